Context: an optimization exercise on an open-source flow, tuned for small area. The choices shown serve that exercise and are no tape-out recipe. RTL that was checked went through simulation tests only; none was proved equivalent to the original. Order is by start time. A run may have started before the one above it ended, and the first run may already hold edits. Not every run is shown, and edits may drop behaviour that the tests do not exercise. No functional check of the RTL was part of run 2. The clock port is modelled as an ideal driver; clocking choices that lean on that would not hold on a real chip.

**config.mk**
```make
export PLATFORM = sky130hd
export DESIGN_NAME = triple_codec
export DESIGN_NICKNAME = triple_codec
export VERILOG_FILES = /design/flow/design.v
export SDC_FILE = /design/flow/constraint.sdc
export NUM_CORES = 4
export LEC_CHECK = 0
export CAP_MARGIN = 20
export CORE_MARGIN = 2
export CORE_UTILIZATION = 40
export SLEW_MARGIN = 20
```
**constraint.sdc**
```tcl
create_clock -name core_clock -period 10.0 [get_ports {clk}]
set_input_delay 2.0000 -clock core_clock [delete_from_list [all_inputs] [get_ports {clk}]]
set_output_delay 2.0000 -clock core_clock [all_outputs]
set_load 0.01 [all_outputs]
```
**design.v**
```verilog
module triple_tx #(
    parameter CHANNEL_COUNT = 112
) (
    input  wire         clk,
    input  wire         rst,
    input  wire         tx_valid,
    output wire         tx_ready,
    input  wire         tx_fd,
    input  wire [7:0]   tx_channel,
    input  wire [31:0]  tx_id,
    input  wire         tx_ext,
    input  wire         tx_rtr,
    input  wire         tx_brs,
    input  wire         tx_esi,
    input  wire [7:0]   tx_len,
    input  wire [511:0] tx_data,
    output wire         txo_valid,
    input  wire         txo_ready,
    output wire [7:0]   txo_byte,
    output wire         txo_last,
    output reg          tx_err_valid,
    output reg  [1:0]   tx_err_code
);
    localparam [7:0] START  = 8'h0F;
    localparam [7:0] END    = 8'hEF;
    localparam [7:0] ESCAPE = 8'h1F;
    localparam [7:0] TX_CAN = 8'h81;
    localparam [1:0] S_IDLE  = 2'd0;
    localparam [1:0] S_CHECK = 2'd1;
    localparam [1:0] S_SEND  = 2'd2;
    localparam [1:0] ERR_INVALID_LENGTH = 2'd1;
    localparam [1:0] ERR_CHANNEL_RANGE  = 2'd2;
    function is_special;
        input [7:0] b;
        begin
            is_special = (b == START) || (b == END) || (b == ESCAPE);
        end
    endfunction
    reg  [1:0]   state;
    reg          fd_q;
    reg  [7:0]   chan_q;
    reg  [31:0]  id_q;
    reg          ext_q;
    reg          rtr_q;
    reg          brs_q;
    reg          esi_q;
    reg  [7:0]   len_q;
    reg  [511:0] data_q;
    reg  [7:0]   L_q;        
    reg  [7:0]   flag_q;     
    reg  [7:0]   chanb_q;    
    reg  [7:0]   pos;        
    reg          esc_sent;   
    reg          len_ok;
    reg  [3:0]   code;
    always @* begin
        len_ok = 1'b0;
        code   = 4'd0;
        if (len_q <= 8'd8) begin
            len_ok = 1'b1;
            code   = len_q[3:0];
        end else if (fd_q) begin
            case (len_q)
                8'd12: begin len_ok = 1'b1; code = 4'h9; end
                8'd16: begin len_ok = 1'b1; code = 4'hA; end
                8'd20: begin len_ok = 1'b1; code = 4'hB; end
                8'd24: begin len_ok = 1'b1; code = 4'hC; end
                8'd32: begin len_ok = 1'b1; code = 4'hD; end
                8'd48: begin len_ok = 1'b1; code = 4'hE; end
                8'd64: begin len_ok = 1'b1; code = 4'hF; end
                default: begin len_ok = 1'b0; code = 4'h0; end
            endcase
        end
    end
    wire       chan_ok = (chan_q < CHANNEL_COUNT);
    wire [7:0] flag    = {ext_q, rtr_q, fd_q, fd_q & brs_q, code};
    wire [7:0] chanb   = {fd_q & esi_q, chan_q[6:0]};
    reg  [127:0] sp;
    reg  [7:0]   lvl [0:127];
    reg  [7:0]   nspec;
    integer i;
    always @* begin
        sp = 128'd0;
        for (i = 0; i < 4; i = i + 1)
            sp[i] = is_special(id_q[8*i +: 8]);
        sp[4] = is_special(flag);
        sp[5] = is_special(chanb);
        for (i = 0; i < 64; i = i + 1)
            sp[6 + i] = (i < len_q) && is_special(data_q[8*i +: 8]);
        for (i = 0; i < 128; i = i + 1)
            lvl[i] = {7'd0, sp[i]};
        for (i = 0; i < 64; i = i + 1) lvl[i] = lvl[2*i] + lvl[2*i + 1];
        for (i = 0; i < 32; i = i + 1) lvl[i] = lvl[2*i] + lvl[2*i + 1];
        for (i = 0; i < 16; i = i + 1) lvl[i] = lvl[2*i] + lvl[2*i + 1];
        for (i = 0; i < 8;  i = i + 1) lvl[i] = lvl[2*i] + lvl[2*i + 1];
        for (i = 0; i < 4;  i = i + 1) lvl[i] = lvl[2*i] + lvl[2*i + 1];
        for (i = 0; i < 2;  i = i + 1) lvl[i] = lvl[2*i] + lvl[2*i + 1];
        nspec = lvl[0] + lvl[1];
    end
    wire [7:0] L_calc = 8'd10 + len_q + nspec;
    wire [7:0] last_pos = len_q + 8'd9;
    wire [7:0] k        = pos - 8'd2;      
    wire [7:0] dk       = pos - 8'd9;      
    reg  [7:0] cur;
    always @* begin
        if (pos == 8'd0)
            cur = START;
        else if (pos == 8'd1)
            cur = L_q;
        else if (pos == last_pos)
            cur = END;
        else begin
            case (k)
                8'd0:    cur = TX_CAN;
                8'd1:    cur = id_q[31:24];
                8'd2:    cur = id_q[23:16];
                8'd3:    cur = id_q[15:8];
                8'd4:    cur = id_q[7:0];
                8'd5:    cur = flag_q;
                8'd6:    cur = chanb_q;
                default: cur = data_q[8*dk[5:0] +: 8];
            endcase
        end
    end
    wire stuffable = (pos != 8'd0) && (pos != last_pos);
    wire need_esc  = stuffable && is_special(cur) && !esc_sent;
    assign tx_ready  = (state == S_IDLE);
    assign txo_valid = (state == S_SEND);
    assign txo_byte  = need_esc ? ESCAPE : cur;
    assign txo_last  = (pos == last_pos) && (state == S_SEND);
    always @(posedge clk) begin
        if (rst) begin
            state        <= S_IDLE;
            pos          <= 8'd0;
            esc_sent     <= 1'b0;
            tx_err_valid <= 1'b0;
            tx_err_code  <= 2'd0;
        end else begin
            tx_err_valid <= 1'b0;
            case (state)
                S_IDLE: begin
                    if (tx_valid) begin
                        fd_q   <= tx_fd;
                        chan_q <= tx_channel;
                        id_q   <= tx_id;
                        ext_q  <= tx_ext;
                        rtr_q  <= tx_rtr;
                        brs_q  <= tx_brs;
                        esi_q  <= tx_esi;
                        len_q  <= tx_len;
                        data_q <= tx_data;
                        state  <= S_CHECK;
                    end
                end
                S_CHECK: begin
                    if (!len_ok) begin
                        tx_err_valid <= 1'b1;
                        tx_err_code  <= ERR_INVALID_LENGTH;
                        state        <= S_IDLE;
                    end else if (!chan_ok) begin
                        tx_err_valid <= 1'b1;
                        tx_err_code  <= ERR_CHANNEL_RANGE;
                        state        <= S_IDLE;
                    end else begin
                        L_q      <= L_calc;
                        flag_q   <= flag;
                        chanb_q  <= chanb;
                        pos      <= 8'd0;
                        esc_sent <= 1'b0;
                        state    <= S_SEND;
                    end
                end
                S_SEND: begin
                    if (txo_ready) begin
                        if (need_esc) begin
                            esc_sent <= 1'b1;
                        end else begin
                            esc_sent <= 1'b0;
                            if (pos == last_pos)
                                state <= S_IDLE;
                            else
                                pos <= pos + 8'd1;
                        end
                    end
                end
                default: state <= S_IDLE;
            endcase
        end
    end
endmodule
module triple_rx #(
    parameter MTU = 100
) (
    input  wire         clk,
    input  wire         rst,
    input  wire         rx_in_valid,
    input  wire [7:0]   rx_in_byte,
    output reg          rx_valid,
    output reg  [2:0]   rx_kind,
    output reg  [7:0]   rx_info,
    output reg  [7:0]   rx_raw_len,
    output reg  [7:0]   rx_ulen,
    output reg  [6:0]   rx_channel,
    output reg  [31:0]  rx_id,
    output reg          rx_ext,
    output reg          rx_rtr,
    output reg          rx_brs,
    output reg          rx_esi,
    output reg  [6:0]   rx_len,
    output reg  [511:0] rx_data,
    output reg          rx_overflow
);
    localparam [7:0] END    = 8'hEF;
    localparam [7:0] ESCAPE = 8'h1F;
    localparam [2:0] K_CLASSIC   = 3'd0;
    localparam [2:0] K_FD        = 3'd1;
    localparam [2:0] K_STATUS    = 3'd2;
    localparam [2:0] K_FWVERSION = 3'd3;
    localparam [2:0] K_TRUNCATED = 3'd4;
    localparam [2:0] K_UNRECCMD  = 3'd5;
    localparam [2:0] K_INVLEN    = 3'd6;
    reg  [7:0]         count;      
    reg                err;        
    reg                prev_esc;   
    reg                uesc;       
    reg  [7:0]         ulen;       
    reg  [8*MTU-1:0]   ubuf;       
    wire [7:0] b        = rx_in_byte;
    wire       boundary = (b == END) && !prev_esc;
    wire       full     = (count == MTU);
    wire       store    = !err && !full;           
    wire       uwrite   = store && (uesc || (b != ESCAPE));
    wire [7:0] count_n  = count + {7'd0, store};
    wire [7:0] ulen_n   = ulen + {7'd0, uwrite};
    reg  [7:0] u [0:MTU-1];
    integer i;
    always @* begin
        for (i = 0; i < MTU; i = i + 1)
            u[i] = (uwrite && (ulen == i)) ? b : ubuf[8*i +: 8];
    end
    reg  [2:0]  d_kind;
    reg  [7:0]  d_info;
    reg  [7:0]  d_length;
    reg  [7:0]  d_flag;
    reg  [7:0]  d_chan;
    always @* begin
        d_kind   = K_TRUNCATED;
        d_info   = ulen_n;
        d_flag   = u[7];
        d_chan   = u[8];
        d_length = 8'd0;
        if (d_flag[5]) begin
            case (d_flag[3:0])
                4'h9:    d_length = 8'd12;
                4'hA:    d_length = 8'd16;
                4'hB:    d_length = 8'd20;
                4'hC:    d_length = 8'd24;
                4'hD:    d_length = 8'd32;
                4'hE:    d_length = 8'd48;
                4'hF:    d_length = 8'd64;
                default: d_length = {4'd0, d_flag[3:0]};
            endcase
        end else begin
            d_length = {4'd0, d_flag[3:0]};
        end
        if (ulen_n < 8'd3) begin
            d_kind = K_TRUNCATED;
            d_info = ulen_n;
        end else if (u[2] == 8'h8A) begin
            d_kind = K_STATUS;
            d_info = 8'd0;
        end else if (u[2] == 8'h90) begin
            d_kind = K_FWVERSION;
            d_info = 8'd0;
        end else if (u[2] != 8'h81) begin
            d_kind = K_UNRECCMD;
            d_info = u[2];
        end else if (ulen_n < 8'd9) begin
            d_kind = K_TRUNCATED;
            d_info = ulen_n;
        end else if (!d_flag[5] && (d_flag[3:0] > 4'd8)) begin
            d_kind = K_INVLEN;
            d_info = {4'd0, d_flag[3:0]};
        end else if (ulen_n < 8'd9 + d_length) begin
            d_kind = K_TRUNCATED;
            d_info = ulen_n;
        end else begin
            d_kind = d_flag[5] ? K_FD : K_CLASSIC;
            d_info = 8'd0;
        end
    end
    always @(posedge clk) begin
        if (rst) begin
            count       <= 8'd0;
            err         <= 1'b0;
            prev_esc    <= 1'b0;
            uesc        <= 1'b0;
            ulen        <= 8'd0;
            rx_valid    <= 1'b0;
            rx_overflow <= 1'b0;
        end else begin
            rx_valid    <= 1'b0;
            rx_overflow <= 1'b0;
            if (rx_in_valid) begin
                if (store) begin
                    for (i = 0; i < MTU; i = i + 1)
                        if (uwrite && (ulen == i))
                            ubuf[8*i +: 8] <= b;
                    count <= count_n;
                    ulen  <= ulen_n;
                    uesc  <= uesc ? 1'b0 : (b == ESCAPE);
                end else if (!err) begin
                    err         <= 1'b1;
                    rx_overflow <= 1'b1;
                end
                if (boundary) begin
                    if (store) begin
                        rx_valid   <= 1'b1;
                        rx_kind    <= d_kind;
                        rx_info    <= d_info;
                        rx_raw_len <= count_n;
                        rx_ulen    <= ulen_n;
                        rx_channel <= d_chan[6:0];
                        rx_id      <= {u[3], u[4], u[5], u[6]};
                        rx_ext     <= d_flag[7];
                        rx_rtr     <= d_flag[6];
                        rx_brs     <= d_flag[4];
                        rx_esi     <= d_chan[7];
                        rx_len     <= d_length[6:0];
                        for (i = 0; i < 64; i = i + 1)
                            rx_data[8*i +: 8] <= u[9 + i];
                    end
                    err      <= 1'b0;
                    count    <= 8'd0;
                    ulen     <= 8'd0;
                    uesc     <= 1'b0;
                    prev_esc <= 1'b0;
                end else begin
                    prev_esc <= (b == ESCAPE);
                end
            end
        end
    end
endmodule
module triple_codec (
    input  wire         clk,
    input  wire         rst,
    input  wire         tx_valid,
    output wire         tx_ready,
    input  wire         tx_fd,
    input  wire [7:0]   tx_channel,
    input  wire [31:0]  tx_id,
    input  wire         tx_ext,
    input  wire         tx_rtr,
    input  wire         tx_brs,
    input  wire         tx_esi,
    input  wire [7:0]   tx_len,
    input  wire [511:0] tx_data,
    output wire         txo_valid,
    input  wire         txo_ready,
    output wire [7:0]   txo_byte,
    output wire         txo_last,
    output wire         tx_err_valid,
    output wire [1:0]   tx_err_code,
    input  wire         rx_in_valid,
    input  wire [7:0]   rx_in_byte,
    output wire         rx_valid,
    output wire [2:0]   rx_kind,
    output wire [7:0]   rx_info,
    output wire [7:0]   rx_raw_len,
    output wire [7:0]   rx_ulen,
    output wire [6:0]   rx_channel,
    output wire [31:0]  rx_id,
    output wire         rx_ext,
    output wire         rx_rtr,
    output wire         rx_brs,
    output wire         rx_esi,
    output wire [6:0]   rx_len,
    output wire [511:0] rx_data,
    output wire         rx_overflow
);
    triple_tx #(.CHANNEL_COUNT(112)) u_tx (
        .clk          (clk),
        .rst          (rst),
        .tx_valid     (tx_valid),
        .tx_ready     (tx_ready),
        .tx_fd        (tx_fd),
        .tx_channel   (tx_channel),
        .tx_id        (tx_id),
        .tx_ext       (tx_ext),
        .tx_rtr       (tx_rtr),
        .tx_brs       (tx_brs),
        .tx_esi       (tx_esi),
        .tx_len       (tx_len),
        .tx_data      (tx_data),
        .txo_valid    (txo_valid),
        .txo_ready    (txo_ready),
        .txo_byte     (txo_byte),
        .txo_last     (txo_last),
        .tx_err_valid (tx_err_valid),
        .tx_err_code  (tx_err_code)
    );
    triple_rx #(.MTU(100)) u_rx (
        .clk         (clk),
        .rst         (rst),
        .rx_in_valid (rx_in_valid),
        .rx_in_byte  (rx_in_byte),
        .rx_valid    (rx_valid),
        .rx_kind     (rx_kind),
        .rx_info     (rx_info),
        .rx_raw_len  (rx_raw_len),
        .rx_ulen     (rx_ulen),
        .rx_channel  (rx_channel),
        .rx_id       (rx_id),
        .rx_ext      (rx_ext),
        .rx_rtr      (rx_rtr),
        .rx_brs      (rx_brs),
        .rx_esi      (rx_esi),
        .rx_len      (rx_len),
        .rx_data     (rx_data),
        .rx_overflow (rx_overflow)
    );
endmodule
```
**run.sh**
```bash
#!/bin/bash
# synth_recipe.tcl (not shown) runs the flow's synth.tcl, then flattens the netlist and writes it again
# the make line also repeats each setting of config.mk as NAME=value (left out here)
make -C /OpenROAD-flow-scripts/flow DESIGN_CONFIG=/design/flow/config.mk WORK_HOME=/design/flow/orfs CLKGATE_MAP_FILE= SYNTH_SCRIPT=/design/flow/synth_recipe.tcl finish
```
==> results of run 1 <==
-- routing by layer --
| layer | part of all wire | GRT usage |
|---|---|---|
| met4 | 0.046 | 0.1191 |
| met5 | 0.00034 | 0 |
| met3 | 0.060 | 0.05182 |
| met2 | 0.54 | 0.4940 |
| met1 | 0.35 | 0.2917 |
-- through the flow --
stage                     worst slack [ns]  hold slack (ns)
final                                1.270           0.4596
after global routing                 1.004           0.4704
after detailed placement             1.622           0.4552
after floorplan                     -13.29           0.4223
after global placement               1.745           0.4395
after CTS                            1.162           0.4656
-- worst max-delay path, cell delays in order, from the launching register on --
cell             delay [ns]
dfxtp_4                0.71
inv_1                  0.41
ha_4                   0.62
buf_12                 0.36
mux4_2                 0.63
mux4_1                 0.71
a22o_1                 0.29
o41ai_1                0.70
or4b_2                 0.29
nor3_2                 0.09
nor2_1                 0.30
clkdlybuf4s50_1        0.61
-- flip-flops by register name (all words and copies together), names as in the netlist, 3 cells and up --
name,flops
u_tx.pos,8
u_rx.rx_id,32
u_tx.L_q,8
u_rx.rx_kind,3
u_rx.rx_data,512
u_tx.id_q,32
u_rx.count,8
u_rx.rx_raw_len,8
u_tx.chanb_q,8
u_rx.rx_channel,7
u_rx.rx_info,8
u_tx.data_q,512
u_rx.ubuf,568
u_tx.chan_q,8
u_rx.rx_ulen,8
u_tx.len_q,8
u_rx.rx_len,7
u_rx.ulen,8
u_tx.flag_q,8
-- how the worst max path moves through the flow --
stage	end	slack, ns	cells after the start
detailed placement	u_tx.L_q[7]	1.62	29
global placement	u_tx.L_q[7]	1.75	29
floorplan	u_rx.rx_brs	-13.29	3
CTS	txo_byte[4]	1.16	14
global route	txo_byte[4]	1.00	14
finish	txo_byte[6]	1.27	11
-- area by class of cell --
class | count | area [um^2]
Fill cell | 14776 | 87400
Sequential cell | 1781 | 53130
Clock inverter | 99 | 970.9
Timing Repair Buffer | 1238 | 12380
Antenna cell | 23 | 57.56
Inverter | 146 | 548.0
Multi-Input combinational cell | 1851 | 18640
Clock buffer | 238 | 4838
Tap cell | 2370 | 2965
-- cells in the final DEF (no fill, tap or decap), types with 10 or more instances in the layout --
master           count
or3_1               21
dfxtp_1             34
clkdlybuf4s50_1   1174
nand3_1             43
a221oi_1            22
and3_1              16
a2111oi_0           22
xor2_1              12
inv_1              146
nor4_1              15
bufinv_16           10
clkinv_2            27
a211oi_1            10
clkbuf_16          185
buf_4               52
nand4b_1            68
fa_1                70
o21ai_0             34
xnor2_1             30
mux2_2             568
and2_1              12
ha_1                84
a21oi_1             58
clkinv_1            43
o31ai_1             14
clkbuf_1            52
diode_2             23
nand4_1             76
a22o_1              14
mux2i_1             21
mux4_2             144
nor3_1              52
nor3b_1             12
nand2b_1            15
nand2_1            138
buf_12              12
nor2b_1             11
o31a_1              47
nor2_1              78
edfxtp_1          1746
-- cell families after synthesis --
logic type,count (synthesis)
AO/OA/AOI/OAI,301
XOR/XNOR,45
adder cells (fa/ha/maj),155
buffers and inverters,314
flip-flops,1781
multiplexers,737
other,1
AND/OR/NAND/NOR,612
==> summary.md, run 1 <==
| Metric | Value |
|---|---|
| DIE AREA | `185800 um^2` |
| Least-Margin Pin Slew | `approximately 1.1 ns` |
| Register area share after synthesis | `0.7282` |
| Crit path DAT | `6.73 ns` |
| Largest family of logic cells by synthesized area | `multiplexers` |
| 1st-iter DRT viols | `a little under 4k` |
| Post-synth top cells | `edfxtp_1, mux2_2, inv_1` |
| Register bit total from synthesis | `1781` |
| Max Transition Viols Final | `0` |
| Final Hold Fails | `0` |
| Setup_tns | `0 ns` |
| Vias in the first global route | `between 40k and 50k` |
| I/O Pins | `1183` |
| IO Port Bufs | `1182` |
| # Max-Cap Violations | `0` |
| Worst r2r dst | `u_tx.L_q[7]` |
| Yosys top cell area share | `0.7186` |
| Gr ovfl total | `0` |
| First-pass GRT wire length | `343.4 mm` |
| Synth top area cells | `edfxtp_1, mux2_2, mux4_2` |
| Post-synth top flop | `edfxtp_1` |
| Largest net degree at the start of global routing | `between 150 and 200` |
| Syn_area_per_cell | `18.49 um^2` |
| RSZ-0062 raised after global routing | `no` |
| Hold Path End | `u_tx.chanb_q[0]` |
| Setup repair bufs after CTS | `0` |
| Clock tree buffer depth | `3` |
| Finished Cell Area | `around 94000 um^2` |
| Post-synthesis cell area | `72960 um^2` |
| Final core utilization | `0.5170` |
| Initial antenna violation count | `36` |
| Non-filler cells in the finished layout | `roughly 7.7k` |
| Gr usage total | `0.2658` |
| Worst reg2reg setup slack | `1.64 ns` |
| Die width | `roughly 430 um` |
| Area delta synth->final | `28.20%` |
| Via count | `around 43k` |
| Critical path launch point type | `flop` |
| Critical R2R Launch | `u_tx.len_q[1]` |
| Crit path max fanout | `54` |
| Antenna-violating nets left | `0` |
| CTS sink count | `1781` |
| Min cycle time layout | `roughly 8.7 ns` |
| YS warnings | `4` |
| Gp weighted congestion | `0.9332` |
| Slew HR | `0.2485` |
| FMAX | `0.1146 GHz` |
| Most common cell in the netlist | `edfxtp_1` |
| Starting Density | `0.4033` |
| Setup violators final | `0` |
| Hpwl dp | `190.2 mm` |
| Async S/R FF share, synth | `0` |
| Clock buffer count from CTS | `roughly 190` |
| Clock skew | `around 0.035 ns` |
| Post-DP Area | `a little under 90000 um^2` |
| Num rows | `roughly 160` |
| R2R cell count | `29` |
| Number of synthesized flops with an enable pin | `1746` |
| Compound-Gate Fraction of Synth Area | `0.03083` |
| Crit. End Element | `primary output` |
| Status | `no timing/DRC/antenna violations` |
| Remaining DRCs | `0` |
| CTS Root Cell | `clkbuf_16` |
| Die Ht | `431.1 um` |
| Critical Path RT | `8.00 ns` |
| Hold Path Cell Cnt | `0` |
| TritonCTS clock tree | `built` |
| XOR/XNOR Fraction of Synth Area | `0.005762` |
| CP Class | `flop to primary output` |
| Cell variety after synth | `84` |
| DR WL/cell | `32.67 um` |
| H-tree depth | `4` |
| Hold buffers post-CTS | `0` |
| Post-synthesis adder-cell area fraction | `0.03378` |
| Core area | `between 150000 and 200000 um^2` |
| Share of layout cells above drive strength 1 | `0.1973` |
| Wirelength, routed | `253.0 mm` |
| Post-synthesis simple-gate area fraction | `0.04687` |
| Dpl cells | `7386` |
| Drt pass-1 iters | `6` |
| Nets@finish | `5936` |
| Final worst path period share | `0.8730` |
| Synthesized netlist cell count | `3946` |
| Worst-skew pair later-pin latency | `0.85 ns` |
| Vias per cell | `5.541` |
| Critical hold path startpoint | `u_tx.chan_q[0]` |
| Worst Hold Class | `flop to flop` |
| Crit path from | `u_tx.pos[0]` |
| Synth area leader | `edfxtp_1` |
| PostCTS Resize Cnt | `0` |
| Reg clk slew, reported paths | `0.06 ns` |
| Post-synthesis mux area share | `0.1364` |
Power of run 1 is not shown: the default activity estimate is doubtful for this run.
==> inputs of run 2 (changes only) <==
==> design.v (replaced) <==
module triple_tx #(
    parameter CHANNEL_COUNT = 112
) (
    input  wire         clk,
    input  wire         rst,
    input  wire         tx_valid,
    output wire         tx_ready,
    input  wire         tx_fd,
    input  wire [7:0]   tx_channel,
    input  wire [31:0]  tx_id,
    input  wire         tx_ext,
    input  wire         tx_rtr,
    input  wire         tx_brs,
    input  wire         tx_esi,
    input  wire [7:0]   tx_len,
    input  wire [511:0] tx_data,
    output wire         txo_valid,
    input  wire         txo_ready,
    output reg  [7:0]   txo_byte,
    output wire         txo_last,
    output reg          tx_err_valid,
    output reg  [1:0]   tx_err_code
);
    localparam [7:0] START  = 8'h0F;
    localparam [7:0] END    = 8'hEF;
    localparam [7:0] ESCAPE = 8'h1F;
    localparam [7:0] TX_CAN = 8'h81;
    localparam [2:0] S_IDLE  = 3'd0;
    localparam [2:0] S_SCAN  = 3'd1;
    localparam [2:0] S_START = 3'd2;
    localparam [2:0] S_LEN   = 3'd3;
    localparam [2:0] S_CMD   = 3'd4;
    localparam [2:0] S_BODY  = 3'd5;
    localparam [2:0] S_END   = 3'd6;
    localparam [1:0] ERR_INVALID_LENGTH = 2'd1;
    localparam [1:0] ERR_CHANNEL_RANGE  = 2'd2;
    function is_special;
        input [7:0] b;
        begin
            is_special = (b == START) || (b == END) || (b == ESCAPE);
        end
    endfunction
    reg  [2:0]   state;
    wire         idle = (state == S_IDLE);
    reg          len_ok;
    reg  [3:0]   code;
    always @* begin
        len_ok = 1'b0;
        code   = 4'd0;
        if (tx_len <= 8'd8) begin
            len_ok = 1'b1;
            code   = tx_len[3:0];
        end else if (tx_fd) begin
            case (tx_len)
                8'd12: begin len_ok = 1'b1; code = 4'h9; end
                8'd16: begin len_ok = 1'b1; code = 4'hA; end
                8'd20: begin len_ok = 1'b1; code = 4'hB; end
                8'd24: begin len_ok = 1'b1; code = 4'hC; end
                8'd32: begin len_ok = 1'b1; code = 4'hD; end
                8'd48: begin len_ok = 1'b1; code = 4'hE; end
                8'd64: begin len_ok = 1'b1; code = 4'hF; end
                default: begin len_ok = 1'b0; code = 4'h0; end
            endcase
        end
    end
    wire chan_ok = (tx_channel < CHANNEL_COUNT);
    reg  [8*70-1:0] bb;
    reg  [6:0]      len_q;    
    reg  [7:0]      L_q;      
    reg  [6:0]      k;        
    reg             esc_sent;
    always @(posedge clk) begin
        if (idle) begin
            bb[8*0 +: 8]  <= tx_id[31:24];
            bb[8*1 +: 8]  <= tx_id[23:16];
            bb[8*2 +: 8]  <= tx_id[15:8];
            bb[8*3 +: 8]  <= tx_id[7:0];
            bb[8*4 +: 8]  <= {tx_ext, tx_rtr, tx_fd, tx_fd & tx_brs, code};
            bb[8*5 +: 8]  <= {tx_fd & tx_esi, tx_channel[6:0]};
            bb[8*70-1:48] <= tx_data;
            len_q         <= tx_len[6:0];
        end
    end
    wire [7:0] cur_b   = bb[8*k +: 8];
    wire       k_last  = (k == len_q + 7'd5);
    reg  [7:0] cur;
    always @* begin
        case (state)
            S_START: cur = START;
            S_LEN:   cur = L_q;
            S_CMD:   cur = TX_CAN;
            S_END:   cur = END;
            default: cur = cur_b;
        endcase
    end
    wire cur_special = is_special(cur);
    wire stuffable   = (state == S_LEN) || (state == S_BODY);
    wire need_esc    = stuffable && cur_special && !esc_sent;
    assign tx_ready  = idle;
    assign txo_valid = (state != S_IDLE) && (state != S_SCAN);
    assign txo_last  = (state == S_END);
    always @* txo_byte = need_esc ? ESCAPE : cur;
    always @(posedge clk) begin
        if (rst) begin
            state        <= S_IDLE;
            tx_err_valid <= 1'b0;
        end else begin
            tx_err_valid <= 1'b0;
            case (state)
                S_IDLE: begin
                    k        <= 7'd0;
                    esc_sent <= 1'b0;
                    L_q      <= tx_len + 8'd10;
                    if (tx_valid) begin
                        if (!len_ok) begin
                            tx_err_valid <= 1'b1;
                            tx_err_code  <= ERR_INVALID_LENGTH;
                        end else if (!chan_ok) begin
                            tx_err_valid <= 1'b1;
                            tx_err_code  <= ERR_CHANNEL_RANGE;
                        end else begin
                            state <= S_SCAN;
                        end
                    end
                end
                S_SCAN: begin
                    if (cur_special)
                        L_q <= L_q + 8'd1;
                    if (k_last) begin
                        k     <= 7'd0;
                        state <= S_START;
                    end else begin
                        k <= k + 7'd1;
                    end
                end
                default: begin
                    if (txo_ready) begin
                        if (need_esc) begin
                            esc_sent <= 1'b1;
                        end else begin
                            esc_sent <= 1'b0;
                            case (state)
                                S_START: state <= S_LEN;
                                S_LEN:   state <= S_CMD;
                                S_CMD:   state <= S_BODY;
                                S_BODY: begin
                                    if (k_last) state <= S_END;
                                    k <= k + 7'd1;
                                end
                                default: state <= S_IDLE;
                            endcase
                        end
                    end
                end
            endcase
        end
    end
endmodule
module triple_rx #(
    parameter MTU = 100
) (
    input  wire         clk,
    input  wire         rst,
    input  wire         rx_in_valid,
    input  wire [7:0]   rx_in_byte,
    output reg          rx_valid,
    output reg  [2:0]   rx_kind,
    output reg  [7:0]   rx_info,
    output wire [7:0]   rx_raw_len,
    output wire [7:0]   rx_ulen,
    output wire [6:0]   rx_channel,
    output wire [31:0]  rx_id,
    output wire         rx_ext,
    output wire         rx_rtr,
    output wire         rx_brs,
    output wire         rx_esi,
    output reg  [6:0]   rx_len,
    output wire [511:0] rx_data,
    output reg          rx_overflow
);
    localparam [7:0] END    = 8'hEF;
    localparam [7:0] ESCAPE = 8'h1F;
    localparam [2:0] K_CLASSIC   = 3'd0;
    localparam [2:0] K_FD        = 3'd1;
    localparam [2:0] K_STATUS    = 3'd2;
    localparam [2:0] K_FWVERSION = 3'd3;
    localparam [2:0] K_TRUNCATED = 3'd4;
    localparam [2:0] K_UNRECCMD  = 3'd5;
    localparam [2:0] K_INVLEN    = 3'd6;
    localparam LO = 2;     
    localparam HI = 72;    
    reg  [6:0]   count;      
    reg  [6:0]   ulen;       
    reg          fresh;      
    reg          err;        
    reg          prev_esc;   
    reg          uesc;       
    reg  [8*(HI+1)-1:8*LO] ubuf;
    wire [7:0] b        = rx_in_byte;
    wire       b_esc    = (b == ESCAPE);
    wire       boundary = (b == END) && !prev_esc;
    wire [6:0] count_c  = fresh ? 7'd0 : count;
    wire [6:0] ulen_c   = fresh ? 7'd0 : ulen;
    wire       full     = (count_c == MTU);
    wire       store    = !err && !full;
    wire       uwrite   = store && (uesc || !b_esc);
    integer i;
    always @(posedge clk) begin
        if (rx_in_valid && uwrite)
            for (i = LO; i <= HI; i = i + 1)
                if (ulen_c == i)
                    ubuf[8*i +: 8] <= b;
    end
    always @(posedge clk) begin
        if (rst) begin
            fresh       <= 1'b1;
            err         <= 1'b0;
            prev_esc    <= 1'b0;
            uesc        <= 1'b0;
            rx_valid    <= 1'b0;
            rx_overflow <= 1'b0;
        end else begin
            rx_valid    <= 1'b0;
            rx_overflow <= 1'b0;
            if (rx_in_valid) begin
                count <= count_c + {6'd0, store};
                ulen  <= ulen_c + {6'd0, uwrite};
                fresh <= 1'b0;
                if (store)
                    uesc <= uesc ? 1'b0 : b_esc;
                else if (!err) begin
                    err         <= 1'b1;
                    rx_overflow <= 1'b1;
                end
                if (boundary) begin
                    rx_valid <= store;
                    err      <= 1'b0;
                    fresh    <= 1'b1;
                    uesc     <= 1'b0;
                    prev_esc <= 1'b0;
                end else begin
                    prev_esc <= b_esc;
                end
            end
        end
    end
    wire [7:0] cmd  = ubuf[8*2 +: 8];
    wire [7:0] flag = ubuf[8*7 +: 8];
    wire [7:0] chan = ubuf[8*8 +: 8];
    reg  [6:0] length;
    always @* begin
        length = {3'd0, flag[3:0]};
        if (flag[5]) begin
            case (flag[3:0])
                4'h9: length = 7'd12;
                4'hA: length = 7'd16;
                4'hB: length = 7'd20;
                4'hC: length = 7'd24;
                4'hD: length = 7'd32;
                4'hE: length = 7'd48;
                4'hF: length = 7'd64;
                default: length = {3'd0, flag[3:0]};
            endcase
        end
        rx_len = length;
        if (ulen < 7'd3) begin
            rx_kind = K_TRUNCATED;
            rx_info = {1'b0, ulen};
        end else if (cmd == 8'h8A) begin
            rx_kind = K_STATUS;
            rx_info = 8'd0;
        end else if (cmd == 8'h90) begin
            rx_kind = K_FWVERSION;
            rx_info = 8'd0;
        end else if (cmd != 8'h81) begin
            rx_kind = K_UNRECCMD;
            rx_info = cmd;
        end else if (ulen < 7'd9) begin
            rx_kind = K_TRUNCATED;
            rx_info = {1'b0, ulen};
        end else if (!flag[5] && (flag[3:0] > 4'd8)) begin
            rx_kind = K_INVLEN;
            rx_info = {4'd0, flag[3:0]};
        end else if (ulen < 7'd9 + length) begin
            rx_kind = K_TRUNCATED;
            rx_info = {1'b0, ulen};
        end else begin
            rx_kind = flag[5] ? K_FD : K_CLASSIC;
            rx_info = 8'd0;
        end
    end
    assign rx_raw_len = {1'b0, count};
    assign rx_ulen    = {1'b0, ulen};
    assign rx_channel = chan[6:0];
    assign rx_esi     = chan[7];
    assign rx_ext     = flag[7];
    assign rx_rtr     = flag[6];
    assign rx_brs     = flag[4];
    assign rx_id      = {ubuf[8*3 +: 8], ubuf[8*4 +: 8], ubuf[8*5 +: 8], ubuf[8*6 +: 8]};
    genvar g;
    generate
        for (g = 0; g < 64; g = g + 1) begin : g_data
            assign rx_data[8*g +: 8] = ubuf[8*(9 + g) +: 8];
        end
    endgenerate
endmodule
module triple_codec (
    input  wire         clk,
    input  wire         rst,
    input  wire         tx_valid,
    output wire         tx_ready,
    input  wire         tx_fd,
    input  wire [7:0]   tx_channel,
    input  wire [31:0]  tx_id,
    input  wire         tx_ext,
    input  wire         tx_rtr,
    input  wire         tx_brs,
    input  wire         tx_esi,
    input  wire [7:0]   tx_len,
    input  wire [511:0] tx_data,
    output wire         txo_valid,
    input  wire         txo_ready,
    output wire [7:0]   txo_byte,
    output wire         txo_last,
    output wire         tx_err_valid,
    output wire [1:0]   tx_err_code,
    input  wire         rx_in_valid,
    input  wire [7:0]   rx_in_byte,
    output wire         rx_valid,
    output wire [2:0]   rx_kind,
    output wire [7:0]   rx_info,
    output wire [7:0]   rx_raw_len,
    output wire [7:0]   rx_ulen,
    output wire [6:0]   rx_channel,
    output wire [31:0]  rx_id,
    output wire         rx_ext,
    output wire         rx_rtr,
    output wire         rx_brs,
    output wire         rx_esi,
    output wire [6:0]   rx_len,
    output wire [511:0] rx_data,
    output wire         rx_overflow
);
    triple_tx #(.CHANNEL_COUNT(112)) u_tx (
        .clk          (clk),
        .rst          (rst),
        .tx_valid     (tx_valid),
        .tx_ready     (tx_ready),
        .tx_fd        (tx_fd),
        .tx_channel   (tx_channel),
        .tx_id        (tx_id),
        .tx_ext       (tx_ext),
        .tx_rtr       (tx_rtr),
        .tx_brs       (tx_brs),
        .tx_esi       (tx_esi),
        .tx_len       (tx_len),
        .tx_data      (tx_data),
        .txo_valid    (txo_valid),
        .txo_ready    (txo_ready),
        .txo_byte     (txo_byte),
        .txo_last     (txo_last),
        .tx_err_valid (tx_err_valid),
        .tx_err_code  (tx_err_code)
    );
    triple_rx #(.MTU(100)) u_rx (
        .clk         (clk),
        .rst         (rst),
        .rx_in_valid (rx_in_valid),
        .rx_in_byte  (rx_in_byte),
        .rx_valid    (rx_valid),
        .rx_kind     (rx_kind),
        .rx_info     (rx_info),
        .rx_raw_len  (rx_raw_len),
        .rx_ulen     (rx_ulen),
        .rx_channel  (rx_channel),
        .rx_id       (rx_id),
        .rx_ext      (rx_ext),
        .rx_rtr      (rx_rtr),
        .rx_brs      (rx_brs),
        .rx_esi      (rx_esi),
        .rx_len      (rx_len),
        .rx_data     (rx_data),
        .rx_overflow (rx_overflow)
    );
endmodule
==> run 2 against run 1 <==
Still clean. Synthesized cell count fell by 46%. Fmax rose by 11%. First-iteration DRC count fell by 39%. Core utilization increased by 4.8 points. Design area fell by 35%. Area after synthesis fell by 41%. Die area down 41%. Clock skew rose by 0.00095 ns. Sequential cell count is 604 lower. Cell count decreased by 37%. Register-to-register slack better by 3.2 ns. Critical path type unchanged.
==> summary.md, run 2 <==
| Metric | Value |
|---|---|
| Antenna-violating nets left | `0 (unchanged)` |
| Nets@finish | `3973 (-33%)` |
| Most common cell in the netlist | `edfxtp_1` |
| 1st-iter DRT viols | `2330 (-39%)` |
| Clock buffer count from CTS | `117 (-37%)` |
| CP Class | `flop to primary output` |
| Syn_area_per_cell | `20.27 um^2 (+9.6%)` |
| Clock tree buffer depth | `3 (unchanged)` |
| WP buf/inv | `3 (unchanged)` |
| Slew HR | `0.2532 (+0.004637)` |
| RSZ-0062 raised after global routing | `no` |
| Min cycle time layout | `7.856 ns (-0.8737 ns)` |
| Register area | `35250 um^2 (-34%)` |
| Vias in the first global route | `27.03k (-37%)` |
| Reg clk slew, reported paths | `0.06 ns (about the same)` |
| Drt pass-1 iters | `5 (-1)` |
| Clock skew | `0.03618 ns (+0.0009542 ns)` |
| IO Port Bufs | `1180 (-0.17%)` |
| CTS Root Cell | `clkbuf_16` |
| Dpl cells | `4660 (-37%)` |
| Status | `no timing/DRC/antenna violations` |
| Top Registers | `u_rx.ubuf (568), u_tx.bb (560), u_tx.L_q (8)` |
| Register bit total from synthesis | `1177 (-34%)` |
| PostCTS Resize Cnt | `0 (unchanged)` |
| Most used cell, CP | `buf_4` |
| Remaining DRCs | `0 (unchanged)` |
| I/O Pins | `1183 (unchanged)` |
| Setup repair bufs after CTS | `0 (unchanged)` |
| FMAX | `0.1273 GHz (+11%)` |
| Synth area leader | `edfxtp_1` |
| Non-filler cells in the finished layout | `4904 (-37%)` |
| Num rows | `120 (-23%)` |
| Share of layout cells above drive strength 1 | `0.1048 (-0.09243)` |
| CTS sink count | `1177 (-34%)` |
| Worst Hold Class | `flop to flop` |
| Number of synthesized flops with an enable pin | `1167 (-33%)` |
| Cell variety after synth | `82 (-2.4%)` |
| Critical path launch point type | `flop` |
| H-tree depth | `3 (-1)` |
| Top reg by flops | `u_rx.ubuf` |
| DIE AREA | `110500 um^2 (-41%)` |
| Gp weighted congestion | `0.9147 (-2.0%)` |
| Setup_tns | `0 ns (unchanged)` |
| DR WL/cell | `32.65 um (about the same)` |
| Yosys top cell area share | `0.8126 (+0.09405)` |
| Gr ovfl total | `0 (unchanged)` |
| CP cell instances | `buf_4 -> buf_4 -> mux4_2 -> a22oi_2 -> a21oi_1 -> a2111oi_2 -> o221ai_1 -> or4b_4 -> a211oi_1 -> and2_1 -> or2_2 -> clkdlybuf4s50_1` |
| Die Ht | `332.3 um (-23%)` |
| Synthesized netlist cell count | `2127 (-46%)` |
| Final worst path period share | `0.7856 (-0.08737)` |
| Wirelength, routed | `160.1 mm (-37%)` |
| YS warnings | `2 (-2)` |
| Synth top area cells | `edfxtp_1, mux4_2, mux2i_1` |
| Max Transition Viols Final | `0 (unchanged)` |
| Via count | `26.53k (-38%)` |
| Commonest non-fill, non-tap cell in the layout | `clkdlybuf4s50_1` |
| Number of flip-flops in the largest register | `568 (unchanged)` |
| Post-synthesis cell area | `43120 um^2 (-41%)` |
| Hold buffers post-CTS | `0 (unchanged)` |
| Vias per cell | `5.409 (-2.4%)` |
| Crit path DAT | `5.86 ns (-0.87 ns)` |
| Worst-skew pair later-pin latency | `0.72 ns (-0.13 ns)` |
| Die width | `332.3 um (-23%)` |
| Core area | `107100 um^2 (-41%)` |
| Area delta synth->final | `40.14%` |
| Critical Path RT | `8.00 ns (about the same)` |
| Post-synth top cells | `edfxtp_1, nor2_1, mux4_2` |
| Async S/R FF share, synth | `0 (unchanged)` |
| Least-Margin Pin Slew | `1.113 ns (-0.004197 ns)` |
| Smallest hold slack | `0.4761 ns (+0.01655 ns)` |
| Most frequent cells in the layout | `clkdlybuf4s50_1, edfxtp_1, nor2_1, clkbuf_16, mux4_2` |
| Final WS setup | `2.144 ns (+0.8737 ns)` |
| Gr usage total | `0.2844 (+0.01853)` |
| TritonCTS clock tree | `built` |
| Critical-path top delay cell | `buf_4` |
| Final Hold Fails | `0 (unchanged)` |
| First-pass GRT wire length | `218.2 mm (-36%)` |
| Crit. End Element | `primary output` |
| Fill cell count | `8192 (-45%)` |
| # Max-Cap Violations | `0 (unchanged)` |
| Post-synth top flop | `edfxtp_1` |
| CP delay by family, top | `buffers and inverters` |
| Largest net degree at the start of global routing | `126 (-35%)` |
| Starting Density | `0.4028 (-0.0004230)` |
| Initial antenna violation count | `44 (+22%)` |
| Pre-CTS setup slack | `2.836 ns (+1.214 ns)` |
| Setup violators final | `0 (unchanged)` |
| Hpwl dp | `122.9 mm (-35%)` |
| Crit path max fanout | `37 (-31%)` |
| Register area share after synthesis | `0.8173 (+0.08909)` |
| Multi-input logic area | `7343 um^2 (-61%)` |
| Critical Path Max Stage Delay | `0.65 ns (-0.06 ns)` |
run 2: cell count changes in the layout (fill, tap and decap cells not counted), moves of 44 or more:
| cell | previous run | this run |
|---|---|---|
| clkbuf_16 | 185 | 118 |
| edfxtp_1 | 1746 | 1167 |
| fa_1 | 70 | 0 |
| ha_1 | 84 | 17 |
| inv_1 | 146 | 15 |
| mux2_2 | 568 | 28 |
| mux4_2 | 144 | 91 |
| nand2_1 | 138 | 60 |
| nand4_1 | 76 | 11 |
| nand4b_1 | 68 | 2 |
| nor2_1 | 78 | 137 |
| o31a_1 | 47 | 3 |
run 2: final timing paths:
| path | from | end | slack [ns] | cells past startpoint |
|---|---|---|---|---|
| worst max register to register | u_tx.k[0] | u_tx.L_q[2] | 4.84 | 11 |
| worst min register to register | u_rx.prev_esc | u_rx.prev_esc | 0.48 | 2 |
| worst min-delay path | u_rx.prev_esc | u_rx.prev_esc | 0.48 | 2 |
| worst max-delay path | u_tx.k[0] | txo_byte[4] | 2.14 | 12 |
run 2: cells by family (layout without fill, tap and decap cells):
group                      after synthesis  after routing  share of synthesized area
AOI/OAI and AO/OA                      220            220                    0.03699
xor gates and xnor gates                41             41                   0.008327
adders and majority gates               17             17                   0.004932
buffers and inverters                  105           1449                    0.01358
DFF                                   1177           1177                     0.8173
muxes                                  191            191                    0.07608
other                                    1             31                 0.00008696
and+or+nand+nor                        375            375                    0.04274
run 2: cell type report:
class                      instances  area share
sequential                      1177      0.5832
timing repair buffer            1216      0.1998
multi-input combinational        846      0.1215
clock buffer                     131     0.04967
tap                             1403     0.02905
clock inverter                    82     0.01433
inverter                          20    0.001242
antenna                           29    0.001201
run 2: tightest hold or removal path, cell delays in order, from the launching register on:
cell and delay, ns:
dfxtp_1 0.31, nand2_1 0.06, a21oi_1 0.06
run 2: per-layer routing:
| layer | vias to the layer above | global-route usage | share of wire |
|---|---|---|---|
| li1 | 11136 | - | - |
| met1 | 13654 | 0.3046 | 0.34 |
| met3 | 298 | 0.05708 | 0.066 |
| met4 | 14 | 0.1321 | 0.047 |
| met5 | - | 0 | 0.00071 |
| met2 | 1426 | 0.5346 | 0.55 |
run 2: stage by stage:
stage | area, um^2 | util
detailed placement | 56460 | 0.5274
global placement | 56450 | 0.5273
CTS | 60330 | 0.5635
finish | 60430 | 0.5645
floorplan | 43170 | -
global route | 60430 | 0.5645
Power of run 2 is not shown: the default activity estimate is doubtful for this run.
==> inputs of run 3 (changes only) <==
--- a/design.v
+++ b/design.v
@@ -66,5 +66,4 @@
     wire chan_ok = (tx_channel < CHANNEL_COUNT);
     reg  [8*70-1:0] bb;
-    reg  [6:0]      len_q;    
     reg  [7:0]      L_q;      
     reg  [6:0]      k;        
@@ -79,9 +78,25 @@
             bb[8*5 +: 8]  <= {tx_fd & tx_esi, tx_channel[6:0]};
             bb[8*70-1:48] <= tx_data;
-            len_q         <= tx_len[6:0];
         end
     end
     wire [7:0] cur_b   = bb[8*k +: 8];
-    wire       k_last  = (k == len_q + 7'd5);
+    wire [3:0] cap_code = bb[8*4 +: 4];
+    wire       cap_fd   = bb[8*4 + 5];
+    reg  [6:0] last_k;
+    always @* begin
+        last_k = 7'd5 + {3'd0, cap_code};
+        if (cap_fd)
+            case (cap_code)
+                4'h9: last_k = 7'd5 + 7'd12;
+                4'hA: last_k = 7'd5 + 7'd16;
+                4'hB: last_k = 7'd5 + 7'd20;
+                4'hC: last_k = 7'd5 + 7'd24;
+                4'hD: last_k = 7'd5 + 7'd32;
+                4'hE: last_k = 7'd5 + 7'd48;
+                4'hF: last_k = 7'd5 + 7'd64;
+                default: ;
+            endcase
+    end
+    wire       k_last  = (k == last_k);
     reg  [7:0] cur;
     always @* begin
@@ -111,5 +126,5 @@
                     k        <= 7'd0;
                     esc_sent <= 1'b0;
-                    L_q      <= tx_len + 8'd10;
+                    L_q      <= 8'd4;
                     if (tx_valid) begin
                         if (!len_ok) begin
@@ -125,6 +140,5 @@
                 end
                 S_SCAN: begin
-                    if (cur_special)
-                        L_q <= L_q + 8'd1;
+                    L_q <= L_q + {6'd0, cur_special, !cur_special};
                     if (k_last) begin
                         k     <= 7'd0;
==> flow/run.sh (new file) <==
#!/bin/bash
# Standard ORFS layout, with the port buffers made of the smallest buffer
# cell (sky130_fd_sc_hd__buf_1) instead of the cell buffer_ports picks
# by default. Everything else is the standard flow's own flow (standard.sh).
set -euo pipefail
export BUFFER_PORTS_ARGS="-buffer_cell sky130_fd_sc_hd__buf_1"
bash standard.sh > standard.log 2>&1
==> standard.sh (new file) <==
#!/bin/bash
# synth_recipe.tcl (not shown) runs the flow's synth.tcl, then flattens the netlist and writes it again
# the make line also repeats each setting of config.mk as NAME=value (left out here)
make -C /OpenROAD-flow-scripts/flow DESIGN_CONFIG=/design/flow/config.mk WORK_HOME=/design/flow/orfs CLKGATE_MAP_FILE= SYNTH_SCRIPT=/design/flow/synth_recipe.tcl "${@:-finish}"
removed: run.sh
==> run 3 against run 2 <==
Non-clock buffer count is 1 higher. Sequential share of layout area rose by 8.0 points. First-iteration DRC count up 1.5%. Sequential cell count shrank 7. Synthesized cell count up 0.28%. Hold slack improved by 0.064 ns. Routed wire length decreased by 12%. Still clean on timing, DRC and antenna.
==> summary.md, run 3 <==
| Metric | Value |
|---|---|
| First-pass GRT wire length | `195.0 mm (-11%)` |
| DR WL met3 | `10.26 mm (-2.4%)` |
| Reg clk slew, reported paths | `0.07 ns (about the same)` |
| Fill cell count | `9059 (+11%)` |
| R2R cell count | `12 (+1)` |
| Gr ovfl total | `0 (unchanged)` |
| Vias per cell | `5.268 (-2.6%)` |
| Num rows | `120 (unchanged)` |
| CTS Root Cell | `clkbuf_16` |
| Hpwl dp | `104.8 mm (-15%)` |
| Critical Path Max Stage Delay | `0.61 ns (-0.04 ns)` |
| Die Ht | `331.7 um (-0.19%)` |
| Clock skew | `0.05719 ns (+0.02101 ns)` |
| Largest net degree at the start of global routing | `172 (+37%)` |
| Slew HR | `0.2734 (+0.02019)` |
| Most common cell in the netlist | `edfxtp_1` |
| Async S/R FF share, synth | `0 (unchanged)` |
| Register bit total from synthesis | `1170 (-0.59%)` |
| DIE AREA | `110000 um^2 (-0.38%)` |
| Gp weighted congestion | `0.9154 (about the same)` |
| Via count | `25.91k (-2.3%)` |
| Register area share after synthesis | `0.8156 (-0.001704)` |
| CP cell instances | `buf_12 -> mux4_2 -> mux4_2 -> mux2i_1 -> o211ai_1 -> nor3_2 -> o211ai_2 -> nor2_2 -> nor2_1 -> buf_1` |
| Final WS setup | `3.050 ns (+0.9056 ns)` |
| Most used cell, CP | `mux4_2` |
| CTS sink count | `1170 (-0.59%)` |
| YS warnings | `2 (unchanged)` |
| Vias in the first global route | `25.54k (-5.5%)` |
| Post-synth top flop | `edfxtp_1` |
| Final Hold Fails | `0 (unchanged)` |
| Crit path DAT | `4.95 ns (-0.91 ns)` |
| Critical-path top delay cell | `mux4_2` |
| Gr usage total | `0.2504 (-0.03400)` |
| Top reg by flops | `u_rx.ubuf` |
| Hold buffers post-CTS | `0 (unchanged)` |
| Max Transition Viols Final | `0 (unchanged)` |
| DR WL/cell | `28.78 um (-12%)` |
| Min cycle time layout | `6.950 ns (-0.9056 ns)` |
| Top Registers | `u_rx.ubuf (568), u_tx.bb (560), u_tx.L_q (8)` |
| Share of layout cells above drive strength 1 | `0.1016 (-0.003231)` |
| Cell variety after synth | `88 (+7.3%)` |
| IO Port Bufs | `1180 (unchanged)` |
| Synth top area cells | `edfxtp_1, mux4_2, mux2i_1` |
| Crit path max fanout | `112 (+200%)` |
| Area delta synth->final | `22.93%` |
| Status | `no timing/DRC/antenna violations` |
| Syn_area_per_cell | `20.14 um^2 (-0.67%)` |
| H-tree depth | `3 (unchanged)` |
| Setup repair bufs after CTS | `0 (unchanged)` |
| Post-synthesis cell area | `42960 um^2 (-0.39%)` |
| Final core utilization | `0.4947 (-0.06987)` |
| Synth area leader | `edfxtp_1` |
| Top Metal Used | `met5` |
| Number of flip-flops in the largest register | `568 (unchanged)` |
| Hold Path Cell Cnt | `2 (unchanged)` |
| Worst-skew pair later-pin latency | `0.73 ns (about the same)` |
| Met2 WL | `75.93 mm (-14%)` |
| Pre-CTS setup slack | `3.807 ns (+0.9718 ns)` |
| Commonest non-fill, non-tap cell in the layout | `buf_1` |
| Wirelength, routed | `141.5 mm (-12%)` |
| Yosys top cell area share | `0.8109 (-0.001722)` |
| TritonCTS clock tree | `built` |
| Wire length on met1 | `49.04 mm (-8.9%)` |
| PostCTS Resize Cnt | `0 (unchanged)` |
| Critical path launch point type | `flop` |
| Antenna-violating nets left | `0 (unchanged)` |
| Worst Hold Class | `flop to flop` |
| CP delay by family, top | `multiplexers` |
| Final worst path period share | `0.6950 (-0.09056)` |
| Drt pass-1 iters | `7 (+2)` |
| Core area | `106800 um^2 (-0.28%)` |
| Number of synthesized flops with an enable pin | `1160 (-0.60%)` |
| Least-Margin Pin Slew | `1.090 ns (-0.02275 ns)` |
| Critical Path RT | `8.00 ns (about the same)` |
| Most frequent cells in the layout | `buf_1, edfxtp_1, nor2_1, clkbuf_16, mux4_2` |
| Clock buffer count from CTS | `115 (-1.7%)` |
| Starting Density | `0.4024 (-0.0004374)` |
| Crit. End Element | `primary output` |
| Clock tree buffer depth | `3 (unchanged)` |
| WP buf/inv | `2 (-1)` |
| Initial antenna violation count | `43 (-2.3%)` |
| # Max-Cap Violations | `0 (unchanged)` |
| FMAX | `0.1439 GHz (+13%)` |
| Crit. path cell count | `10 (-2)` |
| Nets@finish | `3987 (+0.35%)` |
| RSZ-0062 raised after global routing | `no` |
| Setup violators final | `0 (unchanged)` |
| Synthesized netlist cell count | `2133 (+0.28%)` |
| Die width | `331.7 um (-0.19%)` |
| Post-synth top cells | `edfxtp_1, nor2_1, mux4_2` |
| I/O Pins | `1183 (unchanged)` |
| CP Class | `flop to primary output` |
| 1st-iter DRT viols | `2365 (+1.5%)` |
| Remaining DRCs | `0 (unchanged)` |
==> run 3: cell families after synthesis <==
group,Yosys count,synth area share
xor gates and xnor gates,32,0.006524
and+or+nand+nor,395,0.04378
adders and majority gates,20,0.006000
DFF,1170,0.8156
buffers and inverters,110,0.01500
muxes,205,0.07995
AOI/OAI and AO/OA,200,0.03309
other,1,0.00008730
==> run 3: tightest hold or removal path: stages (launching register included) <==
cell,delay [ns]
dfxtp_1,0.34
a32oi_1,0.07
nor2_1,0.09
==> run 3: per-layer routing <==
layer,up-vias,track usage
li1,11110,-
met5,-,0
met1,13149,0.2815
met3,242,0.05406
met2,1386,0.4514
met4,18,0.1198
==> run 3: final timing paths <==
path / endpoint / slack [ns] / start
worst min-delay path: u_rx.uesc / 0.54 / u_rx.uesc
worst max register to register: u_tx.L_q[4] / 5.06 / u_tx.k[0]
worst min register to register: u_rx.uesc / 0.54 / u_rx.uesc
worst max-delay path: txo_byte[7] / 3.05 / u_tx.k[0]
==> run 3: area by class of cell <==
cell class / instances / area, um^2 / share of cell area
diodes: 30 / 75.07 / 0.001422
clock buffers: 139 / 2968 / 0.05620
clock inverters: 73 / 809.5 / 0.01533
inverters: 31 / 116.4 / 0.002204
multi-input cells: 854 / 7305 / 0.1383
flip-flops and latches: 1170 / 35030 / 0.6635
well taps: 1403 / 1755 / 0.03324
repair buffers: 1217 / 4742 / 0.08980
==> run 3: per-stage QoR <==
stage	area [um^2]	instances	hold slack (ns)	TNS, ns
after floorplan	43030	2134	0.4545	-2547.53
after global placement	48950	4675	0.4687	0
after detailed placement	48950	4675	0.5082	0
after CTS	52730	4887	0.5240	0
after global routing	52790	4912	0.5971	0
final	52810	4917	0.5401	0
Power of run 3 is not shown: the default activity estimate is doubtful for this run.
==> inputs of run 4 (changes only) <==
--- a/config.mk
+++ b/config.mk
@@ -9,3 +9,4 @@
 export CORE_MARGIN = 2
 export CORE_UTILIZATION = 40
+export CTS_BUF_LIST = sky130_fd_sc_hd__clkbuf_4
 export SLEW_MARGIN = 20
==> run 4 against run 3 <==
Critical path type unchanged. Worst setup slack lost 0.52 ns. First-iteration DRC count shrank 10%. Cell count grew 5.5%. Sequential share of layout area grew 0.14 points. Routed wire length grew 1.0%. Design area shrank 0.21%.
==> summary.md, run 4 <==
| Metric | Value |
|---|---|
| Largest net degree at the start of global routing | `172 (unchanged)` |
| RSZ-0062 raised after global routing | `no` |
| Fill cell count | `9241 (+2.0%)` |
| Crit path max fanout | `112 (unchanged)` |
| Yosys top cell area share | `0.8109 (unchanged)` |
| Vias in the first global route | `27.24k (+6.7%)` |
| Antenna-violating nets left | `0 (unchanged)` |
| I/O Pins | `1183 (unchanged)` |
| Worst reg2reg setup slack | `4.97 ns (-0.09 ns)` |
| Final WS setup | `2.531 ns (-0.5186 ns)` |
| Number of synthesized flops with an enable pin | `1160 (unchanged)` |
| Area delta synth->final | `22.67%` |
| Slew HR | `0.2651 (-0.008251)` |
| Critical path launch point type | `flop` |
| CP cell instances | `buf_12 -> mux4_2 -> mux4_2 -> mux2i_1 -> o211ai_1 -> nor3_2 -> o211ai_2 -> nor2_2 -> nor2_1 -> buf_1` |
| CP delay by family, top | `multiplexers` |
| Wirelength, routed | `143.0 mm (+1.0%)` |
| Vias per cell | `5.214 (-1.0%)` |
| Syn_area_per_cell | `20.14 um^2 (unchanged)` |
| Register bit total from synthesis | `1170 (unchanged)` |
| Die Ht | `331.7 um (unchanged)` |
| Most frequent cells in the layout | `buf_1, edfxtp_1, clkbuf_4, nor2_1, mux4_2` |
| Core area | `106800 um^2 (unchanged)` |
| Crit. End Element | `primary output` |
| Clock buffer count from CTS | `314 (+170%)` |
| Share of layout cells above drive strength 1 | `0.1684 (+0.06679)` |
| Top reg by flops | `u_rx.ubuf` |
| Least-Margin Pin Slew | `1.102 ns (+0.01238 ns)` |
| Reg clk slew, reported paths | `0.07 ns (about the same)` |
| DIE AREA | `110000 um^2 (unchanged)` |
| Pre-CTS setup slack | `3.807 ns (unchanged)` |
| FMAX | `0.1339 GHz (-6.9%)` |
| IO Port Bufs | `1180 (unchanged)` |
| Synth area leader | `edfxtp_1` |
| Crit path DAT | `5.47 ns (+0.52 ns)` |
| Gp weighted congestion | `0.9154 (unchanged)` |
| YS warnings | `2 (unchanged)` |
| Nets@finish | `4186 (+5.0%)` |
| Number of flip-flops in the largest register | `568 (unchanged)` |
| Hpwl dp | `104.8 mm (unchanged)` |
| Status | `no timing/DRC/antenna violations` |
| Setup violators final | `0 (unchanged)` |
| Synth top area cells | `edfxtp_1, mux4_2, mux2i_1` |
| Post-synthesis cell area | `42960 um^2 (unchanged)` |
| Clock tree buffer depth | `4 (+1)` |
| Cell variety after synth | `88 (unchanged)` |
| First-pass GRT wire length | `199.0 mm (+2.1%)` |
| Drt pass-1 iters | `5 (-2)` |
| Critical Path RT | `8.00 ns (about the same)` |
| Hold buffers post-CTS | `0 (unchanged)` |
| Final core utilization | `0.4936 (-0.001054)` |
| # Max-Cap Violations | `0 (unchanged)` |
| Num rows | `120 (unchanged)` |
| Critical-path top delay cell | `mux2i_1` |
| Worst-skew pair later-pin latency | `1.21 ns (+0.48 ns)` |
| Most used cell, CP | `mux4_2` |
| Setup repair bufs after CTS | `0 (unchanged)` |
| Via count | `27.06k (+4.4%)` |
| Commonest non-fill, non-tap cell in the layout | `buf_1` |
| 1st-iter DRT viols | `2125 (-10%)` |
| Min cycle time layout | `7.469 ns (+0.5186 ns)` |
| Final Hold Fails | `0 (unchanged)` |
| Register area share after synthesis | `0.8156 (unchanged)` |
| Gr usage total | `0.2553 (+0.004935)` |
| Critical Path Max Stage Delay | `0.62 ns (about the same)` |
| Starting Density | `0.4024 (unchanged)` |
| Most common cell in the netlist | `edfxtp_1` |
| CP Class | `flop to primary output` |
| CTS sink count | `1170 (unchanged)` |
| DR WL/cell | `27.55 um (-4.3%)` |
| Synthesized netlist cell count | `2133 (unchanged)` |
| Final worst path period share | `0.7469 (+0.05186)` |
| Die width | `331.7 um (unchanged)` |
| Clock skew | `0.1037 ns (+0.04651 ns)` |
| Top Registers | `u_rx.ubuf (568), u_tx.bb (560), u_tx.L_q (8)` |
| Async S/R FF share, synth | `0 (unchanged)` |
| Max Transition Viols Final | `0 (unchanged)` |
| Post-synth top cells | `edfxtp_1, nor2_1, mux4_2` |
| Post-synth top flop | `edfxtp_1` |
| CTS Root Cell | `clkbuf_4` |
| H-tree depth | `5 (+2)` |
| Remaining DRCs | `0 (unchanged)` |
| Worst Hold Class | `flop to flop` |
| WP buf/inv | `2 (unchanged)` |
| PostCTS Resize Cnt | `0 (unchanged)` |
| Initial antenna violation count | `39 (-9.3%)` |
| Gr ovfl total | `0 (unchanged)` |
| TritonCTS clock tree | `built` |
run 4: area by class of cell:
cell class | count | area [um^2] | area share
Sequential cell | 1170 | 35030 | 0.6649
Multi-Input combinational cell | 854 | 7305 | 0.1386
Timing Repair Buffer | 1217 | 4742 | 0.08999
Clock buffer | 423 | 3176 | 0.06027
Tap cell | 1403 | 1755 | 0.03331
Clock inverter | 64 | 496.7 | 0.009427
Inverter | 31 | 116.4 | 0.002208
Antenna cell | 27 | 67.56 | 0.001282
run 4: kinds of logic after synthesis:
logic type / share of synthesized area
simple gates: 0.04378
mux: 0.07995
other cells: 0.00008730
fa+ha+maj: 0.006000
buf+inv: 0.01500
compound gates: 0.03309
xor+xnor: 0.006524
flops: 0.8156
run 4: worst paths after layout:
path,depth (start not counted),endpoint,from
max,10,txo_byte[7],u_tx.k[0]
min,2,u_rx.uesc,u_rx.uesc
max reg2reg,12,u_tx.L_q[4],u_tx.k[0]
min reg2reg,2,u_rx.uesc,u_rx.uesc
run 4: through the flow:
step	cell area, um^2	cells	hold slack [ns]	setup TNS, ns
6_report	52690	5189	0.5376	0
4_1_cts	52630	5162	0.5240	0
2_1_floorplan	43030	2134	0.4545	-2547.53
3_5_place_dp	48950	4675	0.5082	0
5_1_grt	52690	5187	0.5982	0
3_3_place_gp	48950	4675	0.4687	0
run 4: routing by layer:
metal,routed length (um),GRT usage,share of wire
met1,49440,0.2784,0.35
met2,76100,0.4543,0.53
met3,10920,0.07403,0.076
met5,106,0,0.00074
met4,6414,0.1247,0.045
run 4: worst reg2reg max path: stages (launching register included):
cell and delay (ns):
edfxtp_1 0.40, buf_12 0.50, mux4_2 0.88, mux4_2 0.50, mux2i_1 0.62, o211ai_1 0.24
nor3_2 0.36, o211ai_2 0.17, ha_1 0.29, fa_1 0.48, nand3_1 0.12, xor2_1 0.15
nor2_1 0.06
Power of run 4 is not shown: the default activity estimate is doubtful for this run.
==> inputs of run 5 (changes only) <==
--- a/config.mk
+++ b/config.mk
@@ -9,4 +9,6 @@
 export CORE_MARGIN = 2
 export CORE_UTILIZATION = 40
-export CTS_BUF_LIST = sky130_fd_sc_hd__clkbuf_4
+export CTS_BUF_LIST = sky130_fd_sc_hd__clkbuf_8
+export CTS_CLUSTER_DIAMETER = 60
+export CTS_CLUSTER_SIZE = 20
 export SLEW_MARGIN = 20
==> run 5 against run 4 <==
Non-clock buffer count did not move. Die area did not move. Largest cell class unchanged. Via count fell by 5.0%. Fmax rose by 8.3%. Area after synthesis did not move. Sequential cell count did not move. Sequential share of layout area rose by 2.0 points. Worst setup slack improved by 0.57 ns. Still clean on timing, DRC and antenna.
==> summary.md, run 5 <==
| Metric | Value |
|---|---|
| Slew HR | `0.2786 (+0.01345)` |
| Post-synth top cells | `edfxtp_1, nor2_1, mux4_2` |
| Critical Path Max Stage Delay | `0.76 ns (+0.14 ns)` |
| Most common cell in the netlist | `edfxtp_1` |
| Setup violators final | `0 (unchanged)` |
| Clock buffer count from CTS | `94 (-70%)` |
| Nets@finish | `3966 (-5.3%)` |
| Vias per cell | `5.271 (+1.1%)` |
| Reg clk slew, reported paths | `0.10 ns (+0.03 ns)` |
| Core area | `106800 um^2 (unchanged)` |
| Clock skew | `0.05750 ns (-0.04621 ns)` |
| Most used cell, CP | `buf_4` |
| Final worst path period share | `0.6900 (-0.05695)` |
| Register area | `35030 um^2 (unchanged)` |
| Synth area leader | `edfxtp_1` |
| CP delay by family, top | `buffers and inverters` |
| Die width | `331.7 um (unchanged)` |
| Die Ht | `331.7 um (unchanged)` |
| Wirelength, routed | `140.5 mm (-1.7%)` |
| Starting Density | `0.4024 (unchanged)` |
| Remaining DRCs | `0 (unchanged)` |
| Hold buffers post-CTS | `0 (unchanged)` |
| YS warnings | `2 (unchanged)` |
| Yosys top cell area share | `0.8109 (unchanged)` |
| Max Transition Viols Final | `0 (unchanged)` |
| Syn_area_per_cell | `20.14 um^2 (unchanged)` |
| Dpl cells | `4675 (unchanged)` |
| WP buf/inv | `3 (+1)` |
| Final Hold Fails | `0 (unchanged)` |
| Register area share after synthesis | `0.8156 (unchanged)` |
| Multi-input logic area | `7305 um^2 (unchanged)` |
| PostCTS Resize Cnt | `0 (unchanged)` |
| FMAX | `0.1449 GHz (+8.3%)` |
| DIE AREA | `110000 um^2 (unchanged)` |
| Register bit total from synthesis | `1170 (unchanged)` |
| CP Class | `flop to primary output` |
| Critical Path RT | `8.00 ns (about the same)` |
| Vias in the first global route | `25.17k (-7.6%)` |
| RSZ-0062 raised after global routing | `no` |
| H-tree depth | `3 (-2)` |
| Async S/R FF share, synth | `0 (unchanged)` |
| Min cycle time layout | `6.900 ns (-0.5695 ns)` |
| Pre-CTS setup slack | `3.807 ns (unchanged)` |
| Non-filler cells in the finished layout | `4877 (-6.0%)` |
| Number of flip-flops in the largest register | `568 (unchanged)` |
| Clock tree buffer depth | `3 (-1)` |
| Area delta synth->final | `19.15%` |
| Largest net degree at the start of global routing | `172 (unchanged)` |
| Synth top area cells | `edfxtp_1, mux4_2, mux2i_1` |
| Cell variety after synth | `88 (unchanged)` |
| Crit path DAT | `4.90 ns (-0.57 ns)` |
| First-pass GRT wire length | `193.4 mm (-2.8%)` |
| Number of synthesized flops with an enable pin | `1160 (unchanged)` |
| # Max-Cap Violations | `0 (unchanged)` |
| IO Port Bufs | `1180 (unchanged)` |
| Worst Hold Class | `flop to flop` |
| Most frequent cells in the layout | `buf_1, edfxtp_1, nor2_1, mux4_2, clkbuf_8` |
| Status | `no timing/DRC/antenna violations` |
| DR WL/cell | `28.81 um (+4.6%)` |
| Setup repair bufs after CTS | `0 (unchanged)` |
| Synthesized netlist cell count | `2133 (unchanged)` |
| Top reg by flops | `u_rx.ubuf` |
| TritonCTS clock tree | `built` |
| Share of layout cells above drive strength 1 | `0.1002 (-0.06819)` |
| Fill cell count | `9232 (-0.097%)` |
| Gp weighted congestion | `0.9154 (unchanged)` |
| Post-synth top flop | `edfxtp_1` |
| Crit path max fanout | `43 (-62%)` |
| I/O Pins | `1183 (unchanged)` |
| 1st-iter DRT viols | `2444 (+15%)` |
| Crit. End Element | `primary output` |
| Commonest non-fill, non-tap cell in the layout | `buf_1` |
| Drt pass-1 iters | `6 (+1)` |
| Smallest hold slack | `0.5387 ns (+0.001091 ns)` |
| Via count | `25.71k (-5.0%)` |
| Critical path launch point type | `flop` |
| Critical-path top delay cell | `buf_4` |
| Top Registers | `u_rx.ubuf (568), u_tx.bb (560), u_tx.L_q (8)` |
| Initial antenna violation count | `43 (+10%)` |
| CTS sink count | `1170 (unchanged)` |
| Antenna-violating nets left | `0 (unchanged)` |
| Gr usage total | `0.2489 (-0.006426)` |
| CP cell instances | `buf_4 -> buf_4 -> mux4_2 -> mux2i_1 -> o211ai_1 -> o311ai_0 -> and3_1 -> a211oi_2 -> o211ai_2 -> nor2_2 -> nor2_1 -> buf_1` |
| Gr ovfl total | `0 (unchanged)` |
| CTS Root Cell | `clkbuf_8` |
| Hpwl dp | `104.8 mm (unchanged)` |
| Post-synthesis cell area | `42960 um^2 (unchanged)` |
| Num rows | `120 (unchanged)` |
| Worst-skew pair later-pin latency | `0.80 ns (-0.41 ns)` |
| Final WS setup | `3.100 ns (+0.5695 ns)` |
| Least-Margin Pin Slew | `1.082 ns (-0.02018 ns)` |
## run 5: final timing paths
check / end / slack (ns) / from / cells after the start
max: txo_byte[7] / 3.10 / u_tx.k[0] / 12
min: u_rx.uesc / 0.54 / u_rx.uesc / 2
max reg2reg: u_tx.L_q[4] / 5.16 / u_tx.k[0] / 14
min reg2reg: u_rx.uesc / 0.54 / u_rx.uesc / 2
## run 5: worst register-to-register path: cells and delay by family, from the launching register on
| family | cells | cell delay, ns |
|---|---|---|
| AND/OR/NAND/NOR | 3 | 0.42 |
| flip-flops | 1 | 0.40 |
| buffers and inverters | 2 | 1.28 |
| AO/OA/AOI/OAI | 4 | 1.06 |
| adder cells (fa/ha/maj) | 2 | 0.77 |
| XOR/XNOR | 1 | 0.15 |
| multiplexers | 2 | 0.52 |
## run 5: layout make-up
type | count | share of cell area
Inverter | 31 | 0.002273
Timing Repair Buffer | 1217 | 0.09265
Tap cell | 1403 | 0.03430
Clock inverter | 74 | 0.01596
Antenna cell | 31 | 0.001516
Sequential cell | 1170 | 0.6845
Multi-Input combinational cell | 854 | 0.1427
Clock buffer | 97 | 0.02608
## run 5: stage by stage
stage / setup TNS, ns / util / area [um^2]
finish: 0 / 0.4795 / 51180
global route: 0 / 0.4793 / 51170
CTS: 0 / 0.4787 / 51110
detailed placement: 0 / 0.4586 / 48950
global placement: 0 / 0.4585 / 48950
floorplan: -2547.53 / - / 43030
## run 5: cell families after synthesis
family | Yosys count | share of synthesized area
AOI/OAI and AO/OA | 200 | 0.03309
xor gates and xnor gates | 32 | 0.006524
adders and majority gates | 20 | 0.006000
buffers and inverters | 110 | 0.01500
DFF | 1170 | 0.8156
muxes | 205 | 0.07995
other | 1 | 0.00008730
and+or+nand+nor | 395 | 0.04378
## run 5: per-layer routing
layer	track usage	vias to the layer above	share of wire	wire length [um]
met5	0	-	0.00095	133
met4	0.1192	18	0.045	6307
met3	0.05430	255	0.074	10380
met2	0.4477	1371	0.53	75100
met1	0.2803	13045	0.35	48590
li1	-	11020	-	-
Power of run 5 is not shown: the default activity estimate is doubtful for this run.
==> inputs of run 6 (changes only) <==
--- a/config.mk
+++ b/config.mk
@@ -9,6 +9,6 @@
 export CORE_MARGIN = 2
 export CORE_UTILIZATION = 40
-export CTS_BUF_LIST = sky130_fd_sc_hd__clkbuf_8
-export CTS_CLUSTER_DIAMETER = 60
-export CTS_CLUSTER_SIZE = 20
+export CTS_BUF_LIST = sky130_fd_sc_hd__clkbuf_16
+export CTS_CLUSTER_DIAMETER = 80
+export CTS_CLUSTER_SIZE = 30
 export SLEW_MARGIN = 20
==> run 6 against run 5 <==
Via count decreased by 1.5%. Die area is the same. First-iteration DRC count down 2.7%. Non-clock buffer count is the same. Largest cell class unchanged.
==> summary.md, run 6 <==
| Metric | Value |
|---|---|
| Most used cell, CP | `mux4_2` |
| Die width | `331.7 um (unchanged)` |
| Die Ht | `331.7 um (unchanged)` |
| Reg clk slew, reported paths | `0.10 ns (about the same)` |
| Commonest non-fill, non-tap cell in the layout | `buf_1` |
| Critical-path top delay cell | `mux4_2` |
| Min cycle time layout | `6.964 ns (+0.06441 ns)` |
| Critical Path Max Stage Delay | `0.60 ns (-0.16 ns)` |
| Multi-input logic area | `7305 um^2 (unchanged)` |
| Cell variety after synth | `88 (unchanged)` |
| Async S/R FF share, synth | `0 (unchanged)` |
| Smallest hold slack | `0.5436 ns (+0.004880 ns)` |
| CP Class | `flop to primary output` |
| Via count | `25.31k (-1.5%)` |
| 1st-iter DRT viols | `2379 (-2.7%)` |
| Synth top area cells | `edfxtp_1, mux4_2, mux2i_1` |
| CP cell instances | `buf_12 -> mux4_2 -> mux4_2 -> mux2i_1 -> o211ai_1 -> nor3_2 -> o211ai_2 -> nor2_2 -> nor2_1 -> buf_1` |
| Clock buffer count from CTS | `51 (-46%)` |
| Wirelength, routed | `139.5 mm (-0.75%)` |
| Hold buffers post-CTS | `0 (unchanged)` |
| First-pass GRT wire length | `191.8 mm (-0.81%)` |
| Crit path max fanout | `112 (+160%)` |
| TritonCTS clock tree | `built` |
| DR WL/cell | `29.22 um (+1.4%)` |
| CTS Root Cell | `clkbuf_16` |
| Syn_area_per_cell | `20.14 um^2 (unchanged)` |
| Most common cell in the netlist | `edfxtp_1` |
| RSZ-0062 raised after global routing | `no` |
| Antenna-violating nets left | `0 (unchanged)` |
| Most frequent cells in the layout | `buf_1, edfxtp_1, nor2_1, mux4_2, nand2_1` |
| Gp weighted congestion | `0.9154 (unchanged)` |
| Remaining DRCs | `0 (unchanged)` |
| PostCTS Resize Cnt | `0 (unchanged)` |
| Vias in the first global route | `24.83k (-1.3%)` |
| FMAX | `0.1436 GHz (-0.93%)` |
| Crit. End Element | `primary output` |
| Number of flip-flops in the largest register | `568 (unchanged)` |
| Setup repair bufs after CTS | `0 (unchanged)` |
| Hpwl dp | `104.8 mm (unchanged)` |
| Worst-skew pair later-pin latency | `0.68 ns (-0.12 ns)` |
| Worst Hold Class | `flop to flop` |
| Slew HR | `0.2705 (-0.008057)` |
| Gr ovfl total | `0 (unchanged)` |
| Register area share after synthesis | `0.8156 (unchanged)` |
| Core area | `106800 um^2 (unchanged)` |
| Top Registers | `u_rx.ubuf (568), u_tx.bb (560), u_tx.L_q (8)` |
| CTS sink count | `1170 (unchanged)` |
| Yosys top cell area share | `0.8109 (unchanged)` |
| Final Hold Fails | `0 (unchanged)` |
| WP buf/inv | `2 (-1)` |
| Critical Path RT | `8.00 ns (about the same)` |
| Fill cell count | `9250 (+0.19%)` |
| Initial antenna violation count | `40 (-7.0%)` |
| CP delay by family, top | `multiplexers` |
| Post-synth top cells | `edfxtp_1, nor2_1, mux4_2` |
| Synth area leader | `edfxtp_1` |
| Final worst path period share | `0.6964 (+0.006441)` |
| IO Port Bufs | `1180 (unchanged)` |
| Gr usage total | `0.2465 (-0.002393)` |
| Vias per cell | `5.304 (+0.62%)` |
| Top reg by flops | `u_rx.ubuf` |
| Nets@finish | `3923 (-1.1%)` |
| Setup violators final | `0 (unchanged)` |
| I/O Pins | `1183 (unchanged)` |
| Post-synthesis cell area | `42960 um^2 (unchanged)` |
| Number of synthesized flops with an enable pin | `1160 (unchanged)` |
| Largest net degree at the start of global routing | `172 (unchanged)` |
| H-tree depth | `2 (-1)` |
| Share of layout cells above drive strength 1 | `0.07743 (-0.02277)` |
| Num rows | `120 (unchanged)` |
| Clock tree buffer depth | `3 (unchanged)` |
| Synthesized netlist cell count | `2133 (unchanged)` |
| Setup_tns | `0 ns (unchanged)` |
| Crit path DAT | `4.96 ns (+0.06 ns)` |
| Drt pass-1 iters | `6 (unchanged)` |
| Post-synth top flop | `edfxtp_1` |
| Starting Density | `0.4024 (unchanged)` |
| Critical path launch point type | `flop` |
| # Max-Cap Violations | `0 (unchanged)` |
| DIE AREA | `110000 um^2 (unchanged)` |
| Area delta synth->final | `17.81%` |
| YS warnings | `2 (unchanged)` |
| Status | `no timing/DRC/antenna violations` |
| Clock skew | `0.04379 ns (-0.01371 ns)` |
| Least-Margin Pin Slew | `1.094 ns (+0.01209 ns)` |
| Register bit total from synthesis | `1170 (unchanged)` |
| Max Transition Viols Final | `0 (unchanged)` |
| Register area | `35030 um^2 (unchanged)` |
-- run 6: cell counts after synthesis --
Identical to the previous run, type by type.
-- run 6: through the flow --
| stage | cell area, um^2 | instances | setup slack, ns | util |
|---|---|---|---|---|
| after floorplan | 43030 | 2134 | -5.495 | - |
| after global routing | 50600 | 4769 | 2.780 | 0.4740 |
| final | 50610 | 4772 | 3.036 | 0.4741 |
| after detailed placement | 48950 | 4675 | 3.807 | 0.4586 |
| after global placement | 48950 | 4675 | 3.857 | 0.4585 |
| after CTS | 50550 | 4748 | 3.031 | 0.4735 |
-- run 6: logic make-up after synthesis --
group,share of synthesized area
DFF,0.8156
and+or+nand+nor,0.04378
muxes,0.07995
AOI/OAI and AO/OA,0.03309
buffers and inverters,0.01500
xor gates and xnor gates,0.006524
adders and majority gates,0.006000
other,0.00008730
-- run 6: final cells by class --
class                   instances  share of cell area
diodes                         24            0.001187
clock buffers                  51             0.02522
clock inverters                22            0.006255
inverters                      31            0.002299
multi-input cells             854              0.1443
flip-flops and latches       1170              0.6923
well taps                    1403             0.03469
repair buffers               1217             0.09371
-- run 6: worst register-to-register path, stage by stage, from the launching register on --
cell,delay (ns)
edfxtp_1,0.43
buf_12,0.53
mux4_2,0.84
mux4_2,0.50
mux2i_1,0.57
o211ai_1,0.23
nor3_2,0.36
o211ai_2,0.17
ha_1,0.29
fa_1,0.48
nand3_1,0.12
xor2_1,0.15
nor2_1,0.06
-- run 6: final timing paths --
check	startpoint	depth (start not counted)	slack, ns	end
worst max register to register	u_tx.k[0]	12	5.04	u_tx.L_q[4]
worst max-delay path	u_tx.k[0]	10	3.04	txo_byte[7]
worst min register to register	u_rx.uesc	2	0.54	u_rx.uesc
worst min-delay path	u_rx.uesc	2	0.54	u_rx.uesc
-- run 6: per-layer routing --
metal | part of all wire | global-route usage
met5 | 0.00075 | 0
met2 | 0.53 | 0.4477
met4 | 0.046 | 0.1079
met1 | 0.35 | 0.2799
met3 | 0.068 | 0.05085
Power of run 6 is not shown: the default activity estimate is doubtful for this run.
==> inputs of run 7 (changes only) <==
--- a/design.v
+++ b/design.v
@@ -20,5 +20,5 @@
     output wire         txo_last,
     output reg          tx_err_valid,
-    output reg  [1:0]   tx_err_code
+    output wire [1:0]   tx_err_code
 );
     localparam [7:0] START  = 8'h0F;
@@ -42,4 +42,5 @@
     endfunction
     reg  [2:0]   state;
+    reg          err_chan;   
     wire         idle = (state == S_IDLE);
     reg          len_ok;
@@ -80,5 +81,21 @@
         end
     end
-    wire [7:0] cur_b   = bb[8*k +: 8];
+    wire [8*72-1:0]  m0 = {bb[8*70-1:8*68], bb};
+    wire [8*18-1:0]  m1;
+    wire [8*5-1:0]   m2;
+    wire [8*2-1:0]   m3;
+    genvar g;
+    generate
+        for (g = 0; g < 18; g = g + 1) begin : g_m1
+            assign m1[8*g +: 8] = m0[32*g + 8*k[1:0] +: 8];
+        end
+        for (g = 0; g < 4; g = g + 1) begin : g_m2
+            assign m2[8*g +: 8] = m1[32*g + 8*k[3:2] +: 8];
+        end
+        assign m2[8*4 +: 8] = k[2] ? m1[8*17 +: 8] : m1[8*16 +: 8];
+    endgenerate
+    assign m3[7:0]  = m2[8*k[5:4] +: 8];
+    assign m3[15:8] = m2[8*4 +: 8];
+    wire [7:0] cur_b = k[6] ? m3[15:8] : m3[7:0];
     wire [3:0] cap_code = bb[8*4 +: 4];
     wire       cap_fd   = bb[8*4 + 5];
@@ -112,4 +129,5 @@
     wire stuffable   = (state == S_LEN) || (state == S_BODY);
     wire need_esc    = stuffable && cur_special && !esc_sent;
+    assign tx_err_code = err_chan ? ERR_CHANNEL_RANGE : ERR_INVALID_LENGTH;
     assign tx_ready  = idle;
     assign txo_valid = (state != S_IDLE) && (state != S_SCAN);
@@ -130,8 +148,8 @@
                         if (!len_ok) begin
                             tx_err_valid <= 1'b1;
-                            tx_err_code  <= ERR_INVALID_LENGTH;
+                            err_chan     <= 1'b0;
                         end else if (!chan_ok) begin
                             tx_err_valid <= 1'b1;
-                            tx_err_code  <= ERR_CHANNEL_RANGE;
+                            err_chan     <= 1'b1;
                         end else begin
                             state <= S_SCAN;
--- a/config.mk
+++ b/config.mk
@@ -10,5 +10,5 @@
 export CORE_UTILIZATION = 40
 export CTS_BUF_LIST = sky130_fd_sc_hd__clkbuf_16
-export CTS_CLUSTER_DIAMETER = 80
-export CTS_CLUSTER_SIZE = 30
+export CTS_CLUSTER_DIAMETER = 60
+export CTS_CLUSTER_SIZE = 24
 export SLEW_MARGIN = 20
==> run 7 against run 6 <==
First-iteration DRC count is 5.2% lower. Core utilization is 1.7 points higher. Critical path depth is 1 higher. Fmax is 1.6% lower.
==> summary.md, run 7 <==
| Metric | Value |
|---|---|
| Area delta synth->final | `21.39%` |
| I/O Pins | `1183 (unchanged)` |
| Number of flip-flops in the largest register | `568 (unchanged)` |
| # Max-Cap Violations | `0 (unchanged)` |
| Clock tree buffer depth | `3 (unchanged)` |
| Crit path DAT | `5.08 ns (+0.12 ns)` |
| Clock buffer count from CTS | `86 (+69%)` |
| RSZ-0062 raised after global routing | `no` |
| DIE AREA | `109500 um^2 (-0.47%)` |
| Status | `no timing/DRC/antenna violations` |
| Gr ovfl total | `0 (unchanged)` |
| Hold buffers post-CTS | `0 (unchanged)` |
| Critical Path RT | `8.00 ns (about the same)` |
| Syn_area_per_cell | `20.24 um^2 (+0.51%)` |
| Final Hold Fails | `0 (unchanged)` |
| Wirelength, routed | `142.5 mm (+2.1%)` |
| Reg clk slew, reported paths | `0.07 ns (-0.03 ns)` |
| Synth area leader | `edfxtp_1` |
| 1st-iter DRT viols | `2256 (-5.2%)` |
| Number of synthesized flops with an enable pin | `1159 (-0.086%)` |
| Least-Margin Pin Slew | `1.099 ns (+0.005228 ns)` |
| Synthesized netlist cell count | `2112 (-0.98%)` |
| Synth top area cells | `edfxtp_1, mux4_2, mux2i_1` |
| Dpl cells | `4630 (-0.96%)` |
| Post-synthesis cell area | `42750 um^2 (-0.47%)` |
| Non-filler cells in the finished layout | `4818 (+0.96%)` |
| Top Registers | `u_rx.ubuf (568), u_tx.bb (560), u_tx.L_q (8)` |
| DR WL/cell | `29.57 um (+1.2%)` |
| Compound-Gate Fraction of Synth Area | `0.03202 (-0.001071)` |
| Worst-skew pair later-pin latency | `0.70 ns (+0.02 ns)` |
| Async S/R FF share, synth | `0 (unchanged)` |
| First-pass GRT wire length | `189.5 mm (-1.2%)` |
| Nets@finish | `3925 (+0.051%)` |
| Most frequent cells in the layout | `buf_1, edfxtp_1, nor2_1, mux4_2, mux2i_1` |
| PostCTS Resize Cnt | `0 (unchanged)` |
| Yosys top cell area share | `0.8141 (+0.003166)` |
| Final worst path period share | `0.7079 (+0.01154)` |
| Gr usage total | `0.2499 (+0.003409)` |
| Via count | `25.35k (+0.15%)` |
| H-tree depth | `3 (+1)` |
| Crit path max fanout | `99 (-12%)` |
| YS warnings | `2 (unchanged)` |
| Initial antenna violation count | `42 (+5.0%)` |
| Register bit total from synthesis | `1169 (-0.085%)` |
| Critical path launch point type | `flop` |
| Gp weighted congestion | `0.9108 (-0.50%)` |
| Commonest non-fill, non-tap cell in the layout | `buf_1` |
| Die Ht | `330.9 um (-0.24%)` |
| Max Transition Viols Final | `0 (unchanged)` |
| Post-synthesis mux area share | `0.08104 (+0.001084)` |
| Largest family of logic cells by synthesized area | `multiplexers` |
| Min cycle time layout | `7.079 ns (+0.1154 ns)` |
| Post-synthesis adder-cell area fraction | `0.006029 (+0.00002862)` |
| Setup repair bufs after CTS | `0 (unchanged)` |
| Num rows | `119 (-0.83%)` |
| Post-synthesis simple-gate area fraction | `0.04097 (-0.002806)` |
| Fill cell count | `8964 (-3.1%)` |
| Antenna-violating nets left | `0 (unchanged)` |
| Share of layout cells above drive strength 1 | `0.09503 (+0.01760)` |
| Smallest hold slack | `0.4868 ns (-0.05684 ns)` |
| Core area | `105700 um^2 (-0.97%)` |
| Starting Density | `0.4044 (+0.002024)` |
| TritonCTS clock tree | `built` |
| Slew HR | `0.2670 (-0.003486)` |
| Largest net degree at the start of global routing | `174 (+1.2%)` |
| Setup violators final | `0 (unchanged)` |
| Register area share after synthesis | `0.8188 (+0.003188)` |
| Die width | `330.9 um (-0.24%)` |
| Hpwl dp | `107.6 mm (+2.7%)` |
| FMAX | `0.1413 GHz (-1.6%)` |
| Vias per cell | `5.262 (-0.80%)` |
| Vias in the first global route | `24.65k (-0.73%)` |
| Top reg by flops | `u_rx.ubuf` |
| CTS Root Cell | `clkbuf_16` |
| Clock skew | `0.03611 ns (-0.007677 ns)` |
| CP Class | `flop to primary output` |
| Post-synth top flop | `edfxtp_1` |
| CTS sink count | `1169 (-0.085%)` |
| Most common cell in the netlist | `edfxtp_1` |
| Post-synth top cells | `edfxtp_1, nor2_1, mux4_2` |
| Worst Hold Class | `flop to flop` |
| IO Port Bufs | `1180 (unchanged)` |
| Drt pass-1 iters | `5 (-1)` |
| XOR/XNOR Fraction of Synth Area | `0.006556 (+0.00003112)` |
| Cell variety after synth | `80 (-9.1%)` |
| Remaining DRCs | `0 (unchanged)` |
| Crit. End Element | `primary output` |
-- run 7: layer usage --
layer / wire length, um / vias to the layer above / GRT usage / part of all wire
li1: - / 10935 / - / -
met1: 48720 / 12859 / 0.2757 / 0.34
met2: 77770 / 1285 / 0.4554 / 0.55
met3: 9066 / 253 / 0.04701 / 0.064
met4: 6779 / 18 / 0.1325 / 0.048
met5: 118 / - / 0 / 0.00083
-- run 7: worst max-delay path, cell delays in order (launching register included) --
cell and delay, ns:
edfxtp_1 0.56, buf_12 0.45, and2_1 0.91, a21oi_1 0.14, a221oi_1 0.49, a311oi_1 0.10
a311oi_1 0.52, nor4_2 0.10, o211ai_2 0.30, nor2_2 0.11, nor2_1 0.48, buf_1 0.22
-- run 7: path summary, 6_finish.rpt --
path | cells past startpoint | slack [ns] | start | to
hold reg to reg | 2 | 0.49 | u_rx.uesc | u_rx.uesc
hold / removal | 2 | 0.49 | u_rx.uesc | u_rx.uesc
setup / recovery | 11 | 2.92 | u_tx.k[1] | txo_byte[7]
setup reg to reg | 13 | 5.04 | u_tx.k[1] | u_tx.L_q[4]
-- run 7: logic make-up after synthesis --
kind of cell,after synthesis
flip-flops,1169
multiplexers,213
AND/OR/NAND/NOR,365
adder cells (fa/ha/maj),20
buffers and inverters,112
AO/OA/AOI/OAI,200
other,1
XOR/XNOR,32
-- run 7: stage by stage --
stage / cell area [um^2] / setup slack (ns) / utilization / TNS, ns
after floorplan: 42790 / -0.5999 / - / -1.054
after global placement: 48730 / 3.619 / 0.4610 / 0
after detailed placement: 48730 / 3.569 / 0.4610 / 0
after CTS: 51820 / 2.818 / 0.4902 / 0
after global routing: 51890 / 2.760 / 0.4909 / 0
final: 51900 / 2.921 / 0.4909 / 0
-- run 7: area by class of cell --
cell class                      instances  area (um^2)  share of cell area
Inverter                               31        121.4            0.002339
Timing Repair Buffer                 1207         4708             0.09072
Clock buffer                           87         2177             0.04195
Antenna cell                           28        70.07            0.001350
Tap cell                             1391         1740             0.03354
Clock inverter                         73        915.9             0.01765
Sequential cell                      1169        35000              0.6745
Multi-Input combinational cell        832         7159              0.1380
Power of run 7 is not shown: the default activity estimate is doubtful for this run.
==> inputs of run 8 (changes only) <==
--- a/config.mk
+++ b/config.mk
@@ -8,7 +8,7 @@
 export CAP_MARGIN = 20
 export CORE_MARGIN = 2
-export CORE_UTILIZATION = 40
+export CORE_UTILIZATION = 65
 export CTS_BUF_LIST = sky130_fd_sc_hd__clkbuf_16
-export CTS_CLUSTER_DIAMETER = 60
-export CTS_CLUSTER_SIZE = 24
+export CTS_CLUSTER_DIAMETER = 80
+export CTS_CLUSTER_SIZE = 30
 export SLEW_MARGIN = 20
==> run 8 against run 7 <==
The flow now stops in 3_2_place_iop. Synthesized cell count stayed put. Area after synthesis stayed put.
==> summary.md, run 8 <==
| Metric | Value |
|---|---|
| Status | `stopped before the end` |
| Failed at | `3_2_place_iop` |
| Tool error | `[ERROR PPL-0024] Number of IO pins (1183) exceeds maximum number of available positions (938). Increase the die perimeter from 1041.84um to 1608.88um.` |
| Die width | `260.5 um (-21%)` |
| Die Ht | `260.5 um (-21%)` |
| Synth top area cells | `edfxtp_1, mux4_2, mux2i_1` |
| Starting Density | `0.6538 (+0.2494)` |
| Synthesized netlist cell count | `2112 (unchanged)` |
| Post-synth top cells | `edfxtp_1, nor2_1, mux4_2` |
| Post-synthesis cell area | `42750 um^2 (unchanged)` |
| Num rows | `94 (-21%)` |
| Register area share after synthesis | `0.8188 (unchanged)` |
| Most common cell in the netlist | `edfxtp_1` |
| Yosys top cell area share | `0.8141 (unchanged)` |
| Number of synthesized flops with an enable pin | `1159 (unchanged)` |
| Syn_area_per_cell | `20.24 um^2 (unchanged)` |
| Async S/R FF share, synth | `0 (unchanged)` |
| Post-synth top flop | `edfxtp_1` |
| YS warnings | `2 (unchanged)` |
| Synth area leader | `edfxtp_1` |
| Cell variety after synth | `80 (unchanged)` |
| Register bit total from synthesis | `1169 (unchanged)` |
[run 8: cell counts after synthesis]
Identical to the previous run, type by type.
[run 8: cells by family after synthesis]
kind of cell	after synthesis	synth area share
xor+xnor	32	0.006556
simple gates	365	0.04097
mux	213	0.08104
compound gates	200	0.03202
other cells	1	0.00008771
fa+ha+maj	20	0.006029
buf+inv	112	0.01455
flops	1169	0.8188
==> inputs of run 9 (changes only) <==
--- a/config.mk
+++ b/config.mk
@@ -8,5 +8,5 @@
 export CAP_MARGIN = 20
 export CORE_MARGIN = 2
-export CORE_UTILIZATION = 65
+export CORE_UTILIZATION = 40
 export CTS_BUF_LIST = sky130_fd_sc_hd__clkbuf_16
 export CTS_CLUSTER_DIAMETER = 80
==> run 9 against run 8 <==
The run now finishes clean. Area after synthesis unchanged. Synthesized cell count did not move.
==> summary.md, run 9 <==
| Metric | Value |
|---|---|
| Status | `no timing/DRC/antenna violations` |
| Synth area leader | `edfxtp_1` |
| Share of layout cells above drive strength 1 | `0.07214` |
| Most used cell, CP | `a311oi_1` |
| Critical R2R Launch | `u_tx.k[1]` |
| Synthesized netlist cell count | `2112 (unchanged)` |
| Initial antenna violation count | `34` |
| CTS sink count | `1169` |
| DIE AREA | `~110000 um^2` |
| Largest family of logic cells by synthesized area | `multiplexers` |
| Post-synthesis cell area | `42750 um^2 (unchanged)` |
| Slew HR | `0.2951` |
| Synth top area cells | `edfxtp_1, mux4_2, mux2i_1` |
| Worst Hold Class | `flop to flop` |
| Compound-Gate Fraction of Synth Area | `0.03202 (unchanged)` |
| CP delay by family, top | `simple AND/OR/NAND/NOR gates` |
| Most frequent cells in the layout | `buf_1, edfxtp_1, nor2_1, mux4_2, mux2i_1` |
| Crit path DAT | `just over 5 ns` |
| CP cell instances | `buf_12 -> and2_1 -> a21oi_1 -> a221oi_1 -> a311oi_1 -> a311oi_1 -> nor4_2 -> o211ai_2 -> nor2_2 -> nor2_1 -> buf_1` |
| Vias per cell | `5.280` |
| Least-Margin Pin Slew | `1.057 ns` |
| First-pass GRT wire length | `187.7 mm` |
| Async S/R FF share, synth | `0 (unchanged)` |
| Commonest non-fill, non-tap cell in the layout | `buf_1` |
| Min cycle time layout | `7.126 ns` |
| Crit path max fanout | `99` |
| WP buf/inv | `2` |
| Hpwl dp | `approximately 110 mm` |
| Gr usage total | `0.2471` |
| RSZ-0062 raised after global routing | `no` |
| Remaining DRCs | `0` |
| Post-synthesis simple-gate area fraction | `0.04097 (unchanged)` |
| # Max-Cap Violations | `0` |
| Critical path launch point type | `flop` |
| Largest net degree at the start of global routing | `174` |
| Multi-input logic area | `7159 um^2` |
| Clock skew | `between 0.03 and 0.04 ns` |
| Fill cell count | `between 9k and 10k` |
| Num rows | `119 (+27%)` |
| Via count | `24.96k` |
| Crit. End Element | `primary output` |
| Die Ht | `330.9 um (+27%)` |
| Register area share after synthesis | `0.8188 (unchanged)` |
| Max Transition Viols Final | `0` |
| CTS Root Cell | `clkbuf_16` |
| Finished Cell Area | `50370 um^2` |
| CP Class | `flop to primary output` |
| Final Hold Fails | `0` |
| Clock buffer count from CTS | `50` |
| Register area | `around 35000 um^2` |
| Wirelength, routed | `141.3 mm` |
| Starting Density | `0.4044 (-0.2494)` |
| XOR/XNOR Fraction of Synth Area | `0.006556 (unchanged)` |
| PostCTS Resize Cnt | `0` |
| Number of flip-flops in the largest register | `568` |
| FMAX | `0.1403 GHz` |
| Gp weighted congestion | `0.9108` |
| Post-synth top flop | `edfxtp_1` |
| Yosys top cell area share | `0.8141 (unchanged)` |
| Setup violators final | `0` |
| Post-synth top cells | `edfxtp_1, nor2_1, mux4_2` |
| Critical Path RT | `8.00 ns` |
| Area delta synth->final | `17.81%` |
| Post-DP Area | `48730 um^2` |
| I/O Pins | `1183` |
| TritonCTS clock tree | `built` |
| Nets@finish | `3889` |
| Post-synthesis mux area share | `0.08104 (unchanged)` |
| Top Registers | `u_rx.ubuf (568), u_tx.bb (560), u_tx.L_q (8)` |
| Critical hold path startpoint | `u_rx.uesc` |
| YS warnings | `2 (unchanged)` |
| Vias in the first global route | `between 20k and 25k` |
| Clock tree buffer depth | `3` |
| Top reg by flops | `u_rx.ubuf` |
| Critical-path top delay cell | `and2_1` |
| 1st-iter DRT viols | `around 2.4k` |
| Core area | `105700 um^2` |
| Register bit total from synthesis | `1169 (unchanged)` |
| Antenna-violating nets left | `0` |
| Post-synthesis adder-cell area fraction | `0.006029 (unchanged)` |
| Final worst path period share | `0.7126` |
| Die width | `330.9 um (+27%)` |
| Reg clk slew, reported paths | `about 0.10 ns` |
| IO Port Bufs | `1180` |
| Cell variety after synth | `80 (unchanged)` |
| Critical Path Max Stage Delay | `0.92 ns` |
| Setup repair bufs after CTS | `0` |
| Drt pass-1 iters | `5` |
| Hold buffers post-CTS | `0` |
| Most common cell in the netlist | `edfxtp_1` |
| H-tree depth | `2` |
| DR WL/cell | `29.90 um` |
| Syn_area_per_cell | `20.24 um^2 (unchanged)` |
| Number of synthesized flops with an enable pin | `1159 (unchanged)` |
| Worst-skew pair later-pin latency | `between 0.6 and 0.7 ns` |
| Gr ovfl total | `0` |
| Crit path from | `u_tx.k[1]` |
[run 9: worst reg2reg max path: stages, from the launching register on]
cell and delay, ns:
edfxtp_1 0.58, buf_12 0.49, and2_1 0.92, a21oi_1 0.14, a221oi_1 0.51, a311oi_1 0.11, a311oi_1 0.52, and3_1 0.28
o211ai_2 0.14, ha_1 0.32, fa_1 0.48, nand3_1 0.11, xor2_1 0.15, nor2_1 0.05
[run 9: cell families after synthesis]
family,count (synthesis)
AOI/OAI and AO/OA,200
xor gates and xnor gates,32
adders and majority gates,20
buffers and inverters,112
DFF,1169
muxes,213
other,1
and+or+nand+nor,365
[run 9: worst paths after layout]
check,end,cells after the start,slack (ns)
min,u_rx.uesc,2,0.49
min reg2reg,u_rx.uesc,2,0.49
max,txo_byte[7],11,2.87
max reg2reg,u_tx.L_q[4],13,4.98
[run 9: final cells by class]
type                    count  area share
repair buffers           1207     0.09348
flip-flops and latches   1169      0.6950
multi-input cells         832      0.1421
clock buffers              50     0.02484
well taps                1391     0.03455
inverters                  31    0.002410
diodes                     23    0.001143
clock inverters            24    0.006459
[run 9: per-layer routing]
metal / GRT usage / up-vias / routed length, um
li1: - / 10767 / -
met1: 0.2757 / 12729 / 48160
met2: 0.4554 / 1215 / 76870
met3: 0.04252 / 233 / 9126
met4: 0.1194 / 16 / 7080
met5: 0 / - / 103
[run 9: through the flow]
| step | setup TNS, ns | std cells | hold WS, ns | util | setup slack, ns |
|---|---|---|---|---|---|
| 4_1_cts | 0 | 4704 | 0.4989 | 0.4759 | 2.801 |
| 5_1_grt | 0 | 4725 | 0.5574 | 0.4764 | 2.716 |
| 6_report | 0 | 4727 | 0.4922 | 0.4765 | 2.874 |
| 3_5_place_dp | 0 | 4630 | 0.4742 | 0.4610 | 3.569 |
| 3_3_place_gp | 0 | 4630 | 0.4697 | 0.4610 | 3.619 |
| 2_1_floorplan | -1.054 | 2113 | 0.4545 | - | -0.5999 |
Power of run 9 is not shown: the default activity estimate is doubtful for this run.
==> inputs of run 10 (changes only) <==
==> flow/run.sh (replaced) <==
#!/bin/bash
# Standard ORFS layout, with the port buffers made of the smallest buffer
# cell (sky130_fd_sc_hd__buf_1) instead of the cell buffer_ports picks
# by default, and clock tree synthesis with larger sink clusters and
# buffers inserted along long trunk wires.
set -euo pipefail
export BUFFER_PORTS_ARGS="-buffer_cell sky130_fd_sc_hd__buf_1"
export CTS_ARGS="-sink_clustering_enable -repair_clock_nets -sink_clustering_size 30 -sink_clustering_max_diameter 80 -buf_list sky130_fd_sc_hd__clkbuf_16 -distance_between_buffers 60"
bash standard.sh > standard.log 2>&1
==> run 10 against run 9 <==
Via count increased by 0.32%. Register-to-register slack gained 0.03 ns. Sequential share of layout area shrank 0.062 points. Hold slack hardly changed. Die area is the same. Critical path type unchanged. Largest cell class unchanged.
==> summary.md, run 10 <==
| Metric | Value |
|---|---|
| Status | `no timing/DRC/antenna violations` |
| Clock buffer count from CTS | `52 (+4.0%)` |
| CTS Root Cell | `clkbuf_16` |
| RSZ-0062 raised after global routing | `no` |
| CTS sink count | `1169 (unchanged)` |
| Initial antenna violation count | `35 (+2.9%)` |
| Top reg by flops | `u_rx.ubuf` |
| DR WL/cell | `29.84 um (-0.19%)` |
| H-tree depth | `2 (unchanged)` |
| Starting Density | `0.4044 (unchanged)` |
| Area delta synth->final | `17.92% (about the same)` |
| Most frequent cells in the layout | `buf_1, edfxtp_1, nor2_1, mux4_2, mux2i_1` |
| Critical R2R Launch | `u_tx.k[1]` |
| Drt pass-1 iters | `5 (unchanged)` |
| Register bit total from synthesis | `1169 (unchanged)` |
| Register area | `35000 um^2 (unchanged)` |
| Worst-skew pair later-pin latency | `0.75 ns (+0.06 ns)` |
| Die width | `330.9 um (unchanged)` |
| Worst Hold Class | `flop to flop` |
| Wirelength, routed | `141.2 mm (about the same)` |
| Die Ht | `330.9 um (unchanged)` |
| Finished Cell Area | `50410 um^2 (about the same)` |
| Fill cell count | `9084 (-0.11%)` |
| Multi-input logic area | `7159 um^2 (unchanged)` |
| FMAX | `0.1397 GHz (-0.49%)` |
| # Max-Cap Violations | `0 (unchanged)` |
| Post-DP Area | `48730 um^2 (unchanged)` |
| Slew HR | `0.2905 (-0.004537)` |
| I/O Pins | `1183 (unchanged)` |
| Critical Path RT | `8.00 ns (about the same)` |
| Number of flip-flops in the largest register | `568 (unchanged)` |
| Register area share after synthesis | `0.8188 (unchanged)` |
| Hold buffers post-CTS | `0 (unchanged)` |
| Top Registers | `u_rx.ubuf (568), u_tx.bb (560), u_tx.L_q (8)` |
| Final Hold Fails | `0 (unchanged)` |
| Remaining DRCs | `0 (unchanged)` |
| Num rows | `119 (unchanged)` |
| Vias in the first global route | `24.14k (+0.033%)` |
| Setup repair bufs after CTS | `0 (unchanged)` |
| Commonest non-fill, non-tap cell in the layout | `buf_1` |
| YS warnings | `2 (unchanged)` |
| Gr usage total | `0.2455 (-0.001607)` |
| Most common cell in the netlist | `edfxtp_1` |
| Syn_area_per_cell | `20.24 um^2 (unchanged)` |
| Gr ovfl total | `0 (unchanged)` |
| IO Port Bufs | `1180 (unchanged)` |
| Worst r2r dst | `u_tx.L_q[4]` |
| Post-synth top cells | `edfxtp_1, nor2_1, mux4_2` |
| Post-synth top flop | `edfxtp_1` |
| R2R cell count | `13 (unchanged)` |
| Max Transition Viols Final | `0 (unchanged)` |
| Hold Path Cell Cnt | `2 (unchanged)` |
| Synth area leader | `edfxtp_1` |
| Synth top area cells | `edfxtp_1, mux4_2, mux2i_1` |
| CP Class | `flop to primary output` |
| Crit. End Element | `primary output` |
| Clock tree buffer depth | `4 (+1)` |
| PostCTS Resize Cnt | `0 (unchanged)` |
| Antenna-violating nets left | `0 (unchanged)` |
| Async S/R FF share, synth | `0 (unchanged)` |
| Worst reg2reg setup slack | `5.01 ns (+0.03 ns)` |
| Gp weighted congestion | `0.9108 (unchanged)` |
| 1st-iter DRT viols | `2424 (-1.0%)` |
| Setup violators final | `0 (unchanged)` |
| Vias per cell | `5.292 (+0.21%)` |
| Critical path launch point type | `flop` |
| Crit path from | `u_tx.k[1]` |
| Post-synthesis cell area | `42750 um^2 (unchanged)` |
| Cell variety after synth | `80 (unchanged)` |
| TritonCTS clock tree | `built` |
| Hpwl dp | `107.6 mm (unchanged)` |
| Min cycle time layout | `7.161 ns (+0.03484 ns)` |
| Via count | `25.04k (+0.32%)` |
| Share of layout cells above drive strength 1 | `0.07214 (unchanged)` |
| Final core utilization | `0.4769 (about the same)` |
| Synthesized netlist cell count | `2112 (unchanged)` |
| Worst setup endpoint | `txo_byte[7]` |
| Number of synthesized flops with an enable pin | `1159 (unchanged)` |
| Crit path max fanout | `99 (unchanged)` |
| Least-Margin Pin Slew | `1.064 ns (+0.006806 ns)` |
| Crit path DAT | `5.16 ns (+0.03 ns)` |
| Core area | `105700 um^2 (unchanged)` |
| Yosys top cell area share | `0.8141 (unchanged)` |
| Final worst path period share | `0.7161 (+0.003484)` |
| Largest net degree at the start of global routing | `174 (unchanged)` |
| Reg clk slew, reported paths | `0.10 ns (about the same)` |
| First-pass GRT wire length | `187.6 mm (about the same)` |
| DIE AREA | `109500 um^2 (unchanged)` |
| Nets@finish | `3891 (+0.051%)` |
| Clock skew | `0.02999 ns (-0.002459 ns)` |
## run 10: cell counts after synthesis
Identical to the previous run, type by type.
## run 10: how the worst min path moves through the flow
| stage | slack, ns | startpoint | endpoint |
|---|---|---|---|
| final | 0.49 | u_rx.uesc | u_rx.uesc |
| after global routing | 0.56 | u_rx.uesc | u_rx.uesc |
| after CTS | 0.50 | u_rx.uesc | u_rx.uesc |
| after detailed placement | 0.47 | u_rx.uesc | u_rx.uesc |
| after global placement | 0.47 | u_rx.uesc | u_rx.uesc |
| after floorplan | 0.45 | u_rx.uesc | u_rx.uesc |
## run 10: layout make-up
class / count / share of cell area
Sequential cell: 1169 / 0.6944
Multi-Input combinational cell: 832 / 0.1420
Timing Repair Buffer: 1207 / 0.09339
Tap cell: 1391 / 0.03452
Clock buffer: 52 / 0.02581
Clock inverter: 22 / 0.006105
Inverter: 31 / 0.002407
Antenna cell: 28 / 0.001390
## run 10: cell families after synthesis
group           after synthesis  share of synthesized area
fa+ha+maj                    20                   0.006029
flops                      1169                     0.8188
xor+xnor                     32                   0.006556
other cells                   1                 0.00008771
compound gates              200                    0.03202
simple gates                365                    0.04097
mux                         213                    0.08104
buf+inv                     112                    0.01455
## run 10: routing by layer
layer / part of all wire / vias to the layer above / global-route usage
li1: - / 10779 / -
met1: 0.34 / 12782 / 0.2754
met2: 0.54 / 1225 / 0.4551
met3: 0.063 / 242 / 0.04150
met4: 0.050 / 12 / 0.1105
met5: 0.00057 / - / 0
## run 10: per-stage QoR
| stage | setup slack [ns] | cells | setup TNS [ns] | hold slack (ns) |
|---|---|---|---|---|
| after detailed placement | 3.569 | 4630 | 0 | 0.4742 |
| after CTS | 2.768 | 4704 | 0 | 0.4989 |
| after floorplan | -0.5999 | 2113 | -1.054 | 0.4545 |
| after global routing | 2.663 | 4728 | 0 | 0.5574 |
| after global placement | 3.619 | 4630 | 0 | 0.4697 |
| final | 2.839 | 4732 | 0 | 0.4920 |
## run 10: worst max-delay path, cell delays in order (launching register included)
cell and delay [ns]:
edfxtp_1 0.57, buf_12 0.48, and2_1 0.91, a21oi_1 0.17
a221oi_1 0.50, a311oi_1 0.09, a311oi_1 0.48, nor4_2 0.12
o211ai_2 0.30, nor2_2 0.11, nor2_1 0.47, buf_1 0.21
Power of run 10 is not shown: the default activity estimate is doubtful for this run.
==> inputs of run 11 (changes only) <==
==> flow/run.sh (replaced) <==
#!/bin/bash
# Standard ORFS layout, with the port buffers made of the smallest buffer
# cell (sky130_fd_sc_hd__buf_1) instead of the cell buffer_ports picks
# by default. Everything else is the standard flow's own flow (standard.sh).
set -euo pipefail
export BUFFER_PORTS_ARGS="-buffer_cell sky130_fd_sc_hd__buf_1"
bash standard.sh > standard.log 2>&1
--- a/config.mk
+++ b/config.mk
@@ -6,5 +6,5 @@
 export NUM_CORES = 4
 export LEC_CHECK = 0
-export CAP_MARGIN = 20
+export CAP_MARGIN = 0
 export CORE_MARGIN = 2
 export CORE_UTILIZATION = 40
@@ -12,3 +12,3 @@
 export CTS_CLUSTER_DIAMETER = 80
 export CTS_CLUSTER_SIZE = 30
-export SLEW_MARGIN = 20
+export SLEW_MARGIN = 0
==> run 11 against run 10 <==
Fmax rose by 0.23%. Routed wire length barely moved. Cell count down 0.11%. Clock skew rose by 0.00051 ns. Hold slack barely moved. Highest routed layer unchanged. Core utilization about the same. Global-route usage is 0.16 points higher. Still clean. First-iteration DRC count grew 2.4%. Register-to-register slack worse by 0.05 ns.
==> summary.md, run 11 <==
| Metric | Value |
|---|---|
| Drt pass-1 iters | `5 (unchanged)` |
| Finished Cell Area | `50360 um^2 (about the same)` |
| Top reg by flops | `u_rx.ubuf` |
| Clock skew | `0.03049 ns (+0.0005055 ns)` |
| Clock buffer count from CTS | `50 (-3.8%)` |
| I/O Pins | `1183 (unchanged)` |
| CTS Root Cell | `clkbuf_16` |
| Least-Margin Pin Slew | `1.124 ns (+0.05997 ns)` |
| Critical-path top delay cell | `and2_1` |
| Met1 capacity usage during global routing | `0.2757 (about the same)` |
| Yosys top cell area share | `0.8141 (unchanged)` |
| Syn_area_per_cell | `20.24 um^2 (unchanged)` |
| Share of layout cells above drive strength 1 | `0.07214 (unchanged)` |
| Core area | `105700 um^2 (unchanged)` |
| Top Registers | `u_rx.ubuf (568), u_tx.bb (560), u_tx.L_q (8)` |
| Worst-skew pair later-pin latency | `0.69 ns (-0.06 ns)` |
| Remaining DRCs | `0 (unchanged)` |
| Hpwl dp | `107.6 mm (unchanged)` |
| Setup repair bufs after CTS | `0 (unchanged)` |
| Crit. End Element | `primary output` |
| 1st-iter DRT viols | `2483 (+2.4%)` |
| Worst Hold Class | `flop to flop` |
| Vias in the first global route | `24.13k (-0.033%)` |
| Most used cell, CP | `a311oi_1` |
| Min cycle time layout | `7.145 ns (-0.01613 ns)` |
| Initial antenna violation count | `34 (-2.9%)` |
| Wirelength, routed | `141.3 mm (about the same)` |
| Register bit total from synthesis | `1169 (unchanged)` |
| M2 GR Usage | `0.4554 (about the same)` |
| TritonCTS clock tree | `built` |
| Nets@finish | `3889 (-0.051%)` |
| Critical Path RT | `8.00 ns (about the same)` |
| Clock tree buffer depth | `3 (-1)` |
| Gr usage total | `0.2471 (+0.001607)` |
| CTS sink count | `1169 (unchanged)` |
| Largest net degree at the start of global routing | `174 (unchanged)` |
| Number of synthesized flops with an enable pin | `1159 (unchanged)` |
| Non-filler cells in the finished layout | `4727 (-0.11%)` |
| Post-DP Area | `48730 um^2 (unchanged)` |
| DIE AREA | `109500 um^2 (unchanged)` |
| Async S/R FF share, synth | `0 (unchanged)` |
| Fill cell count | `9096 (+0.13%)` |
| Register area share after synthesis | `0.8188 (unchanged)` |
| Post-synth top cells | `edfxtp_1, nor2_1, mux4_2` |
| Setup violators final | `0 (unchanged)` |
| Status | `no timing/DRC/antenna violations` |
| Synthesized netlist cell count | `2112 (unchanged)` |
| Most frequent cells in the layout | `buf_1, edfxtp_1, nor2_1, mux4_2, mux2i_1` |
| CP Class | `flop to primary output` |
| Post-synth top flop | `edfxtp_1` |
| Met3 Use GR | `0.04252 (+0.001018)` |
| Die width | `330.9 um (unchanged)` |
| Critical path launch point type | `flop` |
| PostCTS Resize Cnt | `0 (unchanged)` |
| Commonest non-fill, non-tap cell in the layout | `buf_1` |
| Die Ht | `330.9 um (unchanged)` |
| DR WL/cell | `29.89 um (+0.15%)` |
| Hold buffers post-CTS | `0 (unchanged)` |
| # Max-Cap Violations | `0 (unchanged)` |
| IO Port Bufs | `1180 (unchanged)` |
| Num rows | `119 (unchanged)` |
| Crit path DAT | `5.14 ns (-0.02 ns)` |
| Gp weighted congestion | `0.9108 (unchanged)` |
| Cell variety after synth | `80 (unchanged)` |
| Slew HR | `0.2506 (-0.03998)` |
| RSZ-0062 raised after global routing | `no` |
| Starting Density | `0.4044 (unchanged)` |
| GRT busiest layer | `met2` |
| Antenna-violating nets left | `0 (unchanged)` |
| CP cell instances | `buf_12 -> and2_1 -> a21oi_1 -> a221oi_1 -> a311oi_1 -> a311oi_1 -> nor4_2 -> o211ai_2 -> nor2_2 -> nor2_1 -> buf_1` |
| YS warnings | `2 (unchanged)` |
| Max Transition Viols Final | `0 (unchanged)` |
| Final worst path period share | `0.7145 (-0.001613)` |
| Number of flip-flops in the largest register | `568 (unchanged)` |
| Dpl cells | `4630 (unchanged)` |
| Vias per cell | `5.274 (-0.34%)` |
| Synth top area cells | `edfxtp_1, mux4_2, mux2i_1` |
| Critical Path Max Stage Delay | `0.93 ns (+0.02 ns)` |
| Post-synthesis cell area | `42750 um^2 (unchanged)` |
| Synth area leader | `edfxtp_1` |
| Most common cell in the netlist | `edfxtp_1` |
| H-tree depth | `2 (unchanged)` |
| First-pass GRT wire length | `187.7 mm (about the same)` |
| Via count | `24.93k (-0.45%)` |
| Gr ovfl total | `0 (unchanged)` |
| Crit path max fanout | `99 (unchanged)` |
| Reg clk slew, reported paths | `0.10 ns (about the same)` |
| Final Hold Fails | `0 (unchanged)` |
| Area delta synth->final | `17.81% (about the same)` |
| FMAX | `0.1400 GHz (+0.23%)` |
==> run 11: worst paths after layout <==
kind	cells after the start	slack, ns	to	from
min reg2reg	2	0.49	u_rx.uesc	u_rx.uesc
max	11	2.86	txo_byte[7]	u_tx.k[1]
max reg2reg	13	4.96	u_tx.L_q[4]	u_tx.k[1]
min	2	0.49	u_rx.uesc	u_rx.uesc
==> run 11: cells by family (layout without fill, tap and decap cells) <==
kind of cell | count (synthesis) | after routing | synth area share
flip-flops | 1169 | 1169 | 0.8188
other | 1 | 25 | 0.00008771
adder cells (fa/ha/maj) | 20 | 20 | 0.006029
AO/OA/AOI/OAI | 200 | 200 | 0.03202
XOR/XNOR | 32 | 32 | 0.006556
buffers and inverters | 112 | 1312 | 0.01455
multiplexers | 213 | 213 | 0.08104
AND/OR/NAND/NOR | 365 | 365 | 0.04097
==> run 11: cell type report <==
cell class                      instances  area, um^2  share of cell area
Sequential cell                      1169       35000              0.6950
Multi-Input combinational cell        832        7159              0.1422
Timing Repair Buffer                 1207        4705             0.09341
Tap cell                             1391        1740             0.03456
Clock buffer                           50        1251             0.02484
Clock inverter                         24       325.3            0.006459
Inverter                               31       121.4            0.002410
Antenna cell                           23       57.56            0.001143
==> run 11: stage by stage <==
stage	hold WS [ns]	util	setup TNS [ns]	worst slack, ns
finish	0.4922	0.4764	0	2.855
global route	0.5574	0.4764	0	2.716
CTS	0.4989	0.4759	0	2.801
detailed placement	0.4742	0.4610	0	3.569
global placement	0.4697	0.4610	0	3.619
floorplan	0.4545	-	-1.054	-0.5999
==> run 11: routing by layer <==
metal	up-vias	wire length (um)
met5	-	101
met3	245	8843
met4	16	7121
met2	1182	76810
li1	10769	-
met1	12716	48410
==> run 11: worst max-delay path: cells and delay by family (launching register included) <==
family | cells | cell delay, ns
AND/OR/NAND/NOR | 4 | 1.60
flip-flops | 1 | 0.58
AO/OA/AOI/OAI | 5 | 1.59
buffers and inverters | 2 | 0.70
Power of run 11 is not shown: the default activity estimate is doubtful for this run.
==> inputs of run 12 (changes only) <==
--- a/design.v
+++ b/design.v
@@ -68,5 +68,6 @@
     reg  [8*70-1:0] bb;
     reg  [7:0]      L_q;      
-    reg  [6:0]      k;        
+    reg  [7:0]      k_lo;     
+    reg  [3:0]      k_hi;     
     reg             esc_sent;
     always @(posedge clk) begin
@@ -81,21 +82,16 @@
         end
     end
-    wire [8*72-1:0]  m0 = {bb[8*70-1:8*68], bb};
-    wire [8*18-1:0]  m1;
-    wire [8*5-1:0]   m2;
-    wire [8*2-1:0]   m3;
-    genvar g;
-    generate
-        for (g = 0; g < 18; g = g + 1) begin : g_m1
-            assign m1[8*g +: 8] = m0[32*g + 8*k[1:0] +: 8];
-        end
-        for (g = 0; g < 4; g = g + 1) begin : g_m2
-            assign m2[8*g +: 8] = m1[32*g + 8*k[3:2] +: 8];
-        end
-        assign m2[8*4 +: 8] = k[2] ? m1[8*17 +: 8] : m1[8*16 +: 8];
-    endgenerate
-    assign m3[7:0]  = m2[8*k[5:4] +: 8];
-    assign m3[15:8] = m2[8*4 +: 8];
-    wire [7:0] cur_b = k[6] ? m3[15:8] : m3[7:0];
+    reg  [8*9-1:0] grp;
+    integer gi, bi;
+    always @* begin
+        grp = {8*9{1'b0}};
+        for (gi = 0; gi < 9; gi = gi + 1)
+            for (bi = 0; bi < 8; bi = bi + 1)
+                if (8*gi + bi < 70)
+                    grp[8*gi +: 8] = grp[8*gi +: 8]
+                                   | ({8{k_lo[bi]}} & bb[8*(8*gi + bi) +: 8]);
+    end
+    wire [8*16-1:0] grp_x = {{8*7{1'b0}}, grp};
+    wire [7:0]      cur_b = grp_x[8*k_hi +: 8];
     wire [3:0] cap_code = bb[8*4 +: 4];
     wire       cap_fd   = bb[8*4 + 5];
@@ -115,5 +111,5 @@
             endcase
     end
-    wire       k_last  = (k == last_k);
+    wire       k_last  = (k_hi == last_k[6:3]) && k_lo[last_k[2:0]];
     reg  [7:0] cur;
     always @* begin
@@ -142,5 +138,6 @@
             case (state)
                 S_IDLE: begin
-                    k        <= 7'd0;
+                    k_lo     <= 8'd1;
+                    k_hi     <= 4'd0;
                     esc_sent <= 1'b0;
                     L_q      <= 8'd4;
@@ -160,8 +157,10 @@
                     L_q <= L_q + {6'd0, cur_special, !cur_special};
                     if (k_last) begin
-                        k     <= 7'd0;
+                        k_lo  <= 8'd1;
+                        k_hi  <= 4'd0;
                         state <= S_START;
                     end else begin
-                        k <= k + 7'd1;
+                        k_lo <= {k_lo[6:0], k_lo[7]};
+                        k_hi <= k_hi + {3'd0, k_lo[7]};
                     end
                 end
@@ -178,5 +177,6 @@
                                 S_BODY: begin
                                     if (k_last) state <= S_END;
-                                    k <= k + 7'd1;
+                                    k_lo <= {k_lo[6:0], k_lo[7]};
+                                    k_hi <= k_hi + {3'd0, k_lo[7]};
                                 end
                                 default: state <= S_IDLE;
--- a/config.mk
+++ b/config.mk
@@ -6,5 +6,5 @@
 export NUM_CORES = 4
 export LEC_CHECK = 0
-export CAP_MARGIN = 0
+export CAP_MARGIN = 20
 export CORE_MARGIN = 2
 export CORE_UTILIZATION = 40
@@ -12,3 +12,3 @@
 export CTS_CLUSTER_DIAMETER = 80
 export CTS_CLUSTER_SIZE = 30
-export SLEW_MARGIN = 0
+export SLEW_MARGIN = 20
==> run 12 against run 11 <==
The flow now stops in 3_2_place_iop. Area after synthesis down 2.7%. Synthesized cell count up 3.0%.
==> summary.md, run 12 <==
| Metric | Value |
|---|---|
| Async S/R FF share, synth | `0 (unchanged)` |
| Most common cell in the netlist | `edfxtp_1` |
| Register bit total from synthesis | `1174 (+0.43%)` |
| Yosys top cell area share | `0.8405 (+0.02644)` |
| Status | `stopped before the end` |
| Tool error | `[ERROR PPL-0024] Number of IO pins (1183) exceeds maximum number of available positions (1178). Increase the die perimeter from 1305.74um to 1608.88um.` |
| Post-synth top flop | `edfxtp_1` |
| Post-synthesis cell area | `41590 um^2 (-2.7%)` |
| Synthesized netlist cell count | `2176 (+3.0%)` |
| YS warnings | `2 (unchanged)` |
| Cell variety after synth | `81 (+1.3%)` |
| Post-synth top cells | `edfxtp_1, a22oi_1, nor2_1` |
| Synth top area cells | `edfxtp_1, a22oi_1, nor2_1` |
| Starting Density | `0.4024 (-0.002030)` |
| Num rows | `118 (-0.84%)` |
| Syn_area_per_cell | `19.11 um^2 (-5.6%)` |
| Synth area leader | `edfxtp_1` |
| Register area share after synthesis | `0.8453 (+0.02657)` |
| Die Ht | `326.4 um (-1.4%)` |
| Number of synthesized flops with an enable pin | `1164 (+0.43%)` |
| Die width | `326.4 um (-1.4%)` |
| Failed at | `3_2_place_iop` |
## run 12: cell types whose count changed after synthesis, sizes merged, moves of 15 or more
cell    delta
a222oi    +32
a22oi    +105
buf       +29
mux2      -15
nand4     +23
mux4     -102
a22o      +41
nor2      -22
a221oi    +38
mux2i     -86
nand3     +20
## run 12: kinds of logic after synthesis
group                    Yosys count  synth area share
flip-flops                      1174            0.8453
AO/OA/AOI/OAI                    422           0.07895
AND/OR/NAND/NOR                  396           0.04715
buffers and inverters            125           0.01354
XOR/XNOR                          26          0.005476
adder cells (fa/ha/maj)           22          0.006800
multiplexers                      10          0.002678
other                              1        0.00009017
==> inputs of run 13 (changes only) <==
--- a/config.mk
+++ b/config.mk
@@ -8,5 +8,5 @@
 export CAP_MARGIN = 20
 export CORE_MARGIN = 2
-export CORE_UTILIZATION = 40
+export CORE_UTILIZATION = 36
 export CTS_BUF_LIST = sky130_fd_sc_hd__clkbuf_16
 export CTS_CLUSTER_DIAMETER = 80
==> run 13 against run 12 <==
Now clean on timing, DRC and antenna. Area after synthesis is the same. Synthesized cell count is the same.
==> summary.md, run 13 <==
| Metric | Value |
|---|---|
| Crit path DAT | `5.12 ns` |
| Final core utilization | `0.4325` |
| Cell variety after synth | `81 (unchanged)` |
| Top Registers | `u_rx.ubuf (568), u_tx.bb (560)` |
| Critical R2R Launch | `u_tx.k_lo[2]` |
| Gr ovfl total | `0` |
| Critical path launch point type | `flop` |
| # Max-Cap Violations | `0` |
| Hold buffers post-CTS | `0` |
| Gr usage total | `0.2190` |
| Die Ht | `343.9 um (+5.3%)` |
| DR WL/cell | `roughly 28 um` |
| Synth area leader | `edfxtp_1` |
| Setup repair bufs after CTS | `0` |
| Yosys top cell area share | `0.8405 (unchanged)` |
| Post-synthesis cell area | `41590 um^2 (unchanged)` |
| Vias in the first global route | `24.51k` |
| Antenna-violating nets left | `0` |
| Post-synth top flop | `edfxtp_1` |
| Crit path max fanout | `39` |
| Register area share after synthesis | `0.8453 (unchanged)` |
| Largest net degree at the start of global routing | `192` |
| YS warnings | `2 (unchanged)` |
| Syn_area_per_cell | `19.11 um^2 (unchanged)` |
| Crit path from | `u_tx.k_lo[2]` |
| Die width | `343.9 um (+5.3%)` |
| Fill cell count | `10.31k` |
| Share of layout cells above drive strength 1 | `0.03967` |
| Commonest non-fill, non-tap cell in the layout | `buf_1` |
| TritonCTS clock tree | `built` |
| Least-Margin Pin Slew | `~1.3 ns` |
| Synthesized netlist cell count | `2176 (unchanged)` |
| Remaining DRCs | `0` |
| Setup violators final | `0` |
| Starting Density | `0.3632 (-0.03919)` |
| Worst Hold Class | `flop to flop` |
| Initial antenna violation count | `26` |
| Register bit total from synthesis | `1174 (unchanged)` |
| Number of synthesized flops with an enable pin | `1164 (unchanged)` |
| Final worst path period share | `0.7117` |
| Hpwl dp | `100.9 mm` |
| Wirelength, routed | `137.2 mm` |
| PostCTS Resize Cnt | `0` |
| Final Hold Fails | `0` |
| Clock buffer count from CTS | `52` |
| CTS sink count | `1174` |
| Most frequent cells in the layout | `buf_1, edfxtp_1, a22oi_1, nor2_1, nand2_1` |
| Smallest hold slack | `0.4749 ns` |
| Most common cell in the netlist | `edfxtp_1` |
| Area delta synth->final | `19.09%` |
| Crit. End Element | `primary output` |
| IO Port Bufs | `1180` |
| Number of flip-flops in the largest register | `568` |
| DIE AREA | `between 100000 and 150000 um^2` |
| Nets@finish | `3947` |
| Clock skew | `roughly 0.05 ns` |
| Top reg by flops | `u_rx.ubuf` |
| Async S/R FF share, synth | `0 (unchanged)` |
| Drt pass-1 iters | `9` |
| I/O Pins | `1183` |
| Post-synth top cells | `edfxtp_1, a22oi_1, nor2_1` |
| Synth top area cells | `edfxtp_1, a22oi_1, nor2_1` |
| FMAX | `0.1405 GHz` |
| RSZ-0062 raised after global routing | `no` |
| CP Class | `flop to primary output` |
| Gp weighted congestion | `0.8756` |
| Via count | `25.90k` |
| First-pass GRT wire length | `183.7 mm` |
| Worst reg2reg setup slack | `between 4 and 5 ns` |
| Critical Path RT | `8.00 ns` |
| Max Transition Viols Final | `0` |
| Worst r2r dst | `u_tx.L_q[4]` |
| Slew HR | `0.1435` |
| Finished Cell Area | `about 50000 um^2` |
| CTS Root Cell | `clkbuf_16` |
| H-tree depth | `2` |
| Worst-skew pair later-pin latency | `0.70 ns` |
| Clock tree buffer depth | `3` |
| Min cycle time layout | `7.117 ns` |
| 1st-iter DRT viols | `~2.6k` |
| Status | `no timing/DRC/antenna violations` |
| R2R cell count | `15` |
| Post-DP Area | `between 40000 and 50000 um^2` |
| Core area | `around 110000 um^2` |
| Worst setup endpoint | `txo_byte[4]` |
| Vias per cell | `5.273` |
| Reg clk slew, reported paths | `between 0.1 and 0.15 ns` |
| Num rows | `124 (+5.1%)` |
## run 13: cell counts after synthesis
No cell type changed its count.
## run 13: kinds of logic after synthesis
group                    synth area share
AO/OA/AOI/OAI                     0.07895
other                          0.00009017
multiplexers                     0.002678
AND/OR/NAND/NOR                   0.04715
adder cells (fa/ha/maj)          0.006800
buffers and inverters             0.01354
XOR/XNOR                         0.005476
flip-flops                         0.8453
## run 13: routing by layer
layer,track usage,vias to the layer above,share of wire
li1,-,11135,-
met1,0.2582,13140,0.36
met2,0.4019,1393,0.53
met3,0.03288,225,0.068
met4,0.08306,4,0.040
met5,0,-,0.00020
## run 13: worst min-delay path by stage
stage / cells past startpoint / slack (ns) / end / start
2_1_floorplan: 2 / 0.43 / u_rx.uesc / u_rx.uesc
3_3_place_gp: 2 / 0.44 / u_rx.uesc / u_rx.uesc
3_5_place_dp: 2 / 0.45 / u_rx.uesc / u_rx.uesc
4_1_cts: 2 / 0.47 / u_rx.uesc / u_rx.uesc
5_1_grt: 2 / 0.50 / u_rx.uesc / u_rx.uesc
6_report: 2 / 0.47 / u_rx.uesc / u_rx.uesc
## run 13: final cells by class
class	count	area (um^2)	share of cell area
Sequential cell	1174	35160	0.7098
Multi-Input combinational cell	878	5884	0.1188
Timing Repair Buffer	1221	4760	0.09610
Tap cell	1512	1892	0.03820
Clock buffer	54	1351	0.02729
Clock inverter	31	355.3	0.007175
Inverter	20	75.07	0.001516
Antenna cell	21	52.55	0.001061
## run 13: per-stage QoR
step / instances / setup TNS [ns] / worst slack [ns]
after floorplan: 2177 / -2390.49 / -5.266
after global placement: 4804 / 0 / 3.650
after detailed placement: 4805 / 0 / 3.576
after CTS: 4890 / 0 / 2.802
after global routing: 4908 / 0 / 2.689
final: 4911 / 0 / 2.883
## run 13: critical path, stage by stage, from the launching register on
cell,delay (ns)
edfxtp_1,0.33
buf_4,0.44
buf_4,0.54
a222oi_1,0.20
and3_1,0.19
a221oi_1,0.94
a311oi_1,0.10
o41ai_1,0.44
o2111a_1,0.26
o2111a_2,0.26
and2_1,0.21
nand2b_1,0.22
buf_1,0.21
Power of run 13 is not shown: the default activity estimate is doubtful for this run.
==> inputs of run 14 (changes only) <==
==> flow/run.sh (replaced) <==
#!/bin/bash
# Standard ORFS layout, with the port buffers made of the smallest buffer
# cell (sky130_fd_sc_hd__buf_1) instead of the cell buffer_ports picks
# by default, and clock tree synthesis characterized for a lower slew
# target with larger sink clusters.
set -euo pipefail
export BUFFER_PORTS_ARGS="-buffer_cell sky130_fd_sc_hd__buf_1"
export PRE_CTS_TCL="$(pwd)/flow/cts_pre.tcl"
export CTS_ARGS="-sink_clustering_enable -repair_clock_nets -sink_clustering_size 30 -sink_clustering_max_diameter 80 -buf_list sky130_fd_sc_hd__clkbuf_16"
bash standard.sh > standard.log 2>&1
==> flow/cts_pre.tcl (new file) <==
configure_cts_characterization -max_slew 0.08
==> run 14 against run 13 <==
Clock skew unchanged. First-iteration DRC count unchanged. Register-to-register slack about the same. Worst setup slack unchanged. Fmax unchanged. Die area unchanged. Hold slack unchanged. Global-route usage unchanged. Non-clock buffer count unchanged. Still clean on timing, DRC and antenna. Via count unchanged. Area after synthesis unchanged. Largest cell class unchanged. Design area unchanged.
==> summary.md, run 14 <==
| Metric | Value |
|---|---|
| DR WL/cell | `27.95 um (unchanged)` |
| Wirelength, routed | `137.2 mm (unchanged)` |
| Post-synth top cells | `edfxtp_1, a22oi_1, nor2_1` |
| Clock skew | `0.05132 ns (unchanged)` |
| Area delta synth->final | `19.09% (unchanged)` |
| Synth top area cells | `edfxtp_1, a22oi_1, nor2_1` |
| Top Registers | `u_rx.ubuf (568), u_tx.bb (560)` |
| Die Ht | `343.9 um (unchanged)` |
| Top reg by flops | `u_rx.ubuf` |
| FMAX | `0.1405 GHz (unchanged)` |
| Crit path max fanout | `39 (unchanged)` |
| Commonest non-fill, non-tap cell in the layout | `buf_1` |
| Reg clk slew, reported paths | `0.11 ns (about the same)` |
| Gr ovfl total | `0 (unchanged)` |
| Hold Path Cell Cnt | `2 (unchanged)` |
| Remaining DRCs | `0 (unchanged)` |
| Synth area leader | `edfxtp_1` |
| YS warnings | `2 (unchanged)` |
| Number of flip-flops in the largest register | `568 (unchanged)` |
| CP Class | `flop to primary output` |
| First-pass GRT wire length | `183.7 mm (unchanged)` |
| Gp weighted congestion | `0.8756 (unchanged)` |
| Critical Path RT | `8.00 ns (about the same)` |
| Gr usage total | `0.2190 (unchanged)` |
| Critical path launch point type | `flop` |
| Hold buffers post-CTS | `0 (unchanged)` |
| Worst r2r dst | `u_tx.L_q[4]` |
| Share of layout cells above drive strength 1 | `0.03967 (unchanged)` |
| Least-Margin Pin Slew | `1.285 ns (unchanged)` |
| Drt pass-1 iters | `9 (unchanged)` |
| I/O Pins | `1183 (unchanged)` |
| Synthesized netlist cell count | `2176 (unchanged)` |
| Min cycle time layout | `7.117 ns (unchanged)` |
| Syn_area_per_cell | `19.11 um^2 (unchanged)` |
| PostCTS Resize Cnt | `0 (unchanged)` |
| Setup repair bufs after CTS | `0 (unchanged)` |
| Nets@finish | `3947 (unchanged)` |
| Starting Density | `0.3632 (unchanged)` |
| Yosys top cell area share | `0.8405 (unchanged)` |
| CTS sink count | `1174 (unchanged)` |
| Register bit total from synthesis | `1174 (unchanged)` |
| Setup violators final | `0 (unchanged)` |
| Antenna-violating nets left | `0 (unchanged)` |
| Worst reg2reg setup slack | `4.84 ns (about the same)` |
| Num rows | `124 (unchanged)` |
| Worst-skew pair later-pin latency | `0.70 ns (about the same)` |
| Cell variety after synth | `81 (unchanged)` |
| Clock buffer count from CTS | `52 (unchanged)` |
| RSZ-0062 raised after global routing | `no` |
| Final worst path period share | `0.7117 (unchanged)` |
| TritonCTS clock tree | `built` |
| Post-synthesis cell area | `41590 um^2 (unchanged)` |
| Initial antenna violation count | `26 (unchanged)` |
| Status | `no timing/DRC/antenna violations` |
| Vias in the first global route | `24.51k (unchanged)` |
| Final Hold Fails | `0 (unchanged)` |
| Async S/R FF share, synth | `0 (unchanged)` |
| Crit path from | `u_tx.k_lo[2]` |
| Hold Path End | `u_rx.uesc` |
| IO Port Bufs | `1180 (unchanged)` |
| Max Transition Viols Final | `0 (unchanged)` |
| R2R cell count | `15 (unchanged)` |
| # Max-Cap Violations | `0 (unchanged)` |
| Register area share after synthesis | `0.8453 (unchanged)` |
| Slew HR | `0.1435 (unchanged)` |
| Via count | `25.90k (unchanged)` |
| Die width | `343.9 um (unchanged)` |
| Worst Hold Class | `flop to flop` |
| Critical hold path startpoint | `u_rx.uesc` |
| Core area | `114500 um^2 (unchanged)` |
| Smallest hold slack | `0.4749 ns (unchanged)` |
| Critical R2R Launch | `u_tx.k_lo[2]` |
| Most frequent cells in the layout | `buf_1, edfxtp_1, a22oi_1, nor2_1, nand2_1` |
| Crit path DAT | `5.12 ns (about the same)` |
| Vias per cell | `5.273 (unchanged)` |
| Register area | `35160 um^2 (unchanged)` |
| Post-synth top flop | `edfxtp_1` |
| Number of synthesized flops with an enable pin | `1164 (unchanged)` |
| Crit. End Element | `primary output` |
| Largest net degree at the start of global routing | `192 (unchanged)` |
| Multi-input logic area | `5884 um^2 (unchanged)` |
| Fill cell count | `10.31k (unchanged)` |
| Most common cell in the netlist | `edfxtp_1` |
| 1st-iter DRT viols | `2561 (unchanged)` |
| DIE AREA | `118300 um^2 (unchanged)` |
| Hpwl dp | `100.9 mm (unchanged)` |
run 14: cell counts in the layout (fill, tap and decap cells not counted):
No cell type changed its count.
run 14: layout make-up:
class,instances,area share
Inverter,20,0.001516
Antenna cell,21,0.001061
Multi-Input combinational cell,878,0.1188
Sequential cell,1174,0.7098
Clock inverter,31,0.007175
Clock buffer,54,0.02729
Tap cell,1512,0.03820
Timing Repair Buffer,1221,0.09610
run 14: critical path: stages, from the launching register on:
cell and delay (ns):
edfxtp_1 0.33, buf_4 0.44, buf_4 0.54, a222oi_1 0.20, and3_1 0.19, a221oi_1 0.94
a311oi_1 0.10, o41ai_1 0.44, o2111a_1 0.26, o2111a_2 0.26, and2_1 0.21, nand2b_1 0.22
buf_1 0.21
run 14: worst max-delay path by stage:
| stage | end | cells past startpoint |
|---|---|---|
| floorplan | tx_ready | 2 |
| global placement | txo_byte[4] | 12 |
| detailed placement | txo_byte[4] | 12 |
| CTS | txo_byte[4] | 12 |
| global route | txo_byte[4] | 12 |
| finish | txo_byte[4] | 12 |
run 14: metrics by stage:
| step | cell area [um^2] | instances | setup slack (ns) | utilization | TNS, ns |
|---|---|---|---|---|---|
| 2_1_floorplan | 41630 | 2177 | -5.266 | - | -2390.49 |
| 3_3_place_gp | 47760 | 4804 | 3.650 | 0.4171 | 0 |
| 3_5_place_dp | 47770 | 4805 | 3.576 | 0.4172 | 0 |
| 4_1_cts | 49470 | 4890 | 2.802 | 0.4321 | 0 |
| 5_1_grt | 49520 | 4908 | 2.689 | 0.4325 | 0 |
| 6_report | 49530 | 4911 | 2.883 | 0.4325 | 0 |
run 14: per-layer routing:
| layer | GRT usage | vias to the layer above | part of all wire |
|---|---|---|---|
| li1 | - | 11135 | - |
| met1 | 0.2582 | 13140 | 0.36 |
| met2 | 0.4019 | 1393 | 0.53 |
| met3 | 0.03288 | 225 | 0.068 |
| met4 | 0.08306 | 4 | 0.040 |
| met5 | 0 | - | 0.00020 |
run 14: kinds of logic (layout without fill, tap and decap cells):
family	Yosys count	in the layout	share of synthesized area
other	1	23	0.00009017
DFF	1174	1174	0.8453
adders and majority gates	22	22	0.006800
AOI/OAI and AO/OA	422	422	0.07895
xor gates and xnor gates	26	26	0.005476
and+or+nand+nor	396	396	0.04715
buffers and inverters	125	1326	0.01354
muxes	10	10	0.002678
Power of run 14 is not shown: the default activity estimate is doubtful for this run.
==> inputs of run 15 (changes only) <==
==> flow/run.sh (replaced) <==
#!/bin/bash
# Standard ORFS layout, with the port buffers made of the smallest buffer
# cell (sky130_fd_sc_hd__buf_1) instead of the cell buffer_ports picks
# by default. Everything else is the standard flow's own flow (standard.sh).
set -euo pipefail
export BUFFER_PORTS_ARGS="-buffer_cell sky130_fd_sc_hd__buf_1"
bash standard.sh > standard.log 2>&1
--- a/config.mk
+++ b/config.mk
@@ -12,3 +12,4 @@
 export CTS_CLUSTER_DIAMETER = 80
 export CTS_CLUSTER_SIZE = 30
+export GPL_TIMING_DRIVEN = 0
 export SLEW_MARGIN = 20
removed: flow/cts_pre.tcl
==> run 15 against run 14 <==
Clock skew up 0.0045 ns. Sequential cell count stayed put. Non-clock buffer count rose by 117. Sequential share of layout area fell by 1.8 points. Routed wire length is 8.3% higher. Synthesized cell count is the same. Global-route usage is 2.0 points higher. Largest cell class unchanged. Critical path depth increased by 1. Via count up 2.0%. Critical path type unchanged. Worst setup slack lost 0.048 ns. Register-to-register slack better by 0.10 ns. Still clean. First-iteration DRC count shrank 3.5%.
==> summary.md, run 15 <==
| Metric | Value |
|---|---|
| Gr ovfl total | `0 (unchanged)` |
| Critical path launch point type | `flop` |
| Async S/R FF share, synth | `0 (unchanged)` |
| Setup repair bufs after CTS | `0 (unchanged)` |
| TritonCTS clock tree | `built` |
| Critical Path Max Stage Delay | `0.92 ns (-0.02 ns)` |
| First-pass GRT wire length | `197.2 mm (+7.3%)` |
| CTS Root Cell | `clkbuf_16` |
| Synthesized netlist cell count | `2176 (unchanged)` |
| Gr usage total | `0.2389 (+0.01988)` |
| # Max-Cap Violations | `0 (unchanged)` |
| Final worst path period share | `0.7166 (+0.004837)` |
| Cell variety after synth | `81 (unchanged)` |
| Num rows | `124 (unchanged)` |
| Die width | `343.9 um (unchanged)` |
| RSZ-0062 raised after global routing | `no` |
| CP Class | `flop to primary output` |
| Setup_tns | `0 ns (unchanged)` |
| Setup violators final | `0 (unchanged)` |
| Clock tree buffer depth | `3` |
| Post-synthesis cell area | `41590 um^2 (unchanged)` |
| Hpwl dp | `112.6 mm (+12%)` |
| Wirelength, routed | `148.6 mm (+8.3%)` |
| H-tree depth | `2` |
| CP delay by family, top | `buffers and inverters` |
| FMAX | `0.1396 GHz (-0.67%)` |
| Hold buffers post-CTS | `0 (unchanged)` |
| Top Metal Used | `met5` |
| Nets@finish | `4064 (+3.0%)` |
| Most common cell in the netlist | `edfxtp_1` |
| Top Registers | `u_rx.ubuf (568), u_tx.bb (560)` |
| Min cycle time layout | `7.166 ns (+0.04837 ns)` |
| Area delta synth->final | `22.11%` |
| Via count | `26.43k (+2.0%)` |
| WP buf/inv | `4 (+1)` |
| Finished Cell Area | `50780 um^2 (+2.5%)` |
| PostCTS Resize Cnt | `0 (unchanged)` |
| Smallest hold slack | `0.4693 ns (-0.005613 ns)` |
| Crit. End Element | `primary output` |
| CP cell instances | `buf_2 -> buf_1 -> a22oi_1 -> nand4_1 -> nor2_1 -> o311ai_0 -> a31oi_1 -> nor4b_1 -> o2111a_2 -> and2_1 -> buf_2 -> nor2_1 -> buf_1` |
| IO Port Bufs | `1177 (-0.25%)` |
| Critical-path top delay cell | `buf_1` |
| Worst-skew pair later-pin latency | `0.70 ns (about the same)` |
| Core area | `114500 um^2 (unchanged)` |
| Critical Path RT | `8.00 ns (about the same)` |
| Wire length on met1 | `51.57 mm (+5.1%)` |
| YS warnings | `2 (unchanged)` |
| Top reg by flops | `u_rx.ubuf` |
| Commonest non-fill, non-tap cell in the layout | `buf_1` |
| Slew HR | `0.2088 (+0.06533)` |
| Crit path DAT | `5.17 ns (+0.05 ns)` |
| Status | `no timing/DRC/antenna violations` |
| Initial antenna violation count | `33 (+27%)` |
| Final Hold Fails | `0 (unchanged)` |
| Gp weighted congestion | `0.8794 (+0.43%)` |
| Clock buffer count from CTS | `52 (unchanged)` |
| Max Transition Viols Final | `0 (unchanged)` |
| CTS sink count | `1174 (unchanged)` |
| Reg clk slew, reported paths | `0.10 ns (about the same)` |
| Vias in the first global route | `25.35k (+3.4%)` |
| Remaining DRCs | `0 (unchanged)` |
| Die Ht | `343.9 um (unchanged)` |
| Fill cell count | `10.27k (-0.42%)` |
| Least-Margin Pin Slew | `1.187 ns (-0.09799 ns)` |
| DR WL/cell | `29.52 um (+5.6%)` |
| Worst Hold Class | `flop to flop` |
| Share of layout cells above drive strength 1 | `0.06214 (+0.02247)` |
| Antenna-violating nets left | `0 (unchanged)` |
| 1st-iter DRT viols | `2471 (-3.5%)` |
| Synth area leader | `edfxtp_1` |
| Number of synthesized flops with an enable pin | `1164 (unchanged)` |
| Starting Density | `0.3632 (unchanged)` |
| Post-synth top cells | `edfxtp_1, a22oi_1, nor2_1` |
| Met2 WL | `81.08 mm (+11%)` |
| Number of flip-flops in the largest register | `568 (unchanged)` |
| Final core utilization | `0.4435 (+0.01098)` |
| DR WL met3 | `10.35 mm (+10%)` |
| Most frequent cells in the layout | `buf_1, edfxtp_1, a22oi_1, nor2_1, nand2_1` |
| Crit path max fanout | `10 (-74%)` |
| Register area share after synthesis | `0.8453 (unchanged)` |
| Post-synth top flop | `edfxtp_1` |
| Syn_area_per_cell | `19.11 um^2 (unchanged)` |
| Post-DP Area | `49000 um^2 (+2.6%)` |
| I/O Pins | `1183 (unchanged)` |
| Register bit total from synthesis | `1174 (unchanged)` |
| Largest net degree at the start of global routing | `35 (-82%)` |
| Vias per cell | `5.251 (-0.43%)` |
| Drt pass-1 iters | `6 (-3)` |
| Synth top area cells | `edfxtp_1, a22oi_1, nor2_1` |
| Yosys top cell area share | `0.8405 (unchanged)` |
| Clock skew | `0.05583 ns (+0.004513 ns)` |
| DIE AREA | `118300 um^2 (unchanged)` |
==> run 15: layout make-up <==
cell class,instances,area [um^2],area share
multi-input combinational,878,5897,0.1161
clock buffer,53,1326,0.02612
timing repair buffer,1233,5472,0.1077
clock inverter,29,379.1,0.007465
antenna,29,72.57,0.001429
inverter,20,75.07,0.001478
sequential,1174,35160,0.6923
tap,1512,1892,0.03725
buffer,105,514.2,0.01013
==> run 15: worst paths after layout <==
kind / startpoint / endpoint / cells after the start / slack (ns)
max reg2reg: u_tx.k_lo[7] / u_tx.L_q[6] / 14 / 4.94
max: u_tx.k_lo[2] / txo_byte[6] / 13 / 2.83
min reg2reg: u_rx.uesc / u_rx.uesc / 2 / 0.47
min: u_rx.uesc / u_rx.uesc / 2 / 0.47
==> run 15: metal layers <==
metal	global-route usage	up-vias
li1	-	11406
met1	0.2696	13440
met2	0.4493	1351
met3	0.04233	221
met4	0.08533	8
met5	0	-
==> run 15: cell families (layout without fill, tap and decap cells) <==
logic type | Yosys count | count (layout) | share of synthesized area
simple gates | 396 | 396 | 0.04715
mux | 10 | 10 | 0.002678
other cells | 1 | 31 | 0.00009017
buf+inv | 125 | 1440 | 0.01354
xor+xnor | 26 | 26 | 0.005476
compound gates | 422 | 422 | 0.07895
flops | 1174 | 1174 | 0.8453
fa+ha+maj | 22 | 22 | 0.006800
==> run 15: worst min-delay path: cells and delay by family, from the launching register on <==
| family | cells | cell delay (ns) |
|---|---|---|
| flip-flops | 1 | 0.33 |
| AND/OR/NAND/NOR | 1 | 0.05 |
| AO/OA/AOI/OAI | 1 | 0.05 |
==> run 15: through the flow <==
| step | setup WS [ns] | instances |
|---|---|---|
| 3_3_place_gp | -10.66 | 4866 |
| 6_report | 2.834 | 5033 |
| 5_1_grt | 2.721 | 5030 |
| 4_1_cts | 2.732 | 5004 |
| 3_5_place_dp | 3.529 | 4922 |
| 2_1_floorplan | -5.266 | 2177 |
Power of run 15 is not shown: the default activity estimate is doubtful for this run.
==> inputs of run 16 (changes only) <==
==> flow/run.sh (replaced) <==
#!/bin/bash
# Standard ORFS layout, with the port buffers made of the smallest buffer
# cell (sky130_fd_sc_hd__buf_1) instead of the cell buffer_ports picks
# by default, and clock tree synthesis with clkbuf_16 trunk buffers and
# clkbuf_8 sink-cluster buffers.
set -euo pipefail
export BUFFER_PORTS_ARGS="-buffer_cell sky130_fd_sc_hd__buf_1"
export CTS_ARGS="-sink_clustering_enable -repair_clock_nets -sink_clustering_size 16 -sink_clustering_max_diameter 50 -buf_list sky130_fd_sc_hd__clkbuf_16 -sink_clustering_buffer sky130_fd_sc_hd__clkbuf_8"
bash standard.sh > standard.log 2>&1
--- a/config.mk
+++ b/config.mk
@@ -12,4 +12,3 @@
 export CTS_CLUSTER_DIAMETER = 80
 export CTS_CLUSTER_SIZE = 30
-export GPL_TIMING_DRIVEN = 0
 export SLEW_MARGIN = 20
==> run 16 against run 15 <==
Non-clock buffer count is 117 lower. Fmax is 1.6% higher. Core utilization is 0.58 points lower. Design area is 1.3% lower. Synthesized cell count stayed put. Hold slack worse by 0.0036 ns. Via count hardly changed. Critical path depth is 1 lower. Clock-buffer cell count is 55 higher. Die area stayed put. Critical path type unchanged. Largest cell class unchanged.
==> summary.md, run 16 <==
| Metric | Value |
|---|---|
| Max Transition Viols Final | `0 (unchanged)` |
| Area delta synth->final | `20.53%` |
| DIE AREA | `118300 um^2 (unchanged)` |
| Syn_area_per_cell | `19.11 um^2 (unchanged)` |
| Wire length on met1 | `49.33 mm (-4.3%)` |
| Hpwl dp | `100.9 mm (-10%)` |
| Final Hold Fails | `0 (unchanged)` |
| Wirelength, routed | `138.3 mm (-6.9%)` |
| DR WL/cell | `27.60 um (-6.5%)` |
| Largest family of logic cells by synthesized area | `compound AO/OA/AOI/OAI gates` |
| CTS sink count | `1174 (unchanged)` |
| Post-synthesis simple-gate area fraction | `0.04715 (unchanged)` |
| Largest net degree at the start of global routing | `192 (+450%)` |
| PostCTS Resize Cnt | `0 (unchanged)` |
| Nets@finish | `4002 (-1.5%)` |
| Post-synthesis adder-cell area fraction | `0.006800 (unchanged)` |
| Share of layout cells above drive strength 1 | `0.06498 (+0.002838)` |
| Gr usage total | `0.2211 (-0.01782)` |
| Top reg by flops | `u_rx.ubuf` |
| Synth area leader | `edfxtp_1` |
| Num rows | `124 (unchanged)` |
| CP delay by family, top | `compound AO/OA/AOI/OAI gates` |
| Min cycle time layout | `7.051 ns (-0.1145 ns)` |
| Top Registers | `u_rx.ubuf (568), u_tx.bb (560)` |
| Register area share after synthesis | `0.8453 (unchanged)` |
| Die Ht | `343.9 um (unchanged)` |
| Worst Hold Class | `flop to flop` |
| Slew HR | `0.2517 (+0.04287)` |
| Post-DP Area | `47770 um^2 (-2.5%)` |
| Crit path max fanout | `39 (+29)` |
| YS warnings | `2 (unchanged)` |
| Register bit total from synthesis | `1174 (unchanged)` |
| First-pass GRT wire length | `185.3 mm (-6.1%)` |
| Critical path launch point type | `flop` |
| Non-filler cells in the finished layout | `5011 (-0.44%)` |
| Vias per cell | `5.273 (+0.43%)` |
| Worst-skew pair later-pin latency | `0.65 ns (-0.05 ns)` |
| Top Metal Used | `met5` |
| RSZ-0062 raised after global routing | `no` |
| Final core utilization | `0.4377 (-0.005770)` |
| Die width | `343.9 um (unchanged)` |
| Number of flip-flops in the largest register | `568 (unchanged)` |
| Crit path DAT | `5.05 ns (-0.12 ns)` |
| Initial antenna violation count | `26 (-21%)` |
| TritonCTS clock tree | `built` |
| CP Class | `flop to primary output` |
| Post-synthesis mux area share | `0.002678 (unchanged)` |
| Clock tree buffer depth | `3 (unchanged)` |
| Drt pass-1 iters | `9 (+3)` |
| DR WL met3 | `9.962 mm (-3.7%)` |
| Most common cell in the netlist | `edfxtp_1` |
| Post-synthesis cell area | `41590 um^2 (unchanged)` |
| Clock skew | `0.04129 ns (-0.01454 ns)` |
| Gr ovfl total | `0 (unchanged)` |
| Number of synthesized flops with an enable pin | `1164 (unchanged)` |
| Met2 WL | `73.49 mm (-9.4%)` |
| I/O Pins | `1183 (unchanged)` |
| Dpl cells | `4805 (-2.4%)` |
| Crit. End Element | `primary output` |
| Critical Path Max Stage Delay | `0.88 ns (-0.04 ns)` |
| Setup repair bufs after CTS | `0 (unchanged)` |
| Vias in the first global route | `24.98k (-1.5%)` |
| Register area | `35160 um^2 (unchanged)` |
| FMAX | `0.1418 GHz (+1.6%)` |
| Reg clk slew, reported paths | `0.09 ns (about the same)` |
| CTS Root Cell | `clkbuf_16` |
| IO Port Bufs | `1180 (+0.25%)` |
| Status | `no timing/DRC/antenna violations` |
| Hold buffers post-CTS | `0 (unchanged)` |
| Post-synth top cells | `edfxtp_1, a22oi_1, nor2_1` |
| Least-Margin Pin Slew | `1.122 ns (-0.06431 ns)` |
| Critical-path top delay cell | `a221oi_1` |
| XOR/XNOR Fraction of Synth Area | `0.005476 (unchanged)` |
| Via count | `26.42k (-0.011%)` |
| Starting Density | `0.3632 (unchanged)` |
| Core area | `114500 um^2 (unchanged)` |
| 1st-iter DRT viols | `2425 (-1.9%)` |
| Critical Path RT | `8.00 ns (about the same)` |
| Setup violators final | `0 (unchanged)` |
| Finished Cell Area | `50120 um^2 (-1.3%)` |
| Most frequent cells in the layout | `buf_1, edfxtp_1, a22oi_1, nor2_1, clkbuf_8` |
| CP cell instances | `buf_4 -> buf_4 -> a222oi_1 -> and3_1 -> a221oi_1 -> a311oi_1 -> o41ai_1 -> o2111a_1 -> o2111a_2 -> and2_1 -> nand2b_1 -> buf_1` |
| Compound-Gate Fraction of Synth Area | `0.07895 (unchanged)` |
| Most used cell, CP | `buf_4` |
| Gp weighted congestion | `0.8756 (-0.43%)` |
| WP buf/inv | `3 (-1)` |
| Multi-input logic area | `5884 um^2 (-0.21%)` |
| Remaining DRCs | `0 (unchanged)` |
| Synth top area cells | `edfxtp_1, a22oi_1, nor2_1` |
| Commonest non-fill, non-tap cell in the layout | `buf_1` |
| Cell variety after synth | `81 (unchanged)` |
| Async S/R FF share, synth | `0 (unchanged)` |
| # Max-Cap Violations | `0 (unchanged)` |
| Fill cell count | `10.32k (+0.49%)` |
| Post-synth top flop | `edfxtp_1` |
| Final worst path period share | `0.7051 (-0.01145)` |
| Yosys top cell area share | `0.8405 (unchanged)` |
| Clock buffer count from CTS | `107 (+110%)` |
| Setup_tns | `0 ns (unchanged)` |
| H-tree depth | `3 (+1)` |
| Antenna-violating nets left | `0 (unchanged)` |
| Synthesized netlist cell count | `2176 (unchanged)` |
-- run 16: cell families (layout without fill, tap and decap cells) --
| logic type | count (synthesis) | after routing |
|---|---|---|
| AOI/OAI and AO/OA | 422 | 422 |
| buffers and inverters | 125 | 1426 |
| DFF | 1174 | 1174 |
| and+or+nand+nor | 396 | 396 |
| xor gates and xnor gates | 26 | 26 |
| other | 1 | 23 |
| adders and majority gates | 22 | 22 |
| muxes | 10 | 10 |
-- run 16: per-stage QoR --
step	hold slack, ns	setup WS (ns)
finish	0.4657	2.949
global route	0.5023	2.711
CTS	0.4667	2.819
detailed placement	0.4535	3.576
global placement	0.4390	3.650
floorplan	0.4323	-5.266
-- run 16: worst min-delay path: cells and delay by family, from the launching register on --
kind	cells	cell delay [ns]
compound gates	1	0.05
simple gates	1	0.06
flops	1	0.32
-- run 16: worst paths after layout --
kind	from	end	slack (ns)	cells past startpoint
setup reg to reg	u_tx.k_lo[2]	u_tx.L_q[4]	4.87	15
hold / removal	u_rx.uesc	u_rx.uesc	0.47	2
hold reg to reg	u_rx.uesc	u_rx.uesc	0.47	2
setup / recovery	u_tx.k_lo[2]	txo_byte[4]	2.95	12
-- run 16: final cells by class --
| cell class | count | area share |
|---|---|---|
| flip-flops and latches | 1174 | 0.7014 |
| repair buffers | 1221 | 0.09496 |
| well taps | 1512 | 0.03774 |
| clock buffers | 108 | 0.03190 |
| clock inverters | 77 | 0.01405 |
| multi-input cells | 878 | 0.1174 |
| inverters | 20 | 0.001498 |
| diodes | 21 | 0.001048 |
-- run 16: layer usage --
| metal | vias up | GRT usage |
|---|---|---|
| met1 | 13361 | 0.2589 |
| met5 | - | 0 |
| met4 | 4 | 0.09520 |
| li1 | 11296 | - |
| met3 | 250 | 0.03620 |
| met2 | 1512 | 0.4000 |
Power of run 16 is not shown: the default activity estimate is doubtful for this run.
==> inputs of run 17 (changes only) <==
==> flow/run.sh (replaced) <==
#!/bin/bash
# Standard ORFS layout, with the port buffers made of the smallest buffer
# cell (sky130_fd_sc_hd__buf_1) instead of the cell buffer_ports picks
# by default. Everything else is the standard flow's own flow (standard.sh).
set -euo pipefail
export BUFFER_PORTS_ARGS="-buffer_cell sky130_fd_sc_hd__buf_1"
bash standard.sh > standard.log 2>&1
--- a/config.mk
+++ b/config.mk
@@ -8,5 +8,5 @@
 export CAP_MARGIN = 20
 export CORE_MARGIN = 2
-export CORE_UTILIZATION = 36
+export CORE_UTILIZATION = 38
 export CTS_BUF_LIST = sky130_fd_sc_hd__clkbuf_16
 export CTS_CLUSTER_DIAMETER = 80
==> run 17 against run 16 <==
Still clean on timing, DRC and antenna. Sequential share of layout area is 1.3 points higher. Clock-buffer cell count is 57 lower. First-iteration DRC count is 27% higher. Non-clock buffer count stayed put. Largest cell class unchanged. Worst setup slack better by 0.035 ns. Global-route usage is 1.3 points higher. Fmax is 0.50% higher. Critical path depth is 1 lower. Routed wire length is 0.53% lower. Register-to-register slack better by 0.07 ns. Via count is 2.0% lower. Core utilization is 1.5 points higher.
==> summary.md, run 17 <==
| Metric | Value |
|---|---|
| Synth area leader | `edfxtp_1` |
| CP cell instances | `buf_4 -> a22o_1 -> a221oi_1 -> and3_1 -> o311ai_1 -> a311oi_2 -> nor4b_1 -> o2111a_2 -> and2_1 -> nand2b_1 -> buf_1` |
| Post-synth top cells | `edfxtp_1, a22oi_1, nor2_1` |
| Post-synthesis cell area | `41590 um^2 (unchanged)` |
| Critical path launch point type | `flop` |
| Critical Path RT | `8.00 ns (about the same)` |
| Gr ovfl total | `0 (unchanged)` |
| Least-Margin Pin Slew | `1.010 ns (-0.1128 ns)` |
| TritonCTS clock tree | `built` |
| Status | `no timing/DRC/antenna violations` |
| Setup violators final | `0 (unchanged)` |
| Slew HR | `0.3269 (+0.07521)` |
| Drt pass-1 iters | `6 (-3)` |
| Setup_tns | `0 ns (unchanged)` |
| Register bit total from synthesis | `1174 (unchanged)` |
| 1st-iter DRT viols | `3070 (+27%)` |
| Remaining DRCs | `0 (unchanged)` |
| H-tree depth | `2 (-1)` |
| Starting Density | `0.3826 (+0.01937)` |
| Critical-path top delay cell | `edfxtp_1` |
| FMAX | `0.1425 GHz (+0.50%)` |
| Hold buffers post-CTS | `0 (unchanged)` |
| Worst Hold Class | `flop to flop` |
| Most common cell in the netlist | `edfxtp_1` |
| Top reg by flops | `u_rx.ubuf` |
| Yosys top cell area share | `0.8405 (unchanged)` |
| Die width | `334.8 um (-2.6%)` |
| Area delta synth->final | `18.33%` |
| Clock tree buffer depth | `3 (unchanged)` |
| Wirelength, routed | `137.6 mm (-0.53%)` |
| Worst-skew pair later-pin latency | `0.68 ns (+0.03 ns)` |
| Max Transition Viols Final | `0 (unchanged)` |
| Most frequent cells in the layout | `buf_1, edfxtp_1, a22oi_1, nor2_1, nand2_1` |
| Syn_area_per_cell | `19.11 um^2 (unchanged)` |
| # Max-Cap Violations | `0 (unchanged)` |
| Reg clk slew, reported paths | `0.10 ns (about the same)` |
| Post-synth top flop | `edfxtp_1` |
| DR WL/cell | `28.67 um (+3.9%)` |
| I/O Pins | `1183 (unchanged)` |
| IO Port Bufs | `1180 (unchanged)` |
| Crit. End Element | `primary output` |
| Crit path DAT | `5.02 ns (-0.03 ns)` |
| Num rows | `121 (-2.4%)` |
| YS warnings | `2 (unchanged)` |
| Setup repair bufs after CTS | `0 (unchanged)` |
| Clock buffer count from CTS | `50 (-53%)` |
| Clock skew | `0.03761 ns (-0.003676 ns)` |
| CP Class | `flop to primary output` |
| Gr usage total | `0.2346 (+0.01348)` |
| Final core utilization | `0.4527 (+0.01497)` |
| Register area | `35160 um^2 (unchanged)` |
| Hpwl dp | `101.9 mm (+0.95%)` |
| PostCTS Resize Cnt | `0 (unchanged)` |
| First-pass GRT wire length | `186.8 mm (+0.82%)` |
| RSZ-0062 raised after global routing | `no` |
| Antenna-violating nets left | `0 (unchanged)` |
| Share of layout cells above drive strength 1 | `0.03899 (-0.02599)` |
| Multi-input logic area | `5884 um^2 (unchanged)` |
| Async S/R FF share, synth | `0 (unchanged)` |
| CTS Root Cell | `clkbuf_16` |
| Final Hold Fails | `0 (unchanged)` |
| Final worst path period share | `0.7016 (-0.003489)` |
| Synth top area cells | `edfxtp_1, a22oi_1, nor2_1` |
| DIE AREA | `112100 um^2 (-5.2%)` |
| Initial antenna violation count | `34 (+31%)` |
| CTS sink count | `1174 (unchanged)` |
| CP delay by family, top | `compound AO/OA/AOI/OAI gates` |
| Commonest non-fill, non-tap cell in the layout | `buf_1` |
| Crit path max fanout | `40 (+2.6%)` |
| Fill cell count | `9597 (-7.0%)` |
| Nets@finish | `3945 (-1.4%)` |
| Register area share after synthesis | `0.8453 (unchanged)` |
| Min cycle time layout | `7.016 ns (-0.03489 ns)` |
| Via count | `25.89k (-2.0%)` |
| Critical Path Max Stage Delay | `0.80 ns (-0.08 ns)` |
| Die Ht | `334.8 um (-2.6%)` |
| WP buf/inv | `2 (-1)` |
| Top Registers | `u_rx.ubuf (568), u_tx.bb (560)` |
| Vias in the first global route | `24.54k (-1.7%)` |
| Largest net degree at the start of global routing | `185 (-3.6%)` |
| Gp weighted congestion | `0.9077 (+3.7%)` |
| Cell variety after synth | `81 (unchanged)` |
| Number of synthesized flops with an enable pin | `1164 (unchanged)` |
| Synthesized netlist cell count | `2176 (unchanged)` |
| Core area | `108700 um^2 (-5.1%)` |
| Number of flip-flops in the largest register | `568 (unchanged)` |
| Vias per cell | `5.397 (+2.4%)` |
[run 17: cell counts after synthesis]
No cell type changed its count.
[run 17: final cells by class]
class | count | share of cell area
inverter | 20 | 0.001526
clock inverter | 16 | 0.004678
antenna | 23 | 0.001170
clock buffer | 51 | 0.02593
tap | 1414 | 0.03595
multi-input combinational | 878 | 0.1196
timing repair buffer | 1221 | 0.09679
sequential | 1174 | 0.7144
[run 17: cells by family after synthesis]
logic type | count (synthesis) | synth area share
XOR/XNOR | 26 | 0.005476
AND/OR/NAND/NOR | 396 | 0.04715
other | 1 | 0.00009017
flip-flops | 1174 | 0.8453
AO/OA/AOI/OAI | 422 | 0.07895
multiplexers | 10 | 0.002678
buffers and inverters | 125 | 0.01354
adder cells (fa/ha/maj) | 22 | 0.006800
[run 17: worst register-to-register path, stage by stage (launching register included)]
cell,delay [ns]
edfxtp_1,0.80
buf_4,0.58
a22o_1,0.29
a221oi_1,0.04
and3_1,0.24
o311ai_1,0.75
a311oi_2,0.32
nor4b_1,0.36
o2111a_2,0.34
inv_1,0.06
ha_1,0.22
fa_1,0.47
nand2_1,0.10
xor2_1,0.19
nor2_1,0.06
[run 17: worst paths after layout]
check,startpoint,end,slack [ns],cells past startpoint
worst max-delay path,u_tx.k_lo[0],txo_byte[4],2.98,11
worst min-delay path,u_rx.uesc,u_rx.uesc,0.47,2
worst max register to register,u_tx.k_lo[0],u_tx.L_q[6],4.94,14
worst min register to register,u_rx.uesc,u_rx.uesc,0.47,2
[run 17: through the flow]
step	std cells	worst slack, ns	cell area (um^2)	hold slack [ns]
floorplan	2177	-5.266	41630	0.4323
global placement	4706	3.655	47640	0.4400
detailed placement	4706	3.651	47640	0.4523
CTS	4773	2.898	49140	0.4667
global route	4797	2.734	49210	0.4961
finish	4797	2.984	49210	0.4665
[run 17: layer usage]
| metal | GRT usage | part of all wire | vias up | routed length (um) |
|---|---|---|---|---|
| met1 | 0.2754 | 0.36 | 13033 | 48960 |
| met3 | 0.04256 | 0.070 | 265 | 9657 |
| met5 | 0 | 0.00055 | - | 76 |
| met2 | 0.4153 | 0.53 | 1466 | 72290 |
| met4 | 0.1120 | 0.048 | 12 | 6565 |
| li1 | - | - | 11115 | - |
Power of run 17 is not shown: the default activity estimate is doubtful for this run.
==> inputs of run 18 (changes only) <==
--- a/config.mk
+++ b/config.mk
@@ -7,6 +7,7 @@
 export LEC_CHECK = 0
 export CAP_MARGIN = 20
+export CORE_ASPECT_RATIO = 0.5
 export CORE_MARGIN = 2
-export CORE_UTILIZATION = 38
+export CORE_UTILIZATION = 42
 export CTS_BUF_LIST = sky130_fd_sc_hd__clkbuf_16
 export CTS_CLUSTER_DIAMETER = 80
==> run 18 against run 17 <==
Worst setup slack improved by 0.16 ns. Design area down 0.50%. Non-clock buffer count fell by 1. Area after synthesis did not move. Global-route usage grew 2.6 points. Core utilization rose by 4.7 points. Cell count fell by 1.7%. Still clean on timing, DRC and antenna.
==> summary.md, run 18 <==
| Metric | Value |
|---|---|
| Yosys top cell area share | `0.8405 (unchanged)` |
| Clock tree buffer depth | `3 (unchanged)` |
| Final worst path period share | `0.6860 (-0.01561)` |
| Critical Path Max Stage Delay | `0.67 ns (-0.13 ns)` |
| Min cycle time layout | `6.860 ns (-0.1561 ns)` |
| Setup_tns | `0 ns (unchanged)` |
| Register bit total from synthesis | `1174 (unchanged)` |
| Gp weighted congestion | `0.9034 (-0.47%)` |
| RSZ-0062 raised after global routing | `no` |
| Worst Hold Class | `flop to flop` |
| CP cell instances | `buf_4 -> buf_4 -> a222oi_1 -> and3_1 -> a221oi_1 -> a311oi_1 -> o21ai_0 -> o2111a_1 -> o2111a_2 -> and2_1 -> nand2b_1 -> buf_1` |
| Hold buffers post-CTS | `0 (unchanged)` |
| Async S/R FF share, synth | `0 (unchanged)` |
| Least-Margin Pin Slew | `1.120 ns (+0.1105 ns)` |
| Synth top area cells | `edfxtp_1, a22oi_1, nor2_1` |
| First-pass GRT wire length | `187.1 mm (+0.18%)` |
| YS warnings | `2 (unchanged)` |
| Final Hold Fails | `0 (unchanged)` |
| CTS Root Cell | `clkbuf_16` |
| Nets@finish | `3940 (-0.13%)` |
| DIE AREA | `101700 um^2 (-9.3%)` |
| Crit path DAT | `4.86 ns (-0.16 ns)` |
| 1st-iter DRT viols | `3093 (+0.75%)` |
| Die Ht | `226.5 um (-32%)` |
| Area delta synth->final | `17.75%` |
| PostCTS Resize Cnt | `0 (unchanged)` |
| Status | `no timing/DRC/antenna violations` |
| Die width | `449.0 um (+34%)` |
| Remaining DRCs | `0 (unchanged)` |
| Initial antenna violation count | `28 (-18%)` |
| Crit path max fanout | `33 (-18%)` |
| Vias per cell | `5.583 (+3.4%)` |
| Hpwl dp | `100.5 mm (-1.3%)` |
| Hold Path Cell Cnt | `2 (unchanged)` |
| Via count | `26.33k (+1.7%)` |
| Worst r2r dst | `u_tx.L_q[4]` |
| Num rows | `81 (-33%)` |
| Most used cell, CP | `buf_4` |
| Hold Path End | `u_rx.uesc` |
| Max Transition Viols Final | `0 (unchanged)` |
| Reg clk slew, reported paths | `0.12 ns (+0.02 ns)` |
| Starting Density | `0.4248 (+0.04220)` |
| Post-synth top flop | `edfxtp_1` |
| Critical-path top delay cell | `edfxtp_1` |
| Setup repair bufs after CTS | `0 (unchanged)` |
| Largest net degree at the start of global routing | `218 (+18%)` |
| Synth area leader | `edfxtp_1` |
| Most frequent cells in the layout | `buf_1, edfxtp_1, a22oi_1, nor2_1, nand2_1` |
| TritonCTS clock tree | `built` |
| # Max-Cap Violations | `0 (unchanged)` |
| DR WL/cell | `29.73 um (+3.7%)` |
| Cell variety after synth | `81 (unchanged)` |
| Top Registers | `u_rx.ubuf (568), u_tx.bb (560)` |
| FMAX | `0.1458 GHz (+2.3%)` |
| Slew HR | `0.2505 (-0.07644)` |
| CTS sink count | `1174 (unchanged)` |
| Syn_area_per_cell | `19.11 um^2 (unchanged)` |
| Wirelength, routed | `140.3 mm (+2.0%)` |
| Number of flip-flops in the largest register | `568 (unchanged)` |
| I/O Pins | `1183 (unchanged)` |
| Crit. End Element | `primary output` |
| R2R cell count | `15 (+1)` |
| Drt pass-1 iters | `7 (+1)` |
| Finished Cell Area | `48970 um^2 (-0.50%)` |
| Fill cell count | `8429 (-12%)` |
| Gr usage total | `0.2605 (+0.02590)` |
| Commonest non-fill, non-tap cell in the layout | `buf_1` |
| Clock skew | `0.03351 ns (-0.004099 ns)` |
| Number of synthesized flops with an enable pin | `1164 (unchanged)` |
| Antenna-violating nets left | `0 (unchanged)` |
| Vias in the first global route | `24.41k (-0.55%)` |
| Critical hold path startpoint | `u_rx.uesc` |
| Register area | `35160 um^2 (unchanged)` |
| Top reg by flops | `u_rx.ubuf` |
| Share of layout cells above drive strength 1 | `0.03444 (-0.004546)` |
| Post-synthesis cell area | `41590 um^2 (unchanged)` |
| Critical path launch point type | `flop` |
| Multi-input logic area | `5884 um^2 (unchanged)` |
| Setup violators final | `0 (unchanged)` |
| Register area share after synthesis | `0.8453 (unchanged)` |
| CP Class | `flop to primary output` |
| Most common cell in the netlist | `edfxtp_1` |
| Critical Path RT | `8.00 ns (about the same)` |
| Pre-CTS setup slack | `3.883 ns (+0.2327 ns)` |
| Synthesized netlist cell count | `2176 (unchanged)` |
| Gr ovfl total | `0 (unchanged)` |
| Final WS setup | `3.140 ns (+0.1561 ns)` |
| Worst-skew pair later-pin latency | `0.66 ns (-0.02 ns)` |
| Clock buffer count from CTS | `46 (-8.0%)` |
| Post-DP Area | `47530 um^2 (-0.22%)` |
| Post-synth top cells | `edfxtp_1, a22oi_1, nor2_1` |
| Worst reg2reg setup slack | `5.17 ns (+0.23 ns)` |
| H-tree depth | `2 (unchanged)` |
| Core area | `97900 um^2 (-9.9%)` |
| IO Port Bufs | `1180 (unchanged)` |
| Smallest hold slack | `0.4713 ns (+0.004783 ns)` |
| Critical R2R Launch | `u_tx.k_lo[2]` |
-- run 18: changes by cell type in the layout (fill, tap and decap cells not counted), sizes merged --
| cell | change |
|---|---|
| clkinv | -6 |
| clkinvlp | -1 |
| diode | -2 |
| buf | -2 |
| inv | +20 |
| clkbuf | -3 |
-- run 18: worst max-delay path by stage --
stage	end	from
floorplan	tx_ready	u_tx.state[0]
global placement	txo_byte[4]	u_tx.k_lo[2]
detailed placement	txo_byte[4]	u_tx.k_lo[2]
CTS	txo_byte[4]	u_tx.k_lo[2]
global route	txo_byte[4]	u_tx.k_lo[2]
finish	txo_byte[4]	u_tx.k_lo[2]
-- run 18: stage by stage --
step,std cells,util
after floorplan,2177,-
after global placement,4619,0.4855
after detailed placement,4619,0.4855
after CTS,4695,0.4993
after global routing,4716,0.5001
final,4717,0.5002
-- run 18: logic make-up after synthesis --
| group | Yosys count | share of synthesized area |
|---|---|---|
| flops | 1174 | 0.8453 |
| compound gates | 422 | 0.07895 |
| simple gates | 396 | 0.04715 |
| buf+inv | 125 | 0.01354 |
| xor+xnor | 26 | 0.005476 |
| fa+ha+maj | 22 | 0.006800 |
| mux | 10 | 0.002678 |
| other cells | 1 | 0.00009017 |
-- run 18: per-layer routing --
layer  up-vias  GRT usage  part of all wire  routed length [um]
li1      11117          -                 -                   -
met1     13588     0.3419              0.39               54100
met2      1423     0.4494              0.52               72320
met3       202    0.04339             0.073               10170
met4         4    0.07603             0.026                3626
met5         -          0           0.00024                  34
-- run 18: layout make-up --
class,count,area share
Antenna cell,21,0.001073
Clock buffer,47,0.02402
Clock inverter,29,0.003603
Inverter,20,0.001533
Multi-Input combinational cell,878,0.1202
Sequential cell,1174,0.7180
Tap cell,1328,0.03393
Timing Repair Buffer,1220,0.09771
-- run 18: critical path: cells and delay by family (launching register included) --
family	cells	cell delay (ns)
AO/OA/AOI/OAI	6	1.54
flip-flops	1	0.67
AND/OR/NAND/NOR	3	0.70
buffers and inverters	3	1.24
Power of run 18 is not shown: the default activity estimate is doubtful for this run.
==> inputs of run 19 (changes only) <==
--- a/config.mk
+++ b/config.mk
@@ -7,7 +7,7 @@
 export LEC_CHECK = 0
 export CAP_MARGIN = 20
-export CORE_ASPECT_RATIO = 0.5
+export CORE_ASPECT_RATIO = 0.4
 export CORE_MARGIN = 2
-export CORE_UTILIZATION = 42
+export CORE_UTILIZATION = 45
 export CTS_BUF_LIST = sky130_fd_sc_hd__clkbuf_16
 export CTS_CLUSTER_DIAMETER = 80
==> run 19 against run 18 <==
Still clean on timing, DRC and antenna. Synthesized cell count unchanged. Clock skew shrank 0.0085 ns. Clock-buffer cell count is the same. Worst setup slack improved by 0.029 ns. First-iteration DRC count rose by 6.0%. Hold slack improved by 0.0066 ns. Die area down 6.5%. Fmax increased by 0.42%. Critical path type unchanged. Critical endpoint unchanged. Largest cell class unchanged.
==> summary.md, run 19 <==
| Metric | Value |
|---|---|
| Wirelength, routed | `134.5 mm (-4.1%)` |
| TritonCTS clock tree | `built` |
| Most frequent cells in the layout | `buf_1, edfxtp_1, a22oi_1, nor2_1, nand2_1` |
| CTS Root Cell | `clkbuf_16` |
| Hold buffers post-CTS | `0 (unchanged)` |
| Largest net degree at the start of global routing | `195 (-11%)` |
| Largest family of logic cells by synthesized area | `compound AO/OA/AOI/OAI gates` |
| Nets@finish | `3943 (+0.076%)` |
| Min cycle time layout | `6.832 ns (-0.02853 ns)` |
| Gp weighted congestion | `0.8927 (-1.2%)` |
| FMAX | `0.1464 GHz (+0.42%)` |
| RSZ-0062 raised after global routing | `no` |
| Post-synth top flop | `edfxtp_1` |
| Cell variety after synth | `81 (unchanged)` |
| Commonest non-fill, non-tap cell in the layout | `buf_1` |
| Starting Density | `0.4548 (+0.03003)` |
| Synth top area cells | `edfxtp_1, a22oi_1, nor2_1` |
| Compound-Gate Fraction of Synth Area | `0.07895 (unchanged)` |
| Least-Margin Pin Slew | `1.086 ns (-0.03411 ns)` |
| H-tree depth | `2 (unchanged)` |
| Crit path max fanout | `46 (+39%)` |
| CP cell instances | `buf_4 -> buf_4 -> a22oi_1 -> a41oi_1 -> a311oi_1 -> o31a_1 -> nor4b_1 -> o2111a_2 -> and2_1 -> nand2b_1 -> buf_1` |
| Slew HR | `0.2760 (+0.02550)` |
| Gr usage total | `0.2705 (+0.009980)` |
| DIE AREA | `95120 um^2 (-6.5%)` |
| Critical-path top delay cell | `edfxtp_1` |
| 1st-iter DRT viols | `3280 (+6.0%)` |
| Top Registers | `u_rx.ubuf (568), u_tx.bb (560)` |
| Post-synth top cells | `edfxtp_1, a22oi_1, nor2_1` |
| Remaining DRCs | `0 (unchanged)` |
| # Max-Cap Violations | `0 (unchanged)` |
| PostCTS Resize Cnt | `0 (unchanged)` |
| Synthesized netlist cell count | `2176 (unchanged)` |
| Number of synthesized flops with an enable pin | `1164 (unchanged)` |
| Via count | `26.03k (-1.1%)` |
| Die Ht | `196.3 um (-13%)` |
| Vias per cell | `5.652 (+1.2%)` |
| Post-synthesis simple-gate area fraction | `0.04715 (unchanged)` |
| Setup violators final | `0 (unchanged)` |
| Core area | `91440 um^2 (-6.6%)` |
| I/O Pins | `1183 (unchanged)` |
| Yosys top cell area share | `0.8405 (unchanged)` |
| Synth area leader | `edfxtp_1` |
| YS warnings | `2 (unchanged)` |
| Final WS setup | `3.168 ns (+0.02853 ns)` |
| Critical Path RT | `8.00 ns (about the same)` |
| Hold Path End | `u_rx.uesc` |
| Worst-skew pair later-pin latency | `0.65 ns (about the same)` |
| DR WL/cell | `29.20 um (-1.8%)` |
| Crit. End Element | `primary output` |
| Clock skew | `0.02505 ns (-0.008457 ns)` |
| Worst Hold Class | `flop to flop` |
| Worst reg2reg setup slack | `5.06 ns (-0.11 ns)` |
| XOR/XNOR Fraction of Synth Area | `0.005476 (unchanged)` |
| Critical Path Max Stage Delay | `0.62 ns (-0.05 ns)` |
| IO Port Bufs | `1180 (unchanged)` |
| Most used cell, CP | `buf_4` |
| Post-synthesis adder-cell area fraction | `0.006800 (unchanged)` |
| Drt pass-1 iters | `8 (+1)` |
| Async S/R FF share, synth | `0 (unchanged)` |
| Final worst path period share | `0.6832 (-0.002853)` |
| Post-synthesis mux area share | `0.002678 (unchanged)` |
| Crit path DAT | `4.83 ns (-0.03 ns)` |
| Status | `no timing/DRC/antenna violations` |
| Vias in the first global route | `24.47k (+0.27%)` |
| Post-synthesis cell area | `41590 um^2 (unchanged)` |
| Max Transition Viols Final | `0 (unchanged)` |
| Initial antenna violation count | `24 (-14%)` |
| Num rows | `70 (-14%)` |
| Register area share after synthesis | `0.8453 (unchanged)` |
| Share of layout cells above drive strength 1 | `0.03569 (+0.001251)` |
| Critical R2R Launch | `u_tx.k_lo[0]` |
| Reg clk slew, reported paths | `0.11 ns (about the same)` |
| Most common cell in the netlist | `edfxtp_1` |
| Die width | `484.7 um (+7.9%)` |
| Area delta synth->final | `17.40%` |
| Clock buffer count from CTS | `46 (unchanged)` |
| R2R cell count | `14 (-1)` |
| Top reg by flops | `u_rx.ubuf` |
| Number of flip-flops in the largest register | `568 (unchanged)` |
| Critical hold path startpoint | `u_rx.uesc` |
| First-pass GRT wire length | `183.5 mm (-2.0%)` |
| Final Hold Fails | `0 (unchanged)` |
| Gr ovfl total | `0 (unchanged)` |
| Syn_area_per_cell | `19.11 um^2 (unchanged)` |
| Hold Path Cell Cnt | `2 (unchanged)` |
| Clock tree buffer depth | `3 (unchanged)` |
| Pre-CTS setup slack | `3.902 ns (+0.01887 ns)` |
| Antenna-violating nets left | `0 (unchanged)` |
| Hpwl dp | `95.43 mm (-5.1%)` |
| CP Class | `flop to primary output` |
| Worst r2r dst | `u_tx.L_q[4]` |
| CTS sink count | `1174 (unchanged)` |
| Register bit total from synthesis | `1174 (unchanged)` |
| Critical path launch point type | `flop` |
| Setup repair bufs after CTS | `0 (unchanged)` |
run 19: cell counts after synthesis:
No cell type changed its count.
run 19: how the worst max path moves through the flow:
| stage | end | startpoint | cells after the start | slack [ns] |
|---|---|---|---|---|
| after global routing | txo_byte[4] | u_tx.k_lo[0] | 11 | 2.98 |
| final | txo_byte[4] | u_tx.k_lo[0] | 11 | 3.17 |
| after CTS | txo_byte[4] | u_tx.k_lo[0] | 12 | 3.17 |
| after global placement | txo_byte[4] | u_tx.k_lo[0] | 12 | 4.01 |
| after detailed placement | txo_byte[4] | u_tx.k_lo[0] | 12 | 3.90 |
| after floorplan | tx_ready | u_tx.state[0] | 2 | -5.27 |
run 19: cell families (layout without fill, tap and decap cells):
| logic type | after synthesis | after routing |
|---|---|---|
| AOI/OAI and AO/OA | 422 | 422 |
| xor gates and xnor gates | 26 | 26 |
| adders and majority gates | 22 | 22 |
| buffers and inverters | 125 | 1310 |
| DFF | 1174 | 1174 |
| muxes | 10 | 10 |
| other | 1 | 22 |
| and+or+nand+nor | 396 | 396 |
run 19: layout make-up:
class                   instances  area [um^2]
diodes                         20        50.05
clock buffers                  47         1176
clock inverters                20        151.4
fillers                      7539        42610
inverters                      20        75.07
multi-input cells             878         5884
flip-flops and latches       1174        35160
well taps                    1224         1531
repair buffers               1223         4800
run 19: routing by layer:
metal | vias up | share of wire | track usage
met5 | - | 0.00026 | 0
met4 | 4 | 0.021 | 0.06273
met3 | 155 | 0.073 | 0.04870
met2 | 1289 | 0.52 | 0.4714
met1 | 13461 | 0.38 | 0.3557
li1 | 11123 | - | -
run 19: through the flow:
stage | hold slack (ns) | cell area, um^2 | setup TNS (ns) | utilization | cells
3_3_place_gp | 0.4406 | 47440 | 0 | 0.5188 | 4518
3_5_place_dp | 0.4639 | 47440 | 0 | 0.5188 | 4518
6_report | 0.4778 | 48820 | 0 | 0.5339 | 4606
4_1_cts | 0.4801 | 48770 | 0 | 0.5333 | 4585
2_1_floorplan | 0.4323 | 41630 | -2390.49 | - | 2177
5_1_grt | 0.5141 | 48820 | 0 | 0.5339 | 4606
run 19: critical path, delay by kind of cell (launching register included):
kind,cells,cell delay (ns)
AO/OA/AOI/OAI,5,1.61
buffers and inverters,3,1.20
AND/OR/NAND/NOR,3,0.65
flip-flops,1,0.62
Power of run 19 is not shown: the default activity estimate is doubtful for this run.
==> inputs of run 20 (changes only) <==
--- a/config.mk
+++ b/config.mk
@@ -7,9 +7,9 @@
 export LEC_CHECK = 0
 export CAP_MARGIN = 20
-export CORE_ASPECT_RATIO = 0.4
+export CORE_ASPECT_RATIO = 0.5
 export CORE_MARGIN = 2
-export CORE_UTILIZATION = 45
+export CORE_UTILIZATION = 42
 export CTS_BUF_LIST = sky130_fd_sc_hd__clkbuf_16
-export CTS_CLUSTER_DIAMETER = 80
-export CTS_CLUSTER_SIZE = 30
+export CTS_CLUSTER_DIAMETER = 70
+export CTS_CLUSTER_SIZE = 28
 export SLEW_MARGIN = 20
==> run 20 against run 19 <==
Global-route usage is 1.0 points lower. Sequential cell count stayed put. Synthesized cell count stayed put. Hold slack worse by 0.010 ns. Fmax hardly changed. Clock skew is 0.0036 ns lower. Worst setup slack worse by 0.0061 ns. Via count is 1.2% higher. Critical endpoint unchanged.
==> summary.md, run 20 <==
| Metric | Value |
|---|---|
| Status | `no timing/DRC/antenna violations` |
| I/O Pins | `1183 (unchanged)` |
| Hold Path Cell Cnt | `2 (unchanged)` |
| Drt pass-1 iters | `6 (-2)` |
| Max Transition Viols Final | `0 (unchanged)` |
| Cell variety after synth | `81 (unchanged)` |
| Number of flip-flops in the largest register | `568 (unchanged)` |
| Gr ovfl total | `0 (unchanged)` |
| R2R cell count | `15 (+1)` |
| Async S/R FF share, synth | `0 (unchanged)` |
| Gr usage total | `0.2603 (-0.01020)` |
| Reg clk slew, reported paths | `0.11 ns (about the same)` |
| Critical path launch point type | `flop` |
| Initial antenna violation count | `31 (+29%)` |
| Crit path DAT | `4.84 ns (about the same)` |
| Post-synth top flop | `edfxtp_1` |
| CTS sink count | `1174 (unchanged)` |
| Setup violators final | `0 (unchanged)` |
| IO Port Bufs | `1180 (unchanged)` |
| Syn_area_per_cell | `19.11 um^2 (unchanged)` |
| Vias per cell | `5.588 (-1.1%)` |
| Core area | `97900 um^2 (+7.1%)` |
| # Max-Cap Violations | `0 (unchanged)` |
| Post-synthesis cell area | `41590 um^2 (unchanged)` |
| Min cycle time layout | `6.838 ns (+0.006150 ns)` |
| Hold buffers post-CTS | `0 (unchanged)` |
| Remaining DRCs | `0 (unchanged)` |
| Antenna-violating nets left | `0 (unchanged)` |
| Smallest hold slack | `0.4676 ns (-0.01026 ns)` |
| Wirelength, routed | `140.5 mm (+4.4%)` |
| Post-synth top cells | `edfxtp_1, a22oi_1, nor2_1` |
| Final worst path period share | `0.6838 (about the same)` |
| Top reg by flops | `u_rx.ubuf` |
| Finished Cell Area | `49090 um^2 (+0.56%)` |
| Number of synthesized flops with an enable pin | `1164 (unchanged)` |
| DR WL/cell | `29.80 um (+2.1%)` |
| Clock buffer count from CTS | `50 (+8.7%)` |
| Synth top area cells | `edfxtp_1, a22oi_1, nor2_1` |
| Clock skew | `0.02149 ns (-0.003561 ns)` |
| Critical Path RT | `8.00 ns (about the same)` |
| Crit path max fanout | `33 (-28%)` |
| CTS Root Cell | `clkbuf_16` |
| Commonest non-fill, non-tap cell in the layout | `buf_1` |
| H-tree depth | `2 (unchanged)` |
| Num rows | `81 (+16%)` |
| Top Registers | `u_rx.ubuf (568), u_tx.bb (560)` |
| Share of layout cells above drive strength 1 | `0.03689 (+0.001201)` |
| Hpwl dp | `100.5 mm (+5.3%)` |
| Register area share after synthesis | `0.8453 (unchanged)` |
| Nets@finish | `3944 (+0.025%)` |
| Yosys top cell area share | `0.8405 (unchanged)` |
| Most common cell in the netlist | `edfxtp_1` |
| Worst Hold Class | `flop to flop` |
| Starting Density | `0.4248 (-0.03003)` |
| Via count | `26.34k (+1.2%)` |
| Most frequent cells in the layout | `buf_1, edfxtp_1, a22oi_1, nor2_1, nand2_1` |
| Synth area leader | `edfxtp_1` |
| FMAX | `0.1462 GHz (about the same)` |
| Crit. End Element | `primary output` |
| Clock tree buffer depth | `3 (unchanged)` |
| Die Ht | `226.5 um (+15%)` |
| Least-Margin Pin Slew | `1.120 ns (+0.03441 ns)` |
| Die width | `449.0 um (-7.4%)` |
| Slew HR | `0.2503 (-0.02570)` |
| PostCTS Resize Cnt | `0 (unchanged)` |
| Synthesized netlist cell count | `2176 (unchanged)` |
| Vias in the first global route | `24.49k (+0.078%)` |
| Post-DP Area | `47530 um^2 (+0.20%)` |
| Area delta synth->final | `18.06%` |
| Setup repair bufs after CTS | `0 (unchanged)` |
| TritonCTS clock tree | `built` |
| Final Hold Fails | `0 (unchanged)` |
| First-pass GRT wire length | `187.1 mm (+2.0%)` |
| RSZ-0062 raised after global routing | `no` |
| Final core utilization | `0.5015 (-0.03248)` |
| Register bit total from synthesis | `1174 (unchanged)` |
| DIE AREA | `101700 um^2 (+6.9%)` |
| 1st-iter DRT viols | `3228 (-1.6%)` |
| Setup_tns | `0 ns (unchanged)` |
| CP Class | `flop to primary output` |
| Largest net degree at the start of global routing | `218 (+12%)` |
| YS warnings | `2 (unchanged)` |
| Gp weighted congestion | `0.9034 (+1.2%)` |
| Worst-skew pair later-pin latency | `0.67 ns (+0.02 ns)` |
[run 20: final cells by class]
type	count	area, um^2
Fill cell	8396	48810
Clock inverter	18	195.2
Tap cell	1328	1662
Inverter	20	75.07
Clock buffer	51	1276
Sequential cell	1174	35160
Multi-Input combinational cell	878	5884
Timing Repair Buffer	1220	4785
Antenna cell	25	62.56
[run 20: metal layers]
metal  GRT usage  wire length, um  up-vias
li1            -                -    11135
met3     0.04251            10270      204
met4     0.07635             3832        6
met5           0               47        -
met2      0.4505            72390     1331
met1      0.3408            53930    13665
[run 20: critical path, cell delays in order, from the launching register on]
cell	delay, ns
edfxtp_1	0.65
buf_4	0.51
buf_4	0.52
a222oi_1	0.19
and3_1	0.19
a221oi_1	0.46
a311oi_1	0.10
o21ai_0	0.31
o2111a_1	0.24
o2111a_2	0.27
and2_1	0.24
nand2b_1	0.26
buf_1	0.20
[run 20: worst paths after layout]
check / start / end / slack [ns]
setup / recovery: u_tx.k_lo[2] / txo_byte[4] / 3.16
hold / removal: u_rx.uesc / u_rx.uesc / 0.47
setup reg to reg: u_tx.k_lo[2] / u_tx.L_q[4] / 5.18
hold reg to reg: u_rx.uesc / u_rx.uesc / 0.47
[run 20: stage by stage]
step	setup slack (ns)	cells
floorplan	-5.266	2177
global placement	3.977	4619
detailed placement	3.883	4619
CTS	3.122	4688
global route	2.980	4708
finish	3.162	4714
[run 20: cells by family after synthesis]
family	share of synthesized area
AO/OA/AOI/OAI	0.07895
XOR/XNOR	0.005476
adder cells (fa/ha/maj)	0.006800
buffers and inverters	0.01354
flip-flops	0.8453
multiplexers	0.002678
other	0.00009017
AND/OR/NAND/NOR	0.04715
Power of run 20 is not shown: the default activity estimate is doubtful for this run.

[static timing again, ports no longer ideal]
No port has a modelled driver above. Below, the same layouts with a new extraction and two added sets of constraints.
Step 1, drivers: a clkbuf_16 drives clk and a buf_2 each remaining input, both assumed.
Step 2, shift: input delay + t, output delay - t, t = (earliest + latest rising clock arrival at the registers) / 2. This alone moves slack from input paths to output paths.
Slacks: ideal ports / drivers / drivers and shift; pairs: ideal ports / drivers.
| run | t (ns) | slack for setup (ns) | worst setup path after step 2 | worst slew at a driven data input, ns | cell pins on the clock port's net |
|---|---|---|---|---|---|
| run 1 | 0.924 | 1.270 / 1.181 / 1.639 | register to register | 0.25 | 1 |
| run 2 | 0.775 | 2.144 / 2.071 / 2.846 | register to output | 0.21 | 1 |
| run 3 | 0.774 | 3.050 / 2.980 / 3.754 | register to output | 0.17 | 1 |
| run 4 | 1.224 | 2.531 / 2.466 / 3.690 | register to output | 0.16 | 1 |
| run 5 | 0.838 | 3.100 / 3.037 / 3.875 | register to output | 0.17 | 1 |
| run 6 | 0.741 | 3.036 / 2.967 / 3.708 | register to output | 0.18 | 1 |
| run 7 | 0.753 | 2.921 / 2.851 / 3.604 | register to output | 0.23 | 1 |
| run 9 | 0.740 | 2.874 / 2.807 / 3.547 | register to output | 0.26 | 1 |
| run 10 | 0.799 | 2.839 / 2.769 / 3.568 | register to output | 0.27 | 1 |
| run 11 | 0.739 | 2.855 / 2.788 / 3.527 | register to output | 0.26 | 1 |
| run 13 | 0.738 | 2.883 / 2.815 / 3.553 | register to output | 0.17 | 1 |
| run 14 | 0.738 | 2.883 / 2.815 / 3.553 | register to output | 0.17 | 1 |
| run 15 | 0.743 | 2.834 / 2.762 / 3.505 | register to output | 0.19 | 1 |
| run 16 | 0.711 | 2.949 / 2.880 / 3.591 | register to output | 0.17 | 1 |
| run 17 | 0.722 | 2.984 / 2.916 / 3.638 | register to output | 0.21 | 1 |
| run 18 | 0.714 | 3.140 / 3.072 / 3.786 | register to output | 0.26 | 1 |
| run 19 | 0.726 | 3.168 / 3.086 / 3.811 | register to output | 0.17 | 1 |
| run 20 | 0.728 | 3.162 / 3.093 / 3.821 | register to output | 0.23 | 1 |
After both steps setup and hold are still met in every run listed.
